What follows belongs to an exercise in optimizing a design on an open flow for small area; a production flow would make more cautious choices. At most, simulation tests tie the RTL to the original design; equivalence was not proved. Runs are listed by start time; runs that overlapped did not see each other's results, and the first one shown may already differ from the original design. Some runs may be left out. An edit can pass the tests and still lose a function that they never use. No functional check of the RTL was part of runs 2, 8, 9 and 17. Power figures rest on the tool's default switching activity, not on a simulated workload.

## flow/run.sh

```bash
#!/bin/bash
# synth_recipe.tcl (not shown) runs the flow's synth.tcl, then flattens the netlist and writes it again
# the make line also repeats each setting of config.mk as NAME=value (left out here)
make -C /OpenROAD-flow-scripts/flow DESIGN_CONFIG=/design/flow/config.mk WORK_HOME=/design/flow/orfs CLKGATE_MAP_FILE= SYNTH_SCRIPT=/design/flow/synth_recipe.tcl finish
```

## flow/config.mk

```make
export PLATFORM = sky130hd
export DESIGN_NAME = srvmux
export DESIGN_NICKNAME = srvmux
export VERILOG_FILES = /design/flow/design.v
export SDC_FILE = /design/flow/constraint.sdc
export NUM_CORES = 4
export LEC_CHECK = 0
export CAP_MARGIN = 20
export CELL_PAD_IN_SITES_DETAIL_PLACEMENT = 1
export CELL_PAD_IN_SITES_GLOBAL_PLACEMENT = 2
export CORE_MARGIN = 2
export CORE_UTILIZATION = 35
export PLACE_DENSITY = 0.5
export SLEW_MARGIN = 20
```

## flow/constraint.sdc

```tcl
create_clock -name core_clock -period 12.0 [get_ports {clk}]
set_input_delay 2.4000 -clock core_clock [delete_from_list [all_inputs] [get_ports {clk}]]
set_output_delay 2.4000 -clock core_clock [all_outputs]
set_load 0.01 [all_outputs]
```

## flow/design.v

```verilog
module srvmux (
    input  wire        clk,
    input  wire        rst,           
    input  wire        tick,
    input  wire        cmd_valid,
    input  wire [47:0] cmd,
    output reg         resp_valid,
    output reg  [39:0] resp,
    output wire        servo_out,
    output wire [3:0]  addr,
    output wire        step_out,
    output reg         ev_step_fire,
    output reg         ev_step_wrap,
    output reg         ev_div,
    output reg         ev_mux,
    output reg         ev_wdt
);
    localparam [31:0] MIN_PULSE      = 32'd600;
    localparam [31:0] MAX_PULSE_EXCL = 32'd2400;
    localparam [15:0] PW_RESET       = 16'd1500;
    localparam [31:0] MIN_DELAY      = 32'd17;
    localparam [31:0] EARLY          = 32'd10000;
    localparam [7:0]  DIV_T1         = 8'd10;
    localparam [7:0]  DIV_T2         = 8'd25;
    localparam [7:0]  DIV_T3         = 8'd4;
    localparam [15:0] DIV_PERIOD     = 16'd1000;
    localparam        P_STOP_DISABLES_DIVIDER = 1'b1;
    localparam [7:0] ST_OK      = 8'h00;
    localparam [7:0] ST_ILLEGAL = 8'h01;
    localparam [7:0] ST_RANGE   = 8'h02;
    localparam [7:0] ST_STATE   = 8'h03;
    localparam [31:0] TWO16 = 32'h0001_0000;
    reg [255:0] pw;           
    reg [3:0]   idx;
    reg [15:0]  period;
    reg [15:0]  pulse;
    reg [15:0]  scnt;
    reg [15:0]  tcnt;
    reg [15:0]  ocr_s;
    reg [31:0]  rem;
    reg         step_en;
    reg         deferred;
    reg         in_step;
    reg [15:0]  ocr_d;
    reg         div_en;
    reg [7:0]   cnt_ms;
    reg [7:0]   cnt_10ms;
    reg [7:0]   cnt_250ms;
    reg         f10ms;
    reg         f250ms;
    reg         f1s;
    assign servo_out = (scnt < pulse);
    assign addr      = idx;
    assign step_out  = in_step;
    wire [7:0]  op  = cmd[47:40];
    wire [7:0]  sel = cmd[39:32];
    wire [31:0] imm = cmd[31:0];
    reg [31:0] reg_value;
    always @(*) begin
        reg_value = 32'd0;
        if (sel < 8'h10) begin
            reg_value = {16'd0, pw[sel[3:0]*16 +: 16]};
        end else begin
            case (sel)
                8'h10: reg_value = {28'd0, idx};
                8'h11: reg_value = {16'd0, period};
                8'h12: reg_value = {16'd0, pulse};
                8'h13: reg_value = {16'd0, scnt};
                8'h14: reg_value = {16'd0, tcnt};
                8'h15: reg_value = {16'd0, ocr_s};
                8'h16: reg_value = rem;
                8'h17: reg_value = {29'd0, in_step, deferred, step_en};
                8'h18: reg_value = {16'd0, ocr_d};
                8'h19: reg_value = {31'd0, div_en};
                8'h1A: reg_value = {24'd0, cnt_ms};
                8'h1B: reg_value = {24'd0, cnt_10ms};
                8'h1C: reg_value = {24'd0, cnt_250ms};
                8'h1D: reg_value = {29'd0, f1s, f250ms, f10ms};
                8'h1E: reg_value = {24'd0, idx, 2'b00, step_out, servo_out};
                default: reg_value = 32'd0;
            endcase
        end
    end
    reg [255:0] n_pw;
    reg [3:0]   n_idx;
    reg [15:0]  n_period;
    reg [15:0]  n_pulse;
    reg [15:0]  n_scnt;
    reg [15:0]  n_tcnt;
    reg [15:0]  n_ocr_s;
    reg [31:0]  n_rem;
    reg         n_step_en;
    reg         n_deferred;
    reg         n_in_step;
    reg [15:0]  n_ocr_d;
    reg         n_div_en;
    reg [7:0]   n_cnt_ms;
    reg [7:0]   n_cnt_10ms;
    reg [7:0]   n_cnt_250ms;
    reg         n_f10ms;
    reg         n_f250ms;
    reg         n_f1s;
    reg [7:0]   r_status;
    reg [31:0]  r_data;
    reg         e_fire, e_wrap, e_div, e_mux;
    reg [31:0]  d_clamped;
    reg [15:0]  base;
    reg [31:0]  r;
    reg [15:0]  v;
    always @(*) begin
        n_pw        = pw;
        n_idx       = idx;
        n_period    = period;
        n_pulse     = pulse;
        n_scnt      = scnt;
        n_tcnt      = tcnt;
        n_ocr_s     = ocr_s;
        n_rem       = rem;
        n_step_en   = step_en;
        n_deferred  = deferred;
        n_in_step   = in_step;
        n_ocr_d     = ocr_d;
        n_div_en    = div_en;
        n_cnt_ms    = cnt_ms;
        n_cnt_10ms  = cnt_10ms;
        n_cnt_250ms = cnt_250ms;
        n_f10ms     = f10ms;
        n_f250ms    = f250ms;
        n_f1s       = f1s;
        r_status  = ST_OK;
        r_data    = 32'd0;
        e_fire    = 1'b0;
        e_wrap    = 1'b0;
        e_div     = 1'b0;
        e_mux     = 1'b0;
        d_clamped = 32'd0;
        base      = 16'd0;
        r         = 32'd0;
        v         = 16'd0;
        if (cmd_valid) begin
            case (op)
                8'h01: begin  
                    if (sel >= 8'd16 || imm < MIN_PULSE || imm >= MAX_PULSE_EXCL)
                        r_status = ST_RANGE;
                    else
                        n_pw[sel[3:0]*16 +: 16] = imm[15:0];
                end
                8'h02: begin  
                    if (imm != 32'd0)
                        r_status = ST_ILLEGAL;
                    else if (sel >= 8'd16)
                        r_status = ST_RANGE;
                    else
                        r_data = {16'd0, pw[sel[3:0]*16 +: 16]};
                end
                8'h03: begin  
                    if (sel != 8'd0) begin
                        r_status = ST_ILLEGAL;
                    end else begin
                        n_div_en  = 1'b1;
                        n_step_en = 1'b0;
                        if (imm == 32'd0) begin
                            n_rem      = 32'd0;
                            n_deferred = 1'b0;
                        end else begin
                            d_clamped = (imm < MIN_DELAY) ? MIN_DELAY : imm;
                            base      = (rem == 32'd0) ? tcnt : ocr_s;
                            if (d_clamped < TWO16) begin
                                n_ocr_s = base + d_clamped[15:0];
                                n_rem   = d_clamped;
                            end else if (d_clamped < TWO16 + EARLY) begin
                                n_ocr_s = base - EARLY[15:0];
                                n_rem   = d_clamped + EARLY;
                            end else begin
                                n_ocr_s = base;
                                n_rem   = d_clamped;
                            end
                            n_deferred = 1'b1;
                        end
                    end
                end
                8'h04: begin  
                    if (sel != 8'd0 || imm != 32'd0) begin
                        r_status = ST_ILLEGAL;
                    end else begin
                        n_step_en  = 1'b0;
                        n_deferred = 1'b0;
                        if (P_STOP_DISABLES_DIVIDER)
                            n_div_en = 1'b0;
                    end
                end
                8'h05: begin  
                    if (imm != 32'd0)
                        r_status = ST_ILLEGAL;
                    else if (sel > 8'd2)
                        r_status = ST_RANGE;
                    else if (sel == 8'd0) begin
                        r_data  = {31'd0, f10ms};
                        n_f10ms = 1'b0;
                    end else if (sel == 8'd1) begin
                        r_data   = {31'd0, f250ms};
                        n_f250ms = 1'b0;
                    end else begin
                        r_data = {31'd0, f1s};
                        n_f1s  = 1'b0;
                    end
                end
                8'h06: begin  
                    if (imm != 32'd0)
                        r_status = ST_ILLEGAL;
                    else if (sel > 8'h1E)
                        r_status = ST_RANGE;
                    else
                        r_data = reg_value;
                end
                8'h07: begin  
                    if (sel != 8'd0 || imm != 32'd0) begin
                        r_status = ST_ILLEGAL;
                    end else if (!in_step) begin
                        r_status = ST_STATE;
                    end else begin
                        n_in_step = 1'b0;
                        if (deferred) begin
                            n_step_en  = 1'b1;
                            n_deferred = 1'b0;
                        end
                    end
                end
                default: r_status = ST_ILLEGAL;
            endcase
        end
        if (tick) begin
            n_tcnt = n_tcnt + 16'd1;
            if (n_deferred && !n_in_step) begin
                n_step_en  = 1'b1;
                n_deferred = 1'b0;
            end
            if (n_step_en && n_tcnt == n_ocr_s) begin
                if (n_rem < TWO16) begin
                    n_in_step  = 1'b1;
                    n_step_en  = 1'b0;
                    n_deferred = 1'b0;
                    e_fire     = 1'b1;
                end else begin
                    r = n_rem - TWO16;
                    if (r < TWO16) begin
                        n_ocr_s = n_ocr_s + r[15:0];
                        n_rem   = r;
                    end else if (r < TWO16 + EARLY) begin
                        n_ocr_s = n_ocr_s - EARLY[15:0];
                        n_rem   = r + EARLY;
                    end else begin
                        n_rem   = r;
                    end
                    e_wrap = 1'b1;
                end
            end
            if (n_div_en && n_tcnt == n_ocr_d) begin
                n_ocr_d  = n_ocr_d + DIV_PERIOD;
                n_cnt_ms = n_cnt_ms + 8'd1;
                if (n_cnt_ms >= DIV_T1) begin
                    n_cnt_ms   = n_cnt_ms - DIV_T1;
                    n_f10ms    = 1'b1;
                    n_cnt_10ms = n_cnt_10ms + 8'd1;
                    if (n_cnt_10ms >= DIV_T2) begin
                        n_cnt_10ms  = n_cnt_10ms - DIV_T2;
                        n_f250ms    = 1'b1;
                        n_cnt_250ms = n_cnt_250ms + 8'd1;
                        if (n_cnt_250ms >= DIV_T3) begin
                            n_cnt_250ms = n_cnt_250ms - DIV_T3;
                            n_f1s       = 1'b1;
                        end
                    end
                end
                e_div = 1'b1;
            end
            n_scnt = n_scnt + 16'd1;
            if (n_scnt == n_period) begin
                n_scnt   = 16'd0;
                n_idx    = n_idx + 4'd1;
                v        = n_pw[n_idx*16 +: 16];
                n_period = v + 16'd1;
                n_pulse  = v;
                e_mux    = 1'b1;
            end
        end
    end
    always @(posedge clk) begin
        if (rst) begin
            pw           <= {16{PW_RESET}};
            idx          <= 4'd0;
            period       <= PW_RESET + 16'd1;
            pulse        <= PW_RESET;
            scnt         <= 16'd0;
            tcnt         <= 16'd0;
            ocr_s        <= 16'd0;
            rem          <= 32'd0;
            step_en      <= 1'b0;
            deferred     <= 1'b0;
            in_step      <= 1'b0;
            ocr_d        <= DIV_PERIOD;
            div_en       <= 1'b1;
            cnt_ms       <= 8'd0;
            cnt_10ms     <= 8'd0;
            cnt_250ms    <= 8'd0;
            f10ms        <= 1'b0;
            f250ms       <= 1'b0;
            f1s          <= 1'b0;
            resp_valid   <= 1'b0;
            resp         <= 40'd0;
            ev_step_fire <= 1'b0;
            ev_step_wrap <= 1'b0;
            ev_div       <= 1'b0;
            ev_mux       <= 1'b0;
            ev_wdt       <= 1'b0;
        end else begin
            pw           <= n_pw;
            idx          <= n_idx;
            period       <= n_period;
            pulse        <= n_pulse;
            scnt         <= n_scnt;
            tcnt         <= n_tcnt;
            ocr_s        <= n_ocr_s;
            rem          <= n_rem;
            step_en      <= n_step_en;
            deferred     <= n_deferred;
            in_step      <= n_in_step;
            ocr_d        <= n_ocr_d;
            div_en       <= n_div_en;
            cnt_ms       <= n_cnt_ms;
            cnt_10ms     <= n_cnt_10ms;
            cnt_250ms    <= n_cnt_250ms;
            f10ms        <= n_f10ms;
            f250ms       <= n_f250ms;
            f1s          <= n_f1s;
            resp_valid   <= cmd_valid;
            if (cmd_valid)
                resp     <= {r_status, r_data};
            ev_step_fire <= e_fire;
            ev_step_wrap <= e_wrap;
            ev_div       <= e_div;
            ev_mux       <= e_mux;
            ev_wdt       <= e_mux | e_div;
        end
    end
endmodule
```

==> run notes, run 1 <==
RSZ-0062 raised after global routing=no; WP data required=12.57 ns; largest net degree at the start of global routing=roughly 140; share of cells above drive strength 1=11.2%; drc violations=0; total congestion overflow=0; core area=88200 µm²; Post-Route WL=155 mm; first-pass GRT wire length=between 200 and 250 mm; slowest stage delay, CP=approximately 0.9 ns; clock-pin slew on the worst setup and hold paths=roughly 0.060 ns; worst skew pair latency=~0.7 ns; post_cts resized=0; htree depth=2; Area Growth Syn to Fin=12.7%; FF/Latch Area=9130 µm²; Yosys top cell area share=29.3%; HP Class=flop to flop; Worst Path Buf+Inv=2; vias=around 32k; antenna violations before repair=7; HPWL Detailed=112 mm; Worst Tran Pin Value=~1.2 ns; min cycle time layout=between 9 and 10 ns; die width=302 µm; hold buffers post-CTS=0; vias in the first global route=32.0k; final hold violation count=0; Distinct cells, synth=105; Total GRT Usage=roughly a third; Crit-path slowest cell=o311ai_0; Most Frequent Cell on Critical Path=or4_1; clock sinks=456; status=finished clean; total negative slack=0 ns; initial core utilization=35.3%; Detail Route Antenna Nets=0; GPL Wtd Cong=0.954; WL/cell=about 32 µm; Pleak=approximately 14 nW; Critical Path AT=9.95 ns; setup bufs post-CTS=0; CP Class=input port to flop; Async SR Flop Fraction=0%; Final Max Tran Viols=0; commonest non-fill, non-tap cell in the layout=dfxtp_1; max_cap viols=0; Synth area leader=dfxtp_1; CP Launch Type=input port; Post-synth EDFFs=0; Critical Path Fanout Max=16; peak supply drop=111 µV; # setup viols final=0; ys flop type=dfxtp_1; Min Hold Slack=0.467 ns; Clock Path Buffers=3; Initial DRT Pass Iterations=5; Synth Register Bits=456; Starting DRT DRC Count=2862; Die Ht=302 µm; CTS Buf Count=56; area of the multi-input gates=20500 µm²; power density cells=between 100 and 150 nW/µm²; # rows=around 110; Syn Inst Count=~3.7k; synthesized area per cell=8.33 µm²; Peak Freq=107 MHz; IO buf count=between 90 and 100; CTS tree=done; Worst Skew=0.0334 ns; most frequent cells in the layout=455 x dfxtp_1, 367 x nand2_1, 321 x nor2_1; worst path cell trace=clkdlybuf4s50_1 > nor4_1 > and4_1 > and4_1 > nand2_1 > nand2b_1 > ha_1 > inv_1 > fa_1 > nor2b_1 > o31a_1 > o21a_1 > o21ai_0 > o311ai_0 > nor2_1 > or3b_2 > or4_1 > or4_1 > or4_1 > a21oi_1; Seq/Total Area, Yosys=29.3%; Slew headroom=17.4%; die area=between 90000 and 100000 µm²; CP delay by family, top=simple AND/OR/NAND/NOR gates; IO Pins=104; Layout Nets=3789; CP endpoint kind=flop; Yosys warning total=1; Tcrit/Tclk final=78.2%; Fillers=10.2k; largest cells by area after synthesis=dfxtp_1 29%, mux4_2 6.6%, nand2_1 4.4%, mux2i_1 4.1%, nor2_1 3.9%; routed vias/inst=6.50; clk root buf=clkbuf_16; Cell Area, Synth=~31000 µm²
==> final timing paths <==
path / startpoint / end / slack [ns] / depth (start not counted)
max: cmd[26] / rem[13] / 2.62 / 20
min: resp[5] / resp[5] / 0.47 / 2
max reg2reg: rem[27] / rem[13] / 4.27 / 15
min reg2reg: resp[5] / resp[5] / 0.47 / 2
==> stage by stage <==
step / total power [mW] / cell area, µm² / cells / setup WS [ns] / utilization [%]
CTS: 3.57 / 35100 / 4870 / 2.73 / 39.8
global route: 3.63 / 35100 / 4870 / 2.12 / 39.8
floorplan: 1.67 / 31200 / 3744 / 3.25 / -
finish: 3.53 / 35100 / 4871 / 2.62 / 39.8
detailed placement: 1.76 / 33200 / 4768 / 2.05 / 37.6
global placement: 1.76 / 33200 / 4767 / 2.17 / 37.6
==> sequential cells by signal, summed over array words and instances, names as in the netlist, 13 cells and up <==
signal,flops
resp,34
pulse,16
ocr_s,16
scnt,16
period,16
pw,256
ocr_d,13
rem,32
tcnt,16
==> cell usage after synthesis (36+ instances only) <==
| master | instances |
|---|---|
| and3_1 | 111 |
| nand3_1 | 111 |
| a22oi_1 | 103 |
| a221o_1 | 39 |
| and2_1 | 61 |
| inv_1 | 88 |
| dfxtp_1 | 456 |
| buf_1 | 36 |
| nand4_1 | 60 |
| mux2i_1 | 126 |
| or3_1 | 37 |
| o21ai_0 | 89 |
| mux4_2 | 91 |
| ha_1 | 74 |
| xor2_1 | 73 |
| o211ai_1 | 46 |
| a221oi_1 | 56 |
| nand2_1 | 367 |
| nor4_1 | 51 |
| a21oi_1 | 179 |
| xnor2_1 | 101 |
| nor2_1 | 322 |
| nor3_1 | 94 |
| clkbuf_1 | 292 |
==> cell families (layout without fill, tap and decap cells) <==
family	after synthesis	after routing	synth area share [%]
AO/OA/AOI/OAI	914	914	21.6
XOR/XNOR	182	182	5.45
adder cells (fa/ha/maj)	76	76	3.10
buffers and inverters	439	400	5.48
flip-flops	456	456	29.3
multiplexers	254	254	12.0
other	1	7	0.0120
AND/OR/NAND/NOR	1417	1417	23.0
==> worst register-to-register path, stage by stage, from the launching register on <==
cell and delay (ns):
dfxtp_1 0.42, nor4_1 0.81, and4_1 0.72, nand2_4 0.34, o21ai_0 0.67, ha_1 0.35
o2111a_1 0.30, o21a_1 0.19, o21ai_0 0.12, o311ai_0 0.88, nor2_1 0.19, or3b_2 0.50
or4_1 0.51, or4_1 0.86, or4_1 0.61, a21oi_1 0.18
==> layer usage <==
| metal | share of wire, % | GRT usage, % | routed length [µm] | vias up |
|---|---|---|---|---|
| li1 | - | - | - | 13900 |
| met1 | 42 | 43.5 | 65300 | 16200 |
| met3 | 7.1 | 5.64 | 11000 | 375 |
| met5 | 0.041 | 0 | 63 | - |
| met4 | 5.4 | 15.8 | 8310 | 10 |
| met2 | 45 | 53.5 | 70100 | 1274 |
==> power by group <==
group	switching, mW	internal (mW)	leakage, nW
clock	0.755	1.04	0.919
combinational	0.155	0.0606	8.95
sequential	0.00446	1.52	3.68
total	0.914	2.62	13.5
==> area by class of cell <==
class | count | area share, %
Tap cell | 1165 | 4.15
Multi-Input combinational cell | 2849 | 58.3
Clock inverter | 18 | 0.770
Antenna cell | 1 | 0.00713
Sequential cell | 456 | 26.0
Inverter | 92 | 0.998
Clock buffer | 84 | 4.63
Timing Repair Buffer | 206 | 5.10
==> run 2, diff against run 1 <==
==> flow/design.v (replaced) <==
module srvmux (
    input  wire        clk,
    input  wire        rst,           
    input  wire        tick,
    input  wire        cmd_valid,
    input  wire [47:0] cmd,
    output reg         resp_valid,
    output wire [39:0] resp,
    output wire        servo_out,
    output wire [3:0]  addr,
    output wire        step_out,
    output reg         ev_step_fire,
    output reg         ev_step_wrap,
    output reg         ev_div,
    output reg         ev_mux,
    output wire        ev_wdt
);
    localparam [10:0] PW_RESET_E = 11'd900;      
    localparam [11:0] SC_ZERO    = 12'd3496;     
    reg [175:0] pw;           
    reg [3:0]   idx;
    reg [10:0]  pulse;        
    reg [11:0]  sc;           
    reg [15:0]  tcnt;
    reg [15:0]  ocr_s;
    reg [31:0]  rem;
    reg         step_en;
    reg         deferred;
    reg         in_step;
    reg [12:0]  ocr_d;        
    reg         div_en;
    reg [3:0]   cnt_ms;
    reg [4:0]   cnt_10ms;
    reg [1:0]   cnt_250ms;
    reg         f10ms;
    reg         f250ms;
    reg         f1s;
    reg [1:0]   r_st;
    reg [31:0]  r_dat;
    assign servo_out = (sc != {1'b0, pulse});
    assign addr      = idx;
    assign step_out  = in_step;
    assign ev_wdt    = ev_div | ev_mux;
    assign resp      = {6'd0, r_st, r_dat};
    wire [7:0]  op  = cmd[47:40];
    wire [7:0]  sel = cmd[39:32];
    wire [31:0] imm = cmd[31:0];
    wire sel_z = (sel == 8'd0);
    wire imm_z = (imm == 32'd0);
    wire sel_lo = (sel[7:4] == 4'd0);
    wire is_setpw = cmd_valid && (op == 8'h01);
    wire is_getpw = cmd_valid && (op == 8'h02);
    wire is_arm   = cmd_valid && (op == 8'h03);
    wire is_stop  = cmd_valid && (op == 8'h04);
    wire is_tst   = cmd_valid && (op == 8'h05);
    wire is_rdreg = cmd_valid && (op == 8'h06);
    wire is_done  = cmd_valid && (op == 8'h07);
    wire imm_ok = (imm[31:12] == 20'd0) && (imm[11:0] >= 12'd600) && (imm[11:0] < 12'd2400);
    wire do_setpw = is_setpw && sel_lo && imm_ok;
    wire do_arm   = is_arm && sel_z;
    wire do_stop  = is_stop && sel_z && imm_z;
    wire do_tst   = is_tst && imm_z && (sel <= 8'd2);
    wire do_done  = is_done && sel_z && imm_z && in_step;
    reg [1:0] st;
    always @(*) begin
        st = 2'd0;
        case (op)
            8'h01: st = (sel_lo && imm_ok) ? 2'd0 : 2'd2;
            8'h02: st = !imm_z ? 2'd1 : (sel_lo ? 2'd0 : 2'd2);
            8'h03: st = sel_z ? 2'd0 : 2'd1;
            8'h04: st = (sel_z && imm_z) ? 2'd0 : 2'd1;
            8'h05: st = !imm_z ? 2'd1 : ((sel <= 8'd2) ? 2'd0 : 2'd2);
            8'h06: st = !imm_z ? 2'd1 : ((sel <= 8'h1E) ? 2'd0 : 2'd2);
            8'h07: st = !(sel_z && imm_z) ? 2'd1 : (in_step ? 2'd0 : 2'd3);
            default: st = 2'd1;
        endcase
    end
    wire [10:0] pw_sel = pw[11*sel[3:0] +: 11];
    wire [11:0] rd_m   = sel[4] ? ((sel[3:0] == 4'h3) ? sc : {1'b0, pulse}) : {1'b0, pw_sel};
    wire [11:0] rd_dec = rd_m + 12'd600 + {11'd0, (sel[4:0] == 5'h11)};
    reg [31:0] reg_value;
    always @(*) begin
        reg_value = 32'd0;
        if (!sel[4]) reg_value = {20'd0, rd_dec};
        else begin
            case (sel[3:0])
                4'h0: reg_value = {28'd0, idx};
                4'h1, 4'h2, 4'h3: reg_value = {20'd0, rd_dec};
                4'h4: reg_value = {16'd0, tcnt};
                4'h5: reg_value = {16'd0, ocr_s};
                4'h6: reg_value = rem;
                4'h7: reg_value = {29'd0, in_step, deferred, step_en};
                4'h8: reg_value = {16'd0, ocr_d, 3'd0};
                4'h9: reg_value = {31'd0, div_en};
                4'hA: reg_value = {28'd0, cnt_ms};
                4'hB: reg_value = {27'd0, cnt_10ms};
                4'hC: reg_value = {30'd0, cnt_250ms};
                4'hD: reg_value = {29'd0, f1s, f250ms, f10ms};
                4'hE: reg_value = {24'd0, idx, 2'b00, step_out, servo_out};
                default: reg_value = 32'd0;
            endcase
        end
    end
    reg [31:0] dat;
    always @(*) begin
        dat = 32'd0;
        if (op == 8'h02 && imm_z && sel_lo) dat = {20'd0, rd_dec};
        else if (op == 8'h05 && imm_z && sel <= 8'd2)
            dat = {31'd0, sel[1] ? f1s : (sel[0] ? f250ms : f10ms)};
        else if (op == 8'h06 && imm_z && sel[7:5] == 3'd0) dat = reg_value;
    end
    wire        imm_small = (imm[31:5] == 27'd0) && (imm[4:0] < 5'd17);
    wire [15:0] d_hi = imm[31:16];
    wire [15:0] d_lo = imm_small ? 16'd17 : imm[15:0];
    wire        rem_z = (rem == 32'd0);
    wire [15:0] base = rem_z ? tcnt : ocr_s;
    wire        a_c0 = (d_hi == 16'd0);
    wire        a_c1 = (d_hi == 16'd1) && (d_lo < 16'd10000);
    wire [15:0] a_x  = a_c0 ? d_lo : (a_c1 ? 16'd55536 : 16'd0);
    wire [15:0] a_ocr = base + a_x;
    wire [14:0] a_lo10k = d_lo[13:0] + 15'd10000;
    wire [31:0] a_rem = a_c1 ? {16'd1, 1'b0, a_lo10k} : {d_hi, d_lo};
    reg [15:0]  c_ocr_s;
    reg [31:0]  c_rem;
    reg         c_step_en, c_deferred, c_in_step, c_div_en;
    always @(*) begin
        c_ocr_s    = ocr_s;
        c_rem      = rem;
        c_step_en  = step_en;
        c_deferred = deferred;
        c_in_step  = in_step;
        c_div_en   = div_en;
        if (do_arm) begin
            c_div_en  = 1'b1;
            c_step_en = 1'b0;
            if (imm_z) begin
                c_rem      = 32'd0;
                c_deferred = 1'b0;
            end else begin
                c_ocr_s    = a_ocr;
                c_rem      = a_rem;
                c_deferred = 1'b1;
            end
        end
        if (do_stop) begin
            c_step_en  = 1'b0;
            c_deferred = 1'b0;
            c_div_en   = 1'b0;
        end
        if (do_done) begin
            c_in_step = 1'b0;
            if (deferred) begin
                c_step_en  = 1'b1;
                c_deferred = 1'b0;
            end
        end
    end
    wire [15:0] t_tcnt = tcnt + 16'd1;
    wire        commit = c_deferred && !c_in_step;
    wire        t_en   = c_step_en || commit;
    wire        s_match = tick && t_en && (t_tcnt == c_ocr_s);
    wire        t_fire  = s_match && (c_rem[31:16] == 16'd0);
    wire        t_wrap  = s_match && (c_rem[31:16] != 16'd0);
    wire [15:0] w_hi = c_rem[31:16] - 16'd1;
    wire [15:0] w_lo = c_rem[15:0];
    wire        w_c0 = (w_hi == 16'd0);
    wire        w_c1 = (w_hi == 16'd1) && (w_lo < 16'd10000);
    wire [15:0] w_x  = w_c0 ? w_lo : (w_c1 ? 16'd55536 : 16'd0);
    wire [15:0] w_ocr = c_ocr_s + w_x;
    wire [14:0] w_lo10k = w_lo[13:0] + 15'd10000;
    wire [31:0] w_rem = w_c1 ? {16'd1, 1'b0, w_lo10k} : {w_hi, w_lo};
    wire        d_match = tick && c_div_en && (t_tcnt == {ocr_d, 3'd0});
    reg [15:0]  n_tcnt;
    reg [15:0]  n_ocr_s;
    reg [31:0]  n_rem;
    reg         n_step_en, n_deferred, n_in_step;
    reg [12:0]  n_ocr_d;
    reg [3:0]   n_cnt_ms;
    reg [4:0]   n_cnt_10ms;
    reg [1:0]   n_cnt_250ms;
    reg         n_f10ms, n_f250ms, n_f1s;
    always @(*) begin
        n_tcnt      = tick ? t_tcnt : tcnt;
        n_ocr_s     = t_wrap ? w_ocr : c_ocr_s;
        n_rem       = t_wrap ? w_rem : c_rem;
        n_step_en   = tick ? (t_en && !t_fire) : c_step_en;
        n_deferred  = tick ? (c_deferred && c_in_step) : c_deferred;
        n_in_step   = c_in_step || t_fire;
        n_ocr_d     = ocr_d;
        n_cnt_ms    = cnt_ms;
        n_cnt_10ms  = cnt_10ms;
        n_cnt_250ms = cnt_250ms;
        n_f10ms     = f10ms;
        n_f250ms    = f250ms;
        n_f1s       = f1s;
        if (do_tst) begin
            if (sel[1]) n_f1s = 1'b0;
            else if (sel[0]) n_f250ms = 1'b0;
            else n_f10ms = 1'b0;
        end
        if (d_match) begin
            n_ocr_d  = ocr_d + 13'd125;
            n_cnt_ms = cnt_ms + 4'd1;
            if (cnt_ms == 4'd9) begin
                n_cnt_ms   = 4'd0;
                n_f10ms    = 1'b1;
                n_cnt_10ms = cnt_10ms + 5'd1;
                if (cnt_10ms == 5'd24) begin
                    n_cnt_10ms  = 5'd0;
                    n_f250ms    = 1'b1;
                    n_cnt_250ms = cnt_250ms + 2'd1;
                    if (cnt_250ms == 2'd3) n_f1s = 1'b1;
                end
            end
        end
    end
    wire        boundary = tick && (sc == {1'b0, pulse});
    wire [3:0]  idx1     = idx + 4'd1;
    wire [10:0] pw_imm   = imm[10:0] - 11'd600;
    wire [10:0] pw_next  = (do_setpw && sel[3:0] == idx1) ? pw_imm : pw[11*idx1 +: 11];
    wire [10:0] pw_wd = rst ? PW_RESET_E : pw_imm;
    integer i;
    always @(posedge clk) begin
        for (i = 0; i < 16; i = i + 1)
            if (rst || (do_setpw && sel[3:0] == i[3:0]))
                pw[11*i +: 11] <= pw_wd;
    end
    always @(posedge clk) begin
        if (rst) begin
            idx          <= 4'd0;
            pulse        <= PW_RESET_E;
            sc           <= SC_ZERO;
            tcnt         <= 16'd0;
            ocr_s        <= 16'd0;
            rem          <= 32'd0;
            step_en      <= 1'b0;
            deferred     <= 1'b0;
            in_step      <= 1'b0;
            ocr_d        <= 13'd125;
            div_en       <= 1'b1;
            cnt_ms       <= 4'd0;
            cnt_10ms     <= 5'd0;
            cnt_250ms    <= 2'd0;
            f10ms        <= 1'b0;
            f250ms       <= 1'b0;
            f1s          <= 1'b0;
            resp_valid   <= 1'b0;
            ev_step_fire <= 1'b0;
            ev_step_wrap <= 1'b0;
            ev_div       <= 1'b0;
            ev_mux       <= 1'b0;
        end else begin
            if (boundary) begin
                idx   <= idx1;
                pulse <= pw_next;
                sc    <= SC_ZERO;
            end else if (tick) begin
                sc    <= sc + 12'd1;
            end
            tcnt         <= n_tcnt;
            ocr_s        <= n_ocr_s;
            rem          <= n_rem;
            step_en      <= n_step_en;
            deferred     <= n_deferred;
            in_step      <= n_in_step;
            ocr_d        <= n_ocr_d;
            div_en       <= c_div_en;
            cnt_ms       <= n_cnt_ms;
            cnt_10ms     <= n_cnt_10ms;
            cnt_250ms    <= n_cnt_250ms;
            f10ms        <= n_f10ms;
            f250ms       <= n_f250ms;
            f1s          <= n_f1s;
            resp_valid   <= cmd_valid;
            ev_step_fire <= t_fire;
            ev_step_wrap <= t_wrap;
            ev_div       <= d_match;
            ev_mux       <= boundary;
        end
        r_st  <= st;
        r_dat <= dat;
    end
endmodule
==> flow/flow/run.sh (new file) <==
#!/bin/bash
# Standard layout, with the tool output kept in a log file here.
bash standard.sh > standard.log 2>&1
==> flow/standard.sh (new file) <==
#!/bin/bash
# synth_recipe.tcl (not shown) runs the flow's synth.tcl, then flattens the netlist and writes it again
# the make line also repeats each setting of config.mk as NAME=value (left out here)
make -C /OpenROAD-flow-scripts/flow DESIGN_CONFIG=/design/flow/config.mk WORK_HOME=/design/flow/orfs CLKGATE_MAP_FILE= SYNTH_SCRIPT=/design/flow/synth_recipe.tcl "${@:-finish}"
removed: flow/run.sh
==> run notes, run 2 <==
status=finished clean; Hold Path End=f10ms; Peak Freq=101 MHz; CTS Buf Count=between 40 and 50; slowest stage delay, CP=0.56 ns; vias=~17k; vias in the first global route=17.1k; min cycle time layout=around 10 ns; share of cells above drive strength 1=approximately 14%; largest registers=pw (176), r_dat (32), rem (32); most frequent cells in the layout=195 x nor2_1, 176 x edfxtp_1, 165 x nand2_1; min-delay src=f10ms; Final Core Density=40.5%; Post-Route WL=80.8 mm; Critical Path Fanout Max=38; Final Max Tran Viols=0; total congestion overflow=0; post_cts resized=0; final setup margin=2.10 ns; largest cells by area after synthesis=edfxtp_1 25%, dfxtp_1 15%, mux4_2 12%, nor2_1 3.5%, xor2_1 3.5%; Starting DRT DRC Count=about 1.1k; CTS tree=done; WL/cell=28.2 µm; Cell Area, Synth=20900 µm²; Synth area leader=edfxtp_1; CP endpoint kind=flop; Distinct cells, synth=90; CP Launch Type=input port; routed vias/inst=5.86; Die Ht=between 200 and 250 µm; worst path cell trace=clkdlybuf4s50_1 > nor4_4 > nand4b_1 > nor3_4 > a21oi_1 > ha_1 > nor3b_1 > o211ai_1 > nor3_2 > o21bai_1 > ha_1 > or2_2 > a21oi_1 > o311ai_0 > a221o_1 > o41ai_1 > o21ai_0 > o2111ai_1 > o2111ai_1 > nor4b_4 > buf_4 > nand2_1 > mux2_1; power density cells=118 nW/µm²; Async SR Flop Fraction=0%; total negative slack=0 ns; Worst Skew=0.0326 ns; Syn Inst Count=2013; CP delay by family, top=compound AO/OA/AOI/OAI gates; Layout Nets=between 2k and 2.5k; Reg2Reg Setup Slack=5.23 ns; Most flops, register=pw; Crit Reg-Reg Endpoint=rem[5]; Fillers=6473; htree depth=2; most frequent cell after synthesis=nor2_1; Critical Path AT=10.39 ns; drc violations=0; HPWL Detailed=between 50 and 60 mm; Detail Route Antenna Nets=0; Yosys warning total=1; Seq/Total Area, Yosys=40.7%; RSZ-0062 raised after global routing=no; CP Class=input port to flop; final hold violation count=0; reg2reg start=rem[11]; ys flop type=edfxtp_1; Total GRT Usage=26.2%; Final Power=2.83 mW; synthesized area per cell=10.4 µm²; hold buffers post-CTS=0; Tcrit/Tclk final=~83%; HP Class=flop to flop; FF-to-FF path depth=18; IO buf count=97; clock sinks=~340; Area Growth Syn to Fin=14.4%; max reg flops=about 180; total stage count of the critical path=23; Initial DRT Pass Iterations=7; WP data required=about 12 ns; peak supply drop=122 µV; antenna violations before repair=3; Synth Register Bits=337; max_cap viols=0; Yosys top cell area share=about a quarter; Slew headroom=32.1%; pre-CTS setup slack=1.58 ns; # rows=89; commonest non-fill, non-tap cell in the layout=nor2_1; critical path startpoint=cmd[24]; WHS Path Cells=2; first-pass GRT wire length=118 mm; die width=about 250 µm; Worst Path Buf+Inv=2; largest net degree at the start of global routing=105; clock-pin slew on the worst setup and hold paths=0.06 ns; core area=59000 µm²; Pleak=~8.7 nW; Post-synth EDFFs=176; worst skew pair latency=0.61 ns; initial core utilization=between 30 and 40%; synth cell count leaders=197 x nor2_1, 176 x edfxtp_1, 166 x nand2_1; Clock Path Buffers=3; # setup viols final=0; Crit-path slowest cell=clkdlybuf4s50_1; ant diodes=0; die area=61700 µm²; IO Pins=104; GPL Wtd Cong=0.849; clk root buf=clkbuf_16; Worst Tran Pin Value=between 1 and 1.5 ns; setup bufs post-CTS=0
## run 2: power by group
group	switching (mW)	internal, mW
Sequential	0.0305	1.28
Clock	0.538	0.710
Combinational	0.162	0.111
## run 2: how the worst max path moves through the flow
stage          slack (ns)         to
2_1_floorplan        3.19  ocr_s[14]
3_3_place_gp         1.78     rem[5]
3_5_place_dp         1.58     rem[5]
4_1_cts              2.18     rem[5]
5_1_grt              1.50     rem[5]
6_report             2.10     rem[5]
## run 2: logic make-up (layout without fill, tap and decap cells)
family,after synthesis,after routing,synth area share (%)
buffers and inverters,164,233,3.20
XOR/XNOR,156,156,6.94
AO/OA/AOI/OAI,362,362,11.6
other,1,6,0.0179
flip-flops,337,337,40.7
multiplexers,192,192,16.0
adder cells (fa/ha/maj),51,51,3.12
AND/OR/NAND/NOR,750,750,18.4
## run 2: worst reg2reg max path: stages (launching register included)
cell,delay [ns]
dfxtp_1,0.44
nor4_1,0.55
nand4_1,0.32
nor4b_4,0.31
buf_4,0.33
mux2_2,0.41
ha_1,0.37
or2_2,0.32
a21oi_1,0.36
o311ai_0,0.24
a221o_1,0.43
o41ai_1,0.50
o21ai_0,0.25
o2111ai_1,0.20
o2111ai_1,0.27
nor4b_4,0.30
buf_4,0.46
nand2_1,0.22
mux2_1,0.37
## run 2: stage by stage
step	cells	area (µm²)	hold WS, ns
after floorplan	2018	20900	0.453
after global placement	2785	22600	0.499
after detailed placement	2785	22600	0.498
after CTS	2859	23900	0.507
after global routing	2860	23900	0.543
final	2860	23900	0.502
## run 2: area by class of cell
type | instances | area (µm²) | share of cell area [%]
multi-input cells | 1517 | 11800 | 49.3
flip-flops and latches | 337 | 8510 | 35.6
repair buffers | 128 | 1190 | 4.97
clock buffers | 54 | 1120 | 4.70
well taps | 773 | 967 | 4.05
clock inverters | 20 | 205 | 0.858
inverters | 31 | 116 | 0.487
## run 2: metal layers
layer | wire, µm | vias up | global-route usage [%]
li1 | - | 7677 | -
met1 | 35700 | 8588 | 34.4
met2 | 39200 | 365 | 44.5
met3 | 3050 | 121 | 3.17
met4 | 2820 | 0 | 9.33
met5 | 0 | - | 0
==> run 3, diff against run 2 <==
--- a/flow/design.v
+++ b/flow/design.v
@@ -76,5 +76,16 @@
         endcase
     end
-    wire [10:0] pw_sel = pw[11*sel[3:0] +: 11];
+    wire [3:0]  idx1     = idx + 4'd1;
+    reg  [10:0] pw_sel;
+    reg  [10:0] pw_nx;
+    integer k;
+    always @(*) begin
+        pw_sel = 11'd0;
+        pw_nx  = 11'd0;
+        for (k = 0; k < 16; k = k + 1) begin
+            pw_sel = pw_sel | (pw[11*k +: 11] & {11{sel[3:0] == k[3:0]}});
+            pw_nx  = pw_nx  | (pw[11*k +: 11] & {11{idx1 == k[3:0]}});
+        end
+    end
     wire [11:0] rd_m   = sel[4] ? ((sel[3:0] == 4'h3) ? sc : {1'b0, pulse}) : {1'b0, pw_sel};
     wire [11:0] rd_dec = rd_m + 12'd600 + {11'd0, (sel[4:0] == 5'h11)};
@@ -115,16 +126,14 @@
     wire        rem_z = (rem == 32'd0);
     wire [15:0] base = rem_z ? tcnt : ocr_s;
-    wire        a_c0 = (d_hi == 16'd0);
-    wire        a_c1 = (d_hi == 16'd1) && (d_lo < 16'd10000);
-    wire [15:0] a_x  = a_c0 ? d_lo : (a_c1 ? 16'd55536 : 16'd0);
-    wire [15:0] a_ocr = base + a_x;
-    wire [14:0] a_lo10k = d_lo[13:0] + 15'd10000;
-    wire [31:0] a_rem = a_c1 ? {16'd1, 1'b0, a_lo10k} : {d_hi, d_lo};
-    reg [15:0]  c_ocr_s;
-    reg [31:0]  c_rem;
+    wire        arm  = do_arm && !imm_z;
+    wire        armz = do_arm && imm_z;
+    wire [15:0] v_hi = arm ? d_hi : rem[31:16];
+    wire [15:0] v_lo = arm ? d_lo : rem[15:0];
+    wire        h0 = (v_hi == 16'd0);
+    wire        h1 = (v_hi == 16'd1);
+    wire        h2 = (v_hi == 16'd2);
+    wire        lt = (v_lo < 16'd10000);
     reg         c_step_en, c_deferred, c_in_step, c_div_en;
     always @(*) begin
-        c_ocr_s    = ocr_s;
-        c_rem      = rem;
         c_step_en  = step_en;
         c_deferred = deferred;
@@ -132,14 +141,7 @@
         c_div_en   = div_en;
         if (do_arm) begin
-            c_div_en  = 1'b1;
-            c_step_en = 1'b0;
-            if (imm_z) begin
-                c_rem      = 32'd0;
-                c_deferred = 1'b0;
-            end else begin
-                c_ocr_s    = a_ocr;
-                c_rem      = a_rem;
-                c_deferred = 1'b1;
-            end
+            c_div_en   = 1'b1;
+            c_step_en  = 1'b0;
+            c_deferred = !imm_z;
         end
         if (do_stop) begin
@@ -158,16 +160,19 @@
     wire [15:0] t_tcnt = tcnt + 16'd1;
     wire        commit = c_deferred && !c_in_step;
-    wire        t_en   = c_step_en || commit;
-    wire        s_match = tick && t_en && (t_tcnt == c_ocr_s);
-    wire        t_fire  = s_match && (c_rem[31:16] == 16'd0);
-    wire        t_wrap  = s_match && (c_rem[31:16] != 16'd0);
-    wire [15:0] w_hi = c_rem[31:16] - 16'd1;
-    wire [15:0] w_lo = c_rem[15:0];
-    wire        w_c0 = (w_hi == 16'd0);
-    wire        w_c1 = (w_hi == 16'd1) && (w_lo < 16'd10000);
-    wire [15:0] w_x  = w_c0 ? w_lo : (w_c1 ? 16'd55536 : 16'd0);
-    wire [15:0] w_ocr = c_ocr_s + w_x;
-    wire [14:0] w_lo10k = w_lo[13:0] + 15'd10000;
-    wire [31:0] w_rem = w_c1 ? {16'd1, 1'b0, w_lo10k} : {w_hi, w_lo};
+    wire        t_en   = tick && (c_step_en || commit);
+    wire        eq_o   = (t_tcnt == ocr_s);
+    wire        eq_b   = ((tcnt + 16'd10001) == ocr_s);
+    wire        t_wrap = t_en && !h0 && (arm ? (!rem_z && ((h1 && lt) ? eq_b : eq_o)) : eq_o);
+    wire        x_lo   = t_wrap ? h1 : (arm && h0);
+    wire        x_k    = t_wrap ? (h2 && lt) : (arm && h1 && lt);
+    wire [15:0] x      = x_lo ? v_lo : (x_k ? 16'd55536 : 16'd0);
+    wire [15:0] sum    = (arm ? base : ocr_s) + x;
+    wire        t_fire = t_en && h0 && (t_tcnt == sum);
+    wire        add10k = t_wrap ? (lt && ((h1 && arm) || h2)) : (arm && h1 && lt);
+    wire [14:0] p10k   = v_lo[13:0] + 15'd10000;
+    wire [15:0] c_ocr_s = (arm || t_wrap) ? sum : ocr_s;
+    wire [31:0] c_rem;
+    assign c_rem[31:16] = armz ? 16'd0 : (v_hi - {15'd0, t_wrap});
+    assign c_rem[15:0]  = armz ? 16'd0 : (add10k ? {1'b0, p10k} : v_lo);
     wire        d_match = tick && c_div_en && (t_tcnt == {ocr_d, 3'd0});
     reg [15:0]  n_tcnt;
@@ -182,7 +187,7 @@
     always @(*) begin
         n_tcnt      = tick ? t_tcnt : tcnt;
-        n_ocr_s     = t_wrap ? w_ocr : c_ocr_s;
-        n_rem       = t_wrap ? w_rem : c_rem;
-        n_step_en   = tick ? (t_en && !t_fire) : c_step_en;
+        n_ocr_s     = c_ocr_s;
+        n_rem       = c_rem;
+        n_step_en   = tick ? ((c_step_en || commit) && !t_fire) : c_step_en;
         n_deferred  = tick ? (c_deferred && c_in_step) : c_deferred;
         n_in_step   = c_in_step || t_fire;
@@ -216,7 +221,6 @@
     end
     wire        boundary = tick && (sc == {1'b0, pulse});
-    wire [3:0]  idx1     = idx + 4'd1;
     wire [10:0] pw_imm   = imm[10:0] - 11'd600;
-    wire [10:0] pw_next  = (do_setpw && sel[3:0] == idx1) ? pw_imm : pw[11*idx1 +: 11];
+    wire [10:0] pw_next  = (do_setpw && sel[3:0] == idx1) ? pw_imm : pw_nx;
     wire [10:0] pw_wd = rst ? PW_RESET_E : pw_imm;
     integer i;
==> flow/flow/run.sh (replaced) <==
#!/bin/bash
# Own layout flow: the standard flow (standard.sh), with
#  - ABC's mapping script replaced by an area-oriented one (flow/area.abc);
#    registers, their names and their cells are those of the standard synthesis
#  - port buffers of the smallest buffer cell
#  - CTS without dummy loads
# Each tool writes its own log under orfs/logs; make's output goes to flow.log.
set -euo pipefail
here=$PWD
{
  echo 'proc abc {args} {'
  echo '  set i [lsearch -exact $args -script]'
  echo "  if {\$i >= 0} { set args [lreplace \$args \$i [expr {\$i+1}] -script $here/flow/area.abc] }"
  echo '  yosys abc {*}$args'
  echo '}'
  cat synth_recipe.tcl
} > my_synth.tcl
sed "s#SYNTH_SCRIPT=[^ ]*#SYNTH_SCRIPT=$here/my_synth.tcl#" standard.sh > my_standard.sh
export BUFFER_PORTS_ARGS="-buffer_cell sky130_fd_sc_hd__buf_1"
export CTS_ARGS="-sink_clustering_enable -repair_clock_nets -dont_use_dummy_load"
bash my_standard.sh > flow.log 2>&1
==> flow/flow/area.abc (new file) <==
&get -n
&st
&dch
&nf -R 1000
&st
&syn2
&dch
&nf -R 1000
&put
==> run notes, run 3 <==
status=finished clean; reg2reg start=tcnt[0]; Post-synth EDFFs=176; WHS Path Cells=2; GPL Wtd Cong=0.865; Area Growth Syn to Fin=14.7%; WP data required=approximately 12 ns; Yosys top cell area share=30.8%; final hold violation count=0; Seq pwr share=51.6%; HPWL Detailed=51.8 mm; CTS Buf Count=41; total congestion overflow=0; Final Max Tran Viols=0; Layout Nets=2007; Comb power frac=7.5%; Hold Path End=pulse[4]; first-pass GRT wire length=109 mm; power density cells=131 nW/µm²; Synth area leader=edfxtp_1; dpl cells=roughly 2.5k; min-delay src=pulse[4]; WL/cell=between 20 and 30 µm; Initial DRT Pass Iterations=9; Peak Freq=95.6 MHz; Most flops, register=pw; Net Sw Frac=25.0%; CTS tree=done; post_cts resized=0; synthesized area per cell=9.85 µm²; Post-Route WL=roughly 75 mm; peak supply drop=about 120 µV; Crit-path slowest cell=nor3_4; Die Ht=226 µm; FF-to-FF path depth=37; Clock Path Buffers=3; Critical Path Fanout Max=37; htree depth=2; clock sinks=337; synth cell count leaders=238 x nand2_1, 181 x nor2_1, 176 x edfxtp_1; most frequent cell after synthesis=nand2_1; setup bufs post-CTS=0; commonest non-fill, non-tap cell in the layout=nand2_1; Clock power frac=41.0%; Power Internal=1.93 mW; clock-pin slew on the worst setup and hold paths=0.06 ns; largest cells by area after synthesis=edfxtp_1 31%, dfxtp_1 19%, nand2_1 5.2%, a222oi_1 4.3%, nor2_1 4.0%; Final Power=2.57 mW; die area=between 50000 and 60000 µm²; Worst Tran Pin Value=1.06 ns; antenna violations before repair=1; # setup viols final=0; CP endpoint kind=flop; HP Class=flop to flop; Worst Skew=0.0610 ns; Crit Reg-Reg Endpoint=step_en; vias=around 16k; Starting DRT DRC Count=1843; Total GRT Usage=29.5%; max reg flops=between 150 and 200; final std cells w/o fill=2582; largest registers=pw (176), r_dat (32), rem (32); Detail Route Antenna Nets=0; core area=a little under 50000 µm²; Min Hold Slack=0.472 ns; IO buf count=97; slowest stage delay, CP=0.59 ns; die width=226 µm; drc violations=0; CP Class=input port to flop; most frequent cells in the layout=238 x nand2_1, 176 x nor2_1, 176 x edfxtp_1; routed vias/inst=6.06; Yosys warning total=1; # rows=81; Reg2Reg Setup Slack=about 3.8 ns; total negative slack=0 ns; largest net degree at the start of global routing=55; Seq/Total Area, Yosys=49.5%; clk root buf=clkbuf_16; Tcrit/Tclk final=87.2%; initial core utilization=35.3%; Distinct cells, synth=61; Pleak=6.92 nW; IO Pins=104; Synth Register Bits=337; worst skew pair latency=0.57 ns; vias in the first global route=15.9k; ys flop type=edfxtp_1; min cycle time layout=10.47 ns; hold buffers post-CTS=0; Most Frequent Cell on Critical Path=a21oi_1; Cell Area, Synth=17200 µm²; Async SR Flop Fraction=0%; Critical Path AT=10.85 ns; Slew headroom=28.9%; CP Launch Type=input port; share of cells above drive strength 1=4.64%; RSZ-0062 raised after global routing=no; Syn Inst Count=1745; NetSw=between 600 and 700 µW; max_cap viols=0
==> run 3: cell type report <==
| type | count | area, µm² |
|---|---|---|
| multi-input combinational | 1361 | 8530 |
| antenna | 1 | 2.50 |
| inverter | 46 | 173 |
| clock buffer | 41 | 1030 |
| tap | 664 | 831 |
| fill | 5484 | 29000 |
| timing repair buffer | 132 | 631 |
| sequential | 337 | 8510 |
==> run 3: cell families after synthesis <==
| kind of cell | Yosys count | synth area share [%] |
|---|---|---|
| and+or+nand+nor | 708 | 19.2 |
| other | 1 | 0.0218 |
| adders and majority gates | 36 | 2.66 |
| xor gates and xnor gates | 130 | 6.62 |
| muxes | 39 | 2.32 |
| buffers and inverters | 52 | 1.27 |
| AOI/OAI and AO/OA | 442 | 18.4 |
| DFF | 337 | 49.5 |
==> run 3: power groups by stage <==
stage	clock, mW	combinational (mW)	sequential [mW]
final	1.05	0.193	1.33
after global routing	1.12	0.207	1.33
after CTS	1.08	0.192	1.32
after detailed placement	0	0.191	1.35
after global placement	0	0.191	1.35
after floorplan	0	0.0993	1.33
==> run 3: worst max-delay path: cells and delay by family <==
kind / cells / cell delay (ns)
muxes: 1 / 0.54
buffers and inverters: 3 / 0.83
and+or+nand+nor: 13 / 3.04
AOI/OAI and AO/OA: 17 / 3.24
adders and majority gates: 2 / 0.64
xor gates and xnor gates: 1 / 0.13
==> run 3: worst max path at each step <==
stage	cells past startpoint	slack, ns	to	start
floorplan	37	0.43	step_en	cmd[32]
global placement	37	1.38	step_en	cmd[45]
detailed placement	37	1.10	step_en	cmd[45]
CTS	37	1.60	step_en	cmd[45]
global route	37	0.59	step_en	cmd[45]
finish	37	1.53	step_en	cmd[45]
==> run 3: layer usage <==
layer	part of all wire [%]	up-vias	track usage (%)
met2	50	596	52.2
met5	0	-	0
met4	5.0	0	14.1
met1	40	7812	35.5
met3	5.6	201	3.62
li1	-	7042	-
==> run 3: stage by stage <==
stage	util (%)	setup slack (ns)	cell area, µm²
floorplan	-	0.433	17200
global placement	38.3	1.38	18700
detailed placement	38.3	1.10	18700
CTS	40.4	1.60	19700
global route	40.4	0.589	19700
finish	40.4	1.53	19700
==> run 4, diff against run 3 <==
--- a/flow/flow/run.sh
+++ b/flow/flow/run.sh
@@ -18,4 +18,4 @@
 sed "s#SYNTH_SCRIPT=[^ ]*#SYNTH_SCRIPT=$here/my_synth.tcl#" standard.sh > my_standard.sh
 export BUFFER_PORTS_ARGS="-buffer_cell sky130_fd_sc_hd__buf_1"
-export CTS_ARGS="-sink_clustering_enable -repair_clock_nets -dont_use_dummy_load"
+export CTS_ARGS="-sink_clustering_enable -repair_clock_nets -dont_use_dummy_load -buf_list {sky130_fd_sc_hd__clkbuf_4} -sink_clustering_size 8 -sink_clustering_max_diameter 50"
 bash my_standard.sh > flow.log 2>&1
--- a/flow/config.mk
+++ b/flow/config.mk
@@ -10,5 +10,5 @@
 export CELL_PAD_IN_SITES_GLOBAL_PLACEMENT = 2
 export CORE_MARGIN = 2
-export CORE_UTILIZATION = 35
-export PLACE_DENSITY = 0.5
+export CORE_UTILIZATION = 60
+export PLACE_DENSITY = 0.7
 export SLEW_MARGIN = 20
==> run notes, run 4 <==
# rows=61; Yosys warning total=1; Cell Area, Synth=17200 µm²; initial core utilization=61.4%; Synth Register Bits=337; Seq/Total Area, Yosys=about half; Exit stage=global placement without I/O; Post-synth EDFFs=176; stop err=[ERROR GPL-0301] Utilization 106.804 % exceeds 100%.; ys flop type=edfxtp_1; synth cell count leaders=238 x nand2_1, 181 x nor2_1, 176 x edfxtp_1; synthesized area per cell=9.85 µm²; die width=173 µm; status=did not finish; largest cells by area after synthesis=edfxtp_1 31%, dfxtp_1 19%, nand2_1 5.2%, a222oi_1 4.3%, nor2_1 4.0%; Distinct cells, synth=61; Synth area leader=edfxtp_1; Async SR Flop Fraction=0%; Die Ht=between 150 and 200 µm; most frequent cell after synthesis=nand2_1; Yosys top cell area share=30.8%; Syn Inst Count=approximately 1.7k
[run 4: logic make-up after synthesis]
logic type	synth area share, %
AOI/OAI and AO/OA	18.4
xor gates and xnor gates	6.62
adders and majority gates	2.66
buffers and inverters	1.27
DFF	49.5
muxes	2.32
other	0.0218
and+or+nand+nor	19.2
==> run 5, diff against run 4 <==
--- a/flow/flow/run.sh
+++ b/flow/flow/run.sh
@@ -3,4 +3,5 @@
 #  - ABC's mapping script replaced by an area-oriented one (flow/area.abc);
 #    registers, their names and their cells are those of the standard synthesis
+#  - no fixed adder-cell mapping before ABC (ADDER_MAP_FILE empty)
 #  - port buffers of the smallest buffer cell
 #  - CTS without dummy loads
@@ -17,4 +18,5 @@
 } > my_synth.tcl
 sed "s#SYNTH_SCRIPT=[^ ]*#SYNTH_SCRIPT=$here/my_synth.tcl#" standard.sh > my_standard.sh
+export ADDER_MAP_FILE=
 export BUFFER_PORTS_ARGS="-buffer_cell sky130_fd_sc_hd__buf_1"
 export CTS_ARGS="-sink_clustering_enable -repair_clock_nets -dont_use_dummy_load -buf_list {sky130_fd_sc_hd__clkbuf_4} -sink_clustering_size 8 -sink_clustering_max_diameter 50"
==> flow/config.mk (replaced) <==
export PLATFORM = sky130hd
export DESIGN_NAME = srvmux
export DESIGN_NICKNAME = srvmux
export VERILOG_FILES = /design/flow/design.v
export SDC_FILE = /design/flow/constraint.sdc
export NUM_CORES = 4
export LEC_CHECK = 0
export CAP_MARGIN = 20
export CELL_PAD_IN_SITES_DETAIL_PLACEMENT = 0
export CELL_PAD_IN_SITES_GLOBAL_PLACEMENT = 1
export CORE_MARGIN = 2
export CORE_UTILIZATION = 50
export PLACE_DENSITY = 0.65
export SLEW_MARGIN = 20
==> run notes, run 5 <==
status=finished clean; synth cell count leaders=188 x nand2_1, 186 x nor2_1, 176 x edfxtp_1; Detail Route Antenna Nets=0; Hold Path End=r_dat[14]; Initial DRT Pass Iterations=13; Most Frequent Cell on Critical Path=nor2_1; CTS Buf Count=53; FF-to-FF path depth=34; vias in the first global route=15.6k; Crit Reg-Reg Endpoint=step_en; synthesized area per cell=between 9 and 10 µm²; die width=190 µm; clock-pin slew on the worst setup and hold paths=0.09 ns; htree depth=2; hold buffers post-CTS=0; total congestion overflow=0; Critical Path Fanout Max=18; commonest non-fill, non-tap cell in the layout=nand2_1; Fillers=3211; FF/Latch Area=~8500 µm²; Peak Freq=95.5 MHz; Post-synth EDFFs=roughly 180; drc violations=0; largest cells by area after synthesis=edfxtp_1 30%, dfxtp_1 19%, nand2_1 4.1%, nor2_1 4.0%, a222oi_1 4.0%; Distinct cells, synth=64; max_cap viols=0; first-pass GRT wire length=98.4 mm; power density cells=about 110 nW/µm²; setup bufs post-CTS=0; WP data required=12.60 ns; min cycle time layout=10.47 ns; Area Growth Syn to Fin=10.1%; final hold violation count=0; Yosys warning total=1; CP endpoint kind=flop; largest registers=pw (176), r_dat (32), rem (32); Most flops, register=pw; core area=between 30000 and 40000 µm²; Critical Path AT=11.07 ns; Async SR Flop Fraction=0%; GPL Wtd Cong=0.945; HP Class=flop to flop; max reg flops=176; IO Pins=104; Yosys top cell area share=30.5%; post_cts resized=0; Cell Area, Synth=17300 µm²; Syn Inst Count=between 1.5k and 2k; clk root buf=clkbuf_4; worst skew pair latency=0.85 ns; Starting DRT DRC Count=2190; area of the multi-input gates=8720 µm²; Slew headroom=about 25%; Reg2Reg Setup Slack=3.73 ns; slowest stage delay, CP=0.90 ns; initial core utilization=50.4%; most frequent cells in the layout=188 x nand2_1, 180 x nor2_1, 176 x edfxtp_1; Post-Route WL=66.9 mm; Seq/Total Area, Yosys=49.1%; routed vias/inst=6.69; Die Ht=190 µm; Layout Nets=2033; vias=16.3k; largest net degree at the start of global routing=around 60; Clock Path Buffers=3; most frequent cell after synthesis=nand2_1; Synth Register Bits=~340; Crit-path slowest cell=nor2_2; die area=36200 µm²; Worst Skew=0.104 ns; Min Hold Slack=about 0.48 ns; clock sinks=between 300 and 400; antenna violations before repair=2; CP Launch Type=input port; min-delay src=rem[14]; Tcrit/Tclk final=87.2%; ys flop type=edfxtp_1; share of cells above drive strength 1=~5.9%; CTS tree=done; HPWL Detailed=46.2 mm; Total GRT Usage=approximately 37%; CP delay by family, top=simple AND/OR/NAND/NOR gates; Final Max Tran Viols=0; reg2reg start=tcnt[1]; peak supply drop=97.5 µV; RSZ-0062 raised after global routing=no; Worst Tran Pin Value=1.13 ns; Worst Path Buf+Inv=3; # setup viols final=0; total negative slack=0 ns; Pleak=6.51 nW; WL/cell=~27 µm; CP Class=input port to flop; WHS Path Cells=2; # rows=68; Synth area leader=edfxtp_1; IO buf count=97
-- run 5: changes by cell type after synthesis, sizes merged, moves of 9 or more --
cell and delta:
a21o +19, a22o -9, and3 -14, clkinv -13, ha -35, mux2i +19, nand2 -50, nand2b +23
nand4 +11, nor2b +21, nor3 +21, o21ai +12, o21bai -14
-- run 5: per-layer routing --
| metal | part of all wire (%) | track usage [%] | routed length [µm] | up-vias |
|---|---|---|---|---|
| met3 | 9.4 | 6.77 | 6320 | 241 |
| met4 | 7.1 | 24.5 | 4740 | 0 |
| met1 | 37 | 44.3 | 24700 | 7784 |
| met2 | 47 | 60.9 | 31200 | 959 |
| met5 | 0 | 0 | 0 | - |
| li1 | - | - | - | 7305 |
-- run 5: cell families (layout without fill, tap and decap cells) --
group | count (synthesis) | count (layout) | share of synthesized area [%]
AO/OA/AOI/OAI | 466 | 466 | 19.1
XOR/XNOR | 125 | 125 | 6.32
adder cells (fa/ha/maj) | 2 | 2 | 0.115
buffers and inverters | 39 | 235 | 0.974
flip-flops | 337 | 337 | 49.1
multiplexers | 54 | 54 | 3.14
other | 1 | 7 | 0.0216
AND/OR/NAND/NOR | 754 | 754 | 21.3
-- run 5: area by class of cell --
cell class,instances,area share [%]
multi-input combinational,1407,45.7
sequential,337,44.6
timing repair buffer,149,3.98
tap,455,2.98
clock buffer,53,2.08
inverter,33,0.649
antenna,1,0.0131
-- run 5: power by group --
part           internal (mW)  switching, mW  leakage [nW]  total (mW)
Combinational         0.0511          0.135          3.25       0.186
Sequential              1.28         0.0402          3.02        1.32
Clock                  0.200          0.396         0.244       0.597
-- run 5: worst max-delay path by stage --
stage,from,endpoint,slack [ns],cells after the start
finish,cmd[37],step_en,1.53,35
global route,cmd[37],step_en,0.88,35
CTS,cmd[37],step_en,1.82,35
detailed placement,cmd[37],step_en,1.04,35
global placement,cmd[37],step_en,1.31,35
floorplan,cmd[37],step_en,1.73,30
-- run 5: tightest hold or removal path, stage by stage, from the launching register on --
cell and delay (ns):
dfxtp_1 0.33, nand2_1 0.06, a21oi_1 0.05
-- run 5: metrics by stage --
stage / instances / worst slack (ns) / power (mW) / instance area [µm²] / utilization [%]
2_1_floorplan: 1783 / 1.73 / 1.43 / 17400 / -
3_3_place_gp: 2381 / 1.31 / 1.52 / 18700 / 54.3
3_5_place_dp: 2381 / 1.04 / 1.52 / 18700 / 54.3
4_1_cts: 2434 / 1.82 / 2.11 / 19100 / 55.5
5_1_grt: 2435 / 0.881 / 2.17 / 19100 / 55.5
6_report: 2435 / 1.53 / 2.10 / 19100 / 55.5
==> run 6, diff against run 5 <==
--- a/flow/design.v
+++ b/flow/design.v
@@ -16,6 +16,6 @@
     output wire        ev_wdt
 );
-    localparam [10:0] PW_RESET_E = 11'd900;      
-    localparam [11:0] SC_ZERO    = 12'd3496;     
+    localparam [10:0] PW_RESET_E = 11'd988;      
+    localparam [11:0] SC_ZERO    = 12'd3584;     
     reg [175:0] pw;           
     reg [3:0]   idx;
@@ -37,10 +37,11 @@
     reg         f1s;
     reg [1:0]   r_st;
-    reg [31:0]  r_dat;
+    reg [15:0]  r_dat;        
+    reg         r_rem;        
     assign servo_out = (sc != {1'b0, pulse});
     assign addr      = idx;
     assign step_out  = in_step;
     assign ev_wdt    = ev_div | ev_mux;
-    assign resp      = {6'd0, r_st, r_dat};
+    assign resp      = {6'd0, r_st, r_rem ? (rem[31:16] + {15'd0, ev_step_wrap}) : 16'd0, r_dat};
     wire [7:0]  op  = cmd[47:40];
     wire [7:0]  sel = cmd[39:32];
@@ -89,5 +90,5 @@
     end
     wire [11:0] rd_m   = sel[4] ? ((sel[3:0] == 4'h3) ? sc : {1'b0, pulse}) : {1'b0, pw_sel};
-    wire [11:0] rd_dec = rd_m + 12'd600 + {11'd0, (sel[4:0] == 5'h11)};
+    wire [11:0] rd_dec = {rd_m[11:9] + 3'd1, rd_m[8:0]} + {11'd0, (sel[4:0] == 5'h11)};
     reg [31:0] reg_value;
     always @(*) begin
@@ -221,5 +222,5 @@
     end
     wire        boundary = tick && (sc == {1'b0, pulse});
-    wire [10:0] pw_imm   = imm[10:0] - 11'd600;
+    wire [10:0] pw_imm   = {imm[10:9] - 2'd1, imm[8:0]};
     wire [10:0] pw_next  = (do_setpw && sel[3:0] == idx1) ? pw_imm : pw_nx;
     wire [10:0] pw_wd = rst ? PW_RESET_E : pw_imm;
@@ -283,5 +284,6 @@
         end
         r_st  <= st;
-        r_dat <= dat;
+        r_dat <= dat[15:0];
+        r_rem <= (op == 8'h06) && imm_z && (sel == 8'h16);
     end
 endmodule
==> flow/flow/area.abc (replaced) <==
strash
ifraig
dc2
dch -f
amap
strash
dc2
dch -f
amap
strash
dc2
dch -f
amap
&get -n
&st
&dch -f
&nf -R 1000 -C 32
&put
==> run notes, run 6 <==
Total GRT Usage=35.8%; Initial DRT Pass Iterations=9; WL/cell=28.2 µm; Most flops, register=pw; drc violations=0; synth cell count leaders=176 x edfxtp_1, 146 x dfxtp_1, 145 x nand2_1; Layout Nets=1814; hold buffers post-CTS=0; largest net degree at the start of global routing=58; CTS Buf Count=48; CP Class=input port to flop; Worst Skew=slightly above 0.1 ns; power density cells=111 nW/µm²; Syn Inst Count=1562; vias in the first global route=13.8k; Starting DRT DRC Count=2352; largest registers=pw (176), rem (32); max_cap viols=0; largest cells by area after synthesis=edfxtp_1 33%, dfxtp_1 18%, a222oi_1 5.6%, xnor2_1 3.5%, nand2_1 3.4%; CP endpoint kind=flop; max reg flops=~180; peak supply drop=105 µV; Post-Route WL=around 60 mm; Final Max Tran Viols=0; die area=33700 µm²; WP data required=12.63 ns; vias=14.8k; HP Class=flop to flop; slowest stage delay, CP=0.61 ns; share of cells above drive strength 1=between 7 and 8%; clock-pin slew on the worst setup and hold paths=0.09 ns; Yosys top cell area share=32.8%; Seq/Total Area, Yosys=about half; Area Growth Syn to Fin=10.9%; Die Ht=183 µm; most frequent cells in the layout=176 x edfxtp_1, 146 x dfxtp_1, 144 x nand2_1; Most Frequent Cell on Critical Path=maj3_2; IO buf count=97; clock sinks=322; Synth area leader=edfxtp_1; GPL Wtd Cong=1.03; Async SR Flop Fraction=0%; # rows=65; status=finished clean; Slew headroom=18.4%; commonest non-fill, non-tap cell in the layout=edfxtp_1; Yosys warning total=1; RSZ-0062 raised after global routing=no; die width=183 µm; HPWL Detailed=approximately 43 mm; final hold violation count=0; ys flop type=edfxtp_1; core area=31600 µm²; antenna violations before repair=2; clk root buf=clkbuf_4; setup bufs post-CTS=0; first-pass GRT wire length=around 90 mm; worst skew pair latency=0.82 ns; Peak Freq=90.0 MHz; Crit-path slowest cell=or4_1; Post-synth EDFFs=176; IO Pins=approximately 100; Detail Route Antenna Nets=0; Cell Area, Synth=about 16000 µm²; total congestion overflow=0; min cycle time layout=between 10 and 15 ns; most frequent cell after synthesis=edfxtp_1; initial core utilization=50.9%; Synth Register Bits=322; CTS tree=done; Distinct cells, synth=66; Pleak=6.22 nW; Tcrit/Tclk final=92.5%; htree depth=2; routed vias/inst=6.83; post_cts resized=0; Final Power=1.98 mW; total negative slack=0 ns; Clock Path Buffers=3; # setup viols final=0; CP Launch Type=input port; synthesized area per cell=around 10 µm²; Critical Path AT=~12 ns; Worst Tran Pin Value=about 1.2 ns; Critical Path Fanout Max=17
## run 6: worst paths after layout
check,start,endpoint,slack (ns),depth (start not counted)
worst max-delay path,cmd[20],step_en,0.89,41
worst min-delay path,pulse[2],pulse[2],0.49,2
worst max register to register,tcnt[0],step_en,3.24,41
worst min register to register,pulse[2],pulse[2],0.49,2
## run 6: cell type report
class	instances	area, µm²
inverters	39	146
flip-flops and latches	322	8210
well taps	402	503
clock buffers	48	360
diodes	2	5.00
fillers	2877	13800
repair buffers	151	786
multi-input cells	1200	7860
## run 6: per-stage QoR
step	std cells	util, %	setup slack, ns	instance area, µm²	hold slack, ns
floorplan	1567	-	0.00566	16200	0.443
global placement	2113	55.3	0.368	17500	0.468
detailed placement	2113	55.3	0.156	17500	0.472
CTS	2161	56.4	0.994	17900	0.487
global route	2164	56.5	0.227	17900	0.497
finish	2164	56.5	0.895	17900	0.494
## run 6: cells by family after synthesis
logic type	count (synthesis)	share of synthesized area, %
simple gates	595	18.5
compound gates	437	20.1
flops	322	51.0
xor+xnor	110	5.98
buf+inv	45	1.19
mux	43	2.77
fa+ha+maj	9	0.559
other cells	1	0.0233
## run 6: report_power, final
| group | switching [mW] | internal (mW) | leakage [nW] |
|---|---|---|---|
| Sequential | 0.0368 | 1.22 | 2.91 |
| Combinational | 0.121 | 0.0477 | 3.09 |
| Clock | 0.368 | 0.183 | 0.221 |
| Total | 0.526 | 1.45 | 6.22 |
## run 6: per-layer routing
| layer | global-route usage [%] | wire length [µm] | vias to the layer above |
|---|---|---|---|
| met1 | 45.0 | 23400 | 7024 |
| li1 | - | - | 6577 |
| met3 | 7.59 | 6250 | 213 |
| met5 | 0 | 0 | - |
| met2 | 58.3 | 28000 | 957 |
| met4 | 18.7 | 3390 | 0 |
## run 6: critical path: cells and delay by family
kind | cells | cell delay [ns]
AOI/OAI and AO/OA | 8 | 1.08
xor gates and xnor gates | 1 | 0.26
adders and majority gates | 9 | 2.52
buffers and inverters | 4 | 0.51
muxes | 1 | 0.33
and+or+nand+nor | 18 | 4.61
==> run 7, diff against run 6 <==
--- a/flow/config.mk
+++ b/flow/config.mk
@@ -11,4 +11,5 @@
 export CORE_MARGIN = 2
 export CORE_UTILIZATION = 50
+export GPL_TIMING_DRIVEN = 0
 export PLACE_DENSITY = 0.65
 export SLEW_MARGIN = 20
==> run notes, run 7 <==
Worst Tran Pin Value=around 1.1 ns; Pleak=6.20 nW; Yosys top cell area share=around 33%; most frequent cells in the layout=176 x edfxtp_1, 146 x dfxtp_1, 144 x nand2_1; first-pass GRT wire length=a little under 90 mm; Post-Route WL=60.6 mm; max_cap viols=0; commonest non-fill, non-tap cell in the layout=edfxtp_1; power density cells=roughly 110 nW/µm²; Worst Skew=around 0.12 ns; Initial DRT Pass Iterations=12; # setup viols final=0; HP Class=flop to flop; largest cells by area after synthesis=edfxtp_1 33%, dfxtp_1 18%, a222oi_1 5.6%, xnor2_1 3.5%, nand2_1 3.4%; Yosys warning total=1; Critical Path AT=12.10 ns; total congestion overflow=0; final setup margin=0.465 ns; peak supply drop=92.5 µV; clk root buf=clkbuf_4; GR peak layer=met2; hold buffers post-CTS=0; Slew headroom=25.0%; die width=183 µm; Most flops, register=pw; CTS tree=done; Area Growth Syn to Fin=12.4%; core area=31600 µm²; min cycle time layout=approximately 12 ns; WL/cell=approximately 28 µm; Synth area leader=edfxtp_1; Crit-path slowest cell=or4_1; Most Frequent Cell on Critical Path=maj3_2; Detail Route Antenna Nets=0; grt met1 use=44.8%; Die Ht=183 µm; Clock Path Buffers=3; IO Pins=104; Syn Inst Count=1562; slowest stage delay, CP=0.62 ns; Tcrit/Tclk final=between 90% and 100%; Synth Register Bits=322; die area=33700 µm²; initial core utilization=50.9%; Starting DRT DRC Count=~2.3k; htree depth=2; synthesized area per cell=about 10 µm²; status=finished clean; Final Max Tran Viols=0; antenna violations before repair=3; CP Class=input port to flop; met2 Resource Use GR=55.7%; synth cell count leaders=176 x edfxtp_1, 146 x dfxtp_1, 145 x nand2_1; Seq/Total Area, Yosys=51.0%; largest registers=pw (176), rem (32); WP data required=12.57 ns; most frequent cell after synthesis=edfxtp_1; HPWL Detailed=42.4 mm; Final Core Density=57.2%; GPL Wtd Cong=0.960; Fillers=2835; Peak Freq=86.7 MHz; pre-CTS setup slack=-1.33 ns; CP endpoint kind=flop; clock sinks=322; met3 usage=8.87%; RSZ-0062 raised after global routing=yes; ys flop type=edfxtp_1; CP Launch Type=input port; Async SR Flop Fraction=0%; clock-pin slew on the worst setup and hold paths=0.09 ns; Layout Nets=roughly 1.8k; Post-synth EDFFs=176; vias in the first global route=13.8k; IO buf count=97; drc violations=0; final hold violation count=0; final std cells w/o fill=approximately 2.2k; # rows=65; dpl cells=about 2.1k; Cell Area, Synth=approximately 16000 µm²; Total GRT Usage=35.4%; CTS Buf Count=48; max reg flops=176; share of cells above drive strength 1=approximately 8.9%; Critical Path Fanout Max=19; vias=14.8k; worst skew pair latency=about 0.73 ns; largest net degree at the start of global routing=38; Distinct cells, synth=66; routed vias/inst=6.90
-- run 7: cell counts after synthesis --
No cell type changed its count.
-- run 7: logic make-up (layout without fill, tap and decap cells) --
group / after synthesis / in the layout / synth area share, %
other cells: 1 / 10 / 0.0233
xor+xnor: 110 / 110 / 5.98
flops: 322 / 322 / 51.0
compound gates: 437 / 437 / 20.1
buf+inv: 45 / 224 / 1.19
simple gates: 595 / 595 / 18.5
mux: 43 / 43 / 2.77
fa+ha+maj: 9 / 9 / 0.559
-- run 7: layout make-up --
type / instances / area [µm²] / area share [%]
well taps: 402 / 503 / 2.78
diodes: 4 / 10.0 / 0.0553
inverters: 39 / 146 / 0.809
plain buffers: 6 / 45.0 / 0.249
multi-input cells: 1200 / 8020 / 44.3
repair buffers: 131 / 802 / 4.43
clock buffers: 48 / 360 / 1.99
flip-flops and latches: 322 / 8210 / 45.4
-- run 7: critical path, delay by kind of cell --
family                     cells  cell delay, ns
and+or+nand+nor               18            4.44
adders and majority gates      9            2.60
AOI/OAI and AO/OA              8            1.17
buffers and inverters          6            0.90
muxes                          1            0.29
xor gates and xnor gates       1            0.28
-- run 7: per-layer routing --
| layer | part of all wire (%) | wire (µm) |
|---|---|---|
| met5 | 0 | 0 |
| met4 | 6.2 | 3740 |
| met2 | 45 | 27200 |
| met1 | 37 | 22700 |
| met3 | 12 | 6980 |
-- run 7: power breakdown --
group,internal [mW],total [mW],switching [mW]
logic,0.0503,0.176,0.126
clock network,0.183,0.544,0.362
registers,1.22,1.26,0.0374
-- run 7: metrics by stage --
stage	setup TNS (ns)	total power, mW	instance area (µm²)	hold slack (ns)
finish	0	1.98	18100	0.485
global route	-0.0347	2.04	18100	0.508
CTS	0	1.98	18000	0.481
detailed placement	-5.73	1.45	17600	0.469
global placement	-19.53	1.44	17100	0.472
floorplan	0	1.35	16200	0.443
-- run 7: what timing repair did --
| action | CTS | global route |
|---|---|---|
| setup buffers | 1 | 4 |
| pin swaps | 0 | 3 |
| resized for setup | 2 | 9 |
| cloned | 0 | 0 |
| endpoints found under the setup margin | 4 | 3 |
-- run 7: final timing paths --
| kind | from | end | slack, ns | depth (start not counted) |
|---|---|---|---|---|
| max | cmd[28] | step_en | 0.46 | 43 |
| min | pulse[2] | pulse[2] | 0.48 | 2 |
| max reg2reg | tcnt[0] | step_en | 3.00 | 41 |
| min reg2reg | pulse[2] | pulse[2] | 0.48 | 2 |
==> run 8, diff against run 7 <==
--- a/flow/design.v
+++ b/flow/design.v
@@ -127,8 +127,9 @@
     wire        rem_z = (rem == 32'd0);
     wire [15:0] base = rem_z ? tcnt : ocr_s;
+    wire        aop  = do_arm;
     wire        arm  = do_arm && !imm_z;
     wire        armz = do_arm && imm_z;
-    wire [15:0] v_hi = arm ? d_hi : rem[31:16];
-    wire [15:0] v_lo = arm ? d_lo : rem[15:0];
+    wire [15:0] v_hi = aop ? d_hi : rem[31:16];
+    wire [15:0] v_lo = aop ? d_lo : rem[15:0];
     wire        h0 = (v_hi == 16'd0);
     wire        h1 = (v_hi == 16'd1);
@@ -162,13 +163,14 @@
     wire        commit = c_deferred && !c_in_step;
     wire        t_en   = tick && (c_step_en || commit);
-    wire        eq_o   = (t_tcnt == ocr_s);
-    wire        eq_b   = ((tcnt + 16'd10001) == ocr_s);
-    wire        t_wrap = t_en && !h0 && (arm ? (!rem_z && ((h1 && lt) ? eq_b : eq_o)) : eq_o);
-    wire        x_lo   = t_wrap ? h1 : (arm && h0);
-    wire        x_k    = t_wrap ? (h2 && lt) : (arm && h1 && lt);
+    wire [15:0] dd     = t_tcnt - ocr_s;
+    wire        eq_o   = (dd == 16'd0);
+    wire        eq_b   = (dd == 16'd55536);      
+    wire        t_wrap = t_en && !h0 && (aop ? (!rem_z && ((h1 && lt) ? eq_b : eq_o)) : eq_o);
+    wire        x_lo   = t_wrap ? h1 : (aop && h0);
+    wire        x_k    = t_wrap ? (h2 && lt) : (aop && h1 && lt);
     wire [15:0] x      = x_lo ? v_lo : (x_k ? 16'd55536 : 16'd0);
-    wire [15:0] sum    = (arm ? base : ocr_s) + x;
-    wire        t_fire = t_en && h0 && (t_tcnt == sum);
-    wire        add10k = t_wrap ? (lt && ((h1 && arm) || h2)) : (arm && h1 && lt);
+    wire [15:0] sum    = (aop ? base : ocr_s) + x;
+    wire        t_fire = t_en && h0 && (aop ? (!rem_z && dd == d_lo) : eq_o);
+    wire        add10k = t_wrap ? (lt && ((h1 && aop) || h2)) : (aop && h1 && lt);
     wire [14:0] p10k   = v_lo[13:0] + 15'd10000;
     wire [15:0] c_ocr_s = (arm || t_wrap) ? sum : ocr_s;
--- a/flow/config.mk
+++ b/flow/config.mk
@@ -11,5 +11,4 @@
 export CORE_MARGIN = 2
 export CORE_UTILIZATION = 50
-export GPL_TIMING_DRIVEN = 0
 export PLACE_DENSITY = 0.65
 export SLEW_MARGIN = 20
==> run notes, run 8 <==
htree depth=2; largest net degree at the start of global routing=64; Yosys warning total=1; Most Frequent Cell on Critical Path=maj3_1; largest registers=pw (176), rem (32); Total GRT Usage=34.6%; largest cells by area after synthesis=edfxtp_1 32%, dfxtp_1 18%, a222oi_1 5.4%, nand2_1 4.0%, nor2_1 3.8%; vias=15.0k; synth cell count leaders=176 x edfxtp_1, 175 x nand2_1, 165 x nor2_1; Worst Tran Pin Value=between 1 and 1.5 ns; Comb power frac=8.3%; Slew headroom=18.0%; min cycle time layout=11.14 ns; Synth area leader=edfxtp_1; # rows=66; first-pass GRT wire length=between 80 and 90 mm; routed vias/inst=6.65; CP endpoint kind=flop; most frequent cell after synthesis=edfxtp_1; Synth Register Bits=322; Distinct cells, synth=60; status=finished clean; Seq/Total Area, Yosys=between 50% and 60%; max reg flops=between 150 and 200; vias in the first global route=14.3k; Cell Area, Synth=16300 µm²; GPL Wtd Cong=0.924; Final Core Density=55.9%; FF-to-FF path depth=43; Post-Route WL=59.3 mm; total negative slack=0 ns; IO buf count=97; CTS tree=done; HPWL Detailed=40.1 mm; Power Internal=1.46 mW; Most flops, register=pw; clk root buf=clkbuf_4; setup bufs post-CTS=0; ys flop type=edfxtp_1; post_cts resized=0; Critical Path AT=11.79 ns; Clock power frac=28.4%; Initial DRT Pass Iterations=9; Yosys top cell area share=32.4%; Syn Inst Count=1620; CP Launch Type=flop; antenna violations before repair=1; Crit-path slowest cell=or3b_1; most frequent cells in the layout=176 x edfxtp_1, 175 x nand2_1, 159 x nor2_1; die width=185 µm; clock-pin slew on the worst setup and hold paths=~0.10 ns; WP data required=12.66 ns; hold buffers post-CTS=0; Worst Skew=approximately 0.070 ns; WHS Path Cells=2; slowest stage delay, CP=0.49 ns; NetSw=between 500 and 600 µW; CTS Buf Count=50; total congestion overflow=0; Seq pwr share=between 60% and 70%; Starting DRT DRC Count=2358; HP Class=flop to flop; die area=~34000 µm²; commonest non-fill, non-tap cell in the layout=edfxtp_1; power density cells=110 nW/µm²; Die Ht=185 µm; peak supply drop=84.3 µV; core area=32300 µm²; Area Growth Syn to Fin=10.8%; initial core utilization=between 50% and 60%; Pleak=5.93 nW; final hold violation count=0; Detail Route Antenna Nets=0; max_cap viols=0; WL/cell=26.3 µm; Critical Path Fanout Max=19; Post-synth EDFFs=around 180; drc violations=0; Net Sw Frac=26.7%; share of cells above drive strength 1=6.50%; Async SR Flop Fraction=0%; worst skew pair latency=~0.74 ns; Peak Freq=89.8 MHz; clock sinks=322; CP Class=flop to flop; synthesized area per cell=10.1 µm²; # setup viols final=0; RSZ-0062 raised after global routing=no; Final Max Tran Viols=0; IO Pins=104; Layout Nets=1868; Clock Path Buffers=3; Tcrit/Tclk final=between 90% and 100%
==> run 8: cell type report <==
cell class,instances,area [µm²]
inverters,37,139
fillers,2911,14200
multi-input cells,1260,8050
well taps,442,553
repair buffers,145,731
diodes,1,2.50
flip-flops and latches,322,8210
clock buffers,50,375
==> run 8: stage by stage <==
| step | setup slack, ns | total power, mW | std cells | hold slack, ns | instance area [µm²] |
|---|---|---|---|---|---|
| finish | 0.862 | 1.99 | 2257 | 0.461 | 18100 |
| global route | 0.159 | 2.05 | 2257 | 0.472 | 18100 |
| CTS | 0.889 | 1.99 | 2256 | 0.459 | 18100 |
| detailed placement | 0.134 | 1.44 | 2206 | 0.446 | 17700 |
| global placement | 0.470 | 1.44 | 2206 | 0.438 | 17700 |
| floorplan | 0.680 | 1.35 | 1625 | 0.431 | 16300 |
==> run 8: worst paths after layout <==
check	endpoint	startpoint	slack (ns)
hold reg to reg	cnt_250ms[0]	cnt_250ms[0]	0.46
setup reg to reg	ocr_s[15]	tcnt[0]	0.86
setup / recovery	ocr_s[15]	tcnt[0]	0.86
hold / removal	cnt_250ms[0]	cnt_250ms[0]	0.46
==> run 8: per-layer routing <==
| metal | track usage (%) | wire (µm) | vias up |
|---|---|---|---|
| li1 | - | - | 6783 |
| met1 | 40.7 | 21800 | 6991 |
| met2 | 58.5 | 28000 | 944 |
| met3 | 6.86 | 5680 | 289 |
| met4 | 20.5 | 3720 | 0 |
| met5 | 0 | 0 | - |
==> run 8: cell families (layout without fill, tap and decap cells) <==
| logic type | Yosys count | after routing | synth area share, % |
|---|---|---|---|
| AOI/OAI and AO/OA | 474 | 474 | 21.1 |
| xor gates and xnor gates | 109 | 109 | 5.86 |
| other | 1 | 7 | 0.0230 |
| DFF | 322 | 322 | 50.3 |
| adders and majority gates | 13 | 13 | 0.798 |
| and+or+nand+nor | 620 | 620 | 18.4 |
| muxes | 38 | 38 | 2.34 |
| buffers and inverters | 43 | 232 | 1.13 |
==> run 8: power by group through the flow <==
stage | Sequential (mW) | Clock, mW | Combinational [mW]
after floorplan | 1.27 | 0 | 0.0874
after global placement | 1.28 | 0 | 0.160
after detailed placement | 1.28 | 0 | 0.161
after CTS | 1.25 | 0.573 | 0.161
after global routing | 1.26 | 0.618 | 0.175
final | 1.26 | 0.565 | 0.166
==> run 8: critical path, delay by kind of cell (launching register included) <==
family                   cells  cell delay [ns]
AO/OA/AOI/OAI               16             2.86
XOR/XNOR                     2             0.60
adder cells (fa/ha/maj)     12             4.59
buffers and inverters        2             0.27
flip-flops                   1             0.44
AND/OR/NAND/NOR             11             2.32
==> run 9, diff against run 8 <==
--- a/flow/flow/run.sh
+++ b/flow/flow/run.sh
@@ -6,4 +6,5 @@
 #  - port buffers of the smallest buffer cell
 #  - CTS without dummy loads
+#  - timing-driven placement that does not keep its own resizing (GPL_KEEP_OVERFLOW 0)
 # Each tool writes its own log under orfs/logs; make's output goes to flow.log.
 set -euo pipefail
@@ -20,4 +21,5 @@
 export ADDER_MAP_FILE=
 export BUFFER_PORTS_ARGS="-buffer_cell sky130_fd_sc_hd__buf_1"
+export GPL_KEEP_OVERFLOW=0
 export CTS_ARGS="-sink_clustering_enable -repair_clock_nets -dont_use_dummy_load -buf_list {sky130_fd_sc_hd__clkbuf_4} -sink_clustering_size 8 -sink_clustering_max_diameter 50"
 bash my_standard.sh > flow.log 2>&1
==> run notes, run 9 <==
Synth Register Bits=322; Worst Skew=0.0732 ns; Cell Area, Synth=about 16000 µm²; Seq pwr share=63.1%; first-pass GRT wire length=86.7 mm; Async SR Flop Fraction=0%; Worst Tran Pin Value=1.10 ns; IO buf count=97; htree depth=2; Detail Route Antenna Nets=0; Synth area leader=edfxtp_1; CP Launch Type=flop; Seq/Total Area, Yosys=50.3%; Tcrit/Tclk final=between 90% and 100%; Pleak=5.98 nW; Total GRT Usage=34.5%; Power Internal=1.46 mW; Layout Nets=1866; most frequent cell after synthesis=edfxtp_1; Min Hold Slack=0.445 ns; # rows=between 60 and 70; initial core utilization=50.5%; slowest stage delay, CP=0.51 ns; die width=185 µm; Initial DRT Pass Iterations=7; cell area after layout=~18000 µm²; Critical Path AT=11.82 ns; max reg flops=176; Comb power frac=8.5%; commonest non-fill, non-tap cell in the layout=edfxtp_1; clock sinks=322; min cycle time layout=11.17 ns; CTS Buf Count=49; antenna violations before repair=1; peak supply drop=96.5 µV; CTS tree=done; core area=32300 µm²; Peak Freq=approximately 90 MHz; NetSw=536 µW; Yosys top cell area share=32.4%; RSZ-0062 raised after global routing=no; HPWL Detailed=about 42 mm; Syn Inst Count=1620; drc violations=0; largest registers=pw (176), rem (32); CP Class=flop to flop; HP Class=flop to flop; largest net degree at the start of global routing=38; power density cells=~110 nW/µm²; Post-synth EDFFs=176; Critical Path Fanout Max=20; max_cap viols=0; Crit-path slowest cell=or3b_1; Clock Path Buffers=3; Worst Path Buf+Inv=1; # setup viols final=0; Most flops, register=pw; clock-pin slew on the worst setup and hold paths=0.09 ns; CP delay by family, top=adder cells; Cell Area, Placed=17900 µm²; synth cell count leaders=176 x edfxtp_1, 175 x nand2_1, 165 x nor2_1; die area=34100 µm²; ys flop type=edfxtp_1; routed vias/inst=6.63; hold buffers post-CTS=0; Area Growth Syn to Fin=12.4%; Most Frequent Cell on Critical Path=maj3_1; vias in the first global route=approximately 14k; GPL Wtd Cong=0.908; IO Pins=104; Post-Route WL=59.0 mm; Yosys warning total=1; Distinct cells, synth=60; CP endpoint kind=flop; clk root buf=clkbuf_4; share of cells above drive strength 1=7.89%; Clock power frac=about 28%; final hold violation count=0; most frequent cells in the layout=176 x edfxtp_1, 175 x nand2_1, 146 x dfxtp_1; largest cells by area after synthesis=edfxtp_1 32%, dfxtp_1 18%, a222oi_1 5.4%, nand2_1 4.0%, nor2_1 3.8%; WL/cell=26.2 µm; Slew headroom=26.7%; vias=14.9k; Net Sw Frac=26.9%; Final Max Tran Viols=0; Starting DRT DRC Count=2382; synthesized area per cell=between 10 and 15 µm²; total congestion overflow=0; Die Ht=185 µm; worst skew pair latency=0.79 ns; status=finished clean; WP data required=12.65 ns
==> run 9: cell types whose count changed in the layout (fill, tap and decap cells not counted), moves of 3 or more <==
cell    previous run  this run
nor2_2             6        18
buf_2              0         7
nor4_2             1         4
nor2_4             0         6
nor2_1           159       141
buf_16             0         4
buf_4             48        20
buf_6              0        12
buf_12             0         5
==> run 9: worst reg2reg max path, delay by kind of cell, from the launching register on <==
| kind | cells | cell delay, ns |
|---|---|---|
| adders and majority gates | 12 | 4.60 |
| DFF | 1 | 0.41 |
| AOI/OAI and AO/OA | 16 | 2.81 |
| xor gates and xnor gates | 2 | 0.48 |
| buffers and inverters | 1 | 0.07 |
| and+or+nand+nor | 11 | 2.71 |
==> run 9: kinds of logic (layout without fill, tap and decap cells) <==
| kind of cell | count (synthesis) | count (layout) | synth area share, % |
|---|---|---|---|
| compound gates | 474 | 474 | 21.1 |
| simple gates | 620 | 620 | 18.4 |
| other cells | 1 | 8 | 0.0230 |
| buf+inv | 43 | 230 | 1.13 |
| flops | 322 | 322 | 50.3 |
| mux | 38 | 38 | 2.34 |
| xor+xnor | 109 | 109 | 5.86 |
| fa+ha+maj | 13 | 13 | 0.798 |
==> run 9: what timing repair did <==
action                                  in CTS  in global routing
endpoints found under the setup margin       0                  2
gates resized for setup                      0                  4
setup buffers                                0                  5
==> run 9: power by group through the flow <==
| stage | registers (mW) | clock network, mW | logic (mW) |
|---|---|---|---|
| 4_1_cts | 1.25 | 0.578 | 0.165 |
| 3_3_place_gp | 1.28 | 0 | 0.155 |
| 6_report | 1.26 | 0.565 | 0.170 |
| 5_1_grt | 1.26 | 0.620 | 0.180 |
| 3_5_place_dp | 1.28 | 0 | 0.164 |
| 2_1_floorplan | 1.27 | 0 | 0.0874 |
==> run 9: area by class of cell <==
class                      count  area (µm²)
timing repair buffer         144         913
inverter                      37         139
tap                          442         553
antenna                        2        5.00
sequential                   322        8210
fill                        2926       14000
clock buffer                  49         368
multi-input combinational   1260        8150
==> run 9: path summary, 6_finish.rpt <==
kind                              startpoint  cells after the start  slack (ns)   endpoint
worst max register to register       tcnt[0]                     42        0.83  ocr_s[15]
worst min-delay path            cnt_250ms[1]                      2        0.45        f1s
worst max-delay path                 tcnt[0]                     42        0.83  ocr_s[15]
worst min register to register  cnt_250ms[1]                      2        0.45        f1s
==> run 9: metrics by stage <==
stage | power (mW) | TNS, ns | util (%) | std cells | setup WS, ns
after global placement | 1.43 | -13.66 | 53.3 | 2158 | -2.24
final | 1.99 | 0 | 56.8 | 2256 | 0.828
after floorplan | 1.35 | 0 | - | 1625 | 0.680
after global routing | 2.06 | 0 | 56.8 | 2256 | 0.00780
after detailed placement | 1.44 | -0.577 | 55.4 | 2200 | -0.471
after CTS | 2.00 | 0 | 56.6 | 2249 | 0.342
==> run 9: metal layers <==
metal	track usage (%)	part of all wire, %	vias to the layer above
met2	57.9	47	932
met3	6.99	10	228
met1	41.4	37	7002
li1	-	-	6786
met4	19.6	6.0	0
met5	0	0	-
==> run 10, diff against run 9 <==
--- a/flow/design.v
+++ b/flow/design.v
@@ -127,9 +127,8 @@
     wire        rem_z = (rem == 32'd0);
     wire [15:0] base = rem_z ? tcnt : ocr_s;
-    wire        aop  = do_arm;
     wire        arm  = do_arm && !imm_z;
     wire        armz = do_arm && imm_z;
-    wire [15:0] v_hi = aop ? d_hi : rem[31:16];
-    wire [15:0] v_lo = aop ? d_lo : rem[15:0];
+    wire [15:0] v_hi = arm ? d_hi : rem[31:16];
+    wire [15:0] v_lo = arm ? d_lo : rem[15:0];
     wire        h0 = (v_hi == 16'd0);
     wire        h1 = (v_hi == 16'd1);
@@ -163,14 +162,13 @@
     wire        commit = c_deferred && !c_in_step;
     wire        t_en   = tick && (c_step_en || commit);
-    wire [15:0] dd     = t_tcnt - ocr_s;
-    wire        eq_o   = (dd == 16'd0);
-    wire        eq_b   = (dd == 16'd55536);      
-    wire        t_wrap = t_en && !h0 && (aop ? (!rem_z && ((h1 && lt) ? eq_b : eq_o)) : eq_o);
-    wire        x_lo   = t_wrap ? h1 : (aop && h0);
-    wire        x_k    = t_wrap ? (h2 && lt) : (aop && h1 && lt);
+    wire        eq_o   = (t_tcnt == ocr_s);
+    wire        eq_b   = ((tcnt + 16'd10001) == ocr_s);
+    wire        t_wrap = t_en && !h0 && (arm ? (!rem_z && ((h1 && lt) ? eq_b : eq_o)) : eq_o);
+    wire        x_lo   = t_wrap ? h1 : (arm && h0);
+    wire        x_k    = t_wrap ? (h2 && lt) : (arm && h1 && lt);
     wire [15:0] x      = x_lo ? v_lo : (x_k ? 16'd55536 : 16'd0);
-    wire [15:0] sum    = (aop ? base : ocr_s) + x;
-    wire        t_fire = t_en && h0 && (aop ? (!rem_z && dd == d_lo) : eq_o);
-    wire        add10k = t_wrap ? (lt && ((h1 && aop) || h2)) : (aop && h1 && lt);
+    wire [15:0] sum    = (arm ? base : ocr_s) + x;
+    wire        t_fire = t_en && h0 && (t_tcnt == sum);
+    wire        add10k = t_wrap ? (lt && ((h1 && arm) || h2)) : (arm && h1 && lt);
     wire [14:0] p10k   = v_lo[13:0] + 15'd10000;
     wire [15:0] c_ocr_s = (arm || t_wrap) ? sum : ocr_s;
==> run notes, run 10 <==
status=finished clean; Slew headroom=28.0%; WL/cell=approximately 28 µm; CP endpoint kind=flop; largest cells by area after synthesis=edfxtp_1 33%, dfxtp_1 18%, a222oi_1 5.6%, xnor2_1 3.5%, nand2_1 3.4%; total negative slack=0 ns; largest registers=pw (176), rem (32); Adder-Cell Fraction of Synth Area=0.559%; ys flop type=edfxtp_1; Detail Route Antenna Nets=0; Most flops, register=pw; CP Launch Type=input port; Crit Reg-Reg Endpoint=step_en; clk root buf=clkbuf_4; Most Frequent Cell on Critical Path=maj3_2; vias=roughly 15k; Cell Area, Placed=~18000 µm²; RSZ-0062 raised after global routing=no; Starting DRT DRC Count=2527; commonest non-fill, non-tap cell in the layout=edfxtp_1; synth cell count leaders=176 x edfxtp_1, 146 x dfxtp_1, 145 x nand2_1; max reg flops=176; largest family of logic cells by synthesized area=compound AO/OA/AOI/OAI gates; Post-synth EDFFs=between 150 and 200; slowest stage delay, CP=slightly above 0.6 ns; dpl cells=2095; first-pass GRT wire length=87.7 mm; CP delay by family, top=simple AND/OR/NAND/NOR gates; share of cells above drive strength 1=8.86%; Total GRT Usage=between 30% and 40%; Worst Path Buf+Inv=6; Compound-Gate Fraction of Synth Area=20.1%; synthesized area per cell=10.3 µm²; cell area after layout=18100 µm²; min cycle time layout=approximately 11 ns; max_cap viols=0; XOR/XNOR share of the synthesized area=5.98%; post-synthesis simple-gate area fraction=between 15 and 20%; Peak Freq=88.4 MHz; WHS Path Cells=2; most frequent cells in the layout=176 x edfxtp_1, 146 x dfxtp_1, 144 x nand2_1; Async SR Flop Fraction=0%; HPWL Detailed=43.7 mm; Initial DRT Pass Iterations=9; Critical Path AT=between 10 and 15 ns; routed vias/inst=between 6 and 7; core area=31600 µm²; Syn Inst Count=1562; drc violations=0; Distinct cells, synth=66; FF/Latch Area=8210 µm²; worst skew pair latency=between 0.7 and 0.8 ns; peak supply drop=90.2 µV; Synth area leader=edfxtp_1; Critical Path Fanout Max=19; Clock Path Buffers=3; Synth Register Bits=322; power density cells=~110 nW/µm²; Worst Skew=0.107 ns; Tcrit/Tclk final=94.3%; Final Max Tran Viols=0; # rows=between 60 and 70; clock sinks=about 320; Cell Area, Synth=16100 µm²; Worst Tran Pin Value=around 1.1 ns; IO buf count=97; Pleak=6.23 nW; Die Ht=183 µm; final hold violation count=0; WP data required=about 13 ns; antenna violations before repair=2; Hold Path End=pulse[9]; Seq/Total Area, Yosys=51.0%; htree depth=2; Area Growth Syn to Fin=12.5%; HP Class=flop to flop; Fillers=2812; most frequent cell after synthesis=edfxtp_1; reg2reg start=tcnt[0]; GPL Wtd Cong=0.943; CTS Buf Count=49; multiplexer share of the synthesized area=2.77%; FF-to-FF path depth=39; Layout Nets=1803; Reg2Reg Setup Slack=3.20 ns; clock-pin slew on the worst setup and hold paths=0.09 ns; Post-Route WL=about 61 mm; total congestion overflow=0; IO Pins=104; CTS tree=done; final std cells w/o fill=2153; largest net degree at the start of global routing=35; Crit-path slowest cell=or4_1; Yosys warning total=1; area of the multi-input gates=7990 µm²; Final Core Density=57.3%; die width=between 150 and 200 µm; die area=around 34000 µm²; CP Class=input port to flop; vias in the first global route=13.8k; initial core utilization=between 50% and 60%; Yosys top cell area share=32.8%; # setup viols final=0; min-delay src=pulse[9]
[run 10: power by group]
group          switching, mW  internal, mW
registers             0.0365          1.22
clock network          0.362         0.187
logic                  0.123        0.0502
total                  0.521          1.46
[run 10: worst register-to-register path, delay by kind of cell, from the launching register on]
kind                       cells  cell delay, ns
xor gates and xnor gates       3            0.67
and+or+nand+nor               16            3.36
buffers and inverters          2            0.22
adders and majority gates      9            2.54
AOI/OAI and AO/OA              9            1.30
DFF                            1            0.60
[run 10: per-stage QoR]
stage / setup WS, ns / power [mW] / hold WS (ns)
after global placement: -2.30 / 1.44 / 0.474
after detailed placement: -0.925 / 1.45 / 0.467
after CTS: 0.0982 / 1.98 / 0.474
after floorplan: 0.00566 / 1.35 / 0.443
after global routing: 0.0213 / 2.05 / 0.500
final: 0.683 / 1.98 / 0.477
[run 10: routing by layer]
layer  track usage [%]  vias to the layer above  part of all wire [%]  wire length [µm]
met1              45.2                     7051                    38             23000
met4              18.5                        0                   5.6              3410
li1                  -                     6570                     -                 -
met3              7.69                      213                    10              6310
met2              56.7                      948                    46             27800
met5                 0                        -                     0                 0
[run 10: cell type report]
type | count | area share, %
Inverter | 39 | 0.808
Clock buffer | 49 | 2.03
Tap cell | 402 | 2.78
Sequential cell | 322 | 45.3
Timing Repair Buffer | 139 | 4.97
Multi-Input combinational cell | 1200 | 44.1
Antenna cell | 2 | 0.0276
[run 10: how the worst max path moves through the flow]
stage | from | endpoint | slack, ns | depth (start not counted)
6_report | cmd[20] | step_en | 0.68 | 43
5_1_grt | cmd[20] | step_en | 0.02 | 43
4_1_cts | cmd[20] | step_en | 0.1 | 43
3_5_place_dp | cmd[20] | step_en | -0.93 | 43
3_3_place_gp | cmd[36] | step_en | -2.30 | 38
2_1_floorplan | cmd[43] | step_en | 0.006 | 38
[run 10: timing repair]
| action | 4_1_cts | 5_1_grt |
|---|---|---|
| hold buffers | 0 | 0 |
| cloned | 0 | 0 |
| endpoints found under the setup margin | 3 | 4 |
| gates resized for setup | 1 | 5 |
| pin swaps | 0 | 2 |
| setup buffers | 0 | 7 |
[run 10: cell families (layout without fill, tap and decap cells)]
kind of cell / Yosys count / count (layout)
AND/OR/NAND/NOR: 595 / 595
AO/OA/AOI/OAI: 437 / 437
flip-flops: 322 / 322
XOR/XNOR: 110 / 110
buffers and inverters: 45 / 227
multiplexers: 43 / 43
adder cells (fa/ha/maj): 9 / 9
other: 1 / 8
==> run 11, diff against run 10 <==
--- a/flow/flow/run.sh
+++ b/flow/flow/run.sh
@@ -6,5 +6,4 @@
 #  - port buffers of the smallest buffer cell
 #  - CTS without dummy loads
-#  - timing-driven placement that does not keep its own resizing (GPL_KEEP_OVERFLOW 0)
 # Each tool writes its own log under orfs/logs; make's output goes to flow.log.
 set -euo pipefail
@@ -21,5 +20,4 @@
 export ADDER_MAP_FILE=
 export BUFFER_PORTS_ARGS="-buffer_cell sky130_fd_sc_hd__buf_1"
-export GPL_KEEP_OVERFLOW=0
 export CTS_ARGS="-sink_clustering_enable -repair_clock_nets -dont_use_dummy_load -buf_list {sky130_fd_sc_hd__clkbuf_4} -sink_clustering_size 8 -sink_clustering_max_diameter 50"
 bash my_standard.sh > flow.log 2>&1
--- a/flow/config.mk
+++ b/flow/config.mk
@@ -8,7 +8,7 @@
 export CAP_MARGIN = 20
 export CELL_PAD_IN_SITES_DETAIL_PLACEMENT = 0
-export CELL_PAD_IN_SITES_GLOBAL_PLACEMENT = 1
+export CELL_PAD_IN_SITES_GLOBAL_PLACEMENT = 0
 export CORE_MARGIN = 2
-export CORE_UTILIZATION = 50
-export PLACE_DENSITY = 0.65
+export CORE_UTILIZATION = 62
+export PLACE_DENSITY = 0.8
 export SLEW_MARGIN = 20
==> run notes, run 11 <==
Total GRT Usage=41.6%; max reg flops=176; Post-synth EDFFs=176; GPL Wtd Cong=1.06; WP data required=12.51 ns; multiplexer share of the synthesized area=under 10%; WHS Path Cells=2; clock-pin slew on the worst setup and hold paths=~0.1 ns; final hold violation count=0; Fillers=1961; vias in the first global route=14.3k; most frequent cell after synthesis=edfxtp_1; Area Growth Syn to Fin=9.95%; min cycle time layout=11.21 ns; Critical Path AT=11.72 ns; Adder-Cell Fraction of Synth Area=0.559%; die width=165 µm; largest family of logic cells by synthesized area=compound AO/OA/AOI/OAI gates; # rows=58; synth cell count leaders=176 x edfxtp_1, 146 x dfxtp_1, 145 x nand2_1; Clock Path Buffers=3; hold buffers post-CTS=0; CTS tree=done; Worst Path Buf+Inv=4; Seq/Total Area, Yosys=51.0%; Reg2Reg Setup Slack=3.00 ns; total negative slack=0 ns; area of the multi-input gates=7850 µm²; Most Frequent Cell on Critical Path=maj3_2; vias=15.4k; Syn Inst Count=1562; HP Class=flop to flop; status=finished clean; CP endpoint kind=flop; antenna violations before repair=1; IO buf count=97; Synth Register Bits=~320; Pleak=6.18 nW; Final Max Tran Viols=0; share of cells above drive strength 1=~7.3%; post-synthesis simple-gate area fraction=18.5%; Detail Route Antenna Nets=0; CP Launch Type=input port; Starting DRT DRC Count=~3.4k; IO Pins=104; commonest non-fill, non-tap cell in the layout=edfxtp_1; clk root buf=clkbuf_4; Yosys top cell area share=around a third; total congestion overflow=0; total stage count of the critical path=41; initial core utilization=63.6%; routed vias/inst=7.37; Synth area leader=edfxtp_1; CP delay by family, top=simple AND/OR/NAND/NOR gates; synthesized area per cell=10.3 µm²; die area=27300 µm²; Cell Area, Synth=16100 µm²; Distinct cells, synth=66; cell area after layout=17700 µm²; HPWL Detailed=38.7 mm; Layout Nets=1808; largest cells by area after synthesis=edfxtp_1 33%, dfxtp_1 18%, a222oi_1 5.6%, xnor2_1 3.5%, nand2_1 3.4%; Worst Skew=between 0.09 and 0.1 ns; XOR/XNOR share of the synthesized area=5.98%; first-pass GRT wire length=84.2 mm; Yosys warning total=1; # setup viols final=0; Slew headroom=14.6%; Async SR Flop Fraction=0%; largest net degree at the start of global routing=67; FF-to-FF path depth=39; Most flops, register=pw; Post-Route WL=57.3 mm; RSZ-0062 raised after global routing=no; Critical Path Fanout Max=17; Tcrit/Tclk final=93.4%; slowest stage delay, CP=roughly 0.63 ns; post_cts resized=0; most frequent cells in the layout=176 x edfxtp_1, 146 x dfxtp_1, 144 x nand2_1; setup bufs post-CTS=0; Initial DRT Pass Iterations=13; Peak Freq=around 89 MHz; FF/Latch Area=8210 µm²; Compound-Gate Fraction of Synth Area=20.1%; Worst Tran Pin Value=1.27 ns; clock sinks=322; drc violations=0; WL/cell=27.5 µm; Crit-path slowest cell=or4_1; core area=25300 µm²; ys flop type=edfxtp_1; max_cap viols=0; worst skew pair latency=0.74 ns; largest registers=pw (176), rem (32); htree depth=2; Die Ht=165 µm; CP Class=input port to flop; Cell Area, Placed=17300 µm²; power density cells=111 nW/µm²; peak supply drop=just over 90 µV; CTS Buf Count=48
run 11: worst reg2reg max path: cells and delay by family, from the launching register on:
kind	cells	cell delay (ns)
AND/OR/NAND/NOR	16	3.39
adder cells (fa/ha/maj)	9	2.55
AO/OA/AOI/OAI	9	1.26
XOR/XNOR	3	0.78
flip-flops	1	0.64
buffers and inverters	2	0.21
run 11: layer usage:
layer / vias to the layer above / GRT usage, % / wire length (µm)
li1: 6561 / - / -
met1: 7062 / 53.1 / 19600
met2: 1375 / 63.0 / 24600
met3: 355 / 10.7 / 8480
met4: 4 / 27.2 / 4540
met5: - / 0 / 27
run 11: area by class of cell:
| class | instances | area share [%] |
|---|---|---|
| inverters | 39 | 0.827 |
| diodes | 1 | 0.0141 |
| multi-input cells | 1200 | 44.3 |
| repair buffers | 145 | 4.13 |
| well taps | 330 | 2.33 |
| clock buffers | 48 | 2.03 |
| flip-flops and latches | 322 | 46.4 |
run 11: where the power goes:
part           total, mW  internal (mW)  switching [mW]
Combinational      0.164         0.0466           0.118
Clock              0.547          0.183           0.364
Sequential          1.26           1.22          0.0384
Total               1.97           1.45           0.521
run 11: cell families after synthesis:
kind of cell	Yosys count
buffers and inverters	45
AOI/OAI and AO/OA	437
and+or+nand+nor	595
DFF	322
adders and majority gates	9
other	1
muxes	43
xor gates and xnor gates	110
run 11: path summary, 6_finish.rpt:
check            from        to
max reg2reg   tcnt[0]   step_en
max           cmd[25]   step_en
min reg2reg  pulse[6]  pulse[6]
min          pulse[6]  pulse[6]
run 11: stage by stage:
step / setup slack, ns / power [mW] / cells / util, % / hold slack [ns]
finish: 0.788 / 1.97 / 2085 / 69.9 / 0.483
global route: 0.142 / 2.03 / 2085 / 69.9 / 0.506
CTS: 0.967 / 1.95 / 2084 / 69.9 / 0.487
detailed placement: 0.297 / 1.44 / 2036 / 68.5 / 0.473
global placement: 0.509 / 1.43 / 2035 / 68.5 / 0.461
floorplan: 0.00566 / 1.35 / 1567 / - / 0.443
==> run 12, diff against run 11 <==
--- a/flow/flow/run.sh
+++ b/flow/flow/run.sh
@@ -6,4 +6,6 @@
 #  - port buffers of the smallest buffer cell
 #  - CTS without dummy loads
+#  - the buffers that timing-driven placement inserts are removed before
+#    the post-placement repair (flow/pre_resize.tcl)
 # Each tool writes its own log under orfs/logs; make's output goes to flow.log.
 set -euo pipefail
@@ -20,4 +22,5 @@
 export ADDER_MAP_FILE=
 export BUFFER_PORTS_ARGS="-buffer_cell sky130_fd_sc_hd__buf_1"
+export PRE_RESIZE_TCL=$here/flow/pre_resize.tcl
 export CTS_ARGS="-sink_clustering_enable -repair_clock_nets -dont_use_dummy_load -buf_list {sky130_fd_sc_hd__clkbuf_4} -sink_clustering_size 8 -sink_clustering_max_diameter 50"
 bash my_standard.sh > flow.log 2>&1
==> flow/flow/pre_resize.tcl (new file) <==
# Before the post-placement repair: take out the buffers that timing-driven
# global placement inserted (named place*), so that repair_design buffers only
# the nets that still need it. Port buffers (input*/output*) stay.
set gpl_bufs [get_cells -quiet place*]
puts "pre_resize: removing [llength $gpl_bufs] placement buffers"
if { [llength $gpl_bufs] > 0 } {
  remove_buffers $gpl_bufs
}
--- a/flow/config.mk
+++ b/flow/config.mk
@@ -8,7 +8,7 @@
 export CAP_MARGIN = 20
 export CELL_PAD_IN_SITES_DETAIL_PLACEMENT = 0
-export CELL_PAD_IN_SITES_GLOBAL_PLACEMENT = 0
+export CELL_PAD_IN_SITES_GLOBAL_PLACEMENT = 1
 export CORE_MARGIN = 2
-export CORE_UTILIZATION = 62
-export PLACE_DENSITY = 0.8
+export CORE_UTILIZATION = 50
+export PLACE_DENSITY = 0.65
 export SLEW_MARGIN = 20
==> run notes, run 12 <==
Post-synth EDFFs=176; synthesized area per cell=10.3 µm²; Clock power frac=28.7%; Crit-path slowest cell=or4_1; Synth Register Bits=322; Clock Path Buffers=3; Slew headroom=20.5%; WP data required=roughly 13 ns; CP delay by family, top=simple AND/OR/NAND/NOR gates; Detail Route Antenna Nets=0; max_cap viols=0; most frequent cell after synthesis=edfxtp_1; Most Frequent Cell on Critical Path=maj3_2; power density cells=between 100 and 150 nW/µm²; core area=31600 µm²; die area=between 30000 and 40000 µm²; Final Core Density=55.6%; Min Hold Slack=0.483 ns; CP Launch Type=input port; Worst Skew=~0.10 ns; Seq/Total Area, Yosys=roughly 50%; htree depth=2; IO buf count=97; # setup viols final=0; Peak Freq=between 80 and 90 MHz; hold buffers post-CTS=0; Distinct cells, synth=66; Final Max Tran Viols=0; Pleak=roughly 6.0 nW; status=finished clean; first-pass GRT wire length=between 80 and 90 mm; drc violations=0; Adder-Cell Fraction of Synth Area=0.559%; WL/cell=roughly 30 µm; Most flops, register=pw; vias in the first global route=13.5k; Tcrit/Tclk final=between 90% and 100%; synth cell count leaders=176 x edfxtp_1, 146 x dfxtp_1, 145 x nand2_1; worst skew pair latency=between 0.8 and 0.9 ns; die width=183 µm; total congestion overflow=0; Cell Area, Synth=16100 µm²; Die Ht=183 µm; Final Power=1.96 mW; antenna violations before repair=1; IO Pins=104; share of cells above drive strength 1=8.30%; NetSw=510 µW; Total GRT Usage=around a third; Worst Path Buf+Inv=5; Layout Nets=1693; post-synthesis simple-gate area fraction=18.5%; Yosys top cell area share=32.8%; multiplexer share of the synthesized area=2.77%; RSZ-0062 raised after global routing=no; Power Internal=1.45 mW; Worst Tran Pin Value=1.18 ns; largest family of logic cells by synthesized area=compound AO/OA/AOI/OAI gates; Yosys warning total=1; CTS Buf Count=49; clock-pin slew on the worst setup and hold paths=0.09 ns; Syn Inst Count=1562; max reg flops=between 150 and 200; routed vias/inst=6.99; clk root buf=clkbuf_4; vias=14.3k; largest net degree at the start of global routing=96; XOR/XNOR share of the synthesized area=5.98%; most frequent cells in the layout=176 x edfxtp_1, 146 x dfxtp_1, 144 x nand2_1; slowest stage delay, CP=between 0.6 and 0.7 ns; Net Sw Frac=26.0%; Area Growth Syn to Fin=9.31%; initial core utilization=approximately half; commonest non-fill, non-tap cell in the layout=edfxtp_1; CP Class=input port to flop; HPWL Detailed=42.8 mm; Critical Path Fanout Max=19; Async SR Flop Fraction=0%; HP Class=flop to flop; CP endpoint kind=flop; GPL Wtd Cong=1.03; Post-Route WL=60.3 mm; final hold violation count=0; peak supply drop=103 µV; largest cells by area after synthesis=edfxtp_1 33%, dfxtp_1 18%, a222oi_1 5.6%, xnor2_1 3.5%, nand2_1 3.4%; Critical Path AT=12.05 ns; Initial DRT Pass Iterations=9; Starting DRT DRC Count=2331; Synth area leader=edfxtp_1; Seq pwr share=64.2%; Comb power frac=~7.2%; # rows=65; ys flop type=edfxtp_1; min cycle time layout=11.35 ns; clock sinks=322; Compound-Gate Fraction of Synth Area=20.1%; largest registers=pw (176), rem (32); CTS tree=done
[run 12: metrics by stage]
step	worst slack [ns]	setup TNS [ns]	area (µm²)	instances
final	0.653	0	17600	2043
after global routing	0.00966	0	17600	2043
after CTS	0.177	0	17600	2037
after detailed placement	-0.643	-2.02	17200	1988
after global placement	0.368	0	17500	2113
after floorplan	0.00566	0	16200	1567
[run 12: cell type report]
cell class | count | area [µm²]
Clock buffer | 49 | 368
Inverter | 39 | 146
Tap cell | 402 | 503
Timing Repair Buffer | 29 | 392
Sequential cell | 322 | 8210
Fill cell | 2799 | 14000
Antenna cell | 2 | 5.00
Multi-Input combinational cell | 1200 | 7980
[run 12: cells by family (layout without fill, tap and decap cells)]
group,count (synthesis),after routing
adders and majority gates,9,9
muxes,43,43
and+or+nand+nor,595,595
buffers and inverters,45,117
xor gates and xnor gates,110,110
DFF,322,322
AOI/OAI and AO/OA,437,437
other,1,8
[run 12: worst reg2reg max path: cells and delay by family, from the launching register on]
| family | cells | cell delay [ns] |
|---|---|---|
| AO/OA/AOI/OAI | 9 | 1.21 |
| AND/OR/NAND/NOR | 16 | 3.52 |
| adder cells (fa/ha/maj) | 9 | 2.52 |
| flip-flops | 1 | 0.63 |
| buffers and inverters | 2 | 0.22 |
| XOR/XNOR | 3 | 0.68 |
[run 12: per-layer routing]
metal | global-route usage [%] | vias up | routed length (µm)
met5 | 0 | - | 0
met4 | 20.8 | 0 | 3910
met3 | 7.98 | 243 | 6510
met2 | 58.1 | 918 | 27900
met1 | 42.6 | 6781 | 22000
li1 | - | 6339 | -
[run 12: worst paths after layout]
| check | from | cells past startpoint | slack [ns] | endpoint |
|---|---|---|---|---|
| setup / recovery | cmd[20] | 42 | 0.65 | in_step |
| hold reg to reg | pulse[9] | 2 | 0.48 | pulse[9] |
| setup reg to reg | tcnt[0] | 39 | 3.21 | in_step |
| hold / removal | pulse[9] | 2 | 0.48 | pulse[9] |
[run 12: repair_timing]
action / CTS / global route
gates resized for setup: 0 / 1
setup buffers: 0 / 3
endpoints found under the setup margin: 0 / 3
[run 12: power groups by stage]
stage	clock (mW)	sequential [mW]	combinational [mW]
floorplan	0	1.27	0.0870
global placement	0	1.28	0.162
detailed placement	0	1.28	0.136
CTS	0.567	1.26	0.137
global route	0.614	1.26	0.148
finish	0.562	1.26	0.140
==> run 13, diff against run 12 <==
==> flow/flow/pre_resize.tcl (replaced) <==
# Before the post-placement repair: take out the buffers that timing-driven
# global placement inserted (named place*), so that repair_design buffers only
# the nets that still need it. The port buffers (input*/output*) are kept:
# they are marked dont_touch while the others are removed.
set gpl_bufs [get_cells -quiet place*]
set port_bufs [concat [get_cells -quiet input*] [get_cells -quiet output*]]
puts "pre_resize: removing [llength $gpl_bufs] placement buffers, keeping [llength $port_bufs] port buffers"
if { [llength $gpl_bufs] > 0 } {
  set_dont_touch $port_bufs
  remove_buffers $gpl_bufs
  unset_dont_touch $port_bufs
}
==> run notes, run 13 <==
Peak Freq=about 90 MHz; slowest stage delay, CP=about 0.61 ns; # setup viols final=0; CP Class=input port to flop; max reg flops=176; Critical Path AT=roughly 12 ns; vias=14.7k; FF-to-FF path depth=41; Critical Path Fanout Max=19; largest cells by area after synthesis=edfxtp_1 33%, dfxtp_1 18%, a222oi_1 5.6%, xnor2_1 3.5%, nand2_1 3.4%; ys flop type=edfxtp_1; first-pass GRT wire length=slightly below 90 mm; total congestion overflow=0; Worst Skew=approximately 0.094 ns; clk root buf=clkbuf_4; core area=31600 µm²; Reg2Reg Setup Slack=3.14 ns; clock-pin slew on the worst setup and hold paths=0.10 ns; max_cap viols=0; Power Internal=~1.5 mW; IO buf count=97; Yosys top cell area share=around 33%; Cell Area, Synth=16100 µm²; Net Sw Frac=26.5%; Seq/Total Area, Yosys=roughly 50%; Most flops, register=pw; final hold violation count=0; Post-Route WL=60.3 mm; CP Launch Type=input port; Synth area leader=edfxtp_1; final setup margin=0.581 ns; CTS tree=done; power density cells=110 nW/µm²; WL/cell=28.2 µm; Synth Register Bits=about 320; share of cells above drive strength 1=between 8 and 9%; Slew headroom=18.6%; most frequent cell after synthesis=edfxtp_1; Tcrit/Tclk final=a little over nine tenths; Final Max Tran Viols=0; Post-synth EDFFs=around 180; Distinct cells, synth=66; CTS Buf Count=48; # rows=65; initial core utilization=roughly 51%; WP data required=roughly 13 ns; pre-CTS setup slack=-0.753 ns; worst skew pair latency=slightly above 0.8 ns; status=finished clean; Async SR Flop Fraction=0%; largest registers=pw (176), rem (32); antenna violations before repair=1; largest net degree at the start of global routing=96; clock sinks=about 320; Final Power=about 2.0 mW; Min Hold Slack=0.493 ns; hold buffers post-CTS=0; htree depth=2; commonest non-fill, non-tap cell in the layout=edfxtp_1; Pleak=6.15 nW; Comb power frac=8.6%; die area=between 30000 and 40000 µm²; die width=~180 µm; WHS Path Cells=2; reg2reg start=tcnt[0]; GPL Wtd Cong=1.03; Worst Tran Pin Value=1.21 ns; RSZ-0062 raised after global routing=no; min-delay src=pulse[8]; peak supply drop=107 µV; synth cell count leaders=176 x edfxtp_1, 146 x dfxtp_1, 145 x nand2_1; Initial DRT Pass Iterations=8; Hold Path End=pulse[8]; drc violations=0; routed vias/inst=6.90; Area Growth Syn to Fin=11.6%; Crit-path slowest cell=or4_1; Layout Nets=1788; Total GRT Usage=35.4%; most frequent cells in the layout=176 x edfxtp_1, 146 x dfxtp_1, 144 x nand2_1; IO Pins=104; Starting DRT DRC Count=2296; Yosys warning total=1; vias in the first global route=13.8k; HPWL Detailed=between 40 and 50 mm; Clock Path Buffers=3; min cycle time layout=11.42 ns; Seq pwr share=63.7%; Most Frequent Cell on Critical Path=maj3_2; synthesized area per cell=10.3 µm²; NetSw=523 µW; Detail Route Antenna Nets=0; CP endpoint kind=flop; HP Class=flop to flop; Crit Reg-Reg Endpoint=step_en; Clock power frac=27.7%; Syn Inst Count=~1.6k; Die Ht=about 180 µm
-- run 13: stage by stage --
step | cells | TNS (ns) | util (%) | area [µm²]
after CTS | 2133 | 0 | 56.6 | 17900
after detailed placement | 2085 | -2.46 | 55.5 | 17600
final | 2137 | 0 | 56.8 | 18000
after global placement | 2113 | 0 | 55.3 | 17500
after global routing | 2137 | 0 | 56.8 | 18000
after floorplan | 1567 | 0 | - | 16200
-- run 13: what timing repair did --
| action | in CTS | in global routing |
|---|---|---|
| resized for setup | 0 | 4 |
| setup buffers | 0 | 1 |
| endpoints found under the setup margin | 0 | 5 |
-- run 13: logic make-up after synthesis --
family / count (synthesis) / synth area share, %
AO/OA/AOI/OAI: 437 / 20.1
XOR/XNOR: 110 / 5.98
adder cells (fa/ha/maj): 9 / 0.559
buffers and inverters: 45 / 1.19
flip-flops: 322 / 51.0
multiplexers: 43 / 2.77
other: 1 / 0.0233
AND/OR/NAND/NOR: 595 / 18.5
-- run 13: area by class of cell --
class | instances | area, µm²
well taps | 402 | 503
fillers | 2838 | 13700
multi-input cells | 1200 | 7990
flip-flops and latches | 322 | 8210
diodes | 1 | 2.50
repair buffers | 125 | 767
inverters | 39 | 146
clock buffers | 48 | 360
-- run 13: worst max-delay path by stage --
stage	slack [ns]	to	from	cells after the start
final	0.58	step_en	cmd[7]	42
after global routing	0.01	step_en	cmd[20]	43
after CTS	0.07	step_en	cmd[20]	43
after detailed placement	-0.75	step_en	cmd[20]	43
after global placement	0.37	step_en	cmd[20]	41
after floorplan	0.006	step_en	cmd[43]	38
-- run 13: worst max-delay path: cells and delay by family --
kind            cells  cell delay (ns)
mux                 1             0.29
fa+ha+maj           9             2.52
compound gates      8             1.13
xor+xnor            1             0.26
buf+inv             6             1.04
simple gates       17             4.37
-- run 13: power by group through the flow --
stage / combinational (mW) / clock [mW] / sequential [mW]
floorplan: 0.0870 / 0 / 1.27
CTS: 0.163 / 0.561 / 1.26
global placement: 0.162 / 0 / 1.28
detailed placement: 0.163 / 0 / 1.28
global route: 0.177 / 0.602 / 1.26
finish: 0.169 / 0.548 / 1.26
-- run 13: layer usage --
| metal | global-route usage, % | routed length (µm) | vias up |
|---|---|---|---|
| met5 | 0 | 0 | - |
| met4 | 20.0 | 3800 | 0 |
| met3 | 5.82 | 5820 | 218 |
| met2 | 58.8 | 28100 | 966 |
| met1 | 44.0 | 22600 | 7022 |
| li1 | - | - | 6535 |
==> run 14, diff against run 13 <==
--- a/flow/flow/run.sh
+++ b/flow/flow/run.sh
@@ -6,6 +6,4 @@
 #  - port buffers of the smallest buffer cell
 #  - CTS without dummy loads
-#  - the buffers that timing-driven placement inserts are removed before
-#    the post-placement repair (flow/pre_resize.tcl)
 # Each tool writes its own log under orfs/logs; make's output goes to flow.log.
 set -euo pipefail
@@ -22,5 +20,4 @@
 export ADDER_MAP_FILE=
 export BUFFER_PORTS_ARGS="-buffer_cell sky130_fd_sc_hd__buf_1"
-export PRE_RESIZE_TCL=$here/flow/pre_resize.tcl
-export CTS_ARGS="-sink_clustering_enable -repair_clock_nets -dont_use_dummy_load -buf_list {sky130_fd_sc_hd__clkbuf_4} -sink_clustering_size 8 -sink_clustering_max_diameter 50"
+export CTS_ARGS="-sink_clustering_enable -repair_clock_nets -dont_use_dummy_load -buf_list {sky130_fd_sc_hd__clkbuf_4} -sink_clustering_size 10 -sink_clustering_max_diameter 40"
 bash my_standard.sh > flow.log 2>&1
--- a/flow/config.mk
+++ b/flow/config.mk
@@ -8,7 +8,7 @@
 export CAP_MARGIN = 20
 export CELL_PAD_IN_SITES_DETAIL_PLACEMENT = 0
-export CELL_PAD_IN_SITES_GLOBAL_PLACEMENT = 1
+export CELL_PAD_IN_SITES_GLOBAL_PLACEMENT = 0
 export CORE_MARGIN = 2
-export CORE_UTILIZATION = 50
-export PLACE_DENSITY = 0.65
+export CORE_UTILIZATION = 62
+export PLACE_DENSITY = 0.8
 export SLEW_MARGIN = 20
removed: flow/flow/pre_resize.tcl
==> run notes, run 14 <==
synthesized area per cell=10.3 µm²; Starting DRT DRC Count=roughly 3.3k; RSZ-0062 raised after global routing=no; pre-CTS setup slack=0.297 ns; cell area after layout=17700 µm²; Die Ht=around 170 µm; CTS tree=done; Synth area leader=edfxtp_1; first-pass GRT wire length=83.6 mm; CP Class=input port to flop; Peak Freq=89.3 MHz; CTS Buf Count=45; Cell Area, Synth=16100 µm²; Cell Area, Placed=17300 µm²; initial core utilization=63.6%; Syn Inst Count=between 1.5k and 2k; core area=25300 µm²; largest registers=pw (176), rem (32); Clock power frac=26.7%; hold buffers post-CTS=0; Critical Path AT=approximately 12 ns; Synth Register Bits=322; share of cells above drive strength 1=under 10%; vias in the first global route=14.2k; commonest non-fill, non-tap cell in the layout=edfxtp_1; Min Hold Slack=0.483 ns; Net Sw Frac=25.9%; Slew headroom=between 10% and 20%; setup bufs post-CTS=0; Pleak=roughly 6 nW; highest metal used=met4; largest cells by area after synthesis=edfxtp_1 33%, dfxtp_1 18%, a222oi_1 5.6%, xnor2_1 3.5%, nand2_1 3.4%; Worst Tran Pin Value=1.27 ns; critical path startpoint=cmd[25]; Layout Nets=1805; NetSw=504 µW; Distinct cells, synth=66; max reg flops=176; final hold violation count=0; Area Growth Syn to Fin=9.81%; DR WL met3=8.65 mm; Crit-path slowest cell=or4_1; Yosys top cell area share=32.8%; wire length on met2=roughly 24 mm; Tcrit/Tclk final=93.4%; Critical Path Fanout Max=17; Post-synth EDFFs=176; Seq pwr share=roughly two thirds; HPWL Detailed=38.7 mm; htree depth=2; Seq/Total Area, Yosys=between 50 and 60%; clk root buf=clkbuf_4; status=finished clean; Most Frequent Cell on Critical Path=maj3_2; vias=about 15k; drc violations=0; HP Class=flop to flop; Async SR Flop Fraction=0%; antenna violations before repair=2; final setup margin=0.796 ns; Worst Skew=between 0.09 and 0.1 ns; Clock Path Buffers=3; WP data required=12.54 ns; Post-Route WL=56.9 mm; Power Internal=1.44 mW; clock-pin slew on the worst setup and hold paths=around 0.1 ns; Most flops, register=pw; total negative slack=0 ns; die area=around 27000 µm²; Yosys warning total=1; most frequent cell after synthesis=edfxtp_1; DRT met1 WL=19.4 mm; IO Pins=roughly 100; synth cell count leaders=176 x edfxtp_1, 146 x dfxtp_1, 145 x nand2_1; most frequent cells in the layout=176 x edfxtp_1, 146 x dfxtp_1, 144 x nand2_1; largest net degree at the start of global routing=67; min cycle time layout=approximately 11 ns; IO buf count=97; min-delay src=rem[12]; CP endpoint kind=flop; slowest stage delay, CP=0.62 ns; max_cap viols=0; peak supply drop=105 µV; Comb power frac=8.5%; CP Launch Type=input port; die width=165 µm; clock sinks=between 300 and 400; Total GRT Usage=41.4%; # setup viols final=0; # rows=58; power density cells=110 nW/µm²; post_cts resized=0; Final Max Tran Viols=0; WL/cell=27.4 µm; GPL Wtd Cong=between 1 and 1.5; routed vias/inst=about 7.3; worst skew pair latency=around 0.74 ns; total congestion overflow=0; Initial DRT Pass Iterations=12; Detail Route Antenna Nets=0; ys flop type=edfxtp_1; reg2reg start=tcnt[0]
-- run 14: worst max-delay path, delay by kind of cell --
family	cells	cell delay (ns)
multiplexers	1	0.41
buffers and inverters	5	0.94
adder cells (fa/ha/maj)	9	2.56
AND/OR/NAND/NOR	18	3.85
XOR/XNOR	1	0.25
AO/OA/AOI/OAI	9	1.31
-- run 14: worst paths after layout --
| path | to | slack (ns) | cells past startpoint |
|---|---|---|---|
| max | step_en | 0.80 | 43 |
| min | r_dat[12] | 0.48 | 2 |
| max reg2reg | step_en | 3.02 | 39 |
| min reg2reg | r_dat[12] | 0.48 | 2 |
-- run 14: final cells by class --
| cell class | instances | area (µm²) |
|---|---|---|
| flip-flops and latches | 322 | 8210 |
| multi-input cells | 1200 | 7850 |
| diodes | 1 | 2.50 |
| fillers | 1962 | 7640 |
| clock buffers | 45 | 338 |
| inverters | 39 | 146 |
| well taps | 330 | 413 |
| repair buffers | 145 | 731 |
-- run 14: logic make-up (layout without fill, tap and decap cells) --
logic type	Yosys count	after routing	share of synthesized area (%)
muxes	43	43	2.77
adders and majority gates	9	9	0.559
other	1	7	0.0233
DFF	322	322	51.0
AOI/OAI and AO/OA	437	437	20.1
xor gates and xnor gates	110	110	5.98
and+or+nand+nor	595	595	18.5
buffers and inverters	45	229	1.19
-- run 14: stage by stage --
step / power, mW / std cells / utilization [%]
CTS: 1.93 / 2081 / 69.8
finish: 1.94 / 2082 / 69.8
global route: 2.00 / 2082 / 69.8
global placement: 1.43 / 2035 / 68.5
detailed placement: 1.44 / 2036 / 68.5
floorplan: 1.35 / 1567 / -
-- run 14: metal layers --
layer | track usage [%] | vias to the layer above
met5 | 0 | -
li1 | - | 6575
met1 | 52.1 | 6981
met4 | 26.7 | 0
met2 | 62.1 | 1337
met3 | 12.6 | 373
-- run 14: power groups by stage --
stage	registers, mW	clock network [mW]	logic [mW]
finish	1.26	0.519	0.165
global route	1.26	0.568	0.171
CTS	1.26	0.522	0.156
detailed placement	1.28	0	0.155
global placement	1.28	0	0.152
floorplan	1.27	0	0.0870
==> run 15, diff against run 14 <==
--- a/flow/flow/run.sh
+++ b/flow/flow/run.sh
@@ -20,4 +20,4 @@
 export ADDER_MAP_FILE=
 export BUFFER_PORTS_ARGS="-buffer_cell sky130_fd_sc_hd__buf_1"
-export CTS_ARGS="-sink_clustering_enable -repair_clock_nets -dont_use_dummy_load -buf_list {sky130_fd_sc_hd__clkbuf_4} -sink_clustering_size 10 -sink_clustering_max_diameter 40"
+export CTS_ARGS="-sink_clustering_enable -repair_clock_nets -dont_use_dummy_load -buf_list {sky130_fd_sc_hd__clkbuf_4} -sink_clustering_size 8 -sink_clustering_max_diameter 50"
 bash my_standard.sh > flow.log 2>&1
==> flow/flow/area.abc (replaced) <==
strash
ifraig
dc2
dch -f
amap
strash
dc2
dch -f
amap
strash
dc2
dch -f
amap
&get -n
&st
&dch -f
&nf -R 1000 -C 32 -F 8 -A 8
&put
==> run notes, run 15 <==
max reg flops=176; grt met1 use=50.5%; Tcrit/Tclk final=between 90 and 100%; status=finished clean; WL/cell=~28 µm; final std cells w/o fill=between 2k and 2.5k; Final Max Tran Viols=0; Syn Inst Count=~1.5k; power density cells=111 nW/µm²; min cycle time layout=11.18 ns; Crit Reg-Reg Endpoint=step_en; largest cells by area after synthesis=edfxtp_1 33%, dfxtp_1 18%, a222oi_1 5.7%, xnor2_1 3.7%, nand2_1 3.4%; CP endpoint kind=flop; initial core utilization=63.3%; # rows=58; Synth area leader=edfxtp_1; met2 Resource Use GR=65.2%; Reg2Reg Setup Slack=approximately 3 ns; largest net degree at the start of global routing=65; max_cap viols=0; clk root buf=clkbuf_4; commonest non-fill, non-tap cell in the layout=edfxtp_1; Peak Freq=89.5 MHz; Seq/Total Area, Yosys=~51%; WP data required=12.54 ns; final hold violation count=0; Adder-Cell Fraction of Synth Area=less than 1%; drc violations=0; Cell Area, Synth=approximately 16000 µm²; IO buf count=97; first-pass GRT wire length=83.8 mm; post-synthesis simple-gate area fraction=17.7%; multiplexer share of the synthesized area=2.78%; most frequent cell after synthesis=edfxtp_1; CP Class=input port to flop; Clock Path Buffers=3; GR peak layer=met2; Min Hold Slack=0.495 ns; Initial DRT Pass Iterations=10; FF-to-FF path depth=34; Starting DRT DRC Count=around 3.4k; core area=between 20000 and 30000 µm²; die area=27200 µm²; antenna violations before repair=3; post_cts resized=0; Slew headroom=10.4%; WHS Path Cells=2; synthesized area per cell=10.4 µm²; Crit-path slowest cell=or4_1; Pleak=6.16 nW; Area Growth Syn to Fin=10.4%; reg2reg start=tcnt[0]; RSZ-0062 raised after global routing=no; htree depth=2; Most flops, register=pw; most frequent cells in the layout=176 x edfxtp_1, 146 x dfxtp_1, 143 x nand2_1; share of cells above drive strength 1=7.50%; dpl cells=between 2k and 2.5k; peak supply drop=106 µV; Hold Path End=pulse[8]; CTS Buf Count=48; hold buffers post-CTS=0; worst skew pair latency=0.75 ns; GPL Wtd Cong=1.06; vias in the first global route=around 14k; Critical Path Fanout Max=17; Worst Skew=0.125 ns; Yosys top cell area share=33.0%; Detail Route Antenna Nets=0; Critical Path AT=11.72 ns; Async SR Flop Fraction=0%; clock sinks=roughly 320; setup bufs post-CTS=0; min-delay src=pulse[8]; CP delay by family, top=simple AND/OR/NAND/NOR gates; # setup viols final=0; Post-Route WL=57.2 mm; die width=165 µm; Worst Tran Pin Value=1.33 ns; Layout Nets=1787; CP Launch Type=input port; vias=15.2k; total negative slack=0 ns; routed vias/inst=7.37; Most Frequent Cell on Critical Path=maj3_2; IO Pins=104; Compound-Gate Fraction of Synth Area=between 20% and 30%; clock-pin slew on the worst setup and hold paths=0.10 ns; CTS tree=done; HP Class=flop to flop; largest registers=pw (176), rem (32); Yosys warning total=1; Post-synth EDFFs=~180; total congestion overflow=0; Die Ht=165 µm; synth cell count leaders=176 x edfxtp_1, 146 x dfxtp_1, 144 x nand2_1; met3 usage=11.2%; Distinct cells, synth=64; Total GRT Usage=between 40% and 50%; Fillers=1992; Synth Register Bits=322; largest family of logic cells by synthesized area=compound AO/OA/AOI/OAI gates; HPWL Detailed=38.9 mm; Worst Path Buf+Inv=2; ys flop type=edfxtp_1; slowest stage delay, CP=0.64 ns; XOR/XNOR share of the synthesized area=6.17%
-- run 15: cell types whose count changed after synthesis, sizes merged, moves of 4 or more --
| cell | delta |
|---|---|
| nand2b | -15 |
| clkinv | -5 |
| nor2 | -11 |
| nor4b | +5 |
| and3 | -4 |
| a211oi | -4 |
| o21ai | +6 |
-- run 15: cells by family after synthesis --
group,count (synthesis)
flops,322
other cells,1
fa+ha+maj,8
mux,43
compound gates,448
xor+xnor,113
buf+inv,40
simple gates,568
-- run 15: worst max-delay path by stage --
stage | start | to | slack (ns) | cells past startpoint
6_report | cmd[20] | step_en | 0.82 | 38
3_3_place_gp | cmd[16] | step_en | 0.64 | 38
5_1_grt | cmd[28] | step_en | 0.22 | 41
2_1_floorplan | cmd[43] | step_en | 0.004 | 35
4_1_cts | cmd[20] | step_en | 1.0 | 38
3_5_place_dp | cmd[20] | step_en | 0.30 | 38
-- run 15: metrics by stage --
step           power (mW)  setup slack (ns)  utilization (%)  cell area (µm²)
6_report             1.97             0.823             69.9            17700
5_1_grt              2.02             0.225             69.9            17700
4_1_cts              1.95             0.998             69.9            17700
3_5_place_dp         1.44             0.305             68.5            17300
3_3_place_gp         1.43             0.641             68.5            17300
2_1_floorplan        1.35           0.00422                -            16100
-- run 15: cell type report --
class	count	area (µm²)	area share (%)
Antenna cell	2	5.00	0.0283
Clock buffer	48	360	2.03
Inverter	34	128	0.721
Multi-Input combinational cell	1186	7880	44.5
Sequential cell	322	8210	46.4
Tap cell	330	413	2.33
Timing Repair Buffer	143	714	4.03
-- run 15: worst reg2reg max path, delay by kind of cell (launching register included) --
kind / cells / cell delay [ns]
AO/OA/AOI/OAI: 12 / 2.18
XOR/XNOR: 3 / 0.90
AND/OR/NAND/NOR: 11 / 2.88
flip-flops: 1 / 0.61
adder cells (fa/ha/maj): 8 / 2.26
-- run 15: report_power, final --
group	leakage [nW]	switching, mW	internal, mW
clock	0.221	0.362	0.183
combinational	3.03	0.117	0.0458
sequential	2.91	0.0391	1.22
total	6.16	0.518	1.45
-- run 15: routing by layer --
metal | vias to the layer above | share of wire [%] | wire (µm)
met4 | 0 | 8.6 | 4940
li1 | 6535 | - | -
met2 | 1293 | 44 | 25100
met5 | - | 0 | 0
met1 | 7018 | 34 | 19300
met3 | 379 | 14 | 7900
==> run 16, diff against run 15 <==
--- a/flow/design.v
+++ b/flow/design.v
@@ -18,5 +18,7 @@
     localparam [10:0] PW_RESET_E = 11'd988;      
     localparam [11:0] SC_ZERO    = 12'd3584;     
-    reg [175:0] pw;           
+    reg [175:0] pw;
+    reg [3:0]   ph;
+    reg [10:0]  nxt;          
     reg [3:0]   idx;
     reg [10:0]  pulse;        
@@ -79,12 +81,10 @@
     wire [3:0]  idx1     = idx + 4'd1;
     reg  [10:0] pw_sel;
-    reg  [10:0] pw_nx;
+    wire [3:0]  rpos = sel[3:0] - ph;
     integer k;
     always @(*) begin
         pw_sel = 11'd0;
-        pw_nx  = 11'd0;
         for (k = 0; k < 16; k = k + 1) begin
-            pw_sel = pw_sel | (pw[11*k +: 11] & {11{sel[3:0] == k[3:0]}});
-            pw_nx  = pw_nx  | (pw[11*k +: 11] & {11{idx1 == k[3:0]}});
+            pw_sel = pw_sel | (pw[11*k +: 11] & {11{rpos == k[3:0]}});
         end
     end
@@ -223,11 +223,25 @@
     wire        boundary = tick && (sc == {1'b0, pulse});
     wire [10:0] pw_imm   = {imm[10:9] - 2'd1, imm[8:0]};
-    wire [10:0] pw_next  = (do_setpw && sel[3:0] == idx1) ? pw_imm : pw_nx;
+    wire [10:0] pw_next  = (do_setpw && sel[3:0] == idx1) ? pw_imm : nxt;
     wire [10:0] pw_wd = rst ? PW_RESET_E : pw_imm;
+    wire [3:0]  wpos  = sel[3:0] - ph - 4'd1;
+    wire        nx_wr = do_setpw && (sel[3:0] == idx1);
     integer i;
     always @(posedge clk) begin
         for (i = 0; i < 16; i = i + 1)
-            if (rst || (do_setpw && sel[3:0] == i[3:0]))
+            if (rst || (do_setpw && wpos == i[3:0]))
                 pw[11*i +: 11] <= pw_wd;
+            else
+                pw[11*i +: 11] <= pw[11*((i + 1) % 16) +: 11];
+        if (rst) begin
+            ph  <= 4'd0;
+            nxt <= PW_RESET_E;
+        end else begin
+            ph  <= ph + 4'd1;
+            if (nx_wr)
+                nxt <= pw_imm;
+            else if (ph == idx1)
+                nxt <= pw[10:0];
+        end
     end
     always @(posedge clk) begin
--- a/flow/flow/run.sh
+++ b/flow/flow/run.sh
@@ -20,4 +20,4 @@
 export ADDER_MAP_FILE=
 export BUFFER_PORTS_ARGS="-buffer_cell sky130_fd_sc_hd__buf_1"
-export CTS_ARGS="-sink_clustering_enable -repair_clock_nets -dont_use_dummy_load -buf_list {sky130_fd_sc_hd__clkbuf_4} -sink_clustering_size 8 -sink_clustering_max_diameter 50"
+export CTS_ARGS="-sink_clustering_enable -repair_clock_nets -dont_use_dummy_load -buf_list {sky130_fd_sc_hd__clkbuf_4} -sink_clustering_size 10 -sink_clustering_max_diameter 40"
 bash my_standard.sh > flow.log 2>&1
==> flow/flow/area.abc (replaced) <==
strash
ifraig
dc2
dch -f
amap
strash
dc2
dch -f
amap
strash
dc2
dch -f
amap
&get -n
&st
&dch -f
&nf -R 1000 -C 32
&put
==> run notes, run 16 <==
status=finished clean; Yosys warning total=1; drc violations=0; power density cells=between 100 and 150 nW/µm²; peak supply drop=121 µV; Critical Path Fanout Max=32; commonest non-fill, non-tap cell in the layout=dfxtp_1; CP Launch Type=input port; first-pass GRT wire length=between 80 and 90 mm; Yosys top cell area share=~42%; max reg flops=between 150 and 200; Clock Path Buffers=3; post_cts resized=0; Syn Inst Count=1904; largest net degree at the start of global routing=79; HPWL Detailed=slightly above 40 mm; dpl cells=approximately 2.4k; Pleak=6.30 nW; htree depth=2; Final Core Density=69.6%; # rows=58; setup bufs post-CTS=0; Cell Area, Synth=16000 µm²; routed vias/inst=slightly below 7; reg2reg start=tcnt[0]; synthesized area per cell=8.39 µm²; clock sinks=approximately 340; initial core utilization=63.2%; Crit-path slowest cell=or4_1; Synth area leader=dfxtp_1; Most flops, register=pw; Most Frequent Cell on Critical Path=maj3_1; worst skew pair latency=0.71 ns; GPL Wtd Cong=0.967; Min Hold Slack=0.445 ns; WP data required=about 13 ns; largest registers=pw (176), rem (32); antenna violations before repair=2; Post-Route WL=54.5 mm; most frequent cells in the layout=337 x dfxtp_1, 285 x nor2_1, 198 x a21oi_1; final setup margin=0.859 ns; total negative slack=0 ns; Slew headroom=around 37%; CTS Buf Count=between 40 and 50; cell area after layout=between 15000 and 20000 µm²; final hold violation count=0; largest cells by area after synthesis=dfxtp_1 42%, nor2_1 6.8%, a21oi_1 6.2%, xnor2_1 4.5%, nand2_1 4.3%; vias in the first global route=15.3k; CP Class=input port to flop; Detail Route Antenna Nets=0; share of cells above drive strength 1=5.51%; most frequent cell after synthesis=dfxtp_1; die width=164 µm; total congestion overflow=0; synth cell count leaders=337 x dfxtp_1, 288 x nor2_1, 198 x a21oi_1; WL/cell=22.3 µm; clk root buf=clkbuf_4; Crit Reg-Reg Endpoint=step_en; Worst Tran Pin Value=0.941 ns; die area=between 20000 and 30000 µm²; CTS tree=done; IO Pins=104; Seq/Total Area, Yosys=42.2%; Synth Register Bits=337; clock-pin slew on the worst setup and hold paths=~0.1 ns; Die Ht=164 µm; Reg2Reg Setup Slack=2.59 ns; # setup viols final=0; CP endpoint kind=flop; IO buf count=97; crit path capture=step_en; final std cells w/o fill=2442; Cell Area, Placed=17200 µm²; hold buffers post-CTS=0; FF-to-FF path depth=39; slowest stage delay, CP=0.52 ns; Starting DRT DRC Count=2486; Distinct cells, synth=52; critical path startpoint=cmd[17]; vias=16.4k; max_cap viols=0; Worst Skew=~0.082 ns; RSZ-0062 raised after global routing=no; Post-synth EDFFs=0; Initial DRT Pass Iterations=9; Final Power=1.93 mW; Area Growth Syn to Fin=10.1%; Tcrit/Tclk final=92.8%; Critical Path AT=11.68 ns; Peak Freq=about 90 MHz; core area=25300 µm²; ys flop type=dfxtp_1; Final Max Tran Viols=0; Total GRT Usage=39.7%; Layout Nets=between 2k and 2.5k; min cycle time layout=11.14 ns; HP Class=flop to flop; Async SR Flop Fraction=0%; pre-CTS setup slack=-0.110 ns
==> run 16: changes by cell type after synthesis, sizes merged, moves of 25 or more <==
cell	previous run	this run
a21oi	92	198
a222oi	92	57
a22o	5	51
a22oi	46	21
dfxtp	146	337
edfxtp	176	0
nand2	144	182
nor2	122	288
==> run 16: cell type report <==
class	count	area (µm²)
fill	2089	7670
multi-input combinational	1527	9080
clock buffer	45	338
inverter	39	146
timing repair buffer	159	846
antenna	5	12.5
sequential	337	6750
tap	330	413
==> run 16: worst min-delay path by stage <==
stage                  from     end  slack [ns]  cells after the start
finish              pw[105]  pw[94]        0.44                      2
global route        pw[105]  pw[94]        0.48                      2
CTS                 pw[105]  pw[94]        0.45                      2
detailed placement   pw[22]  pw[11]        0.45                      2
global placement     pw[44]  pw[33]        0.45                      2
floorplan            pw[22]  pw[11]        0.42                      2
==> run 16: where the power goes <==
group          leakage, nW  internal (mW)  switching (mW)
registers             2.72           1.13          0.0118
logic                 3.37         0.0817           0.170
clock network        0.207          0.172           0.368
total                 6.30           1.38           0.550
==> run 16: cells by family after synthesis <==
kind of cell / after synthesis / synth area share [%]
and+or+nand+nor: 785 / 23.0
AOI/OAI and AO/OA: 563 / 23.7
DFF: 337 / 42.2
xor gates and xnor gates: 131 / 7.18
buffers and inverters: 45 / 1.20
muxes: 36 / 2.26
adders and majority gates: 6 / 0.376
other: 1 / 0.0235
==> run 16: layer usage <==
layer / wire length, µm / track usage, %
met5: 0 / 0
met1: 21400 / 53.5
met3: 6330 / 6.81
met4: 2450 / 16.7
met2: 24400 / 63.1
==> run 16: critical path: cells and delay by family <==
family | cells | cell delay (ns)
AOI/OAI and AO/OA | 15 | 2.87
adders and majority gates | 6 | 2.00
and+or+nand+nor | 13 | 2.90
muxes | 1 | 0.34
buffers and inverters | 6 | 0.79
xor gates and xnor gates | 2 | 0.33
==> run 17, diff against run 16 <==
--- a/flow/design.v
+++ b/flow/design.v
@@ -81,10 +81,11 @@
     wire [3:0]  idx1     = idx + 4'd1;
     reg  [10:0] pw_sel;
-    wire [3:0]  rpos = sel[3:0] - ph;
+    wire [3:0]  rpos = sel[3:0] - ph;       
+    wire [15:0] rdec = 16'd1 << rpos;
     integer k;
     always @(*) begin
         pw_sel = 11'd0;
         for (k = 0; k < 16; k = k + 1) begin
-            pw_sel = pw_sel | (pw[11*k +: 11] & {11{rpos == k[3:0]}});
+            pw_sel = pw_sel | (pw[11*k +: 11] & {11{rdec[k]}});
         end
     end
@@ -225,10 +226,9 @@
     wire [10:0] pw_next  = (do_setpw && sel[3:0] == idx1) ? pw_imm : nxt;
     wire [10:0] pw_wd = rst ? PW_RESET_E : pw_imm;
-    wire [3:0]  wpos  = sel[3:0] - ph - 4'd1;
     wire        nx_wr = do_setpw && (sel[3:0] == idx1);
     integer i;
     always @(posedge clk) begin
         for (i = 0; i < 16; i = i + 1)
-            if (rst || (do_setpw && wpos == i[3:0]))
+            if (rst || (do_setpw && rdec[(i + 1) % 16]))
                 pw[11*i +: 11] <= pw_wd;
             else
==> run notes, run 17 <==
status=finished clean; Synth Register Bits=337; final std cells w/o fill=2449; clock-pin slew on the worst setup and hold paths=0.11 ns; die width=164 µm; area of the multi-input gates=roughly 9100 µm²; FF/Latch Area=6750 µm²; largest cells by area after synthesis=dfxtp_1 42%, nor2_1 6.8%, a21oi_1 6.0%, xnor2_1 4.3%, a22o_1 4.1%; Async SR Flop Fraction=0%; routed vias/inst=6.75; synthesized area per cell=8.48 µm²; WP data required=roughly 13 ns; share of cells above drive strength 1=7.27%; CP endpoint kind=flop; most frequent cells in the layout=337 x dfxtp_1, 287 x nor2_1, 191 x a21oi_1; ys flop type=dfxtp_1; Die Ht=164 µm; Seq/Total Area, Yosys=42.4%; vias in the first global route=roughly 16k; max reg flops=176; most frequent cell after synthesis=dfxtp_1; clock sinks=337; antenna violations before repair=3; # setup viols final=0; Total GRT Usage=40.5%; worst skew pair latency=0.73 ns; min cycle time layout=11.51 ns; Distinct cells, synth=56; Most flops, register=pw; power density cells=107 nW/µm²; Slew headroom=18.9%; Critical Path AT=12.04 ns; Layout Nets=2171; final hold violation count=0; HP Class=flop to flop; Starting DRT DRC Count=2371; Final Core Density=between 70% and 80%; Critical Path Fanout Max=9; largest net degree at the start of global routing=54; Pleak=6.41 nW; Syn Inst Count=about 1.9k; Initial DRT Pass Iterations=9; Fillers=2133; synth cell count leaders=337 x dfxtp_1, 288 x nor2_1, 191 x a21oi_1; CTS Buf Count=46; CP Class=input port to flop; IO buf count=97; Worst Skew=0.0972 ns; Yosys warning total=1; Detail Route Antenna Nets=0; largest registers=pw (176), rem (32); Cell Area, Synth=approximately 16000 µm²; hold buffers post-CTS=0; drc violations=0; peak supply drop=104 µV; GPL Wtd Cong=1.00; core area=25200 µm²; CTS tree=done; first-pass GRT wire length=between 80 and 90 mm; commonest non-fill, non-tap cell in the layout=dfxtp_1; Worst Tran Pin Value=1.21 ns; IO Pins=104; dpl cells=2400; Min Hold Slack=0.425 ns; die area=27000 µm²; max_cap viols=0; slowest stage delay, CP=approximately 0.58 ns; Tcrit/Tclk final=95.9%; Synth area leader=dfxtp_1; Area Growth Syn to Fin=12.0%; Final Max Tran Viols=0; Crit-path slowest cell=or4_1; # rows=between 50 and 60; initial core utilization=63.2%; Clock Path Buffers=3; htree depth=2; clk root buf=clkbuf_4; Most Frequent Cell on Critical Path=maj3_1; HPWL Detailed=41.1 mm; WL/cell=22.7 µm; vias=about 17k; CP Launch Type=input port; Peak Freq=86.9 MHz; total congestion overflow=0; Yosys top cell area share=42.4%; Post-synth EDFFs=0; Post-Route WL=approximately 55 mm
[run 17: cell types whose count changed in the layout (fill, tap and decap cells not counted), sizes merged, moves of 14 or more]
cell / delta
a211oi: -22
a22o: +24
and2: +14
buf: +35
[run 17: cells by family after synthesis]
family	after synthesis	synth area share, %
and+or+nand+nor	792	23.5
DFF	337	42.4
muxes	45	2.90
other	1	0.0235
xor gates and xnor gates	125	6.87
buffers and inverters	36	0.990
adders and majority gates	9	0.566
AOI/OAI and AO/OA	532	22.8
[run 17: path summary, 6_finish.rpt]
path,depth (start not counted),slack [ns],to,startpoint
min,1,0.43,pw[23],pw[34]
min reg2reg,1,0.43,pw[23],pw[34]
max,40,0.49,step_en,cmd[20]
max reg2reg,35,1.84,step_en,tcnt[0]
[run 17: worst max-delay path: cells and delay by family]
kind	cells	cell delay [ns]
AOI/OAI and AO/OA	8	1.40
xor gates and xnor gates	1	0.25
adders and majority gates	9	3.50
buffers and inverters	4	0.58
muxes	1	0.25
and+or+nand+nor	17	3.66
[run 17: where the power goes]
part | internal [mW] | switching (mW)
clock | 0.176 | 0.370
combinational | 0.0739 | 0.162
sequential | 1.12 | 0.00614
total | 1.37 | 0.538
[run 17: metal layers]
| metal | vias to the layer above | part of all wire [%] | track usage (%) |
|---|---|---|---|
| li1 | 7457 | - | - |
| met1 | 7721 | 37 | 50.1 |
| met2 | 1102 | 45 | 65.7 |
| met3 | 251 | 11 | 8.11 |
| met4 | 0 | 6.5 | 23.2 |
| met5 | - | 0 | 0 |
[run 17: layout make-up]
type / count / area share, %
Multi-Input combinational cell: 1509 / 51.0
Sequential cell: 337 / 37.8
Timing Repair Buffer: 195 / 6.26
Tap cell: 330 / 2.31
Clock buffer: 46 / 1.94
Inverter: 30 / 0.631
Antenna cell: 2 / 0.0281
[run 17: repair_timing]
action / CTS / global route
endpoints found under the setup margin: 0 / 3
setup buffers: 0 / 1
resized for setup: 0 / 7
[run 17: per-stage QoR]
step | TNS, ns | area [µm²] | setup slack (ns) | total power, mW
global route | -0.00305 | 17800 | -0.00305 | 1.97
CTS | 0 | 17800 | 0.264 | 1.90
floorplan | 0 | 16000 | 0.000378 | 1.28
global placement | 0 | 17500 | 0.0942 | 1.38
detailed placement | -0.971 | 17500 | -0.378 | 1.38
finish | 0 | 17800 | 0.491 | 1.91
==> run 18, diff against run 17 <==
--- a/flow/design.v
+++ b/flow/design.v
@@ -81,11 +81,10 @@
     wire [3:0]  idx1     = idx + 4'd1;
     reg  [10:0] pw_sel;
-    wire [3:0]  rpos = sel[3:0] - ph;       
-    wire [15:0] rdec = 16'd1 << rpos;
+    wire [3:0]  rpos = sel[3:0] - ph;
     integer k;
     always @(*) begin
         pw_sel = 11'd0;
         for (k = 0; k < 16; k = k + 1) begin
-            pw_sel = pw_sel | (pw[11*k +: 11] & {11{rdec[k]}});
+            pw_sel = pw_sel | (pw[11*k +: 11] & {11{rpos == k[3:0]}});
         end
     end
@@ -226,9 +225,10 @@
     wire [10:0] pw_next  = (do_setpw && sel[3:0] == idx1) ? pw_imm : nxt;
     wire [10:0] pw_wd = rst ? PW_RESET_E : pw_imm;
+    wire [3:0]  wpos  = sel[3:0] - ph - 4'd1;
     wire        nx_wr = do_setpw && (sel[3:0] == idx1);
     integer i;
     always @(posedge clk) begin
         for (i = 0; i < 16; i = i + 1)
-            if (rst || (do_setpw && rdec[(i + 1) % 16]))
+            if (rst || (do_setpw && wpos == i[3:0]))
                 pw[11*i +: 11] <= pw_wd;
             else
--- a/flow/flow/run.sh
+++ b/flow/flow/run.sh
@@ -20,4 +20,4 @@
 export ADDER_MAP_FILE=
 export BUFFER_PORTS_ARGS="-buffer_cell sky130_fd_sc_hd__buf_1"
-export CTS_ARGS="-sink_clustering_enable -repair_clock_nets -dont_use_dummy_load -buf_list {sky130_fd_sc_hd__clkbuf_4} -sink_clustering_size 10 -sink_clustering_max_diameter 40"
+export CTS_ARGS="-sink_clustering_enable -repair_clock_nets -dont_use_dummy_load -buf_list {sky130_fd_sc_hd__clkbuf_4} -sink_clustering_size 8 -sink_clustering_max_diameter 40"
 bash my_standard.sh > flow.log 2>&1
==> run notes, run 18 <==
drc violations=0; Yosys top cell area share=a little over two fifths; GPL Wtd Cong=just under 1; Die Ht=164 µm; largest net degree at the start of global routing=79; antenna violations before repair=2; CP Launch Type=input port; core area=25300 µm²; Seq/Total Area, Yosys=42.2%; Most flops, register=pw; hold buffers post-CTS=0; Final Max Tran Viols=0; max_cap viols=0; largest registers=pw (176), rem (32); Slew headroom=38.1%; Syn Inst Count=1904; RSZ-0062 raised after global routing=no; vias=16.6k; most frequent cells in the layout=337 x dfxtp_1, 285 x nor2_1, 198 x a21oi_1; peak supply drop=106 µV; # setup viols final=0; Yosys warning total=1; Post-synth EDFFs=0; status=finished clean; Cell Area, Synth=16000 µm²; synth cell count leaders=337 x dfxtp_1, 288 x nor2_1, 198 x a21oi_1; Synth Register Bits=between 300 and 400; Initial DRT Pass Iterations=9; Post-Route WL=between 50 and 60 mm; Seq pwr share=57.9%; Clock Path Buffers=3; CP Class=input port to flop; critical path startpoint=cmd[17]; Crit Reg-Reg Endpoint=step_en; min cycle time layout=about 11 ns; crit path capture=step_en; synthesized area per cell=8.39 µm²; Starting DRT DRC Count=between 2k and 3k; Clock power frac=29.2%; slowest stage delay, CP=0.52 ns; FF-to-FF path depth=39; NetSw=around 560 µW; reg2reg start=tcnt[0]; total negative slack=0 ns; HP Class=flop to flop; CTS Buf Count=52; die width=164 µm; Power Internal=between 1 and 1.5 mW; share of cells above drive strength 1=5.82%; Detail Route Antenna Nets=0; Fillers=2088; total congestion overflow=0; largest cells by area after synthesis=dfxtp_1 42%, nor2_1 6.8%, a21oi_1 6.2%, xnor2_1 4.5%, nand2_1 4.3%; Tcrit/Tclk final=92.8%; WL/cell=22.3 µm; clock sinks=337; die area=27100 µm²; IO buf count=97; Synth area leader=dfxtp_1; IO Pins=104; min-delay src=pw[4]; Min Hold Slack=0.455 ns; initial core utilization=a little over three fifths; worst skew pair latency=0.75 ns; Net Sw Frac=28.5%; power density cells=111 nW/µm²; Crit-path slowest cell=or4_1; ys flop type=dfxtp_1; final hold violation count=0; CP endpoint kind=flop; Worst Skew=between 0.1 and 0.15 ns; htree depth=2; Pleak=~6.3 nW; Layout Nets=2168; WP data required=12.55 ns; first-pass GRT wire length=83.8 mm; Critical Path Fanout Max=32; Distinct cells, synth=52; max reg flops=176; clock-pin slew on the worst setup and hold paths=0.09 ns; Reg2Reg Setup Slack=roughly 2.6 ns; Peak Freq=89.8 MHz; HPWL Detailed=slightly above 40 mm; clk root buf=clkbuf_4; Area Growth Syn to Fin=10.4%; Comb power frac=12.9%; vias in the first global route=15.5k; Critical Path AT=11.68 ns; # rows=58; commonest non-fill, non-tap cell in the layout=dfxtp_1; Worst Tran Pin Value=0.925 ns; CTS tree=done; Most Frequent Cell on Critical Path=maj3_1; Total GRT Usage=39.7%; routed vias/inst=roughly 6.8; Async SR Flop Fraction=0%; most frequent cell after synthesis=dfxtp_1
run 18: worst min-delay path by stage:
stage,endpoint,slack (ns),depth (start not counted)
after global placement,pw[33],0.45,2
final,pw[169],0.45,2
after CTS,pw[11],0.46,2
after global routing,pw[66],0.49,2
after detailed placement,pw[11],0.45,2
after floorplan,pw[11],0.42,2
run 18: through the flow:
step / util, % / instance area, µm² / cells / setup slack (ns) / power (mW)
after global routing: 69.8 / 17600 / 2446 / 0.0777 / 2.02
after global placement: 68.1 / 17200 / 2392 / 0.269 / 1.40
final: 69.8 / 17600 / 2448 / 0.861 / 1.96
after CTS: 69.7 / 17600 / 2444 / 0.593 / 1.96
after detailed placement: 68.1 / 17200 / 2392 / -0.110 / 1.40
after floorplan: - / 16000 / 1909 / 0.246 / 1.30
run 18: worst max-delay path, delay by kind of cell:
family,cells,cell delay (ns)
and+or+nand+nor,13,2.92
AOI/OAI and AO/OA,15,2.83
adders and majority gates,6,2.00
buffers and inverters,6,0.79
muxes,1,0.35
xor gates and xnor gates,2,0.33
run 18: repair_timing:
action,CTS,global route
setup endpoints to repair,0,3
resized for setup,0,7
setup buffers,0,0
run 18: cell families (layout without fill, tap and decap cells):
logic type | Yosys count | count (layout) | synth area share, %
AND/OR/NAND/NOR | 785 | 785 | 23.0
AO/OA/AOI/OAI | 563 | 563 | 23.7
flip-flops | 337 | 337 | 42.2
XOR/XNOR | 131 | 131 | 7.18
buffers and inverters | 45 | 250 | 1.20
multiplexers | 36 | 36 | 2.26
adder cells (fa/ha/maj) | 6 | 6 | 0.376
other | 1 | 10 | 0.0235
run 18: power by group through the flow:
stage	Combinational [mW]	Clock, mW	Sequential [mW]
3_3_place_gp	0.238	0	1.16
5_1_grt	0.266	0.619	1.14
4_1_cts	0.242	0.578	1.14
2_1_floorplan	0.144	0	1.16
3_5_place_dp	0.241	0	1.16
6_report	0.253	0.574	1.14
run 18: cell type report:
class                   instances  area, µm²  area share [%]
inverters                      39        146           0.830
multi-input cells            1527       9080            51.5
well taps                     330        413            2.34
flip-flops and latches        337       6750            38.3
repair buffers                159        846            4.80
diodes                          4       10.0          0.0568
clock buffers                  52        390            2.21
run 18: routing by layer:
metal	part of all wire [%]	global-route usage [%]
met1	40	53.3
met2	45	63.3
met3	11	6.30
met4	4.7	17.4
met5	0	0
==> run 19, diff against run 18 <==
--- a/flow/design.v
+++ b/flow/design.v
@@ -20,7 +20,7 @@
     reg [175:0] pw;
     reg [3:0]   ph;
-    reg [10:0]  nxt;          
     reg [3:0]   idx;
     reg [10:0]  pulse;        
+    reg         pvalid;
     reg [11:0]  sc;           
     reg [15:0]  tcnt;
@@ -41,5 +41,5 @@
     reg [15:0]  r_dat;        
     reg         r_rem;        
-    assign servo_out = (sc != {1'b0, pulse});
+    assign servo_out = !pvalid || (sc != {1'b0, pulse});
     assign addr      = idx;
     assign step_out  = in_step;
@@ -81,13 +81,16 @@
     wire [3:0]  idx1     = idx + 4'd1;
     reg  [10:0] pw_sel;
-    wire [3:0]  rpos = sel[3:0] - ph;
+    wire [3:0]  ra   = sel[4] ? idx : sel[3:0];
+    wire [3:0]  rpos = ra - ph;             
+    wire [15:0] rdec = 16'd1 << rpos;
     integer k;
     always @(*) begin
         pw_sel = 11'd0;
         for (k = 0; k < 16; k = k + 1) begin
-            pw_sel = pw_sel | (pw[11*k +: 11] & {11{rpos == k[3:0]}});
+            pw_sel = pw_sel | (pw[11*k +: 11] & {11{rdec[k]}});
         end
     end
-    wire [11:0] rd_m   = sel[4] ? ((sel[3:0] == 4'h3) ? sc : {1'b0, pulse}) : {1'b0, pw_sel};
+    wire [11:0] rd_m   = (sel[4] && sel[3:0] == 4'h3) ? sc :
+                         {1'b0, (sel[4] && pvalid) ? pulse : pw_sel};
     wire [11:0] rd_dec = {rd_m[11:9] + 3'd1, rd_m[8:0]} + {11'd0, (sel[4:0] == 5'h11)};
     reg [31:0] reg_value;
@@ -221,26 +224,29 @@
         end
     end
-    wire        boundary = tick && (sc == {1'b0, pulse});
+    wire        boundary = tick && pvalid && (sc == {1'b0, pulse});
     wire [10:0] pw_imm   = {imm[10:9] - 2'd1, imm[8:0]};
-    wire [10:0] pw_next  = (do_setpw && sel[3:0] == idx1) ? pw_imm : nxt;
     wire [10:0] pw_wd = rst ? PW_RESET_E : pw_imm;
-    wire [3:0]  wpos  = sel[3:0] - ph - 4'd1;
-    wire        nx_wr = do_setpw && (sel[3:0] == idx1);
     integer i;
     always @(posedge clk) begin
         for (i = 0; i < 16; i = i + 1)
-            if (rst || (do_setpw && wpos == i[3:0]))
+            if (rst || (do_setpw && rdec[(i + 1) % 16]))
                 pw[11*i +: 11] <= pw_wd;
             else
                 pw[11*i +: 11] <= pw[11*((i + 1) % 16) +: 11];
         if (rst) begin
-            ph  <= 4'd0;
-            nxt <= PW_RESET_E;
+            ph     <= 4'd0;
+            pulse  <= PW_RESET_E;
+            pvalid <= 1'b1;
         end else begin
-            ph  <= ph + 4'd1;
-            if (nx_wr)
-                nxt <= pw_imm;
-            else if (ph == idx1)
-                nxt <= pw[10:0];
+            ph <= ph + 4'd1;
+            if (boundary) begin
+                pvalid <= 1'b0;
+            end else if (!pvalid && ph == idx) begin
+                pulse  <= pw[10:0];           
+                pvalid <= 1'b1;
+            end else if (!pvalid && do_setpw && sel[3:0] == idx) begin
+                pulse  <= pw_sel;             
+                pvalid <= 1'b1;
+            end
         end
     end
@@ -248,5 +254,4 @@
         if (rst) begin
             idx          <= 4'd0;
-            pulse        <= PW_RESET_E;
             sc           <= SC_ZERO;
             tcnt         <= 16'd0;
@@ -272,5 +277,4 @@
             if (boundary) begin
                 idx   <= idx1;
-                pulse <= pw_next;
                 sc    <= SC_ZERO;
             end else if (tick) begin
==> run notes, run 19 <==
min cycle time layout=11.37 ns; Fillers=2119; clk root buf=clkbuf_4; HPWL Detailed=40.6 mm; WL/cell=22.9 µm; drc violations=0; Starting DRT DRC Count=approximately 2.1k; cell area after layout=17500 µm²; Async SR Flop Fraction=0%; Min Hold Slack=0.450 ns; Clock Path Buffers=3; initial core utilization=62.6%; Yosys warning total=1; Seq pwr share=57.3%; Net Sw Frac=between 20 and 30%; # rows=58; FF/Latch Area=6550 µm²; total congestion overflow=0; WP data required=12.53 ns; first-pass GRT wire length=84.3 mm; share of cells above drive strength 1=7.53%; Cell Area, Synth=15600 µm²; CP delay by family, top=simple AND/OR/NAND/NOR gates; final hold violation count=0; most frequent cells in the layout=327 x dfxtp_1, 298 x nor2_1, 211 x a21oi_1; antenna violations before repair=8; Peak Freq=slightly below 90 MHz; GPL Wtd Cong=0.996; Die Ht=163 µm; Critical Path Fanout Max=9; Tcrit/Tclk final=between 90% and 100%; power density cells=110 nW/µm²; Total GRT Usage=41.0%; Final Core Density=70.2%; Final Max Tran Viols=0; clock-pin slew on the worst setup and hold paths=about 0.090 ns; Initial DRT Pass Iterations=8; htree depth=2; CP endpoint kind=flop; commonest non-fill, non-tap cell in the layout=dfxtp_1; most frequent cell after synthesis=dfxtp_1; Synth Register Bits=327; die area=26400 µm²; largest cells by area after synthesis=dfxtp_1 42%, nor2_1 7.3%, a21oi_1 6.8%, xnor2_1 3.9%, nand2_1 3.8%; CP Class=input port to flop; Post-synth EDFFs=0; Syn Inst Count=1863; Synth area leader=dfxtp_1; IO buf count=just under 100; CTS Buf Count=50; slowest stage delay, CP=approximately 0.6 ns; Crit-path slowest cell=or4b_1; synthesized area per cell=8.36 µm²; Distinct cells, synth=59; Most Frequent Cell on Critical Path=maj3_1; CP Launch Type=input port; Yosys top cell area share=42.0%; Pleak=6.29 nW; routed vias/inst=6.73; ys flop type=dfxtp_1; Worst Skew=0.0625 ns; Worst Path Buf+Inv=4; CTS tree=done; max reg flops=approximately 180; # setup viols final=0; largest net degree at the start of global routing=70; Seq/Total Area, Yosys=42.0%; IO Pins=104; Cell Area, Placed=between 15000 and 20000 µm²; Detail Route Antenna Nets=0; synth cell count leaders=327 x dfxtp_1, 303 x nor2_1, 211 x a21oi_1; hold buffers post-CTS=0; Layout Nets=between 2k and 2.5k; max_cap viols=0; clock sinks=327; largest registers=pw (176), rem (32); Most flops, register=pw; peak supply drop=97.4 µV; worst skew pair latency=0.74 ns; Slew headroom=28.2%; Post-Route WL=55.4 mm; core area=between 20000 and 25000 µm²; vias=around 16k; Clock power frac=28.8%; die width=163 µm; Power Internal=1.36 mW; Comb power frac=14.0%; NetSw=557 µW; Area Growth Syn to Fin=12.1%; HP Class=flop to flop; area of the multi-input gates=9040 µm²; Worst Tran Pin Value=about 1.1 ns; status=finished clean; vias in the first global route=15.7k; Critical Path AT=11.90 ns
[run 19: cell types whose count changed after synthesis, moves of 12 or more]
| cell | previous run | this run |
|---|---|---|
| nand2_1 | 182 | 156 |
| a21oi_1 | 198 | 211 |
| nor2_1 | 288 | 303 |
| nor4_1 | 21 | 37 |
| a21boi_0 | 12 | 0 |
| xnor2_1 | 82 | 69 |
[run 19: routing by layer]
layer,global-route usage [%],part of all wire (%)
met5,0,0.014
met4,30.5,8.1
met3,7.87,9.9
met2,67.8,46
met1,47.5,36
[run 19: path summary, 6_finish.rpt]
| check | start | end | slack [ns] | depth (start not counted) |
|---|---|---|---|---|
| worst min register to register | pw[121] | pw[110] | 0.45 | 1 |
| worst max-delay path | cmd[12] | step_en | 0.63 | 45 |
| worst min-delay path | pw[121] | pw[110] | 0.45 | 1 |
| worst max register to register | tcnt[0] | step_en | 2.25 | 41 |
[run 19: power by group through the flow]
stage	Sequential (mW)	Combinational [mW]	Clock (mW)
3_3_place_gp	1.12	0.253	0
6_report	1.10	0.268	0.552
4_1_cts	1.10	0.256	0.558
5_1_grt	1.10	0.283	0.596
3_5_place_dp	1.12	0.254	0
2_1_floorplan	1.12	0.146	0
[run 19: final cells by class]
type	instances	area share (%)
Timing Repair Buffer	174	5.44
Antenna cell	6	0.0859
Inverter	36	0.773
Clock buffer	50	2.15
Sequential cell	327	37.5
Multi-Input combinational cell	1499	51.7
Tap cell	330	2.36
[run 19: kinds of logic after synthesis]
group | after synthesis | synth area share, %
AND/OR/NAND/NOR | 775 | 23.2
AO/OA/AOI/OAI | 558 | 24.1
flip-flops | 327 | 42.0
XOR/XNOR | 118 | 6.83
buffers and inverters | 42 | 1.16
multiplexers | 35 | 2.25
adder cells (fa/ha/maj) | 7 | 0.450
other | 1 | 0.0241
[run 19: worst register-to-register path: cells and delay by family, from the launching register on]
kind            cells  cell delay [ns]
flops               1             0.59
buf+inv             1             0.11
compound gates     14             2.83
simple gates       16             2.70
fa+ha+maj           7             2.79
xor+xnor            3             0.61
[run 19: metrics by stage]
stage / total power, mW / std cells / setup TNS [ns] / setup WS [ns]
CTS: 1.91 / 2414 / 0 / 0.282
detailed placement: 1.38 / 2364 / -0.964 / -0.408
global route: 1.98 / 2421 / -0.00454 / -0.00454
finish: 1.92 / 2422 / 0 / 0.633
floorplan: 1.27 / 1868 / 0 / 0.149
global placement: 1.38 / 2362 / 0 / 0.0528
[run 19: repair_timing]
item                                   4_1_cts  5_1_grt
setup buffers                                0        2
setup endpoints to repair                    0        3
endpoints found under the hold margin        0        0
gates resized for setup                      0       10
==> run 20, diff against run 19 <==
==> flow/flow/area.abc (replaced) <==
strash
ifraig
dc2
dch -f
amap
strash
dc2
dch -f
amap
strash
dc2
dch -f
amap
&get -n
&st
&dch -f
&nf -R 1000 -C 32 -F 8 -A 8
&put
==> run notes, run 20 <==
status=finished clean; reg2reg start=tcnt[0]; Post-synth EDFFs=0; die width=162 µm; Seq pwr share=57.0%; post_cts resized=0; Clock power frac=29.2%; highest metal used=met5; Peak Freq=88.1 MHz; max_cap viols=0; NetSw=560 µW; CTS Buf Count=52; Die Ht=162 µm; IO buf count=97; Fillers=roughly 2k; CP endpoint kind=flop; final hold violation count=0; Initial DRT Pass Iterations=8; DRT met1 WL=19.7 mm; Worst Skew=around 0.074 ns; WP data required=12.62 ns; total negative slack=0 ns; Most Frequent Cell on Critical Path=maj3_1; Power Internal=1.37 mW; clock-pin slew on the worst setup and hold paths=0.09 ns; most frequent cell after synthesis=dfxtp_1; Syn Inst Count=1819; largest net degree at the start of global routing=65; HPWL Detailed=~39 mm; synth cell count leaders=327 x dfxtp_1, 296 x nor2_1, 202 x a21oi_1; slowest stage delay, CP=0.54 ns; Starting DRT DRC Count=2081; Cell Area, Synth=15500 µm²; commonest non-fill, non-tap cell in the layout=dfxtp_1; drc violations=0; Clock Path Buffers=3; HP Class=flop to flop; CP Launch Type=input port; FF-to-FF path depth=35; share of cells above drive strength 1=7.47%; # rows=between 50 and 60; min cycle time layout=~11 ns; clock sinks=327; largest cells by area after synthesis=dfxtp_1 42%, nor2_1 7.2%, a21oi_1 6.5%, xnor2_1 5.0%, a22o_1 3.8%; WHS Path Cells=1; Cell Area, Placed=16900 µm²; CP Class=input port to flop; wire length on met2=24.8 mm; post-synthesis simple-gate area fraction=between 20 and 25%; htree depth=2; final std cells w/o fill=2363; Yosys top cell area share=approximately 42%; worst skew pair latency=between 0.7 and 0.8 ns; final setup margin=0.654 ns; Reg2Reg Setup Slack=approximately 2.4 ns; synthesized area per cell=8.51 µm²; Tcrit/Tclk final=94.6%; Final Power=1.93 mW; routed vias/inst=6.74; Compound-Gate Fraction of Synth Area=23.7%; Min Hold Slack=0.455 ns; Total GRT Usage=39.9%; max reg flops=around 180; Area Growth Syn to Fin=11.8%; Seq/Total Area, Yosys=between 40% and 50%; Layout Nets=2090; # setup viols final=0; Distinct cells, synth=between 50 and 60; ys flop type=dfxtp_1; die area=~26000 µm²; Hold Path End=pw[87]; initial core utilization=a little under two thirds; dpl cells=2308; total congestion overflow=0; antenna violations before repair=2; Adder-Cell Fraction of Synth Area=less than 1%; Most flops, register=pw; Crit-path slowest cell=or4b_1; hold buffers post-CTS=0; Synth Register Bits=327; vias in the first global route=15.1k; largest registers=pw (176), rem (32); XOR/XNOR share of the synthesized area=7.39%; Yosys warning total=1; Post-Route WL=53.6 mm; clk root buf=clkbuf_4; Slew headroom=between 20 and 25%; DR WL met3=5.40 mm; power density cells=112 nW/µm²; Pleak=6.25 nW; peak supply drop=roughly 93 µV; multiplexer share of the synthesized area=2.84%; RSZ-0062 raised after global routing=no; Comb power frac=13.8%; pre-CTS setup slack=-0.0468 ns; cell area after layout=17300 µm²; Detail Route Antenna Nets=0; first-pass GRT wire length=82.1 mm; core area=24400 µm²; Crit Reg-Reg Endpoint=in_step; Final Max Tran Viols=0; most frequent cells in the layout=327 x dfxtp_1, 290 x nor2_1, 201 x a21oi_1; Critical Path Fanout Max=30; Worst Tran Pin Value=1.16 ns; Final Core Density=71.0%; Critical Path AT=approximately 12 ns; CTS tree=done; Net Sw Frac=29.0%; Async SR Flop Fraction=0%; Synth area leader=dfxtp_1; vias=about 16k; largest family of logic cells by synthesized area=compound AO/OA/AOI/OAI gates; setup bufs post-CTS=0; IO Pins=104; min-delay src=pw[98]; WL/cell=22.7 µm; GPL Wtd Cong=1.03
## run 20: changes by cell type in the layout (fill, tap and decap cells not counted), sizes merged, moves of 7 or more
cell,before,now
xor2,47,40
a22o,60,67
nor2,303,296
mux2,0,7
o211ai,5,13
xnor2,69,88
buf,173,165
nand2,156,112
nand3,43,50
o21ai,77,66
a21oi,211,202
## run 20: layout make-up
| class | instances | area (µm²) | share of cell area, % |
|---|---|---|---|
| multi-input combinational | 1452 | 8910 | 51.5 |
| sequential | 327 | 6550 | 37.8 |
| timing repair buffer | 166 | 898 | 5.19 |
| tap | 324 | 405 | 2.34 |
| clock buffer | 52 | 390 | 2.26 |
| inverter | 39 | 146 | 0.846 |
| antenna | 3 | 7.51 | 0.0434 |
## run 20: power by group through the flow
stage	combinational, mW	sequential [mW]	clock, mW
finish	0.267	1.10	0.564
global route	0.281	1.10	0.611
CTS	0.254	1.10	0.567
detailed placement	0.253	1.12	0
global placement	0.249	1.12	0
floorplan	0.148	1.12	0
## run 20: layer usage
metal | vias to the layer above | GRT usage [%]
met2 | 917 | 66.0
met3 | 258 | 7.61
met5 | - | 0
met1 | 7507 | 48.1
met4 | 2 | 24.7
li1 | 7243 | -
## run 20: cells by family (layout without fill, tap and decap cells)
kind of cell | after synthesis | in the layout
flip-flops | 327 | 327
AND/OR/NAND/NOR | 724 | 724
AO/OA/AOI/OAI | 541 | 541
other | 1 | 9
adder cells (fa/ha/maj) | 9 | 9
XOR/XNOR | 129 | 129
buffers and inverters | 45 | 257
multiplexers | 43 | 43
## run 20: worst max path at each step
stage	slack [ns]	startpoint	endpoint	cells past startpoint
5_1_grt	0.03	cmd[12]	in_step	41
3_3_place_gp	0.23	cmd[12]	in_step	40
2_1_floorplan	0.05	cmd[37]	in_step	36
3_5_place_dp	-0.05	cmd[12]	in_step	41
6_report	0.65	cmd[12]	in_step	41
4_1_cts	0.68	cmd[12]	in_step	41
## run 20: critical path: cells and delay by family
kind,cells,cell delay [ns]
and+or+nand+nor,16,3.29
xor gates and xnor gates,2,0.44
buffers and inverters,3,0.51
muxes,1,0.35
adders and majority gates,9,3.45
AOI/OAI and AO/OA,10,1.50
==> run 21, diff against run 20 <==
--- a/flow/config.mk
+++ b/flow/config.mk
@@ -10,5 +10,5 @@
 export CELL_PAD_IN_SITES_GLOBAL_PLACEMENT = 0
 export CORE_MARGIN = 2
-export CORE_UTILIZATION = 62
-export PLACE_DENSITY = 0.8
+export CORE_UTILIZATION = 68
+export PLACE_DENSITY = 0.85
 export SLEW_MARGIN = 20
==> run notes, run 21 <==
status=finished clean; commonest non-fill, non-tap cell in the layout=dfxtp_1; pre-CTS setup slack=-0.0317 ns; Area Growth Syn to Fin=10.8%; Post-Route WL=51.3 mm; Tcrit/Tclk final=95.6%; Most flops, register=pw; cell area after layout=17200 µm²; Starting DRT DRC Count=around 2.6k; Clock Path Buffers=3; NetSw=554 µW; Final Max Tran Viols=0; Detail Route Antenna Nets=0; share of cells above drive strength 1=6.92%; Seq pwr share=57.3%; die width=155 µm; Final Core Density=76.3%; Initial DRT Pass Iterations=11; Power Internal=1.36 mW; # setup viols final=0; CTS Buf Count=50; power density cells=112 nW/µm²; Most Frequent Cell on Critical Path=maj3_1; Yosys warning total=1; most frequent cells in the layout=327 x dfxtp_1, 287 x nor2_1, 201 x a21oi_1; slowest stage delay, CP=0.58 ns; Die Ht=155 µm; # rows=55; Synth Register Bits=between 300 and 400; clock sinks=327; initial core utilization=68.8%; hold buffers post-CTS=0; CP endpoint kind=flop; Net Sw Frac=28.9%; WL/cell=22.2 µm; CP Launch Type=input port; HP Class=flop to flop; final setup margin=0.532 ns; Cell Area, Placed=16800 µm²; Peak Freq=87.2 MHz; ys flop type=dfxtp_1; Seq/Total Area, Yosys=42.3%; WP data required=12.58 ns; Syn Inst Count=about 1.8k; clk root buf=clkbuf_4; RSZ-0062 raised after global routing=no; CP delay by family, top=simple AND/OR/NAND/NOR gates; Worst Path Buf+Inv=2; total congestion overflow=0; max reg flops=about 180; IO Pins=104; routed vias/inst=roughly 7; worst skew pair latency=0.71 ns; Comb power frac=a little over an eighth; Yosys top cell area share=a little over two fifths; max_cap viols=0; synthesized area per cell=roughly 8.5 µm²; Distinct cells, synth=56; setup bufs post-CTS=0; Slew headroom=26.9%; GPL Wtd Cong=around 0.98; post_cts resized=0; Final Power=1.92 mW; Crit-path slowest cell=or4b_1; Critical Path AT=12.05 ns; Total GRT Usage=just over 40%; CTS tree=done; vias in the first global route=14.8k; IO buf count=97; drc violations=0; Worst Skew=0.0712 ns; most frequent cell after synthesis=dfxtp_1; final hold violation count=0; total negative slack=0 ns; antenna violations before repair=1; vias=16.1k; peak supply drop=90.7 µV; die area=24000 µm²; clock-pin slew on the worst setup and hold paths=around 0.080 ns; final std cells w/o fill=2308; Worst Tran Pin Value=approximately 1.1 ns; Layout Nets=2076; htree depth=2; CP Class=input port to flop; core area=22500 µm²; Cell Area, Synth=15500 µm²; Clock power frac=28.9%; Critical Path Fanout Max=24; largest registers=pw (176), rem (32); Async SR Flop Fraction=0%; Min Hold Slack=0.467 ns; HPWL Detailed=37.1 mm; largest net degree at the start of global routing=56; first-pass GRT wire length=79.3 mm; Synth area leader=dfxtp_1; min cycle time layout=about 11 ns; Post-synth EDFFs=0; synth cell count leaders=327 x dfxtp_1, 296 x nor2_1, 202 x a21oi_1; largest cells by area after synthesis=dfxtp_1 42%, nor2_1 7.2%, a21oi_1 6.5%, xnor2_1 5.0%, a22o_1 3.8%; Pleak=~6 nW; dpl cells=about 2.3k
==> run 21: worst min-delay path, stage by stage, from the launching register on <==
cell and delay (ns):
dfxtp_1 0.33, nand2_1 0.06, a21oi_1 0.05
==> run 21: layer usage <==
| layer | GRT usage, % | vias up | share of wire [%] |
|---|---|---|---|
| li1 | - | 7194 | - |
| met1 | 56.3 | 7502 | 38 |
| met2 | 64.9 | 1162 | 44 |
| met3 | 8.08 | 225 | 13 |
| met4 | 18.3 | 0 | 4.6 |
| met5 | 0 | - | 0 |
==> run 21: power by group through the flow <==
stage          Sequential, mW  Combinational [mW]  Clock, mW
2_1_floorplan            1.12               0.148          0
3_3_place_gp             1.12               0.245          0
3_5_place_dp             1.12               0.250          0
4_1_cts                  1.10               0.252      0.554
5_1_grt                  1.10               0.277      0.597
6_report                 1.10               0.264      0.555
==> run 21: cells by family after synthesis <==
kind of cell / count (synthesis) / synth area share (%)
buffers and inverters: 45 / 1.24
AO/OA/AOI/OAI: 541 / 23.7
multiplexers: 43 / 2.84
other: 1 / 0.0242
XOR/XNOR: 129 / 7.39
AND/OR/NAND/NOR: 724 / 22.0
adder cells (fa/ha/maj): 9 / 0.582
flip-flops: 327 / 42.3
==> run 21: path summary, 6_finish.rpt <==
path	cells after the start	slack [ns]	endpoint	start
max reg2reg	35	2.82	in_step	tcnt[0]
min reg2reg	2	0.47	r_dat[12]	rem[12]
max	39	0.53	in_step	cmd[16]
min	2	0.47	r_dat[12]	rem[12]
==> run 21: final cells by class <==
class	count	area, µm²
inverter	39	146
sequential	327	6550
clock buffer	50	375
fill	1750	5340
multi-input combinational	1452	8920
antenna	1	2.50
tap	285	357
timing repair buffer	154	808
==> run 22, diff against run 21 <==
--- a/flow/config.mk
+++ b/flow/config.mk
@@ -10,5 +10,5 @@
 export CELL_PAD_IN_SITES_GLOBAL_PLACEMENT = 0
 export CORE_MARGIN = 2
-export CORE_UTILIZATION = 68
-export PLACE_DENSITY = 0.85
+export CORE_UTILIZATION = 75
+export PLACE_DENSITY = 0.9
 export SLEW_MARGIN = 20
==> run notes, run 22 <==
Seq/Total Area, Yosys=42.3%; power density cells=111 nW/µm²; total congestion overflow=0; CP Launch Type=input port; routed vias/inst=7.09; Cell Area, Synth=~15000 µm²; status=finished clean; Area Growth Syn to Fin=10.7%; min-delay src=pw[167]; dpl cells=2242; final hold violation count=0; Reg2Reg Setup Slack=2.60 ns; Initial DRT Pass Iterations=9; max reg flops=176; Die Ht=148 µm; most frequent cell after synthesis=dfxtp_1; Critical Path Fanout Max=24; Final Core Density=between 80% and 90%; core area=20200 µm²; Slew headroom=24.5%; clk root buf=clkbuf_4; commonest non-fill, non-tap cell in the layout=dfxtp_1; Syn Inst Count=1819; peak supply drop=106 µV; Tcrit/Tclk final=about 95%; WL/cell=22.2 µm; Layout Nets=2075; first-pass GRT wire length=78.8 mm; Detail Route Antenna Nets=0; worst skew pair latency=0.75 ns; Most Frequent Cell on Critical Path=maj3_1; CTS Buf Count=49; Critical Path AT=approximately 12 ns; IO buf count=97; Clock Path Buffers=3; setup bufs post-CTS=0; pre-CTS setup slack=-0.306 ns; Most flops, register=pw; WP data required=between 10 and 15 ns; RSZ-0062 raised after global routing=no; CP Class=input port to flop; Distinct cells, synth=56; die area=21800 µm²; Hold Path End=pw[156]; reg2reg start=tcnt[0]; largest registers=pw (176), rem (32); final setup margin=0.552 ns; FF-to-FF path depth=34; IO Pins=104; initial core utilization=76.5%; HPWL Detailed=36.5 mm; Peak Freq=about 87 MHz; Post-synth EDFFs=0; Pleak=6.16 nW; cell area after layout=17100 µm²; GPL Wtd Cong=1.08; HP Class=flop to flop; CTS tree=done; CP endpoint kind=flop; ys flop type=dfxtp_1; Async SR Flop Fraction=0%; die width=148 µm; Worst Skew=0.0912 ns; Yosys warning total=1; Starting DRT DRC Count=2570; synth cell count leaders=327 x dfxtp_1, 296 x nor2_1, 202 x a21oi_1; Crit-path slowest cell=or4b_1; synthesized area per cell=~8.5 µm²; vias=roughly 16k; Final Max Tran Viols=0; antenna violations before repair=4; Crit Reg-Reg Endpoint=in_step; vias in the first global route=around 15k; most frequent cells in the layout=327 x dfxtp_1, 287 x nor2_1, 201 x a21oi_1; Min Hold Slack=0.429 ns; Cell Area, Placed=16700 µm²; WHS Path Cells=2; final std cells w/o fill=2293; htree depth=2; Yosys top cell area share=42.3%; Synth Register Bits=327; largest net degree at the start of global routing=71; share of cells above drive strength 1=7.13%; Total GRT Usage=45.4%; # rows=52; Synth area leader=dfxtp_1; clock-pin slew on the worst setup and hold paths=0.09 ns; max_cap viols=0; Post-Route WL=50.9 mm; largest cells by area after synthesis=dfxtp_1 42%, nor2_1 7.2%, a21oi_1 6.5%, xnor2_1 5.0%, a22o_1 3.8%; Worst Tran Pin Value=roughly 1.1 ns; clock sinks=327; hold buffers post-CTS=0; # setup viols final=0; drc violations=0; slowest stage delay, CP=0.57 ns; min cycle time layout=between 10 and 15 ns; Final Power=1.91 mW; total negative slack=0 ns
[run 22: cell counts after synthesis]
No cell type changed its count.
[run 22: how the worst max path moves through the flow]
stage          slack [ns]  depth (start not counted)     from      end
2_1_floorplan        0.05                         36  cmd[37]  in_step
3_3_place_gp         0.14                         40  cmd[20]  in_step
3_5_place_dp        -0.31                         40  cmd[20]  in_step
4_1_cts              0.39                         40  cmd[20]  in_step
5_1_grt              0.06                         39  cmd[16]  in_step
6_report             0.55                         39  cmd[16]  in_step
[run 22: cell families (layout without fill, tap and decap cells)]
group	Yosys count	in the layout	synth area share, %
muxes	43	43	2.84
other	1	8	0.0242
DFF	327	327	42.3
xor gates and xnor gates	129	129	7.39
and+or+nand+nor	724	724	22.0
AOI/OAI and AO/OA	541	541	23.7
buffers and inverters	45	242	1.24
adders and majority gates	9	9	0.582
[run 22: layout make-up]
cell class	instances	area (µm²)
multi-input cells	1452	8940
flip-flops and latches	327	6550
fillers	1293	3090
repair buffers	154	808
clock buffers	49	368
well taps	270	338
inverters	39	146
diodes	2	5.00
[run 22: worst max-delay path: cells and delay by family]
kind,cells,cell delay [ns]
AOI/OAI and AO/OA,10,1.62
xor gates and xnor gates,2,0.46
adders and majority gates,9,3.48
buffers and inverters,2,0.29
muxes,1,0.30
and+or+nand+nor,15,3.43
[run 22: report_power, final]
part	leakage, nW	internal (mW)	switching [mW]
clock network	0.225	0.187	0.360
logic	3.29	0.0836	0.181
registers	2.64	1.09	0.0103
total	6.16	1.36	0.552
[run 22: what timing repair did]
action	CTS	global route
setup endpoints to repair	0	3
hold endpoints to repair	0	0
gates resized for setup	0	5
[run 22: per-layer routing]
| metal | vias up | routed length, µm | track usage, % |
|---|---|---|---|
| li1 | 7192 | - | - |
| met1 | 7424 | 17900 | 56.7 |
| met2 | 1325 | 22200 | 71.3 |
| met4 | 4 | 3210 | 22.8 |
| met3 | 307 | 7620 | 14.4 |
| met5 | - | 25 | 0 |

-- static timing again, ports no longer ideal --
The results above use ideal ports. As a check the final layouts listed here were re-extracted and re-timed, cells and wires unchanged. Step 1 sets driving cells, clkbuf_16 on the clock port and buf_2 on the other inputs (assumed; they add their load-dependent delay and slew). Step 2 moves the port delays by t, midway between the first and last clock arrival at a register: inputs arrive t later, outputs are due t later. That takes back most of the time a late clock gives input paths. a / b / c = ideal ports / drivers / drivers and shift; a / b = the first two.
run | shift t [ns] | setup WS [ns] | worst hold slack (ns) | worst slew at a driven data input, ns | slew violations | max-capacitance violations | cell pins on the clock port's net
run 1 | 0.732 | 2.621 / 2.667 / 1.935 | 0.467 / 0.467 / 0.467 | 0.15 | 0 / 0 | 0 / 0 | 1
run 2 | 0.653 | 2.096 / 2.135 / 1.482 | 0.502 / 0.502 / 0.502 | 0.06 | 0 / 0 | 0 / 0 | 1
run 3 | 0.601 | 1.534 / 1.570 / 0.969 | 0.472 / 0.472 / 0.472 | 0.06 | 0 / 0 | 0 / 0 | 1
run 5 | 0.824 | 1.530 / 1.558 / 0.734 | 0.481 / 0.481 / 0.481 | 0.06 | 0 / 0 | 0 / 0 | 1
run 6 | 0.820 | 0.895 / 0.920 / 0.100 | 0.494 / 0.494 / 0.494 | 0.08 | 0 / 0 | 0 / 0 | 1
run 7 | 0.720 | 0.465 / 0.489 / -0.231 | 0.485 / 0.485 / 0.485 | 0.08 | 0 / 0 | 0 / 0 | 1
run 8 | 0.756 | 0.862 / 0.862 / 0.215 | 0.461 / 0.461 / 0.461 | 0.04 | 0 / 0 | 0 / 0 | 1
run 9 | 0.800 | 0.828 / 0.828 / 0.103 | 0.445 / 0.445 / 0.445 | 0.04 | 0 / 0 | 0 / 0 | 1
run 10 | 0.750 | 0.683 / 0.712 / -0.038 | 0.477 / 0.477 / 0.477 | 0.04 | 0 / 0 | 0 / 0 | 1
run 11 | 0.728 | 0.788 / 0.811 / 0.083 | 0.483 / 0.483 / 0.483 | 0.04 | 0 / 0 | 0 / 0 | 1
run 12 | 0.822 | 0.653 / 0.599 / -0.223 | 0.483 / 0.483 / 0.483 | 1.95 | 0 / 96 | 0 / 1 | 1
run 13 | 0.821 | 0.581 / 0.609 / -0.211 | 0.493 / 0.493 / 0.493 | 0.08 | 0 / 0 | 0 / 0 | 1
run 14 | 0.738 | 0.796 / 0.817 / 0.078 | 0.483 / 0.483 / 0.483 | 0.04 | 0 / 0 | 0 / 0 | 1
run 15 | 0.732 | 0.823 / 0.847 / 0.115 | 0.495 / 0.495 / 0.495 | 0.04 | 0 / 0 | 0 / 0 | 1
run 16 | 0.725 | 0.859 / 0.886 / 0.161 | 0.445 / 0.445 / 0.445 | 0.07 | 0 / 0 | 0 / 0 | 1
run 17 | 0.729 | 0.491 / 0.512 / -0.217 | 0.425 / 0.425 / 0.425 | 0.06 | 0 / 0 | 0 / 0 | 1
run 18 | 0.737 | 0.861 / 0.887 / 0.150 | 0.455 / 0.455 / 0.455 | 0.07 | 0 / 0 | 0 / 0 | 1
run 19 | 0.744 | 0.633 / 0.656 / -0.088 | 0.450 / 0.450 / 0.450 | 0.11 | 0 / 0 | 0 / 0 | 1
run 20 | 0.739 | 0.654 / 0.678 / -0.061 | 0.455 / 0.455 / 0.455 | 0.08 | 0 / 0 | 0 / 0 | 1
run 21 | 0.720 | 0.532 / 0.551 / -0.169 | 0.467 / 0.467 / 0.467 | 0.08 | 0 / 0 | 0 / 0 | 1
run 22 | 0.733 | 0.552 / 0.574 / -0.158 | 0.429 / 0.429 / 0.429 | 0.08 | 0 / 0 | 0 / 0 | 1
Met with ideal ports but missed after step 2: setup timing in 9 of these runs. With drivers on, slew violations rise in run 12. With drivers on, capacitance violations rise in run 12. The setup slack of run 12, which loses most, moves by -0.054 ns with the drivers and by -0.876 ns with both steps.
